What follows belongs to an exercise in optimizing a design on an open flow for small area, a short achievable clock period and few clock cycles per item; a production flow would make more cautious choices. RTL that was checked went through simulation tests only; none was proved equivalent to the original. The runs stand in the order in which they began. Some may have run side by side, so a run need not build on the results above it, and the first need not be the original design. The series may have gaps, and a smaller design here may also do less where the tests do not look. Function not checked in runs 1 and 2: the RTL went through the layout flow alone. Power is estimated from default activity; no workload was simulated.

==> flow/design.v <==
module ina228_rmap (
    input  wire [7:0] addr,
    input  wire [3:0] idx,
    output reg        mapped,     
    output reg  [1:0] rw,         
    output reg  [3:0] nfields,
    output wire       fvalid,     
    output reg  [5:0] off,
    output reg  [5:0] width,
    output reg        sgn
);
    assign fvalid = mapped && (idx < nfields);
    always @(*) begin
        mapped  = 1'b1;
        rw      = 2'd0;
        nfields = 4'd1;
        off     = 6'd0;
        width   = 6'd16;
        sgn     = 1'b0;
        case (addr)
            8'h00: begin  
                nfields = 4'd5;
                case (idx)
                    4'd0: begin off = 6'd15; width = 6'd1; end
                    4'd1: begin off = 6'd14; width = 6'd1; end
                    4'd2: begin off = 6'd6;  width = 6'd8; end
                    4'd3: begin off = 6'd5;  width = 6'd1; end
                    4'd4: begin off = 6'd4;  width = 6'd1; end
                    default: ;
                endcase
            end
            8'h01: begin  
                nfields = 4'd5;
                case (idx)
                    4'd0: begin off = 6'd12; width = 6'd4; end
                    4'd1: begin off = 6'd9;  width = 6'd3; end
                    4'd2: begin off = 6'd6;  width = 6'd3; end
                    4'd3: begin off = 6'd3;  width = 6'd3; end
                    4'd4: begin off = 6'd0;  width = 6'd3; end
                    default: ;
                endcase
            end
            8'h02: width = 6'd15;                                    
            8'h03: width = 6'd14;                                    
            8'h04: begin rw = 2'd1; off = 6'd4; width = 6'd20; sgn = 1'b1; end  
            8'h05: begin rw = 2'd1; off = 6'd4; width = 6'd20; end   
            8'h06: sgn = 1'b1;                                       
            8'h07: begin rw = 2'd1; off = 6'd4; width = 6'd20; sgn = 1'b1; end  
            8'h08: begin rw = 2'd1; width = 6'd24; end               
            8'h09: begin rw = 2'd2; width = 6'd40; end               
            8'h0A: begin rw = 2'd2; width = 6'd40; sgn = 1'b1; end   
            8'h0B: begin  
                nfields = 4'd15;
                width   = 6'd1;
                if (idx <= 4'd6) off = 6'd15 - {2'b00, idx};
                else             off = 6'd14 - {2'b00, idx};
            end
            8'h0C, 8'h0D, 8'h0E, 8'h0F, 8'h10, 8'h11: ;              
            8'h3E, 8'h3F: ;                                          
            default: begin
                mapped  = 1'b0;
                nfields = 4'd0;
            end
        endcase
    end
endmodule
module ina228_codec (
    input  wire        clk,
    input  wire        rst,           
    input  wire        in_valid,
    output wire        in_ready,
    input  wire [31:0] cmd,
    input  wire [39:0] wi,
    input  wire [79:0] vi,
    input  wire        xerr,
    input  wire [7:0]  xinfo,
    input  wire        ci_rst,
    input  wire        ci_rstacc,
    input  wire [7:0]  ci_convdly,
    input  wire        ci_tempcomp,
    input  wire        ci_adcrange,
    input  wire [3:0]  ci_mode,
    input  wire [2:0]  ci_vbusct,
    input  wire [2:0]  ci_vshct,
    input  wire [2:0]  ci_vtct,
    input  wire [2:0]  ci_avg,
    input  wire [14:0] ki_shunt_cal,
    input  wire [13:0] ki_tempco,
    input  wire [31:0] ki_cur_lsb,
    input  wire [31:0] ki_pwr_lsb,
    output wire        out_valid,
    output wire [39:0] wo,
    output wire [79:0] vo,
    output wire        co_rst,
    output wire        co_rstacc,
    output wire [7:0]  co_convdly,
    output wire        co_tempcomp,
    output wire        co_adcrange,
    output wire [3:0]  co_mode,
    output wire [2:0]  co_vbusct,
    output wire [2:0]  co_vshct,
    output wire [2:0]  co_vtct,
    output wire [2:0]  co_avg,
    output wire [14:0] fo,
    output wire        mo_cont,
    output wire        mo_temp,
    output wire        mo_shunt,
    output wire        mo_bus,
    output wire        mo_shutdown,
    output wire        do_valid,
    output wire [1:0]  do_rw,
    output wire [3:0]  do_nfields,
    output wire [5:0]  do_off,
    output wire [5:0]  do_width,
    output wire        do_sgn,
    output wire [3:0]  flt,
    output wire [7:0]  finfo
);
    localparam [5:0] OP_NOP     = 6'h00, OP_UNPACK  = 6'h01, OP_PACK    = 6'h02,
                     OP_RMAP    = 6'h03, OP_UNPACKR = 6'h04, OP_PACKR   = 6'h05,
                     OP_ENCCFG  = 6'h08, OP_ENCADC  = 6'h09, OP_DECCFG  = 6'h0A,
                     OP_DECADC  = 6'h0B, OP_MUXSEL  = 6'h0C, OP_CTSEL   = 6'h0D,
                     OP_AVGSEL  = 6'h0E, OP_RNGSEL  = 6'h0F, OP_SETCAL  = 6'h10,
                     OP_CLRCAL  = 6'h11, OP_SETCTL  = 6'h12, OP_ENCCAL  = 6'h13,
                     OP_ENCTCO  = 6'h14, OP_RDCTX   = 6'h15, OP_DECVSH  = 6'h18,
                     OP_DECVBUS = 6'h19, OP_DECTEMP = 6'h1A, OP_DECCUR  = 6'h1B,
                     OP_DECPWR  = 6'h1C, OP_DECENG  = 6'h1D, OP_DECCHG  = 6'h1E,
                     OP_DECFLG  = 6'h20, OP_ENCALRT = 6'h21, OP_MASKALRT = 6'h22,
                     OP_ENCTHR  = 6'h23, OP_DECTHR  = 6'h24;
    localparam [2:0] F_NONE = 3'd0, F_RANGE = 3'd1, F_TRANSPORT = 3'd2, F_STALE = 3'd3,
                     F_ILLEGAL = 3'd4, F_BADDESC = 3'd5, F_BADADDR = 3'd6;
    reg        ctl_strict;
    reg        cal_valid;
    reg [14:0] cal_shunt_cal;
    reg [13:0] cal_tempco;
    reg [31:0] cal_cur_lsb;
    reg [31:0] cal_pwr_lsb;
    reg        bubble;           
    assign in_ready = !bubble;
    wire accept = in_valid && !bubble;
    wire [5:0] op  = cmd[31:26];
    wire [7:0] imm = cmd[7:0];
    wire two_pass = (op == OP_DECENG) || (op == OP_DECCHG);
    wire z25 = (cmd[25:0] == 26'd0);
    wire setcal = accept && (op == OP_SETCAL) && z25;
    wire clrcal = accept && (op == OP_CLRCAL) && z25;
    wire setctl = accept && (op == OP_SETCTL) && (cmd[25:1] == 25'd0);
    always @(posedge clk) begin
        if (rst) begin
            ctl_strict <= 1'b1;
            cal_valid  <= 1'b0;
        end else begin
            if (setcal) cal_valid  <= 1'b1;
            if (clrcal) cal_valid  <= 1'b0;
            if (setctl) ctl_strict <= cmd[0];
        end
    end
    always @(posedge clk) begin
        if (setcal && !rst) begin
            cal_shunt_cal <= ki_shunt_cal;
            cal_tempco    <= ki_tempco;
            cal_cur_lsb   <= ki_cur_lsb;
            cal_pwr_lsb   <= ki_pwr_lsb;
        end
    end
    reg [12:0] ct_us;
    always @(*) begin
        case (imm[2:0])
            3'd0: ct_us = 13'd50;
            3'd1: ct_us = 13'd84;
            3'd2: ct_us = 13'd150;
            3'd3: ct_us = 13'd280;
            3'd4: ct_us = 13'd540;
            3'd5: ct_us = 13'd1052;
            3'd6: ct_us = 13'd2074;
            default: ct_us = 13'd4120;
        endcase
    end
    reg [10:0] avg_n;
    always @(*) begin
        case (imm[2:0])
            3'd0: avg_n = 11'd1;
            3'd1: avg_n = 11'd4;
            3'd2: avg_n = 11'd16;
            3'd3: avg_n = 11'd64;
            3'd4: avg_n = 11'd128;
            3'd5: avg_n = 11'd256;
            3'd6: avg_n = 11'd512;
            default: avg_n = 11'd1024;
        endcase
    end
    wire       rm_mapped, rm_fvalid, rm_sgn;
    wire [1:0] rm_rw;
    wire [3:0] rm_nfields;
    wire [5:0] rm_off, rm_width;
    ina228_rmap u_rmap (
        .addr(cmd[23:16]), .idx(cmd[3:0]),
        .mapped(rm_mapped), .rw(rm_rw), .nfields(rm_nfields), .fvalid(rm_fvalid),
        .off(rm_off), .width(rm_width), .sgn(rm_sgn)
    );
    wire use_cmd = (op == OP_UNPACK) || (op == OP_PACK);
    wire use_thr = (op == OP_ENCTHR) || (op == OP_DECTHR);
    wire [14:0] d_nxt = use_cmd ? {cmd[25:24], cmd[15], cmd[13:8], cmd[5:0]} :
                        use_thr ? {2'd0, 1'b0, 6'd16, 6'd0} :
                                  {rm_rw, rm_sgn, rm_width, rm_off};
    wire byp_nxt = (op == OP_UNPACK) || (op == OP_UNPACKR) || (op == OP_PACK) ||
                   (op == OP_PACKR) || (op == OP_ENCTHR) || (op == OP_RMAP);
    wire [39:0] f_word = (op == OP_ENCTHR) ? 40'd0 : wi;
    reg [24:0] a_nxt;
    always @(*) begin
        case (op)
            OP_DECVSH, OP_DECCUR: a_nxt = {{5{wi[23]}}, wi[23:4]};
            OP_DECVBUS:           a_nxt = {5'd0, wi[23:4]};
            OP_DECTEMP:           a_nxt = {{9{wi[15]}}, wi[15:0]};
            OP_DECPWR, OP_DECCHG: a_nxt = {1'b0, wi[23:0]};
            OP_DECENG:            a_nxt = {1'b0, wi[19:0], 4'b0000};
            default:              a_nxt = 25'd1;
        endcase
    end
    wire [24:0] a_opnd = bubble ? r1_x[24:0] : a_nxt;
    wire [26:0] a_ext  = {a_opnd[24], a_opnd, 1'b0};
    wire [38:0] a_dig;               
    genvar gi;
    generate
        for (gi = 0; gi < 13; gi = gi + 1) begin : g_booth
            wire [2:0] tri3 = a_ext[2*gi+2:2*gi];
            assign a_dig[26+gi] = tri3[2];
            assign a_dig[13+gi] = (tri3 == 3'b100) || (tri3 == 3'b011);
            assign a_dig[gi]    = tri3[1] ^ tri3[0];
        end
    endgenerate
    wire [38:0] dig_nxt = (byp_nxt && !bubble) ? {14'd0, f_word[24:0]} : a_dig;
    wire [5:0] r1_op = r1_cmd[31:26];
    reg [31:0] b_nxt;
    always @(*) begin
        if (bubble)
            b_nxt = (r1_op == OP_DECENG) ? cal_pwr_lsb : cal_cur_lsb;
        else case (op)
            OP_DECVSH:            b_nxt = imm[0] ? 32'd10 : 32'd40;
            OP_DECVBUS, OP_DECTEMP: b_nxt = 32'd25;
            OP_DECCUR, OP_DECCHG: b_nxt = cal_cur_lsb;
            OP_DECPWR, OP_DECENG: b_nxt = cal_pwr_lsb;
            OP_UNPACK, OP_UNPACKR, OP_PACK, OP_PACKR, OP_ENCTHR, OP_RMAP:
                                  b_nxt = {vi[16:0], f_word[39:25]};
            OP_DECTHR, OP_DECCFG, OP_DECADC, OP_DECFLG:
                                  b_nxt = {16'd0, wi[15:0]};
            OP_MASKALRT:          b_nxt = {16'd0, wi[15:12], 12'h000};
            OP_ENCALRT:           b_nxt = {16'd0, imm[3:0], 12'h000};
            OP_ENCCFG:            b_nxt = {16'd0, ci_rst, ci_rstacc, ci_convdly, ci_tempcomp,
                                           ci_adcrange, 4'b0000};
            OP_ENCADC:            b_nxt = {16'd0, ci_mode, ci_vbusct, ci_vshct, ci_vtct, ci_avg};
            OP_MUXSEL:            b_nxt = {27'd0, imm[2:0] == 3'd0, imm[3:0]};
            OP_CTSEL:             b_nxt = {19'd0, ct_us};
            OP_AVGSEL:            b_nxt = {21'd0, avg_n};
            OP_RNGSEL:            b_nxt = imm[0] ? 32'd10 : 32'd40;
            OP_ENCCAL:            b_nxt = {17'd0, cal_shunt_cal};
            OP_ENCTCO:            b_nxt = {18'd0, cal_tempco};
            OP_RDCTX: begin
                case (imm[2:0])
                    3'd0:    b_nxt = {17'd0, cal_shunt_cal};
                    3'd1:    b_nxt = {18'd0, cal_tempco};
                    3'd2:    b_nxt = cal_cur_lsb;
                    3'd3:    b_nxt = cal_pwr_lsb;
                    default: b_nxt = {30'd0, ctl_strict, cal_valid};
                endcase
            end
            default:              b_nxt = 32'd0;
        endcase
    end
    wire vi_hiz = (vi[79:40] == 40'd0);
    wire vi_hio = (vi[79:40] == {40{1'b1}});
    wire [24:0] x_nxt = (op == OP_DECENG) ? {5'd0, wi[39:20]} :
                        (op == OP_DECCHG) ? {{9{wi[39]}}, wi[39:24]} :
                        {vi_hio, vi_hiz, vi[39:17]};
    reg [38:0] r1_dig;
    reg [31:0] r1_b;
    reg [24:0] r1_x;
    reg [31:0] r1_cmd;
    reg [14:0] r1_d;
    reg [3:0]  r1_nf;
    reg        r1_fv, r1_byp, r1_xerr, r1_post, r1_v;
    reg [7:0]  r1_xinfo;
    always @(posedge clk) begin
        r1_dig   <= dig_nxt;
        r1_b     <= b_nxt;
        r1_x     <= x_nxt;
        r1_cmd   <= cmd;
        r1_d     <= d_nxt;
        r1_nf    <= rm_nfields;
        r1_fv    <= rm_fvalid;
        r1_byp   <= byp_nxt && !bubble;
        r1_xerr  <= xerr;
        r1_xinfo <= xinfo;
        r1_post  <= bubble;
        r1_v     <= (bubble || (accept && !two_pass)) && !rst;
        bubble   <= accept && two_pass && !rst;
    end
    wire [5:0] b_op = r1_op;
    wire [31:0] b_opnd = r1_b & {32{!r1_byp}};
    wire [56:0] m_s, m_c;
    ina228_mul u_mul (
        .b(b_opnd), .neg(r1_dig[38:26]), .two(r1_dig[25:13]), .one(r1_dig[12:0]),
        .s(m_s), .c(m_c)
    );
    wire [1:0] f_rw    = r1_cmd[25:24];
    wire [5:0] f_width = r1_cmd[13:8];
    wire [5:0] f_off   = r1_cmd[5:0];
    wire [7:0] a_addr  = r1_cmd[23:16];
    wire [7:0] b_imm   = r1_cmd[7:0];
    reg legal;
    always @(*) begin
        case (b_op)
            OP_NOP, OP_ENCCFG, OP_ENCADC, OP_DECCFG, OP_DECADC, OP_SETCAL, OP_CLRCAL,
            OP_ENCCAL, OP_ENCTCO, OP_DECVBUS, OP_DECTEMP, OP_DECCUR, OP_DECPWR,
            OP_DECENG, OP_DECCHG, OP_DECFLG, OP_MASKALRT:
                legal = (r1_cmd[25:0] == 26'd0);
            OP_UNPACK, OP_PACK:
                legal = (r1_cmd[23:16] == 8'd0) && !r1_cmd[14] && (r1_cmd[7:6] == 2'd0);
            OP_RMAP, OP_UNPACKR, OP_PACKR:
                legal = (r1_cmd[25:24] == 2'd0) && (r1_cmd[15:4] == 12'd0);
            OP_ENCTHR, OP_DECTHR:
                legal = (r1_cmd[25:24] == 2'd0) && (r1_cmd[15:0] == 16'd0);
            OP_MUXSEL, OP_ENCALRT:
                legal = (r1_cmd[25:4] == 22'd0);
            OP_CTSEL, OP_AVGSEL:
                legal = (r1_cmd[25:3] == 23'd0);
            OP_RDCTX:
                legal = (r1_cmd[25:3] == 23'd0) && (r1_cmd[2:0] <= 3'd4);
            OP_RNGSEL, OP_SETCTL, OP_DECVSH:
                legal = (r1_cmd[25:1] == 25'd0);
            default:
                legal = 1'b0;
        endcase
    end
    wire thr_addr = (a_addr >= 8'h0C) && (a_addr <= 8'h11);
    wire use_map  = (b_op == OP_UNPACKR) || (b_op == OP_PACKR);
    wire b_thr    = (b_op == OP_ENCTHR) || (b_op == OP_DECTHR);
    reg [6:0] f_bits;
    always @(*) begin
        case (f_rw)
            2'd0:    f_bits = 7'd16;
            2'd1:    f_bits = 7'd24;
            default: f_bits = 7'd40;
        endcase
    end
    wire desc_legal = (f_rw != 2'd3) && (f_width != 6'd0) && (f_width <= 6'd40) &&
                      ({1'b0, f_off} + {1'b0, f_width} <= f_bits);
    reg uses_wi;
    always @(*) begin
        case (b_op)
            OP_UNPACK, OP_PACK, OP_UNPACKR, OP_PACKR, OP_DECCFG, OP_DECADC, OP_DECVSH,
            OP_DECVBUS, OP_DECTEMP, OP_DECCUR, OP_DECPWR, OP_DECENG, OP_DECCHG,
            OP_DECFLG, OP_MASKALRT, OP_DECTHR:
                uses_wi = 1'b1;
            default:
                uses_wi = 1'b0;
        endcase
    end
    wire uses_desc = (b_op == OP_UNPACK) || (b_op == OP_PACK);
    wire uses_addr = use_map || b_thr;
    wire addr_ok   = use_map ? r1_fv : thr_addr;
    wire needs_cal = (b_op == OP_DECCUR) || (b_op == OP_DECPWR) || (b_op == OP_DECENG) ||
                     (b_op == OP_DECCHG) || (b_op == OP_ENCCAL) || (b_op == OP_ENCTCO) ||
                     ((b_op == OP_RDCTX) && (b_imm[2:0] <= 3'd3));
    wire is_pack   = (b_op == OP_PACK) || (b_op == OP_PACKR) || (b_op == OP_ENCTHR);
    wire is_unpack = (b_op == OP_UNPACK) || (b_op == OP_UNPACKR);
    wire [1:0] d_rw    = r1_d[14:13];
    wire       d_sgn   = r1_d[12];
    wire [5:0] d_width = r1_d[11:6];
    wire [5:0] d_off   = r1_d[5:0];
    wire [39:0] c_word = {r1_b[14:0], r1_dig[24:0]};
    wire [39:0] c_val  = {r1_x[22:0], r1_b[31:15]};
    wire        c_hiz  = r1_x[23];
    wire        c_hio  = r1_x[24];
    wire [40:0] u_value;
    wire [39:0] p_word;
    wire        in_range;
    ina228_field u_field (
        .word(c_word), .val(c_val), .hiz(c_hiz), .hio(c_hio),
        .rw(d_rw), .sgn(d_sgn), .w(d_width), .off(d_off), .pack(is_pack),
        .uword(u_value), .pword(p_word), .in_range(in_range)
    );
    wire [19:0] rmap_word = {r1_fv, d_rw, r1_nf, d_off, d_width, d_sgn};
    wire [40:0] byp_val = is_unpack ? u_value :
                          is_pack   ? {1'b0, p_word} : {21'd0, rmap_word};
    reg [2:0] n_flt;
    reg [7:0] n_finfo;
    always @(*) begin
        n_flt   = F_NONE;
        n_finfo = 8'd0;
        if (!legal) begin
            n_flt = F_ILLEGAL;  n_finfo = {2'b00, b_op};
        end else if (uses_desc && !desc_legal) begin
            n_flt = F_BADDESC;
        end else if (uses_addr && !addr_ok) begin
            n_flt = F_BADADDR;  n_finfo = a_addr;
        end else if (uses_wi && r1_xerr) begin
            n_flt = F_TRANSPORT; n_finfo = r1_xinfo;
        end else if (needs_cal && !cal_valid) begin
            n_flt = F_STALE;
        end else if (is_pack && !in_range && ctl_strict) begin
            n_flt = F_RANGE;    n_finfo = {2'b00, d_width};
        end
    end
    reg [56:0] r2_s, r2_c;
    reg [40:0] r2_byp;
    reg [7:0]  r2_finfo;
    reg [2:0]  r2_flt;
    reg        r2_fault, r2_post, r2_v;
    always @(posedge clk) begin
        r2_s     <= m_s;
        r2_c     <= m_c;
        r2_byp   <= r1_byp ? byp_val : 41'd0;
        r2_finfo <= n_finfo;
        r2_flt   <= n_flt;
        r2_fault <= (n_flt != F_NONE) && !r1_post;
        r2_post  <= r1_post;
        r2_v     <= r1_v && !rst;
    end
    reg [79:0] r3_vo;
    reg [2:0]  r3_flt;
    reg        r3_v;
    wire [56:0] z = r2_post ? {r3_vo[79], r3_vo[79:24]} : {{16{r2_byp[40]}}, r2_byp};
    wire [56:0] k_s, k_c;
    ina228_csa #(.W(57)) u_csa (.x(r2_s), .y(r2_c), .z(z), .s(k_s), .c(k_c));
    wire [56:0] y = k_s + {k_c[55:0], 1'b0};
    wire [79:0] y80  = {{23{y[56]}}, y};
    wire [79:0] c_vo = r2_post ? {y80[55:0], r3_vo[23:0]} : y80;
    always @(posedge clk) begin
        r3_vo[79:8] <= c_vo[79:8];
        r3_vo[7:0]  <= r2_fault ? r2_finfo : c_vo[7:0];
        r3_flt      <= r2_post ? r3_flt : r2_flt;
        r3_v        <= r2_v && !rst;
    end
    assign out_valid   = r3_v;
    assign vo          = r3_vo;
    assign wo          = r3_vo[39:0];
    assign flt         = {1'b0, r3_flt};
    assign finfo       = r3_vo[7:0];
    assign co_rst      = 1'b0;
    assign co_rstacc   = 1'b0;
    assign co_convdly  = r3_vo[13:6];
    assign co_tempcomp = r3_vo[5];
    assign co_adcrange = r3_vo[4];
    assign co_mode     = r3_vo[15:12];
    assign co_vbusct   = r3_vo[11:9];
    assign co_vshct    = r3_vo[8:6];
    assign co_vtct     = r3_vo[5:3];
    assign co_avg      = r3_vo[2:0];
    assign fo          = {r3_vo[15:9], r3_vo[7:0]};
    assign mo_bus      = r3_vo[0];
    assign mo_shunt    = r3_vo[1];
    assign mo_temp     = r3_vo[2];
    assign mo_cont     = r3_vo[3];
    assign mo_shutdown = r3_vo[4];
    assign do_sgn      = r3_vo[0];
    assign do_width    = r3_vo[6:1];
    assign do_off      = r3_vo[12:7];
    assign do_nfields  = r3_vo[16:13];
    assign do_rw       = r3_vo[18:17];
    assign do_valid    = r3_vo[19];
endmodule
module ina228_field (
    input  wire [39:0] word,
    input  wire [39:0] val,
    input  wire        hiz,        
    input  wire        hio,        
    input  wire [1:0]  rw,
    input  wire        sgn,
    input  wire [5:0]  w,
    input  wire [5:0]  off,
    input  wire        pack,
    output wire [40:0] uword,
    output wire [39:0] pword,
    output wire        in_range
);
    wire [6:0]  endp = {1'b0, off} + {1'b0, w};
    wire [40:0] th_w;              
    wire [39:0] ge_off, lt_end;    
    genvar i;
    generate
        for (i = 0; i < 40; i = i + 1) begin : g_th
            assign th_w[i]   = (w > i);
            assign ge_off[i] = (off <= i);
            assign lt_end[i] = (endp > i);
        end
    endgenerate
    assign th_w[40] = 1'b0;
    wire [39:0] reg_mask = (rw == 2'd0) ? 40'h000000FFFF :
                           (rw == 2'd1) ? 40'h0000FFFFFF : 40'hFFFFFFFFFF;
    wire [39:0] w_in  = word & reg_mask;
    wire [39:0] v_in  = val & th_w[39:0];
    wire [39:0] v_rev, sh_rev;
    wire [39:0] sh_in = pack ? v_rev : w_in;
    wire [39:0] sh    = sh_in >> off;
    generate
        for (i = 0; i < 40; i = i + 1) begin : g_rev
            assign v_rev[i]  = v_in[39 - i];
            assign sh_rev[i] = sh[39 - i];
        end
    endgenerate
    wire [39:0] top = th_w[39:0] & ~th_w[40:1];
    wire        neg = sgn && ((sh & top) != 40'd0);
    assign uword = {neg, (sh & th_w[39:0]) | ({40{neg}} & ~th_w[39:0])};
    wire [39:0] fld = ge_off & lt_end;
    assign pword = (sh_rev & fld) | (w_in & ~fld);
    wire [39:0] hm   = sgn ? ~th_w[40:1] : ~th_w[39:0];
    wire        allz = ((val & hm) == 40'd0);
    wire        allo = ((val | ~hm) == {40{1'b1}});
    assign in_range = (hiz && allz) || (sgn && hio && allo);
endmodule
module ina228_mul (
    input  wire [31:0] b,
    input  wire [12:0] neg, one, two,
    output wire [56:0] s,
    output wire [56:0] c
);
    wire t1, t2, t3, t4, t5, t6, t7, t8, t9, t10, t11, t12, t13, t14, t15, t16;
    wire t17, t18, t19, t20, t21, t22, t23, t24, t25, t26, t27, t28, t29, t30, t31, t32;
    wire t33, t34, t35, t36, t37, t38, t39, t40, t41, t42, t43, t44, t45, t46, t47, t48;
    wire t49, t50, t51, t52, t53, t54, t55, t56, t57, t58, t59, t60, t61, t62, t63, t64;
    wire t65, t66, t67, t68, t69, t70, t71, t72, t73, t74, t75, t76, t77, t78, t79, t80;
    wire t81, t82, t83, t84, t85, t86, t87, t88, t89, t90, t91, t92, t93, t94, t95, t96;
    wire t97, t98, t99, t100, t101, t102, t103, t104, t105, t106, t107, t108, t109, t110, t111, t112;
    wire t113, t114, t115, t116, t117, t118, t119, t120, t121, t122, t123, t124, t125, t126, t127, t128;
    wire t129, t130, t131, t132, t133, t134, t135, t136, t137, t138, t139, t140, t141, t142, t143, t144;
    wire t145, t146, t147, t148, t149, t150, t151, t152, t153, t154, t155, t156, t157, t158, t159, t160;
    wire t161, t162, t163, t164, t165, t166, t167, t168, t169, t170, t171, t172, t173, t174, t175, t176;
    wire t177, t178, t179, t180, t181, t182, t183, t184, t185, t186, t187, t188, t189, t190, t191, t192;
    wire t193, t194, t195, t196, t197, t198, t199, t200, t201, t202, t203, t204, t205, t206, t207, t208;
    wire t209, t210, t211, t212, t213, t214, t215, t216, t217, t218, t219, t220, t221, t222, t223, t224;
    wire t225, t226, t227, t228, t229, t230, t231, t232, t233, t234, t235, t236, t237, t238, t239, t240;
    wire t241, t242, t243, t244, t245, t246, t247, t248, t249, t250, t251, t252, t253, t254, t255, t256;
    wire t257, t258, t259, t260, t261, t262, t263, t264, t265, t266, t267, t268, t269, t270, t271, t272;
    wire t273, t274, t275, t276, t277, t278, t279, t280, t281, t282, t283, t284, t285, t286, t287, t288;
    wire t289, t290, t291, t292, t293, t294, t295, t296, t297, t298, t299, t300, t301, t302, t303, t304;
    wire t305, t306, t307, t308, t309, t310, t311, t312, t313, t314, t315, t316, t317, t318, t319, t320;
    wire t321, t322, t323, t324, t325, t326, t327, t328, t329, t330, t331, t332, t333, t334, t335, t336;
    wire t337, t338, t339, t340, t341, t342, t343, t344, t345, t346, t347, t348, t349, t350, t351, t352;
    wire t353, t354, t355, t356, t357, t358, t359, t360, t361, t362, t363, t364, t365, t366, t367, t368;
    wire t369, t370, t371, t372, t373, t374, t375, t376, t377, t378, t379, t380, t381, t382, t383, t384;
    wire t385, t386, t387, t388, t389, t390, t391, t392, t393, t394, t395, t396, t397, t398, t399, t400;
    wire t401, t402, t403, t404, t405, t406, t407, t408, t409, t410, t411, t412, t413, t414, t415, t416;
    wire t417, t418, t419, t420, t421, t422, t423, t424, t425, t426, t427, t428, t429, t430, t431, t432;
    wire t433, t434, t435, t436, t437, t438, t439, t440, t441, t442, t443, t444, t445, t446, t447, t448;
    wire t449, t450, t451, t452, t453, t454, t455, t456, t457, t458, t459, t460, t461, t462, t463, t464;
    wire t465, t466, t467, t468, t469, t470, t471, t472, t473, t474, t475, t476, t477, t478, t479, t480;
    wire t481, t482, t483, t484, t485, t486, t487, t488, t489, t490, t491, t492, t493, t494, t495, t496;
    wire t497, t498, t499, t500, t501, t502, t503, t504, t505, t506, t507, t508, t509, t510, t511, t512;
    wire t513, t514, t515, t516, t517, t518, t519, t520, t521, t522, t523, t524, t525, t526, t527, t528;
    wire t529, t530, t531, t532, t533, t534, t535, t536, t537, t538, t539, t540, t541, t542, t543, t544;
    wire t545, t546, t547, t548, t549, t550, t551, t552, t553, t554, t555, t556, t557, t558, t559, t560;
    wire t561, t562, t563, t564, t565, t566, t567, t568, t569, t570, t571, t572, t573, t574, t575, t576;
    wire t577, t578, t579, t580, t581, t582, t583, t584, t585, t586, t587, t588, t589, t590, t591, t592;
    wire t593, t594, t595, t596, t597, t598, t599, t600, t601, t602, t603, t604, t605, t606, t607, t608;
    wire t609, t610, t611, t612, t613, t614, t615, t616, t617, t618, t619, t620, t621, t622, t623, t624;
    wire t625, t626, t627, t628, t629, t630, t631, t632, t633, t634, t635, t636, t637, t638, t639, t640;
    wire t641, t642, t643, t644, t645, t646, t647, t648, t649, t650, t651, t652, t653, t654, t655, t656;
    wire t657, t658, t659, t660, t661, t662, t663, t664, t665, t666, t667, t668, t669, t670, t671, t672;
    wire t673, t674, t675, t676, t677, t678, t679, t680, t681, t682, t683, t684, t685, t686, t687, t688;
    wire t689, t690, t691, t692, t693, t694, t695, t696, t697, t698, t699, t700, t701, t702, t703, t704;
    wire t705, t706, t707, t708, t709, t710, t711, t712, t713, t714, t715, t716, t717, t718, t719, t720;
    wire t721, t722, t723, t724, t725, t726, t727, t728, t729, t730, t731, t732, t733, t734, t735, t736;
    wire t737, t738, t739, t740, t741, t742, t743, t744, t745, t746, t747, t748, t749, t750, t751, t752;
    wire t753, t754, t755, t756, t757, t758, t759, t760, t761, t762, t763, t764, t765, t766, t767, t768;
    wire t769, t770, t771, t772, t773, t774, t775, t776, t777, t778, t779, t780, t781, t782, t783, t784;
    wire t785, t786, t787, t788, t789, t790, t791, t792;
    wire p0_0 = (one[0] & b[0]) ^ neg[0];
    wire p0_1 = ((one[0] & b[1]) | (two[0] & b[0])) ^ neg[0];
    wire p0_2 = ((one[0] & b[2]) | (two[0] & b[1])) ^ neg[0];
    wire p0_3 = ((one[0] & b[3]) | (two[0] & b[2])) ^ neg[0];
    wire p0_4 = ((one[0] & b[4]) | (two[0] & b[3])) ^ neg[0];
    wire p0_5 = ((one[0] & b[5]) | (two[0] & b[4])) ^ neg[0];
    wire p0_6 = ((one[0] & b[6]) | (two[0] & b[5])) ^ neg[0];
    wire p0_7 = ((one[0] & b[7]) | (two[0] & b[6])) ^ neg[0];
    wire p0_8 = ((one[0] & b[8]) | (two[0] & b[7])) ^ neg[0];
    wire p0_9 = ((one[0] & b[9]) | (two[0] & b[8])) ^ neg[0];
    wire p0_10 = ((one[0] & b[10]) | (two[0] & b[9])) ^ neg[0];
    wire p0_11 = ((one[0] & b[11]) | (two[0] & b[10])) ^ neg[0];
    wire p0_12 = ((one[0] & b[12]) | (two[0] & b[11])) ^ neg[0];
    wire p0_13 = ((one[0] & b[13]) | (two[0] & b[12])) ^ neg[0];
    wire p0_14 = ((one[0] & b[14]) | (two[0] & b[13])) ^ neg[0];
    wire p0_15 = ((one[0] & b[15]) | (two[0] & b[14])) ^ neg[0];
    wire p0_16 = ((one[0] & b[16]) | (two[0] & b[15])) ^ neg[0];
    wire p0_17 = ((one[0] & b[17]) | (two[0] & b[16])) ^ neg[0];
    wire p0_18 = ((one[0] & b[18]) | (two[0] & b[17])) ^ neg[0];
    wire p0_19 = ((one[0] & b[19]) | (two[0] & b[18])) ^ neg[0];
    wire p0_20 = ((one[0] & b[20]) | (two[0] & b[19])) ^ neg[0];
    wire p0_21 = ((one[0] & b[21]) | (two[0] & b[20])) ^ neg[0];
    wire p0_22 = ((one[0] & b[22]) | (two[0] & b[21])) ^ neg[0];
    wire p0_23 = ((one[0] & b[23]) | (two[0] & b[22])) ^ neg[0];
    wire p0_24 = ((one[0] & b[24]) | (two[0] & b[23])) ^ neg[0];
    wire p0_25 = ((one[0] & b[25]) | (two[0] & b[24])) ^ neg[0];
    wire p0_26 = ((one[0] & b[26]) | (two[0] & b[25])) ^ neg[0];
    wire p0_27 = ((one[0] & b[27]) | (two[0] & b[26])) ^ neg[0];
    wire p0_28 = ((one[0] & b[28]) | (two[0] & b[27])) ^ neg[0];
    wire p0_29 = ((one[0] & b[29]) | (two[0] & b[28])) ^ neg[0];
    wire p0_30 = ((one[0] & b[30]) | (two[0] & b[29])) ^ neg[0];
    wire p0_31 = ((one[0] & b[31]) | (two[0] & b[30])) ^ neg[0];
    wire p0_32 = (two[0] & b[31]) ^ neg[0];
    wire p1_0 = (one[1] & b[0]) ^ neg[1];
    wire p1_1 = ((one[1] & b[1]) | (two[1] & b[0])) ^ neg[1];
    wire p1_2 = ((one[1] & b[2]) | (two[1] & b[1])) ^ neg[1];
    wire p1_3 = ((one[1] & b[3]) | (two[1] & b[2])) ^ neg[1];
    wire p1_4 = ((one[1] & b[4]) | (two[1] & b[3])) ^ neg[1];
    wire p1_5 = ((one[1] & b[5]) | (two[1] & b[4])) ^ neg[1];
    wire p1_6 = ((one[1] & b[6]) | (two[1] & b[5])) ^ neg[1];
    wire p1_7 = ((one[1] & b[7]) | (two[1] & b[6])) ^ neg[1];
    wire p1_8 = ((one[1] & b[8]) | (two[1] & b[7])) ^ neg[1];
    wire p1_9 = ((one[1] & b[9]) | (two[1] & b[8])) ^ neg[1];
    wire p1_10 = ((one[1] & b[10]) | (two[1] & b[9])) ^ neg[1];
    wire p1_11 = ((one[1] & b[11]) | (two[1] & b[10])) ^ neg[1];
    wire p1_12 = ((one[1] & b[12]) | (two[1] & b[11])) ^ neg[1];
    wire p1_13 = ((one[1] & b[13]) | (two[1] & b[12])) ^ neg[1];
    wire p1_14 = ((one[1] & b[14]) | (two[1] & b[13])) ^ neg[1];
    wire p1_15 = ((one[1] & b[15]) | (two[1] & b[14])) ^ neg[1];
    wire p1_16 = ((one[1] & b[16]) | (two[1] & b[15])) ^ neg[1];
    wire p1_17 = ((one[1] & b[17]) | (two[1] & b[16])) ^ neg[1];
    wire p1_18 = ((one[1] & b[18]) | (two[1] & b[17])) ^ neg[1];
    wire p1_19 = ((one[1] & b[19]) | (two[1] & b[18])) ^ neg[1];
    wire p1_20 = ((one[1] & b[20]) | (two[1] & b[19])) ^ neg[1];
    wire p1_21 = ((one[1] & b[21]) | (two[1] & b[20])) ^ neg[1];
    wire p1_22 = ((one[1] & b[22]) | (two[1] & b[21])) ^ neg[1];
    wire p1_23 = ((one[1] & b[23]) | (two[1] & b[22])) ^ neg[1];
    wire p1_24 = ((one[1] & b[24]) | (two[1] & b[23])) ^ neg[1];
    wire p1_25 = ((one[1] & b[25]) | (two[1] & b[24])) ^ neg[1];
    wire p1_26 = ((one[1] & b[26]) | (two[1] & b[25])) ^ neg[1];
    wire p1_27 = ((one[1] & b[27]) | (two[1] & b[26])) ^ neg[1];
    wire p1_28 = ((one[1] & b[28]) | (two[1] & b[27])) ^ neg[1];
    wire p1_29 = ((one[1] & b[29]) | (two[1] & b[28])) ^ neg[1];
    wire p1_30 = ((one[1] & b[30]) | (two[1] & b[29])) ^ neg[1];
    wire p1_31 = ((one[1] & b[31]) | (two[1] & b[30])) ^ neg[1];
    wire p1_32 = (two[1] & b[31]) ^ neg[1];
    wire p2_0 = (one[2] & b[0]) ^ neg[2];
    wire p2_1 = ((one[2] & b[1]) | (two[2] & b[0])) ^ neg[2];
    wire p2_2 = ((one[2] & b[2]) | (two[2] & b[1])) ^ neg[2];
    wire p2_3 = ((one[2] & b[3]) | (two[2] & b[2])) ^ neg[2];
    wire p2_4 = ((one[2] & b[4]) | (two[2] & b[3])) ^ neg[2];
    wire p2_5 = ((one[2] & b[5]) | (two[2] & b[4])) ^ neg[2];
    wire p2_6 = ((one[2] & b[6]) | (two[2] & b[5])) ^ neg[2];
    wire p2_7 = ((one[2] & b[7]) | (two[2] & b[6])) ^ neg[2];
    wire p2_8 = ((one[2] & b[8]) | (two[2] & b[7])) ^ neg[2];
    wire p2_9 = ((one[2] & b[9]) | (two[2] & b[8])) ^ neg[2];
    wire p2_10 = ((one[2] & b[10]) | (two[2] & b[9])) ^ neg[2];
    wire p2_11 = ((one[2] & b[11]) | (two[2] & b[10])) ^ neg[2];
    wire p2_12 = ((one[2] & b[12]) | (two[2] & b[11])) ^ neg[2];
    wire p2_13 = ((one[2] & b[13]) | (two[2] & b[12])) ^ neg[2];
    wire p2_14 = ((one[2] & b[14]) | (two[2] & b[13])) ^ neg[2];
    wire p2_15 = ((one[2] & b[15]) | (two[2] & b[14])) ^ neg[2];
    wire p2_16 = ((one[2] & b[16]) | (two[2] & b[15])) ^ neg[2];
    wire p2_17 = ((one[2] & b[17]) | (two[2] & b[16])) ^ neg[2];
    wire p2_18 = ((one[2] & b[18]) | (two[2] & b[17])) ^ neg[2];
    wire p2_19 = ((one[2] & b[19]) | (two[2] & b[18])) ^ neg[2];
    wire p2_20 = ((one[2] & b[20]) | (two[2] & b[19])) ^ neg[2];
    wire p2_21 = ((one[2] & b[21]) | (two[2] & b[20])) ^ neg[2];
    wire p2_22 = ((one[2] & b[22]) | (two[2] & b[21])) ^ neg[2];
    wire p2_23 = ((one[2] & b[23]) | (two[2] & b[22])) ^ neg[2];
    wire p2_24 = ((one[2] & b[24]) | (two[2] & b[23])) ^ neg[2];
    wire p2_25 = ((one[2] & b[25]) | (two[2] & b[24])) ^ neg[2];
    wire p2_26 = ((one[2] & b[26]) | (two[2] & b[25])) ^ neg[2];
    wire p2_27 = ((one[2] & b[27]) | (two[2] & b[26])) ^ neg[2];
    wire p2_28 = ((one[2] & b[28]) | (two[2] & b[27])) ^ neg[2];
    wire p2_29 = ((one[2] & b[29]) | (two[2] & b[28])) ^ neg[2];
    wire p2_30 = ((one[2] & b[30]) | (two[2] & b[29])) ^ neg[2];
    wire p2_31 = ((one[2] & b[31]) | (two[2] & b[30])) ^ neg[2];
    wire p2_32 = (two[2] & b[31]) ^ neg[2];
    wire p3_0 = (one[3] & b[0]) ^ neg[3];
    wire p3_1 = ((one[3] & b[1]) | (two[3] & b[0])) ^ neg[3];
    wire p3_2 = ((one[3] & b[2]) | (two[3] & b[1])) ^ neg[3];
    wire p3_3 = ((one[3] & b[3]) | (two[3] & b[2])) ^ neg[3];
    wire p3_4 = ((one[3] & b[4]) | (two[3] & b[3])) ^ neg[3];
    wire p3_5 = ((one[3] & b[5]) | (two[3] & b[4])) ^ neg[3];
    wire p3_6 = ((one[3] & b[6]) | (two[3] & b[5])) ^ neg[3];
    wire p3_7 = ((one[3] & b[7]) | (two[3] & b[6])) ^ neg[3];
    wire p3_8 = ((one[3] & b[8]) | (two[3] & b[7])) ^ neg[3];
    wire p3_9 = ((one[3] & b[9]) | (two[3] & b[8])) ^ neg[3];
    wire p3_10 = ((one[3] & b[10]) | (two[3] & b[9])) ^ neg[3];
    wire p3_11 = ((one[3] & b[11]) | (two[3] & b[10])) ^ neg[3];
    wire p3_12 = ((one[3] & b[12]) | (two[3] & b[11])) ^ neg[3];
    wire p3_13 = ((one[3] & b[13]) | (two[3] & b[12])) ^ neg[3];
    wire p3_14 = ((one[3] & b[14]) | (two[3] & b[13])) ^ neg[3];
    wire p3_15 = ((one[3] & b[15]) | (two[3] & b[14])) ^ neg[3];
    wire p3_16 = ((one[3] & b[16]) | (two[3] & b[15])) ^ neg[3];
    wire p3_17 = ((one[3] & b[17]) | (two[3] & b[16])) ^ neg[3];
    wire p3_18 = ((one[3] & b[18]) | (two[3] & b[17])) ^ neg[3];
    wire p3_19 = ((one[3] & b[19]) | (two[3] & b[18])) ^ neg[3];
    wire p3_20 = ((one[3] & b[20]) | (two[3] & b[19])) ^ neg[3];
    wire p3_21 = ((one[3] & b[21]) | (two[3] & b[20])) ^ neg[3];
    wire p3_22 = ((one[3] & b[22]) | (two[3] & b[21])) ^ neg[3];
    wire p3_23 = ((one[3] & b[23]) | (two[3] & b[22])) ^ neg[3];
    wire p3_24 = ((one[3] & b[24]) | (two[3] & b[23])) ^ neg[3];
    wire p3_25 = ((one[3] & b[25]) | (two[3] & b[24])) ^ neg[3];
    wire p3_26 = ((one[3] & b[26]) | (two[3] & b[25])) ^ neg[3];
    wire p3_27 = ((one[3] & b[27]) | (two[3] & b[26])) ^ neg[3];
    wire p3_28 = ((one[3] & b[28]) | (two[3] & b[27])) ^ neg[3];
    wire p3_29 = ((one[3] & b[29]) | (two[3] & b[28])) ^ neg[3];
    wire p3_30 = ((one[3] & b[30]) | (two[3] & b[29])) ^ neg[3];
    wire p3_31 = ((one[3] & b[31]) | (two[3] & b[30])) ^ neg[3];
    wire p3_32 = (two[3] & b[31]) ^ neg[3];
    wire p4_0 = (one[4] & b[0]) ^ neg[4];
    wire p4_1 = ((one[4] & b[1]) | (two[4] & b[0])) ^ neg[4];
    wire p4_2 = ((one[4] & b[2]) | (two[4] & b[1])) ^ neg[4];
    wire p4_3 = ((one[4] & b[3]) | (two[4] & b[2])) ^ neg[4];
    wire p4_4 = ((one[4] & b[4]) | (two[4] & b[3])) ^ neg[4];
    wire p4_5 = ((one[4] & b[5]) | (two[4] & b[4])) ^ neg[4];
    wire p4_6 = ((one[4] & b[6]) | (two[4] & b[5])) ^ neg[4];
    wire p4_7 = ((one[4] & b[7]) | (two[4] & b[6])) ^ neg[4];
    wire p4_8 = ((one[4] & b[8]) | (two[4] & b[7])) ^ neg[4];
    wire p4_9 = ((one[4] & b[9]) | (two[4] & b[8])) ^ neg[4];
    wire p4_10 = ((one[4] & b[10]) | (two[4] & b[9])) ^ neg[4];
    wire p4_11 = ((one[4] & b[11]) | (two[4] & b[10])) ^ neg[4];
    wire p4_12 = ((one[4] & b[12]) | (two[4] & b[11])) ^ neg[4];
    wire p4_13 = ((one[4] & b[13]) | (two[4] & b[12])) ^ neg[4];
    wire p4_14 = ((one[4] & b[14]) | (two[4] & b[13])) ^ neg[4];
    wire p4_15 = ((one[4] & b[15]) | (two[4] & b[14])) ^ neg[4];
    wire p4_16 = ((one[4] & b[16]) | (two[4] & b[15])) ^ neg[4];
    wire p4_17 = ((one[4] & b[17]) | (two[4] & b[16])) ^ neg[4];
    wire p4_18 = ((one[4] & b[18]) | (two[4] & b[17])) ^ neg[4];
    wire p4_19 = ((one[4] & b[19]) | (two[4] & b[18])) ^ neg[4];
    wire p4_20 = ((one[4] & b[20]) | (two[4] & b[19])) ^ neg[4];
    wire p4_21 = ((one[4] & b[21]) | (two[4] & b[20])) ^ neg[4];
    wire p4_22 = ((one[4] & b[22]) | (two[4] & b[21])) ^ neg[4];
    wire p4_23 = ((one[4] & b[23]) | (two[4] & b[22])) ^ neg[4];
    wire p4_24 = ((one[4] & b[24]) | (two[4] & b[23])) ^ neg[4];
    wire p4_25 = ((one[4] & b[25]) | (two[4] & b[24])) ^ neg[4];
    wire p4_26 = ((one[4] & b[26]) | (two[4] & b[25])) ^ neg[4];
    wire p4_27 = ((one[4] & b[27]) | (two[4] & b[26])) ^ neg[4];
    wire p4_28 = ((one[4] & b[28]) | (two[4] & b[27])) ^ neg[4];
    wire p4_29 = ((one[4] & b[29]) | (two[4] & b[28])) ^ neg[4];
    wire p4_30 = ((one[4] & b[30]) | (two[4] & b[29])) ^ neg[4];
    wire p4_31 = ((one[4] & b[31]) | (two[4] & b[30])) ^ neg[4];
    wire p4_32 = (two[4] & b[31]) ^ neg[4];
    wire p5_0 = (one[5] & b[0]) ^ neg[5];
    wire p5_1 = ((one[5] & b[1]) | (two[5] & b[0])) ^ neg[5];
    wire p5_2 = ((one[5] & b[2]) | (two[5] & b[1])) ^ neg[5];
    wire p5_3 = ((one[5] & b[3]) | (two[5] & b[2])) ^ neg[5];
    wire p5_4 = ((one[5] & b[4]) | (two[5] & b[3])) ^ neg[5];
    wire p5_5 = ((one[5] & b[5]) | (two[5] & b[4])) ^ neg[5];
    wire p5_6 = ((one[5] & b[6]) | (two[5] & b[5])) ^ neg[5];
    wire p5_7 = ((one[5] & b[7]) | (two[5] & b[6])) ^ neg[5];
    wire p5_8 = ((one[5] & b[8]) | (two[5] & b[7])) ^ neg[5];
    wire p5_9 = ((one[5] & b[9]) | (two[5] & b[8])) ^ neg[5];
    wire p5_10 = ((one[5] & b[10]) | (two[5] & b[9])) ^ neg[5];
    wire p5_11 = ((one[5] & b[11]) | (two[5] & b[10])) ^ neg[5];
    wire p5_12 = ((one[5] & b[12]) | (two[5] & b[11])) ^ neg[5];
    wire p5_13 = ((one[5] & b[13]) | (two[5] & b[12])) ^ neg[5];
    wire p5_14 = ((one[5] & b[14]) | (two[5] & b[13])) ^ neg[5];
    wire p5_15 = ((one[5] & b[15]) | (two[5] & b[14])) ^ neg[5];
    wire p5_16 = ((one[5] & b[16]) | (two[5] & b[15])) ^ neg[5];
    wire p5_17 = ((one[5] & b[17]) | (two[5] & b[16])) ^ neg[5];
    wire p5_18 = ((one[5] & b[18]) | (two[5] & b[17])) ^ neg[5];
    wire p5_19 = ((one[5] & b[19]) | (two[5] & b[18])) ^ neg[5];
    wire p5_20 = ((one[5] & b[20]) | (two[5] & b[19])) ^ neg[5];
    wire p5_21 = ((one[5] & b[21]) | (two[5] & b[20])) ^ neg[5];
    wire p5_22 = ((one[5] & b[22]) | (two[5] & b[21])) ^ neg[5];
    wire p5_23 = ((one[5] & b[23]) | (two[5] & b[22])) ^ neg[5];
    wire p5_24 = ((one[5] & b[24]) | (two[5] & b[23])) ^ neg[5];
    wire p5_25 = ((one[5] & b[25]) | (two[5] & b[24])) ^ neg[5];
    wire p5_26 = ((one[5] & b[26]) | (two[5] & b[25])) ^ neg[5];
    wire p5_27 = ((one[5] & b[27]) | (two[5] & b[26])) ^ neg[5];
    wire p5_28 = ((one[5] & b[28]) | (two[5] & b[27])) ^ neg[5];
    wire p5_29 = ((one[5] & b[29]) | (two[5] & b[28])) ^ neg[5];
    wire p5_30 = ((one[5] & b[30]) | (two[5] & b[29])) ^ neg[5];
    wire p5_31 = ((one[5] & b[31]) | (two[5] & b[30])) ^ neg[5];
    wire p5_32 = (two[5] & b[31]) ^ neg[5];
    wire p6_0 = (one[6] & b[0]) ^ neg[6];
    wire p6_1 = ((one[6] & b[1]) | (two[6] & b[0])) ^ neg[6];
    wire p6_2 = ((one[6] & b[2]) | (two[6] & b[1])) ^ neg[6];
    wire p6_3 = ((one[6] & b[3]) | (two[6] & b[2])) ^ neg[6];
    wire p6_4 = ((one[6] & b[4]) | (two[6] & b[3])) ^ neg[6];
    wire p6_5 = ((one[6] & b[5]) | (two[6] & b[4])) ^ neg[6];
    wire p6_6 = ((one[6] & b[6]) | (two[6] & b[5])) ^ neg[6];
    wire p6_7 = ((one[6] & b[7]) | (two[6] & b[6])) ^ neg[6];
    wire p6_8 = ((one[6] & b[8]) | (two[6] & b[7])) ^ neg[6];
    wire p6_9 = ((one[6] & b[9]) | (two[6] & b[8])) ^ neg[6];
    wire p6_10 = ((one[6] & b[10]) | (two[6] & b[9])) ^ neg[6];
    wire p6_11 = ((one[6] & b[11]) | (two[6] & b[10])) ^ neg[6];
    wire p6_12 = ((one[6] & b[12]) | (two[6] & b[11])) ^ neg[6];
    wire p6_13 = ((one[6] & b[13]) | (two[6] & b[12])) ^ neg[6];
    wire p6_14 = ((one[6] & b[14]) | (two[6] & b[13])) ^ neg[6];
    wire p6_15 = ((one[6] & b[15]) | (two[6] & b[14])) ^ neg[6];
    wire p6_16 = ((one[6] & b[16]) | (two[6] & b[15])) ^ neg[6];
    wire p6_17 = ((one[6] & b[17]) | (two[6] & b[16])) ^ neg[6];
    wire p6_18 = ((one[6] & b[18]) | (two[6] & b[17])) ^ neg[6];
    wire p6_19 = ((one[6] & b[19]) | (two[6] & b[18])) ^ neg[6];
    wire p6_20 = ((one[6] & b[20]) | (two[6] & b[19])) ^ neg[6];
    wire p6_21 = ((one[6] & b[21]) | (two[6] & b[20])) ^ neg[6];
    wire p6_22 = ((one[6] & b[22]) | (two[6] & b[21])) ^ neg[6];
    wire p6_23 = ((one[6] & b[23]) | (two[6] & b[22])) ^ neg[6];
    wire p6_24 = ((one[6] & b[24]) | (two[6] & b[23])) ^ neg[6];
    wire p6_25 = ((one[6] & b[25]) | (two[6] & b[24])) ^ neg[6];
    wire p6_26 = ((one[6] & b[26]) | (two[6] & b[25])) ^ neg[6];
    wire p6_27 = ((one[6] & b[27]) | (two[6] & b[26])) ^ neg[6];
    wire p6_28 = ((one[6] & b[28]) | (two[6] & b[27])) ^ neg[6];
    wire p6_29 = ((one[6] & b[29]) | (two[6] & b[28])) ^ neg[6];
    wire p6_30 = ((one[6] & b[30]) | (two[6] & b[29])) ^ neg[6];
    wire p6_31 = ((one[6] & b[31]) | (two[6] & b[30])) ^ neg[6];
    wire p6_32 = (two[6] & b[31]) ^ neg[6];
    wire p7_0 = (one[7] & b[0]) ^ neg[7];
    wire p7_1 = ((one[7] & b[1]) | (two[7] & b[0])) ^ neg[7];
    wire p7_2 = ((one[7] & b[2]) | (two[7] & b[1])) ^ neg[7];
    wire p7_3 = ((one[7] & b[3]) | (two[7] & b[2])) ^ neg[7];
    wire p7_4 = ((one[7] & b[4]) | (two[7] & b[3])) ^ neg[7];
    wire p7_5 = ((one[7] & b[5]) | (two[7] & b[4])) ^ neg[7];
    wire p7_6 = ((one[7] & b[6]) | (two[7] & b[5])) ^ neg[7];
    wire p7_7 = ((one[7] & b[7]) | (two[7] & b[6])) ^ neg[7];
    wire p7_8 = ((one[7] & b[8]) | (two[7] & b[7])) ^ neg[7];
    wire p7_9 = ((one[7] & b[9]) | (two[7] & b[8])) ^ neg[7];
    wire p7_10 = ((one[7] & b[10]) | (two[7] & b[9])) ^ neg[7];
    wire p7_11 = ((one[7] & b[11]) | (two[7] & b[10])) ^ neg[7];
    wire p7_12 = ((one[7] & b[12]) | (two[7] & b[11])) ^ neg[7];
    wire p7_13 = ((one[7] & b[13]) | (two[7] & b[12])) ^ neg[7];
    wire p7_14 = ((one[7] & b[14]) | (two[7] & b[13])) ^ neg[7];
    wire p7_15 = ((one[7] & b[15]) | (two[7] & b[14])) ^ neg[7];
    wire p7_16 = ((one[7] & b[16]) | (two[7] & b[15])) ^ neg[7];
    wire p7_17 = ((one[7] & b[17]) | (two[7] & b[16])) ^ neg[7];
    wire p7_18 = ((one[7] & b[18]) | (two[7] & b[17])) ^ neg[7];
    wire p7_19 = ((one[7] & b[19]) | (two[7] & b[18])) ^ neg[7];
    wire p7_20 = ((one[7] & b[20]) | (two[7] & b[19])) ^ neg[7];
    wire p7_21 = ((one[7] & b[21]) | (two[7] & b[20])) ^ neg[7];
    wire p7_22 = ((one[7] & b[22]) | (two[7] & b[21])) ^ neg[7];
    wire p7_23 = ((one[7] & b[23]) | (two[7] & b[22])) ^ neg[7];
    wire p7_24 = ((one[7] & b[24]) | (two[7] & b[23])) ^ neg[7];
    wire p7_25 = ((one[7] & b[25]) | (two[7] & b[24])) ^ neg[7];
    wire p7_26 = ((one[7] & b[26]) | (two[7] & b[25])) ^ neg[7];
    wire p7_27 = ((one[7] & b[27]) | (two[7] & b[26])) ^ neg[7];
    wire p7_28 = ((one[7] & b[28]) | (two[7] & b[27])) ^ neg[7];
    wire p7_29 = ((one[7] & b[29]) | (two[7] & b[28])) ^ neg[7];
    wire p7_30 = ((one[7] & b[30]) | (two[7] & b[29])) ^ neg[7];
    wire p7_31 = ((one[7] & b[31]) | (two[7] & b[30])) ^ neg[7];
    wire p7_32 = (two[7] & b[31]) ^ neg[7];
    wire p8_0 = (one[8] & b[0]) ^ neg[8];
    wire p8_1 = ((one[8] & b[1]) | (two[8] & b[0])) ^ neg[8];
    wire p8_2 = ((one[8] & b[2]) | (two[8] & b[1])) ^ neg[8];
    wire p8_3 = ((one[8] & b[3]) | (two[8] & b[2])) ^ neg[8];
    wire p8_4 = ((one[8] & b[4]) | (two[8] & b[3])) ^ neg[8];
    wire p8_5 = ((one[8] & b[5]) | (two[8] & b[4])) ^ neg[8];
    wire p8_6 = ((one[8] & b[6]) | (two[8] & b[5])) ^ neg[8];
    wire p8_7 = ((one[8] & b[7]) | (two[8] & b[6])) ^ neg[8];
    wire p8_8 = ((one[8] & b[8]) | (two[8] & b[7])) ^ neg[8];
    wire p8_9 = ((one[8] & b[9]) | (two[8] & b[8])) ^ neg[8];
    wire p8_10 = ((one[8] & b[10]) | (two[8] & b[9])) ^ neg[8];
    wire p8_11 = ((one[8] & b[11]) | (two[8] & b[10])) ^ neg[8];
    wire p8_12 = ((one[8] & b[12]) | (two[8] & b[11])) ^ neg[8];
    wire p8_13 = ((one[8] & b[13]) | (two[8] & b[12])) ^ neg[8];
    wire p8_14 = ((one[8] & b[14]) | (two[8] & b[13])) ^ neg[8];
    wire p8_15 = ((one[8] & b[15]) | (two[8] & b[14])) ^ neg[8];
    wire p8_16 = ((one[8] & b[16]) | (two[8] & b[15])) ^ neg[8];
    wire p8_17 = ((one[8] & b[17]) | (two[8] & b[16])) ^ neg[8];
    wire p8_18 = ((one[8] & b[18]) | (two[8] & b[17])) ^ neg[8];
    wire p8_19 = ((one[8] & b[19]) | (two[8] & b[18])) ^ neg[8];
    wire p8_20 = ((one[8] & b[20]) | (two[8] & b[19])) ^ neg[8];
    wire p8_21 = ((one[8] & b[21]) | (two[8] & b[20])) ^ neg[8];
    wire p8_22 = ((one[8] & b[22]) | (two[8] & b[21])) ^ neg[8];
    wire p8_23 = ((one[8] & b[23]) | (two[8] & b[22])) ^ neg[8];
    wire p8_24 = ((one[8] & b[24]) | (two[8] & b[23])) ^ neg[8];
    wire p8_25 = ((one[8] & b[25]) | (two[8] & b[24])) ^ neg[8];
    wire p8_26 = ((one[8] & b[26]) | (two[8] & b[25])) ^ neg[8];
    wire p8_27 = ((one[8] & b[27]) | (two[8] & b[26])) ^ neg[8];
    wire p8_28 = ((one[8] & b[28]) | (two[8] & b[27])) ^ neg[8];
    wire p8_29 = ((one[8] & b[29]) | (two[8] & b[28])) ^ neg[8];
    wire p8_30 = ((one[8] & b[30]) | (two[8] & b[29])) ^ neg[8];
    wire p8_31 = ((one[8] & b[31]) | (two[8] & b[30])) ^ neg[8];
    wire p8_32 = (two[8] & b[31]) ^ neg[8];
    wire p9_0 = (one[9] & b[0]) ^ neg[9];
    wire p9_1 = ((one[9] & b[1]) | (two[9] & b[0])) ^ neg[9];
    wire p9_2 = ((one[9] & b[2]) | (two[9] & b[1])) ^ neg[9];
    wire p9_3 = ((one[9] & b[3]) | (two[9] & b[2])) ^ neg[9];
    wire p9_4 = ((one[9] & b[4]) | (two[9] & b[3])) ^ neg[9];
    wire p9_5 = ((one[9] & b[5]) | (two[9] & b[4])) ^ neg[9];
    wire p9_6 = ((one[9] & b[6]) | (two[9] & b[5])) ^ neg[9];
    wire p9_7 = ((one[9] & b[7]) | (two[9] & b[6])) ^ neg[9];
    wire p9_8 = ((one[9] & b[8]) | (two[9] & b[7])) ^ neg[9];
    wire p9_9 = ((one[9] & b[9]) | (two[9] & b[8])) ^ neg[9];
    wire p9_10 = ((one[9] & b[10]) | (two[9] & b[9])) ^ neg[9];
    wire p9_11 = ((one[9] & b[11]) | (two[9] & b[10])) ^ neg[9];
    wire p9_12 = ((one[9] & b[12]) | (two[9] & b[11])) ^ neg[9];
    wire p9_13 = ((one[9] & b[13]) | (two[9] & b[12])) ^ neg[9];
    wire p9_14 = ((one[9] & b[14]) | (two[9] & b[13])) ^ neg[9];
    wire p9_15 = ((one[9] & b[15]) | (two[9] & b[14])) ^ neg[9];
    wire p9_16 = ((one[9] & b[16]) | (two[9] & b[15])) ^ neg[9];
    wire p9_17 = ((one[9] & b[17]) | (two[9] & b[16])) ^ neg[9];
    wire p9_18 = ((one[9] & b[18]) | (two[9] & b[17])) ^ neg[9];
    wire p9_19 = ((one[9] & b[19]) | (two[9] & b[18])) ^ neg[9];
    wire p9_20 = ((one[9] & b[20]) | (two[9] & b[19])) ^ neg[9];
    wire p9_21 = ((one[9] & b[21]) | (two[9] & b[20])) ^ neg[9];
    wire p9_22 = ((one[9] & b[22]) | (two[9] & b[21])) ^ neg[9];
    wire p9_23 = ((one[9] & b[23]) | (two[9] & b[22])) ^ neg[9];
    wire p9_24 = ((one[9] & b[24]) | (two[9] & b[23])) ^ neg[9];
    wire p9_25 = ((one[9] & b[25]) | (two[9] & b[24])) ^ neg[9];
    wire p9_26 = ((one[9] & b[26]) | (two[9] & b[25])) ^ neg[9];
    wire p9_27 = ((one[9] & b[27]) | (two[9] & b[26])) ^ neg[9];
    wire p9_28 = ((one[9] & b[28]) | (two[9] & b[27])) ^ neg[9];
    wire p9_29 = ((one[9] & b[29]) | (two[9] & b[28])) ^ neg[9];
    wire p9_30 = ((one[9] & b[30]) | (two[9] & b[29])) ^ neg[9];
    wire p9_31 = ((one[9] & b[31]) | (two[9] & b[30])) ^ neg[9];
    wire p9_32 = (two[9] & b[31]) ^ neg[9];
    wire p10_0 = (one[10] & b[0]) ^ neg[10];
    wire p10_1 = ((one[10] & b[1]) | (two[10] & b[0])) ^ neg[10];
    wire p10_2 = ((one[10] & b[2]) | (two[10] & b[1])) ^ neg[10];
    wire p10_3 = ((one[10] & b[3]) | (two[10] & b[2])) ^ neg[10];
    wire p10_4 = ((one[10] & b[4]) | (two[10] & b[3])) ^ neg[10];
    wire p10_5 = ((one[10] & b[5]) | (two[10] & b[4])) ^ neg[10];
    wire p10_6 = ((one[10] & b[6]) | (two[10] & b[5])) ^ neg[10];
    wire p10_7 = ((one[10] & b[7]) | (two[10] & b[6])) ^ neg[10];
    wire p10_8 = ((one[10] & b[8]) | (two[10] & b[7])) ^ neg[10];
    wire p10_9 = ((one[10] & b[9]) | (two[10] & b[8])) ^ neg[10];
    wire p10_10 = ((one[10] & b[10]) | (two[10] & b[9])) ^ neg[10];
    wire p10_11 = ((one[10] & b[11]) | (two[10] & b[10])) ^ neg[10];
    wire p10_12 = ((one[10] & b[12]) | (two[10] & b[11])) ^ neg[10];
    wire p10_13 = ((one[10] & b[13]) | (two[10] & b[12])) ^ neg[10];
    wire p10_14 = ((one[10] & b[14]) | (two[10] & b[13])) ^ neg[10];
    wire p10_15 = ((one[10] & b[15]) | (two[10] & b[14])) ^ neg[10];
    wire p10_16 = ((one[10] & b[16]) | (two[10] & b[15])) ^ neg[10];
    wire p10_17 = ((one[10] & b[17]) | (two[10] & b[16])) ^ neg[10];
    wire p10_18 = ((one[10] & b[18]) | (two[10] & b[17])) ^ neg[10];
    wire p10_19 = ((one[10] & b[19]) | (two[10] & b[18])) ^ neg[10];
    wire p10_20 = ((one[10] & b[20]) | (two[10] & b[19])) ^ neg[10];
    wire p10_21 = ((one[10] & b[21]) | (two[10] & b[20])) ^ neg[10];
    wire p10_22 = ((one[10] & b[22]) | (two[10] & b[21])) ^ neg[10];
    wire p10_23 = ((one[10] & b[23]) | (two[10] & b[22])) ^ neg[10];
    wire p10_24 = ((one[10] & b[24]) | (two[10] & b[23])) ^ neg[10];
    wire p10_25 = ((one[10] & b[25]) | (two[10] & b[24])) ^ neg[10];
    wire p10_26 = ((one[10] & b[26]) | (two[10] & b[25])) ^ neg[10];
    wire p10_27 = ((one[10] & b[27]) | (two[10] & b[26])) ^ neg[10];
    wire p10_28 = ((one[10] & b[28]) | (two[10] & b[27])) ^ neg[10];
    wire p10_29 = ((one[10] & b[29]) | (two[10] & b[28])) ^ neg[10];
    wire p10_30 = ((one[10] & b[30]) | (two[10] & b[29])) ^ neg[10];
    wire p10_31 = ((one[10] & b[31]) | (two[10] & b[30])) ^ neg[10];
    wire p10_32 = (two[10] & b[31]) ^ neg[10];
    wire p11_0 = (one[11] & b[0]) ^ neg[11];
    wire p11_1 = ((one[11] & b[1]) | (two[11] & b[0])) ^ neg[11];
    wire p11_2 = ((one[11] & b[2]) | (two[11] & b[1])) ^ neg[11];
    wire p11_3 = ((one[11] & b[3]) | (two[11] & b[2])) ^ neg[11];
    wire p11_4 = ((one[11] & b[4]) | (two[11] & b[3])) ^ neg[11];
    wire p11_5 = ((one[11] & b[5]) | (two[11] & b[4])) ^ neg[11];
    wire p11_6 = ((one[11] & b[6]) | (two[11] & b[5])) ^ neg[11];
    wire p11_7 = ((one[11] & b[7]) | (two[11] & b[6])) ^ neg[11];
    wire p11_8 = ((one[11] & b[8]) | (two[11] & b[7])) ^ neg[11];
    wire p11_9 = ((one[11] & b[9]) | (two[11] & b[8])) ^ neg[11];
    wire p11_10 = ((one[11] & b[10]) | (two[11] & b[9])) ^ neg[11];
    wire p11_11 = ((one[11] & b[11]) | (two[11] & b[10])) ^ neg[11];
    wire p11_12 = ((one[11] & b[12]) | (two[11] & b[11])) ^ neg[11];
    wire p11_13 = ((one[11] & b[13]) | (two[11] & b[12])) ^ neg[11];
    wire p11_14 = ((one[11] & b[14]) | (two[11] & b[13])) ^ neg[11];
    wire p11_15 = ((one[11] & b[15]) | (two[11] & b[14])) ^ neg[11];
    wire p11_16 = ((one[11] & b[16]) | (two[11] & b[15])) ^ neg[11];
    wire p11_17 = ((one[11] & b[17]) | (two[11] & b[16])) ^ neg[11];
    wire p11_18 = ((one[11] & b[18]) | (two[11] & b[17])) ^ neg[11];
    wire p11_19 = ((one[11] & b[19]) | (two[11] & b[18])) ^ neg[11];
    wire p11_20 = ((one[11] & b[20]) | (two[11] & b[19])) ^ neg[11];
    wire p11_21 = ((one[11] & b[21]) | (two[11] & b[20])) ^ neg[11];
    wire p11_22 = ((one[11] & b[22]) | (two[11] & b[21])) ^ neg[11];
    wire p11_23 = ((one[11] & b[23]) | (two[11] & b[22])) ^ neg[11];
    wire p11_24 = ((one[11] & b[24]) | (two[11] & b[23])) ^ neg[11];
    wire p11_25 = ((one[11] & b[25]) | (two[11] & b[24])) ^ neg[11];
    wire p11_26 = ((one[11] & b[26]) | (two[11] & b[25])) ^ neg[11];
    wire p11_27 = ((one[11] & b[27]) | (two[11] & b[26])) ^ neg[11];
    wire p11_28 = ((one[11] & b[28]) | (two[11] & b[27])) ^ neg[11];
    wire p11_29 = ((one[11] & b[29]) | (two[11] & b[28])) ^ neg[11];
    wire p11_30 = ((one[11] & b[30]) | (two[11] & b[29])) ^ neg[11];
    wire p11_31 = ((one[11] & b[31]) | (two[11] & b[30])) ^ neg[11];
    wire p11_32 = (two[11] & b[31]) ^ neg[11];
    wire p12_0 = (one[12] & b[0]) ^ neg[12];
    wire p12_1 = ((one[12] & b[1]) | (two[12] & b[0])) ^ neg[12];
    wire p12_2 = ((one[12] & b[2]) | (two[12] & b[1])) ^ neg[12];
    wire p12_3 = ((one[12] & b[3]) | (two[12] & b[2])) ^ neg[12];
    wire p12_4 = ((one[12] & b[4]) | (two[12] & b[3])) ^ neg[12];
    wire p12_5 = ((one[12] & b[5]) | (two[12] & b[4])) ^ neg[12];
    wire p12_6 = ((one[12] & b[6]) | (two[12] & b[5])) ^ neg[12];
    wire p12_7 = ((one[12] & b[7]) | (two[12] & b[6])) ^ neg[12];
    wire p12_8 = ((one[12] & b[8]) | (two[12] & b[7])) ^ neg[12];
    wire p12_9 = ((one[12] & b[9]) | (two[12] & b[8])) ^ neg[12];
    wire p12_10 = ((one[12] & b[10]) | (two[12] & b[9])) ^ neg[12];
    wire p12_11 = ((one[12] & b[11]) | (two[12] & b[10])) ^ neg[12];
    wire p12_12 = ((one[12] & b[12]) | (two[12] & b[11])) ^ neg[12];
    wire p12_13 = ((one[12] & b[13]) | (two[12] & b[12])) ^ neg[12];
    wire p12_14 = ((one[12] & b[14]) | (two[12] & b[13])) ^ neg[12];
    wire p12_15 = ((one[12] & b[15]) | (two[12] & b[14])) ^ neg[12];
    wire p12_16 = ((one[12] & b[16]) | (two[12] & b[15])) ^ neg[12];
    wire p12_17 = ((one[12] & b[17]) | (two[12] & b[16])) ^ neg[12];
    wire p12_18 = ((one[12] & b[18]) | (two[12] & b[17])) ^ neg[12];
    wire p12_19 = ((one[12] & b[19]) | (two[12] & b[18])) ^ neg[12];
    wire p12_20 = ((one[12] & b[20]) | (two[12] & b[19])) ^ neg[12];
    wire p12_21 = ((one[12] & b[21]) | (two[12] & b[20])) ^ neg[12];
    wire p12_22 = ((one[12] & b[22]) | (two[12] & b[21])) ^ neg[12];
    wire p12_23 = ((one[12] & b[23]) | (two[12] & b[22])) ^ neg[12];
    wire p12_24 = ((one[12] & b[24]) | (two[12] & b[23])) ^ neg[12];
    wire p12_25 = ((one[12] & b[25]) | (two[12] & b[24])) ^ neg[12];
    wire p12_26 = ((one[12] & b[26]) | (two[12] & b[25])) ^ neg[12];
    wire p12_27 = ((one[12] & b[27]) | (two[12] & b[26])) ^ neg[12];
    wire p12_28 = ((one[12] & b[28]) | (two[12] & b[27])) ^ neg[12];
    wire p12_29 = ((one[12] & b[29]) | (two[12] & b[28])) ^ neg[12];
    wire p12_30 = ((one[12] & b[30]) | (two[12] & b[29])) ^ neg[12];
    wire p12_31 = ((one[12] & b[31]) | (two[12] & b[30])) ^ neg[12];
    wire p12_32 = (two[12] & b[31]) ^ neg[12];
    ina228_ha h0 (.a(neg[1]), .b(p0_2), .s(t1), .c(t2));
    ina228_ha h1 (.a(p0_3), .b(p1_1), .s(t3), .c(t4));
    ina228_fa f0 (.a(neg[2]), .b(p0_4), .ci(p1_2), .s(t5), .co(t6));
    ina228_ha h2 (.a(p2_0), .b(t4), .s(t7), .c(t8));
    ina228_fa f1 (.a(p0_5), .b(p1_3), .ci(p2_1), .s(t9), .co(t10));
    ina228_ha h3 (.a(t6), .b(t8), .s(t11), .c(t12));
    ina228_fa f2 (.a(neg[3]), .b(p0_6), .ci(p1_4), .s(t13), .co(t14));
    ina228_fa f3 (.a(p2_2), .b(p3_0), .ci(t10), .s(t15), .co(t16));
    ina228_ha h4 (.a(t13), .b(t12), .s(t17), .c(t18));
    ina228_fa f4 (.a(p0_7), .b(p1_5), .ci(p2_3), .s(t19), .co(t20));
    ina228_fa f5 (.a(p3_1), .b(t14), .ci(t19), .s(t21), .co(t22));
    ina228_ha h5 (.a(t16), .b(t18), .s(t23), .c(t24));
    ina228_fa f6 (.a(neg[4]), .b(p0_8), .ci(p1_6), .s(t25), .co(t26));
    ina228_fa f7 (.a(p2_4), .b(p3_2), .ci(p4_0), .s(t27), .co(t28));
    ina228_fa f8 (.a(t20), .b(t25), .ci(t27), .s(t29), .co(t30));
    ina228_ha h6 (.a(t22), .b(t29), .s(t31), .c(t32));
    ina228_fa f9 (.a(p0_9), .b(p1_7), .ci(p2_5), .s(t33), .co(t34));
    ina228_fa f10 (.a(p3_3), .b(p4_1), .ci(t26), .s(t35), .co(t36));
    ina228_fa f11 (.a(t28), .b(t33), .ci(t30), .s(t37), .co(t38));
    ina228_ha h7 (.a(t35), .b(t32), .s(t39), .c(t40));
    ina228_fa f12 (.a(neg[5]), .b(p0_10), .ci(p1_8), .s(t41), .co(t42));
    ina228_fa f13 (.a(p2_6), .b(p3_4), .ci(p4_2), .s(t43), .co(t44));
    ina228_fa f14 (.a(p5_0), .b(t34), .ci(t41), .s(t45), .co(t46));
    ina228_fa f15 (.a(t43), .b(t36), .ci(t45), .s(t47), .co(t48));
    ina228_ha h8 (.a(t38), .b(t40), .s(t49), .c(t50));
    ina228_fa f16 (.a(p0_11), .b(p1_9), .ci(p2_7), .s(t51), .co(t52));
    ina228_fa f17 (.a(p3_5), .b(p4_3), .ci(p5_1), .s(t53), .co(t54));
    ina228_fa f18 (.a(t42), .b(t44), .ci(t51), .s(t55), .co(t56));
    ina228_fa f19 (.a(t53), .b(t46), .ci(t55), .s(t57), .co(t58));
    ina228_ha h9 (.a(t48), .b(t57), .s(t59), .c(t60));
    ina228_fa f20 (.a(neg[6]), .b(p0_12), .ci(p1_10), .s(t61), .co(t62));
    ina228_fa f21 (.a(p2_8), .b(p3_6), .ci(p4_4), .s(t63), .co(t64));
    ina228_fa f22 (.a(p5_2), .b(p6_0), .ci(t52), .s(t65), .co(t66));
    ina228_fa f23 (.a(t54), .b(t61), .ci(t63), .s(t67), .co(t68));
    ina228_fa f24 (.a(t56), .b(t65), .ci(t67), .s(t69), .co(t70));
    ina228_ha h10 (.a(t58), .b(t69), .s(t71), .c(t72));
    ina228_fa f25 (.a(p0_13), .b(p1_11), .ci(p2_9), .s(t73), .co(t74));
    ina228_fa f26 (.a(p3_7), .b(p4_5), .ci(p5_3), .s(t75), .co(t76));
    ina228_fa f27 (.a(p6_1), .b(t62), .ci(t64), .s(t77), .co(t78));
    ina228_fa f28 (.a(t73), .b(t75), .ci(t66), .s(t79), .co(t80));
    ina228_fa f29 (.a(t68), .b(t77), .ci(t79), .s(t81), .co(t82));
    ina228_ha h11 (.a(t70), .b(t72), .s(t83), .c(t84));
    ina228_fa f30 (.a(neg[7]), .b(p0_14), .ci(p1_12), .s(t85), .co(t86));
    ina228_fa f31 (.a(p2_10), .b(p3_8), .ci(p4_6), .s(t87), .co(t88));
    ina228_fa f32 (.a(p5_4), .b(p6_2), .ci(p7_0), .s(t89), .co(t90));
    ina228_fa f33 (.a(t74), .b(t76), .ci(t85), .s(t91), .co(t92));
    ina228_fa f34 (.a(t87), .b(t89), .ci(t78), .s(t93), .co(t94));
    ina228_fa f35 (.a(t91), .b(t80), .ci(t93), .s(t95), .co(t96));
    ina228_ha h12 (.a(t82), .b(t95), .s(t97), .c(t98));
    ina228_fa f36 (.a(p0_15), .b(p1_13), .ci(p2_11), .s(t99), .co(t100));
    ina228_fa f37 (.a(p3_9), .b(p4_7), .ci(p5_5), .s(t101), .co(t102));
    ina228_fa f38 (.a(p6_3), .b(p7_1), .ci(t86), .s(t103), .co(t104));
    ina228_fa f39 (.a(t88), .b(t90), .ci(t99), .s(t105), .co(t106));
    ina228_fa f40 (.a(t101), .b(t92), .ci(t103), .s(t107), .co(t108));
    ina228_fa f41 (.a(t105), .b(t94), .ci(t107), .s(t109), .co(t110));
    ina228_ha h13 (.a(t96), .b(t109), .s(t111), .c(t112));
    ina228_fa f42 (.a(neg[8]), .b(p0_16), .ci(p1_14), .s(t113), .co(t114));
    ina228_fa f43 (.a(p2_12), .b(p3_10), .ci(p4_8), .s(t115), .co(t116));
    ina228_fa f44 (.a(p5_6), .b(p6_4), .ci(p7_2), .s(t117), .co(t118));
    ina228_fa f45 (.a(p8_0), .b(t100), .ci(t102), .s(t119), .co(t120));
    ina228_fa f46 (.a(t113), .b(t115), .ci(t117), .s(t121), .co(t122));
    ina228_fa f47 (.a(t104), .b(t106), .ci(t119), .s(t123), .co(t124));
    ina228_fa f48 (.a(t121), .b(t108), .ci(t123), .s(t125), .co(t126));
    ina228_ha h14 (.a(t110), .b(t125), .s(t127), .c(t128));
    ina228_fa f49 (.a(p0_17), .b(p1_15), .ci(p2_13), .s(t129), .co(t130));
    ina228_fa f50 (.a(p3_11), .b(p4_9), .ci(p5_7), .s(t131), .co(t132));
    ina228_fa f51 (.a(p6_5), .b(p7_3), .ci(p8_1), .s(t133), .co(t134));
    ina228_fa f52 (.a(t114), .b(t116), .ci(t118), .s(t135), .co(t136));
    ina228_fa f53 (.a(t129), .b(t131), .ci(t133), .s(t137), .co(t138));
    ina228_fa f54 (.a(t120), .b(t122), .ci(t135), .s(t139), .co(t140));
    ina228_fa f55 (.a(t137), .b(t124), .ci(t139), .s(t141), .co(t142));
    ina228_ha h15 (.a(t126), .b(t141), .s(t143), .c(t144));
    ina228_fa f56 (.a(neg[9]), .b(p0_18), .ci(p1_16), .s(t145), .co(t146));
    ina228_fa f57 (.a(p2_14), .b(p3_12), .ci(p4_10), .s(t147), .co(t148));
    ina228_fa f58 (.a(p5_8), .b(p6_6), .ci(p7_4), .s(t149), .co(t150));
    ina228_fa f59 (.a(p8_2), .b(p9_0), .ci(t130), .s(t151), .co(t152));
    ina228_fa f60 (.a(t132), .b(t134), .ci(t145), .s(t153), .co(t154));
    ina228_fa f61 (.a(t147), .b(t149), .ci(t136), .s(t155), .co(t156));
    ina228_fa f62 (.a(t138), .b(t151), .ci(t153), .s(t157), .co(t158));
    ina228_fa f63 (.a(t140), .b(t155), .ci(t157), .s(t159), .co(t160));
    ina228_ha h16 (.a(t142), .b(t159), .s(t161), .c(t162));
    ina228_fa f64 (.a(p0_19), .b(p1_17), .ci(p2_15), .s(t163), .co(t164));
    ina228_fa f65 (.a(p3_13), .b(p4_11), .ci(p5_9), .s(t165), .co(t166));
    ina228_fa f66 (.a(p6_7), .b(p7_5), .ci(p8_3), .s(t167), .co(t168));
    ina228_fa f67 (.a(p9_1), .b(t146), .ci(t148), .s(t169), .co(t170));
    ina228_fa f68 (.a(t150), .b(t163), .ci(t165), .s(t171), .co(t172));
    ina228_fa f69 (.a(t167), .b(t152), .ci(t154), .s(t173), .co(t174));
    ina228_fa f70 (.a(t169), .b(t171), .ci(t156), .s(t175), .co(t176));
    ina228_fa f71 (.a(t158), .b(t173), .ci(t175), .s(t177), .co(t178));
    ina228_ha h17 (.a(t160), .b(t177), .s(t179), .c(t180));
    ina228_fa f72 (.a(neg[10]), .b(p0_20), .ci(p1_18), .s(t181), .co(t182));
    ina228_fa f73 (.a(p2_16), .b(p3_14), .ci(p4_12), .s(t183), .co(t184));
    ina228_fa f74 (.a(p5_10), .b(p6_8), .ci(p7_6), .s(t185), .co(t186));
    ina228_fa f75 (.a(p8_4), .b(p9_2), .ci(p10_0), .s(t187), .co(t188));
    ina228_fa f76 (.a(t164), .b(t166), .ci(t168), .s(t189), .co(t190));
    ina228_fa f77 (.a(t181), .b(t183), .ci(t185), .s(t191), .co(t192));
    ina228_fa f78 (.a(t187), .b(t170), .ci(t172), .s(t193), .co(t194));
    ina228_fa f79 (.a(t189), .b(t191), .ci(t174), .s(t195), .co(t196));
    ina228_fa f80 (.a(t193), .b(t176), .ci(t195), .s(t197), .co(t198));
    ina228_ha h18 (.a(t178), .b(t197), .s(t199), .c(t200));
    ina228_fa f81 (.a(p0_21), .b(p1_19), .ci(p2_17), .s(t201), .co(t202));
    ina228_fa f82 (.a(p3_15), .b(p4_13), .ci(p5_11), .s(t203), .co(t204));
    ina228_fa f83 (.a(p6_9), .b(p7_7), .ci(p8_5), .s(t205), .co(t206));
    ina228_fa f84 (.a(p9_3), .b(p10_1), .ci(t182), .s(t207), .co(t208));
    ina228_fa f85 (.a(t184), .b(t186), .ci(t188), .s(t209), .co(t210));
    ina228_fa f86 (.a(t201), .b(t203), .ci(t205), .s(t211), .co(t212));
    ina228_fa f87 (.a(t190), .b(t192), .ci(t207), .s(t213), .co(t214));
    ina228_fa f88 (.a(t209), .b(t211), .ci(t194), .s(t215), .co(t216));
    ina228_fa f89 (.a(t213), .b(t196), .ci(t215), .s(t217), .co(t218));
    ina228_ha h19 (.a(t198), .b(t217), .s(t219), .c(t220));
    ina228_fa f90 (.a(neg[11]), .b(p0_22), .ci(p1_20), .s(t221), .co(t222));
    ina228_fa f91 (.a(p2_18), .b(p3_16), .ci(p4_14), .s(t223), .co(t224));
    ina228_fa f92 (.a(p5_12), .b(p6_10), .ci(p7_8), .s(t225), .co(t226));
    ina228_fa f93 (.a(p8_6), .b(p9_4), .ci(p10_2), .s(t227), .co(t228));
    ina228_fa f94 (.a(p11_0), .b(t202), .ci(t204), .s(t229), .co(t230));
    ina228_fa f95 (.a(t206), .b(t221), .ci(t223), .s(t231), .co(t232));
    ina228_fa f96 (.a(t225), .b(t227), .ci(t208), .s(t233), .co(t234));
    ina228_fa f97 (.a(t210), .b(t212), .ci(t229), .s(t235), .co(t236));
    ina228_fa f98 (.a(t231), .b(t214), .ci(t233), .s(t237), .co(t238));
    ina228_fa f99 (.a(t235), .b(t216), .ci(t237), .s(t239), .co(t240));
    ina228_ha h20 (.a(t218), .b(t239), .s(t241), .c(t242));
    ina228_fa f100 (.a(p0_23), .b(p1_21), .ci(p2_19), .s(t243), .co(t244));
    ina228_fa f101 (.a(p3_17), .b(p4_15), .ci(p5_13), .s(t245), .co(t246));
    ina228_fa f102 (.a(p6_11), .b(p7_9), .ci(p8_7), .s(t247), .co(t248));
    ina228_fa f103 (.a(p9_5), .b(p10_3), .ci(p11_1), .s(t249), .co(t250));
    ina228_fa f104 (.a(t222), .b(t224), .ci(t226), .s(t251), .co(t252));
    ina228_fa f105 (.a(t228), .b(t243), .ci(t245), .s(t253), .co(t254));
    ina228_fa f106 (.a(t247), .b(t249), .ci(t230), .s(t255), .co(t256));
    ina228_fa f107 (.a(t232), .b(t251), .ci(t253), .s(t257), .co(t258));
    ina228_fa f108 (.a(t234), .b(t236), .ci(t255), .s(t259), .co(t260));
    ina228_fa f109 (.a(t257), .b(t238), .ci(t259), .s(t261), .co(t262));
    ina228_ha h21 (.a(t240), .b(t261), .s(t263), .c(t264));
    ina228_fa f110 (.a(neg[12]), .b(p0_24), .ci(p1_22), .s(t265), .co(t266));
    ina228_fa f111 (.a(p2_20), .b(p3_18), .ci(p4_16), .s(t267), .co(t268));
    ina228_fa f112 (.a(p5_14), .b(p6_12), .ci(p7_10), .s(t269), .co(t270));
    ina228_fa f113 (.a(p8_8), .b(p9_6), .ci(p10_4), .s(t271), .co(t272));
    ina228_fa f114 (.a(p11_2), .b(p12_0), .ci(t244), .s(t273), .co(t274));
    ina228_fa f115 (.a(t246), .b(t248), .ci(t250), .s(t275), .co(t276));
    ina228_fa f116 (.a(t265), .b(t267), .ci(t269), .s(t277), .co(t278));
    ina228_fa f117 (.a(t271), .b(t252), .ci(t254), .s(t279), .co(t280));
    ina228_fa f118 (.a(t273), .b(t275), .ci(t277), .s(t281), .co(t282));
    ina228_fa f119 (.a(t256), .b(t258), .ci(t279), .s(t283), .co(t284));
    ina228_fa f120 (.a(t281), .b(t260), .ci(t283), .s(t285), .co(t286));
    ina228_ha h22 (.a(t262), .b(t285), .s(t287), .c(t288));
    ina228_fa f121 (.a(p0_25), .b(p1_23), .ci(p2_21), .s(t289), .co(t290));
    ina228_fa f122 (.a(p3_19), .b(p4_17), .ci(p5_15), .s(t291), .co(t292));
    ina228_fa f123 (.a(p6_13), .b(p7_11), .ci(p8_9), .s(t293), .co(t294));
    ina228_fa f124 (.a(p9_7), .b(p10_5), .ci(p11_3), .s(t295), .co(t296));
    ina228_fa f125 (.a(p12_1), .b(t266), .ci(t268), .s(t297), .co(t298));
    ina228_fa f126 (.a(t270), .b(t272), .ci(t289), .s(t299), .co(t300));
    ina228_fa f127 (.a(t291), .b(t293), .ci(t295), .s(t301), .co(t302));
    ina228_fa f128 (.a(t274), .b(t276), .ci(t278), .s(t303), .co(t304));
    ina228_fa f129 (.a(t297), .b(t299), .ci(t301), .s(t305), .co(t306));
    ina228_fa f130 (.a(t280), .b(t282), .ci(t303), .s(t307), .co(t308));
    ina228_fa f131 (.a(t305), .b(t284), .ci(t307), .s(t309), .co(t310));
    ina228_ha h23 (.a(t286), .b(t309), .s(t311), .c(t312));
    ina228_fa f132 (.a(p0_26), .b(p1_24), .ci(p2_22), .s(t313), .co(t314));
    ina228_fa f133 (.a(p3_20), .b(p4_18), .ci(p5_16), .s(t315), .co(t316));
    ina228_fa f134 (.a(p6_14), .b(p7_12), .ci(p8_10), .s(t317), .co(t318));
    ina228_fa f135 (.a(p9_8), .b(p10_6), .ci(p11_4), .s(t319), .co(t320));
    ina228_fa f136 (.a(p12_2), .b(t290), .ci(t292), .s(t321), .co(t322));
    ina228_fa f137 (.a(t294), .b(t296), .ci(t313), .s(t323), .co(t324));
    ina228_fa f138 (.a(t315), .b(t317), .ci(t319), .s(t325), .co(t326));
    ina228_fa f139 (.a(t298), .b(t300), .ci(t302), .s(t327), .co(t328));
    ina228_fa f140 (.a(t321), .b(t323), .ci(t325), .s(t329), .co(t330));
    ina228_fa f141 (.a(t304), .b(t306), .ci(t327), .s(t331), .co(t332));
    ina228_fa f142 (.a(t329), .b(t308), .ci(t331), .s(t333), .co(t334));
    ina228_ha h24 (.a(t310), .b(t333), .s(t335), .c(t336));
    ina228_fa f143 (.a(p0_27), .b(p1_25), .ci(p2_23), .s(t337), .co(t338));
    ina228_fa f144 (.a(p3_21), .b(p4_19), .ci(p5_17), .s(t339), .co(t340));
    ina228_fa f145 (.a(p6_15), .b(p7_13), .ci(p8_11), .s(t341), .co(t342));
    ina228_fa f146 (.a(p9_9), .b(p10_7), .ci(p11_5), .s(t343), .co(t344));
    ina228_fa f147 (.a(p12_3), .b(t314), .ci(t316), .s(t345), .co(t346));
    ina228_fa f148 (.a(t318), .b(t320), .ci(t337), .s(t347), .co(t348));
    ina228_fa f149 (.a(t339), .b(t341), .ci(t343), .s(t349), .co(t350));
    ina228_fa f150 (.a(t322), .b(t324), .ci(t326), .s(t351), .co(t352));
    ina228_fa f151 (.a(t345), .b(t347), .ci(t349), .s(t353), .co(t354));
    ina228_fa f152 (.a(t328), .b(t330), .ci(t351), .s(t355), .co(t356));
    ina228_fa f153 (.a(t353), .b(t332), .ci(t355), .s(t357), .co(t358));
    ina228_ha h25 (.a(t334), .b(t357), .s(t359), .c(t360));
    ina228_fa f154 (.a(p0_28), .b(p1_26), .ci(p2_24), .s(t361), .co(t362));
    ina228_fa f155 (.a(p3_22), .b(p4_20), .ci(p5_18), .s(t363), .co(t364));
    ina228_fa f156 (.a(p6_16), .b(p7_14), .ci(p8_12), .s(t365), .co(t366));
    ina228_fa f157 (.a(p9_10), .b(p10_8), .ci(p11_6), .s(t367), .co(t368));
    ina228_fa f158 (.a(p12_4), .b(t338), .ci(t340), .s(t369), .co(t370));
    ina228_fa f159 (.a(t342), .b(t344), .ci(t361), .s(t371), .co(t372));
    ina228_fa f160 (.a(t363), .b(t365), .ci(t367), .s(t373), .co(t374));
    ina228_fa f161 (.a(t346), .b(t348), .ci(t350), .s(t375), .co(t376));
    ina228_fa f162 (.a(t369), .b(t371), .ci(t373), .s(t377), .co(t378));
    ina228_fa f163 (.a(t352), .b(t354), .ci(t375), .s(t379), .co(t380));
    ina228_fa f164 (.a(t377), .b(t356), .ci(t379), .s(t381), .co(t382));
    ina228_ha h26 (.a(t358), .b(t381), .s(t383), .c(t384));
    ina228_fa f165 (.a(p0_29), .b(p1_27), .ci(p2_25), .s(t385), .co(t386));
    ina228_fa f166 (.a(p3_23), .b(p4_21), .ci(p5_19), .s(t387), .co(t388));
    ina228_fa f167 (.a(p6_17), .b(p7_15), .ci(p8_13), .s(t389), .co(t390));
    ina228_fa f168 (.a(p9_11), .b(p10_9), .ci(p11_7), .s(t391), .co(t392));
    ina228_fa f169 (.a(p12_5), .b(t362), .ci(t364), .s(t393), .co(t394));
    ina228_fa f170 (.a(t366), .b(t368), .ci(t385), .s(t395), .co(t396));
    ina228_fa f171 (.a(t387), .b(t389), .ci(t391), .s(t397), .co(t398));
    ina228_fa f172 (.a(t370), .b(t372), .ci(t374), .s(t399), .co(t400));
    ina228_fa f173 (.a(t393), .b(t395), .ci(t397), .s(t401), .co(t402));
    ina228_fa f174 (.a(t376), .b(t378), .ci(t399), .s(t403), .co(t404));
    ina228_fa f175 (.a(t401), .b(t380), .ci(t403), .s(t405), .co(t406));
    ina228_ha h27 (.a(t382), .b(t405), .s(t407), .c(t408));
    ina228_fa f176 (.a(p0_30), .b(p1_28), .ci(p2_26), .s(t409), .co(t410));
    ina228_fa f177 (.a(p3_24), .b(p4_22), .ci(p5_20), .s(t411), .co(t412));
    ina228_fa f178 (.a(p6_18), .b(p7_16), .ci(p8_14), .s(t413), .co(t414));
    ina228_fa f179 (.a(p9_12), .b(p10_10), .ci(p11_8), .s(t415), .co(t416));
    ina228_fa f180 (.a(p12_6), .b(t386), .ci(t388), .s(t417), .co(t418));
    ina228_fa f181 (.a(t390), .b(t392), .ci(t409), .s(t419), .co(t420));
    ina228_fa f182 (.a(t411), .b(t413), .ci(t415), .s(t421), .co(t422));
    ina228_fa f183 (.a(t394), .b(t396), .ci(t398), .s(t423), .co(t424));
    ina228_fa f184 (.a(t417), .b(t419), .ci(t421), .s(t425), .co(t426));
    ina228_fa f185 (.a(t400), .b(t402), .ci(t423), .s(t427), .co(t428));
    ina228_fa f186 (.a(t425), .b(t404), .ci(t427), .s(t429), .co(t430));
    ina228_ha h28 (.a(t406), .b(t429), .s(t431), .c(t432));
    ina228_fa f187 (.a(p0_31), .b(p1_29), .ci(p2_27), .s(t433), .co(t434));
    ina228_fa f188 (.a(p3_25), .b(p4_23), .ci(p5_21), .s(t435), .co(t436));
    ina228_fa f189 (.a(p6_19), .b(p7_17), .ci(p8_15), .s(t437), .co(t438));
    ina228_fa f190 (.a(p9_13), .b(p10_11), .ci(p11_9), .s(t439), .co(t440));
    ina228_fa f191 (.a(p12_7), .b(t410), .ci(t412), .s(t441), .co(t442));
    ina228_fa f192 (.a(t414), .b(t416), .ci(t433), .s(t443), .co(t444));
    ina228_fa f193 (.a(t435), .b(t437), .ci(t439), .s(t445), .co(t446));
    ina228_fa f194 (.a(t418), .b(t420), .ci(t422), .s(t447), .co(t448));
    ina228_fa f195 (.a(t441), .b(t443), .ci(t445), .s(t449), .co(t450));
    ina228_fa f196 (.a(t424), .b(t426), .ci(t447), .s(t451), .co(t452));
    ina228_fa f197 (.a(t449), .b(t428), .ci(t451), .s(t453), .co(t454));
    ina228_ha h29 (.a(t430), .b(t453), .s(t455), .c(t456));
    ina228_fa f198 (.a(p0_32), .b(p1_30), .ci(p2_28), .s(t457), .co(t458));
    ina228_fa f199 (.a(p3_26), .b(p4_24), .ci(p5_22), .s(t459), .co(t460));
    ina228_fa f200 (.a(p6_20), .b(p7_18), .ci(p8_16), .s(t461), .co(t462));
    ina228_fa f201 (.a(p9_14), .b(p10_12), .ci(p11_10), .s(t463), .co(t464));
    ina228_fa f202 (.a(p12_8), .b(t434), .ci(t436), .s(t465), .co(t466));
    ina228_fa f203 (.a(t438), .b(t440), .ci(t457), .s(t467), .co(t468));
    ina228_fa f204 (.a(t459), .b(t461), .ci(t463), .s(t469), .co(t470));
    ina228_fa f205 (.a(t442), .b(t444), .ci(t446), .s(t471), .co(t472));
    ina228_fa f206 (.a(t465), .b(t467), .ci(t469), .s(t473), .co(t474));
    ina228_fa f207 (.a(t448), .b(t450), .ci(t471), .s(t475), .co(t476));
    ina228_fa f208 (.a(t473), .b(t452), .ci(t475), .s(t477), .co(t478));
    ina228_ha h30 (.a(t454), .b(t477), .s(t479), .c(t480));
    ina228_fa f209 (.a(1'b1), .b(~neg[0]), .ci(p1_31), .s(t481), .co(t482));
    ina228_fa f210 (.a(p2_29), .b(p3_27), .ci(p4_25), .s(t483), .co(t484));
    ina228_fa f211 (.a(p5_23), .b(p6_21), .ci(p7_19), .s(t485), .co(t486));
    ina228_fa f212 (.a(p8_17), .b(p9_15), .ci(p10_13), .s(t487), .co(t488));
    ina228_fa f213 (.a(p11_11), .b(p12_9), .ci(t458), .s(t489), .co(t490));
    ina228_fa f214 (.a(t460), .b(t462), .ci(t464), .s(t491), .co(t492));
    ina228_fa f215 (.a(t481), .b(t483), .ci(t485), .s(t493), .co(t494));
    ina228_fa f216 (.a(t487), .b(t466), .ci(t468), .s(t495), .co(t496));
    ina228_fa f217 (.a(t470), .b(t489), .ci(t491), .s(t497), .co(t498));
    ina228_fa f218 (.a(t493), .b(t472), .ci(t474), .s(t499), .co(t500));
    ina228_fa f219 (.a(t495), .b(t497), .ci(t476), .s(t501), .co(t502));
    ina228_fa f220 (.a(t499), .b(t478), .ci(t501), .s(t503), .co(t504));
    ina228_fa f221 (.a(1'b1), .b(p1_32), .ci(p2_30), .s(t505), .co(t506));
    ina228_fa f222 (.a(p3_28), .b(p4_26), .ci(p5_24), .s(t507), .co(t508));
    ina228_fa f223 (.a(p6_22), .b(p7_20), .ci(p8_18), .s(t509), .co(t510));
    ina228_fa f224 (.a(p9_16), .b(p10_14), .ci(p11_12), .s(t511), .co(t512));
    ina228_fa f225 (.a(p12_10), .b(t482), .ci(t484), .s(t513), .co(t514));
    ina228_fa f226 (.a(t486), .b(t488), .ci(t505), .s(t515), .co(t516));
    ina228_fa f227 (.a(t507), .b(t509), .ci(t511), .s(t517), .co(t518));
    ina228_fa f228 (.a(t490), .b(t492), .ci(t494), .s(t519), .co(t520));
    ina228_fa f229 (.a(t513), .b(t515), .ci(t517), .s(t521), .co(t522));
    ina228_fa f230 (.a(t496), .b(t498), .ci(t519), .s(t523), .co(t524));
    ina228_fa f231 (.a(t521), .b(t500), .ci(t523), .s(t525), .co(t526));
    ina228_ha h31 (.a(t502), .b(t525), .s(t527), .c(t528));
    ina228_fa f232 (.a(~neg[1]), .b(p2_31), .ci(p3_29), .s(t529), .co(t530));
    ina228_fa f233 (.a(p4_27), .b(p5_25), .ci(p6_23), .s(t531), .co(t532));
    ina228_fa f234 (.a(p7_21), .b(p8_19), .ci(p9_17), .s(t533), .co(t534));
    ina228_fa f235 (.a(p10_15), .b(p11_13), .ci(p12_11), .s(t535), .co(t536));
    ina228_fa f236 (.a(t506), .b(t508), .ci(t510), .s(t537), .co(t538));
    ina228_fa f237 (.a(t512), .b(t529), .ci(t531), .s(t539), .co(t540));
    ina228_fa f238 (.a(t533), .b(t535), .ci(t514), .s(t541), .co(t542));
    ina228_fa f239 (.a(t516), .b(t518), .ci(t537), .s(t543), .co(t544));
    ina228_fa f240 (.a(t539), .b(t520), .ci(t541), .s(t545), .co(t546));
    ina228_fa f241 (.a(t522), .b(t543), .ci(t524), .s(t547), .co(t548));
    ina228_fa f242 (.a(t545), .b(t526), .ci(t547), .s(t549), .co(t550));
    ina228_fa f243 (.a(1'b1), .b(p2_32), .ci(p3_30), .s(t551), .co(t552));
    ina228_fa f244 (.a(p4_28), .b(p5_26), .ci(p6_24), .s(t553), .co(t554));
    ina228_fa f245 (.a(p7_22), .b(p8_20), .ci(p9_18), .s(t555), .co(t556));
    ina228_fa f246 (.a(p10_16), .b(p11_14), .ci(p12_12), .s(t557), .co(t558));
    ina228_fa f247 (.a(t530), .b(t532), .ci(t534), .s(t559), .co(t560));
    ina228_fa f248 (.a(t536), .b(t551), .ci(t553), .s(t561), .co(t562));
    ina228_fa f249 (.a(t555), .b(t557), .ci(t538), .s(t563), .co(t564));
    ina228_fa f250 (.a(t540), .b(t559), .ci(t561), .s(t565), .co(t566));
    ina228_fa f251 (.a(t542), .b(t544), .ci(t563), .s(t567), .co(t568));
    ina228_fa f252 (.a(t565), .b(t546), .ci(t567), .s(t569), .co(t570));
    ina228_ha h32 (.a(t548), .b(t569), .s(t571), .c(t572));
    ina228_fa f253 (.a(~neg[2]), .b(p3_31), .ci(p4_29), .s(t573), .co(t574));
    ina228_fa f254 (.a(p5_27), .b(p6_25), .ci(p7_23), .s(t575), .co(t576));
    ina228_fa f255 (.a(p8_21), .b(p9_19), .ci(p10_17), .s(t577), .co(t578));
    ina228_fa f256 (.a(p11_15), .b(p12_13), .ci(t552), .s(t579), .co(t580));
    ina228_fa f257 (.a(t554), .b(t556), .ci(t558), .s(t581), .co(t582));
    ina228_fa f258 (.a(t573), .b(t575), .ci(t577), .s(t583), .co(t584));
    ina228_fa f259 (.a(t560), .b(t562), .ci(t579), .s(t585), .co(t586));
    ina228_fa f260 (.a(t581), .b(t583), .ci(t564), .s(t587), .co(t588));
    ina228_fa f261 (.a(t566), .b(t585), .ci(t568), .s(t589), .co(t590));
    ina228_fa f262 (.a(t587), .b(t570), .ci(t589), .s(t591), .co(t592));
    ina228_fa f263 (.a(1'b1), .b(p3_32), .ci(p4_30), .s(t593), .co(t594));
    ina228_fa f264 (.a(p5_28), .b(p6_26), .ci(p7_24), .s(t595), .co(t596));
    ina228_fa f265 (.a(p8_22), .b(p9_20), .ci(p10_18), .s(t597), .co(t598));
    ina228_fa f266 (.a(p11_16), .b(p12_14), .ci(t574), .s(t599), .co(t600));
    ina228_fa f267 (.a(t576), .b(t578), .ci(t593), .s(t601), .co(t602));
    ina228_fa f268 (.a(t595), .b(t597), .ci(t580), .s(t603), .co(t604));
    ina228_fa f269 (.a(t582), .b(t584), .ci(t599), .s(t605), .co(t606));
    ina228_fa f270 (.a(t601), .b(t586), .ci(t603), .s(t607), .co(t608));
    ina228_fa f271 (.a(t605), .b(t588), .ci(t607), .s(t609), .co(t610));
    ina228_ha h33 (.a(t590), .b(t609), .s(t611), .c(t612));
    ina228_fa f272 (.a(~neg[3]), .b(p4_31), .ci(p5_29), .s(t613), .co(t614));
    ina228_fa f273 (.a(p6_27), .b(p7_25), .ci(p8_23), .s(t615), .co(t616));
    ina228_fa f274 (.a(p9_21), .b(p10_19), .ci(p11_17), .s(t617), .co(t618));
    ina228_fa f275 (.a(p12_15), .b(t594), .ci(t596), .s(t619), .co(t620));
    ina228_fa f276 (.a(t598), .b(t613), .ci(t615), .s(t621), .co(t622));
    ina228_fa f277 (.a(t617), .b(t600), .ci(t602), .s(t623), .co(t624));
    ina228_fa f278 (.a(t619), .b(t621), .ci(t604), .s(t625), .co(t626));
    ina228_fa f279 (.a(t606), .b(t623), .ci(t608), .s(t627), .co(t628));
    ina228_fa f280 (.a(t625), .b(t610), .ci(t627), .s(t629), .co(t630));
    ina228_fa f281 (.a(1'b1), .b(p4_32), .ci(p5_30), .s(t631), .co(t632));
    ina228_fa f282 (.a(p6_28), .b(p7_26), .ci(p8_24), .s(t633), .co(t634));
    ina228_fa f283 (.a(p9_22), .b(p10_20), .ci(p11_18), .s(t635), .co(t636));
    ina228_fa f284 (.a(p12_16), .b(t614), .ci(t616), .s(t637), .co(t638));
    ina228_fa f285 (.a(t618), .b(t631), .ci(t633), .s(t639), .co(t640));
    ina228_fa f286 (.a(t635), .b(t620), .ci(t622), .s(t641), .co(t642));
    ina228_fa f287 (.a(t637), .b(t639), .ci(t624), .s(t643), .co(t644));
    ina228_fa f288 (.a(t641), .b(t626), .ci(t643), .s(t645), .co(t646));
    ina228_ha h34 (.a(t628), .b(t645), .s(t647), .c(t648));
    ina228_fa f289 (.a(~neg[4]), .b(p5_31), .ci(p6_29), .s(t649), .co(t650));
    ina228_fa f290 (.a(p7_27), .b(p8_25), .ci(p9_23), .s(t651), .co(t652));
    ina228_fa f291 (.a(p10_21), .b(p11_19), .ci(p12_17), .s(t653), .co(t654));
    ina228_fa f292 (.a(t632), .b(t634), .ci(t636), .s(t655), .co(t656));
    ina228_fa f293 (.a(t649), .b(t651), .ci(t653), .s(t657), .co(t658));
    ina228_fa f294 (.a(t638), .b(t640), .ci(t655), .s(t659), .co(t660));
    ina228_fa f295 (.a(t657), .b(t642), .ci(t659), .s(t661), .co(t662));
    ina228_fa f296 (.a(t644), .b(t661), .ci(t646), .s(t663), .co(t664));
    ina228_fa f297 (.a(1'b1), .b(p5_32), .ci(p6_30), .s(t665), .co(t666));
    ina228_fa f298 (.a(p7_28), .b(p8_26), .ci(p9_24), .s(t667), .co(t668));
    ina228_fa f299 (.a(p10_22), .b(p11_20), .ci(p12_18), .s(t669), .co(t670));
    ina228_fa f300 (.a(t650), .b(t652), .ci(t654), .s(t671), .co(t672));
    ina228_fa f301 (.a(t665), .b(t667), .ci(t669), .s(t673), .co(t674));
    ina228_fa f302 (.a(t656), .b(t658), .ci(t671), .s(t675), .co(t676));
    ina228_fa f303 (.a(t673), .b(t660), .ci(t675), .s(t677), .co(t678));
    ina228_ha h35 (.a(t662), .b(t677), .s(t679), .c(t680));
    ina228_fa f304 (.a(~neg[5]), .b(p6_31), .ci(p7_29), .s(t681), .co(t682));
    ina228_fa f305 (.a(p8_27), .b(p9_25), .ci(p10_23), .s(t683), .co(t684));
    ina228_fa f306 (.a(p11_21), .b(p12_19), .ci(t666), .s(t685), .co(t686));
    ina228_fa f307 (.a(t668), .b(t670), .ci(t681), .s(t687), .co(t688));
    ina228_fa f308 (.a(t683), .b(t672), .ci(t674), .s(t689), .co(t690));
    ina228_fa f309 (.a(t685), .b(t687), .ci(t676), .s(t691), .co(t692));
    ina228_fa f310 (.a(t689), .b(t678), .ci(t691), .s(t693), .co(t694));
    ina228_fa f311 (.a(1'b1), .b(p6_32), .ci(p7_30), .s(t695), .co(t696));
    ina228_fa f312 (.a(p8_28), .b(p9_26), .ci(p10_24), .s(t697), .co(t698));
    ina228_fa f313 (.a(p11_22), .b(p12_20), .ci(t682), .s(t699), .co(t700));
    ina228_fa f314 (.a(t684), .b(t695), .ci(t697), .s(t701), .co(t702));
    ina228_fa f315 (.a(t686), .b(t688), .ci(t699), .s(t703), .co(t704));
    ina228_fa f316 (.a(t701), .b(t690), .ci(t703), .s(t705), .co(t706));
    ina228_ha h36 (.a(t692), .b(t705), .s(t707), .c(t708));
    ina228_fa f317 (.a(~neg[6]), .b(p7_31), .ci(p8_29), .s(t709), .co(t710));
    ina228_fa f318 (.a(p9_27), .b(p10_25), .ci(p11_23), .s(t711), .co(t712));
    ina228_fa f319 (.a(p12_21), .b(t696), .ci(t698), .s(t713), .co(t714));
    ina228_fa f320 (.a(t709), .b(t711), .ci(t700), .s(t715), .co(t716));
    ina228_fa f321 (.a(t702), .b(t713), .ci(t704), .s(t717), .co(t718));
    ina228_fa f322 (.a(t715), .b(t706), .ci(t717), .s(t719), .co(t720));
    ina228_fa f323 (.a(1'b1), .b(p7_32), .ci(p8_30), .s(t721), .co(t722));
    ina228_fa f324 (.a(p9_28), .b(p10_26), .ci(p11_24), .s(t723), .co(t724));
    ina228_fa f325 (.a(p12_22), .b(t710), .ci(t712), .s(t725), .co(t726));
    ina228_fa f326 (.a(t721), .b(t723), .ci(t714), .s(t727), .co(t728));
    ina228_fa f327 (.a(t725), .b(t716), .ci(t727), .s(t729), .co(t730));
    ina228_ha h37 (.a(t718), .b(t729), .s(t731), .c(t732));
    ina228_fa f328 (.a(~neg[7]), .b(p8_31), .ci(p9_29), .s(t733), .co(t734));
    ina228_fa f329 (.a(p10_27), .b(p11_25), .ci(p12_23), .s(t735), .co(t736));
    ina228_fa f330 (.a(t722), .b(t724), .ci(t733), .s(t737), .co(t738));
    ina228_fa f331 (.a(t735), .b(t726), .ci(t737), .s(t739), .co(t740));
    ina228_fa f332 (.a(t728), .b(t739), .ci(t730), .s(t741), .co(t742));
    ina228_fa f333 (.a(1'b1), .b(p8_32), .ci(p9_30), .s(t743), .co(t744));
    ina228_fa f334 (.a(p10_28), .b(p11_26), .ci(p12_24), .s(t745), .co(t746));
    ina228_fa f335 (.a(t734), .b(t736), .ci(t743), .s(t747), .co(t748));
    ina228_fa f336 (.a(t745), .b(t738), .ci(t747), .s(t749), .co(t750));
    ina228_ha h38 (.a(t740), .b(t749), .s(t751), .c(t752));
    ina228_fa f337 (.a(~neg[8]), .b(p9_31), .ci(p10_29), .s(t753), .co(t754));
    ina228_fa f338 (.a(p11_27), .b(p12_25), .ci(t744), .s(t755), .co(t756));
    ina228_fa f339 (.a(t746), .b(t753), .ci(t748), .s(t757), .co(t758));
    ina228_fa f340 (.a(t755), .b(t750), .ci(t757), .s(t759), .co(t760));
    ina228_fa f341 (.a(1'b1), .b(p9_32), .ci(p10_30), .s(t761), .co(t762));
    ina228_fa f342 (.a(p11_28), .b(p12_26), .ci(t754), .s(t763), .co(t764));
    ina228_fa f343 (.a(t761), .b(t756), .ci(t763), .s(t765), .co(t766));
    ina228_ha h39 (.a(t758), .b(t765), .s(t767), .c(t768));
    ina228_fa f344 (.a(~neg[9]), .b(p10_31), .ci(p11_29), .s(t769), .co(t770));
    ina228_fa f345 (.a(p12_27), .b(t762), .ci(t769), .s(t771), .co(t772));
    ina228_fa f346 (.a(t764), .b(t771), .ci(t766), .s(t773), .co(t774));
    ina228_fa f347 (.a(1'b1), .b(p10_32), .ci(p11_30), .s(t775), .co(t776));
    ina228_fa f348 (.a(p12_28), .b(t770), .ci(t775), .s(t777), .co(t778));
    ina228_ha h40 (.a(t772), .b(t777), .s(t779), .c(t780));
    ina228_fa f349 (.a(~neg[10]), .b(p11_31), .ci(p12_29), .s(t781), .co(t782));
    ina228_fa f350 (.a(t776), .b(t781), .ci(t778), .s(t783), .co(t784));
    ina228_fa f351 (.a(1'b1), .b(p11_32), .ci(p12_30), .s(t785), .co(t786));
    ina228_ha h41 (.a(t782), .b(t785), .s(t787), .c(t788));
    ina228_fa f352 (.a(~neg[11]), .b(p12_31), .ci(t786), .s(t789), .co(t790));
    ina228_ha h42 (.a(1'b1), .b(p12_32), .s(t791), .c(t792));
    assign s[0] = neg[0];
    assign c[0] = p0_0;
    assign s[1] = p0_1;
    assign c[1] = 1'b0;
    assign s[2] = p1_0;
    assign c[2] = t1;
    assign s[3] = t2;
    assign c[3] = t3;
    assign s[4] = t5;
    assign c[4] = t7;
    assign s[5] = t9;
    assign c[5] = t11;
    assign s[6] = t15;
    assign c[6] = t17;
    assign s[7] = t21;
    assign c[7] = t23;
    assign s[8] = t24;
    assign c[8] = t31;
    assign s[9] = t37;
    assign c[9] = t39;
    assign s[10] = t47;
    assign c[10] = t49;
    assign s[11] = t50;
    assign c[11] = t59;
    assign s[12] = t60;
    assign c[12] = t71;
    assign s[13] = t81;
    assign c[13] = t83;
    assign s[14] = t84;
    assign c[14] = t97;
    assign s[15] = t98;
    assign c[15] = t111;
    assign s[16] = t112;
    assign c[16] = t127;
    assign s[17] = t128;
    assign c[17] = t143;
    assign s[18] = t144;
    assign c[18] = t161;
    assign s[19] = t162;
    assign c[19] = t179;
    assign s[20] = t180;
    assign c[20] = t199;
    assign s[21] = t200;
    assign c[21] = t219;
    assign s[22] = t220;
    assign c[22] = t241;
    assign s[23] = t242;
    assign c[23] = t263;
    assign s[24] = t264;
    assign c[24] = t287;
    assign s[25] = t288;
    assign c[25] = t311;
    assign s[26] = t312;
    assign c[26] = t335;
    assign s[27] = t336;
    assign c[27] = t359;
    assign s[28] = t360;
    assign c[28] = t383;
    assign s[29] = t384;
    assign c[29] = t407;
    assign s[30] = t408;
    assign c[30] = t431;
    assign s[31] = t432;
    assign c[31] = t455;
    assign s[32] = t456;
    assign c[32] = t479;
    assign s[33] = t480;
    assign c[33] = t503;
    assign s[34] = t504;
    assign c[34] = t527;
    assign s[35] = t528;
    assign c[35] = t549;
    assign s[36] = t571;
    assign c[36] = t550;
    assign s[37] = t572;
    assign c[37] = t591;
    assign s[38] = t611;
    assign c[38] = t592;
    assign s[39] = t612;
    assign c[39] = t629;
    assign s[40] = t647;
    assign c[40] = t630;
    assign s[41] = t648;
    assign c[41] = t663;
    assign s[42] = t679;
    assign c[42] = t664;
    assign s[43] = t680;
    assign c[43] = t693;
    assign s[44] = t694;
    assign c[44] = t707;
    assign s[45] = t708;
    assign c[45] = t719;
    assign s[46] = t731;
    assign c[46] = t720;
    assign s[47] = t732;
    assign c[47] = t741;
    assign s[48] = t751;
    assign c[48] = t742;
    assign s[49] = t752;
    assign c[49] = t759;
    assign s[50] = t767;
    assign c[50] = t760;
    assign s[51] = t768;
    assign c[51] = t773;
    assign s[52] = t779;
    assign c[52] = t774;
    assign s[53] = t780;
    assign c[53] = t783;
    assign s[54] = t787;
    assign c[54] = t784;
    assign s[55] = t788;
    assign c[55] = t789;
    assign s[56] = t791;
    assign c[56] = t790;
endmodule
module ina228_csa #(parameter W = 8) (
    input  wire [W-1:0] x, y, z,
    output wire [W-1:0] s, c
);
    genvar i;
    generate
        for (i = 0; i < W; i = i + 1) begin : g
            ina228_fa f (.a(x[i]), .b(y[i]), .ci(z[i]), .s(s[i]), .co(c[i]));
        end
    endgenerate
endmodule
module ina228_fa (input wire a, b, ci, output wire s, co);
    assign s  = a ^ b ^ ci;
    assign co = (a & b) | (ci & (a ^ b));
endmodule
module ina228_ha (input wire a, b, output wire s, c);
    assign s = a ^ b;
    assign c = a & b;
endmodule
==> flow/flow/run.sh <==
#!/bin/bash
# The standard layout, with timing repair aiming for more setup slack than
# the clock period needs (SETUP_SLACK_MARGIN), so that repair shortens the
# critical paths. The constraints (constraint.sdc) are not changed.
set -euo pipefail
MARGIN=$(cat flow/margin.txt)
bash standard.sh SETUP_SLACK_MARGIN="$MARGIN" finish > standard.log 2>&1
==> flow/flow/margin.txt <==
9
==> flow/standard.sh <==
#!/bin/bash
# synth_recipe.tcl (not shown) runs the flow's synth.tcl, then flattens the netlist and writes it again
# the make line also repeats each setting of config.mk as NAME=value (left out here)
make -C /OpenROAD-flow-scripts/flow DESIGN_CONFIG=/design/flow/config.mk WORK_HOME=/design/flow/orfs CLKGATE_MAP_FILE= SYNTH_SCRIPT=/design/flow/synth_recipe.tcl "${@:-finish}"
==> flow/config.mk <==
export PLATFORM = sky130hd
export DESIGN_NAME = ina228_codec
export DESIGN_NICKNAME = ina228_codec
export VERILOG_FILES = /design/flow/design.v
export SDC_FILE = /design/flow/constraint.sdc
export NUM_CORES = 4
export LEC_CHECK = 0
export CAP_MARGIN = 20
export CORE_MARGIN = 2
export CORE_UTILIZATION = 40
export SLEW_MARGIN = 20
==> flow/constraint.sdc <==
create_clock -name core_clock -period 14.0 [get_ports {clk}]
set_input_delay 2.8000 -clock core_clock [delete_from_list [all_inputs] [get_ports {clk}]]
set_output_delay 2.8000 -clock core_clock [all_outputs]
set_load 0.01 [all_outputs]
==> summary.md, run 1 <==
| Metric | Value |
|---|---|
| Final instance area | `58,290 um2` |
| Fin Clk Skew | `24.66 ps` |
| Count leader, synth | `nand2_1` |
| Starting DRT DRC Count | `7,012` |
| Vias in the first global route | `45,980` |
| Critical-path maximum fanout | `23` |
| Clock sink count | `507` |
| Tightest Pin Transition | `1273 ps` |
| Antenna violation net count after detailed routing | `0` |
| Largest net degree at the start of global routing | `55` |
| Layout area overhead | `20.68%` |
| Setup_tns | `0 ps` |
| Clock Path Buffers | `3` |
| P_leak | `21.77 nW` |
| Clk slew on worst S/H paths | `70 ps` |
| Initial antenna violation count | `26` |
| R2r worst-path depth | `13` |
| Drt drc | `0` |
| Die W | `351.5 um` |
| Slew margin rel. | `14.81%` |
| Synthesized area | `48,300 um2` |
| Power density cells | `88.54 nW/um2` |
| Fin. Hold Viols | `0` |
| HPWL after DPL | `192,800 um` |
| Clock root buffer | `clkbuf_16` |
| Post-synth ARST share | `0%` |
| DIE AREA | `123,600 um2` |
| Syn. warnings | `2` |
| CTS tree | `done` |
| Yosys top cell area share | `16.54%` |
| Post-synth EDFFs | `120` |
| Critical path startpoint category | `flop` |
| Die height | `351.5 um` |
| Post-synthesis register bit count | `507` |
| Gate Count Post-Synth | `5,328` |
| Drt wl/cell | `36.92 um` |
| Worst Path Arrival | `5650 ps` |
| Post-synth top cells | `479 x nand2_1, 471 x a22oi_1, 399 x fa_1, 394 x clkbuf_1, 387 x dfxtp_1` |
| Max Cap Violations | `0` |
| CTS Buf Count | `59` |
| Via/cell ratio | `6.609` |
| H-Tree Level Count | `2` |
| GPL Wtd Cong | `1.061` |
| Gr usage total | `42.14%` |
| Peak VDD IR | `0.09219 mV` |
| Placed Area | `54,020 um2` |
| Main synth FF type | `dfxtp_1` |
| Worst hold path class | `flop to flop` |
| Total Nets Final | `6,397` |
| Critical path type | `flop to flop` |
| Initial Util | `40.32%` |
| Critical Path Sink Type | `flop` |
| Outcome | `no timing/DRC/antenna violations` |
| Via count of the routed design | `47,780` |
| Hold Path Depth | `0` |
| Share of post-route cells with drive strength above 1 | `13.81%` |
| CP required | `14,540 ps` |
| CORE AREA | `119,800 um2` |
| Drt total wl | `266,900 um` |
| RSZ-0062 raised after global routing | `true` |
| Clock latency (worst-skew pair) | `690 ps` |
| Tcrit/Tclk final | `36.50%` |
| Final setup fails | `0` |
| Most area-consuming cells after synthesis | `fa_1 17%, dfxtp_1 16%, edfxtp_1 7.5%` |
| Synth unique cells | `101` |
| First-pass GRT wire length | `367,500 um` |
| Pre-antenna DRT Iters | `9` |
| Remaining Overflow, GRT | `0` |
| Register area share after synthesis | `23.50%` |
| Syn Area/Cell | `9.066 um2` |
| Final Max Slew Viols | `0` |
| Total power | `0.005161 W` |
| Port Buf Inserts | `483` |
| Cell Rows | `127` |
| Yosys top cell by area | `fa_1` |
| Shortest period the worst path allows | `5110 ps` |
| Max Fclk | `195.7 MHz` |
| I/O pin count | `487` |
| Fillcell total | `11,360` |
==> critical path, cell delays in order (launching register included) <==
cell and delay (ps):
dfxtp_2 320, buf_4 430, nand2_1 650, a311o_1 550, nand4_1 220, a2bb2oi_2 470
nor2_1 160, nor4_4 480, o2111ai_1 300, or4_4 670, buf_4 180, o211ai_4 200
buf_4 210, o211ai_2 90
==> metrics by stage <==
| step | util [%] | setup slack, ps | cells | hold slack [ps] |
|---|---|---|---|---|
| floorplan | - | 6886 | 5330 | 329.0 |
| global placement | 45.07 | 6841 | 6983 | 389.7 |
| detailed placement | 45.09 | 6724 | 6984 | 392.1 |
| CTS | 47.87 | 8981 | 7165 | 406.7 |
| global route | 48.63 | 8954 | 7217 | 409.0 |
| finish | 48.65 | 8890 | 7229 | 404.7 |
==> sequential cells by signal, indices dropped and copies added, names as in the netlist, 3 cells and up <==
name	flops
r2_flt	3
r2_s	57
r1_xinfo	8
r1_x	25
r2_byp	41
cal_cur_lsb	32
cal_shunt_cal	15
cal_tempco	14
cal_pwr_lsb	32
r1_d	15
r3_vo	80
r1_cmd	32
r2_c	56
r1_b	32
r1_nf	3
r3_flt	3
r1_dig	38
r2_finfo	8
==> area by class of cell <==
cell class                      instances  area, um2  share of cell area (%)
Multi-Input combinational cell       3919      34200                   58.68
Antenna cell                           13      32.53                 0.05581
Clock inverter                         40      550.5                  0.9444
Timing Repair Buffer                  733       7174                   12.31
Inverter                              333       1269                   2.176
Tap cell                             1612       2017                   3.460
Timing Repair inverter                  1      5.005                0.008586
Clock buffer                           71       1624                   2.786
Sequential cell                       507      11420                   19.58
==> logic make-up (layout without fill, tap and decap cells) <==
logic type | Yosys count | count (layout) | share of synthesized area [%]
buf+inv | 929 | 1178 | 8.320
flops | 507 | 507 | 23.50
other cells | 1 | 16 | 0.007764
mux | 245 | 245 | 6.061
xor+xnor | 497 | 497 | 9.012
fa+ha+maj | 558 | 558 | 20.66
compound gates | 1437 | 1441 | 21.30
simple gates | 1154 | 1175 | 11.15
==> layout by cell type, fill, tap and decap left out, types with 30 or more instances in the layout <==
master / count
inv_1: 313
mux2i_1: 118
a31oi_1: 32
clkbuf_16: 62
dfxtp_1: 347
nand2_1: 469
nor3_1: 63
mux2_2: 90
a22oi_1: 466
o22ai_1: 67
xor2_1: 209
clkdlybuf4s50_1: 475
a21o_1: 53
nor4_1: 43
nand4_1: 39
o21ai_0: 185
a222oi_1: 33
nor2b_4: 30
buf_4: 212
a21oi_1: 174
fa_1: 399
dfxtp_2: 34
nand3_1: 76
a22o_1: 39
ha_1: 150
a221oi_1: 45
nor2_1: 215
xnor2_1: 283
edfxtp_1: 120
==> report_power, final <==
part	switching, W	leakage [nW]	total, W	internal [W]
Clock	0.000718	1.06	0.00174	0.00102
Sequential	0.000159	4.34	0.00180	0.00164
Combinational	0.000950	16.4	0.00162	0.000674
==> path summary, 6_finish.rpt <==
path / start / to / slack, ps
setup reg to reg: r1_d[1]$_DFF_P_ / r2_byp[20]$_SDFF_PN0_ / 8890
setup / recovery: r1_d[1]$_DFF_P_ / r2_byp[20]$_SDFF_PN0_ / 8890
hold / removal: r2_flt[1]$_DFF_P_ / r3_flt[1]$_DFFE_PN_ / 400
hold reg to reg: r2_flt[1]$_DFF_P_ / r3_flt[1]$_DFFE_PN_ / 400
==> per-layer routing <==
metal  wire [um]  global-route usage, %
met2      107700                  59.96
met3       34370                  14.12
met5         242                      0
met1      105100                  55.63
met4       19510                  23.98
==> repair_timing <==
action                                 in CTS  in global routing
gates resized for setup                   123                104
pin swaps                                  20                 13
setup endpoints to repair                 312                231
setup buffers                              42                 46
endpoints found under the hold margin       0                  0
hold buffers                                0                  0
cloned                                     28                  5
==> run 2: changes to the inputs <==
==> flow/flow/run.sh (replaced) <==
#!/bin/bash
# The standard layout, with two changes to how it is made:
#  - timing repair aims for more setup slack than the clock period needs
#    (SETUP_SLACK_MARGIN), so that it shortens the critical paths;
#  - every port still gets a buffer from buffer_ports, but a plain buf_2
#    instead of the slower and larger cell it picks by default.
# The constraints (constraint.sdc) are not changed.
set -euo pipefail
MARGIN=$(cat flow/margin.txt)
bash standard.sh SETUP_SLACK_MARGIN="$MARGIN" \
    BUFFER_PORTS_ARGS="-buffer_cell sky130_fd_sc_hd__buf_2" finish > standard.log 2>&1
==> flow/flow/margin.txt (replaced) <==
9.3
==> summary.md, run 2 <==
| Metric | Value |
|---|---|
| Layout area overhead | `18.82%` |
| Final setup fails | `0` |
| Comb power frac | `29.7%` |
| H-Tree Level Count | `2` |
| CTS Buf Count | `58` |
| Clock Path Buffers | `3` |
| CTS tree | `done` |
| Clock power share | `34.2%` |
| RSZ-0062 raised after global routing | `true` |
| Share of post-route cells with drive strength above 1 | `24.49%` |
| Max Cap Violations | `0` |
| GR peak layer | `met2` |
| Gate Count Post-Synth | `5,328` |
| Slew margin rel. | `23.39%` |
| CP Capture Point | `r2_byp[26]$_SDFF_PN0_` |
| Initial antenna violation count | `29` |
| Pre-antenna DRT Iters | `9` |
| GRT met3 Usage | `13.87%` |
| Clock sink count | `507` |
| Starting DRT DRC Count | `6,781` |
| Setup_tns | `0 ps` |
| Drt total wl | `258,700 um` |
| RR Startpoint | `r1_d[3]$_DFF_P_` |
| Outcome | `no timing/DRC/antenna violations` |
| Final instance area | `57,400 um2` |
| Fillcell total | `11,390` |
| Count leader, synth | `nand2_1` |
| Max reg flops | `80` |
| FF-to-FF setup slack | `9290 ps` |
| Clk slew on worst S/H paths | `70 ps` |
| HPWL after DPL | `182,300 um` |
| Cell Rows | `127` |
| Via count of the routed design | `47,680` |
| Critical path type | `flop to flop` |
| Power density cells | `86.76 nW/um2` |
| Post-synth top cells | `479 x nand2_1, 471 x a22oi_1, 399 x fa_1, 394 x clkbuf_1, 387 x dfxtp_1` |
| Initial Util | `40.32%` |
| Critical Path Sink Type | `flop` |
| Die height | `351.5 um` |
| Synthesized area | `48,300 um2` |
| P_sw | `0.001810 W` |
| Placed Area | `51,550 um2` |
| Die W | `351.5 um` |
| Critical path startpoint | `r1_d[3]$_DFF_P_` |
| Most common cell after layout, fill and taps aside | `buf_2` |
| Total power | `0.004979 W` |
| Most area-consuming cells after synthesis | `fa_1 17%, dfxtp_1 16%, edfxtp_1 7.5%` |
| Drt drc | `0` |
| P_leak | `22.26 nW` |
| I/O pin count | `487` |
| Main synth FF type | `dfxtp_1` |
| Met2 Use GR | `57.34%` |
| Internal power | `0.003169 W` |
| Worst Path Arrival | `5250 ps` |
| Worst hold path class | `flop to flop` |
| Most frequent cells in the layout | `478 x buf_2, 468 x nand2_1, 466 x a22oi_1, 395 x fa_1, 326 x dfxtp_1` |
| CORE AREA | `119,800 um2` |
| Yosys top cell by area | `fa_1` |
| Yosys top cell area share | `16.54%` |
| Via/cell ratio | `6.544` |
| Gr usage total | `40.66%` |
| Tightest Pin Transition | `1149 ps` |
| Max Fclk | `212.2 MHz` |
| Drt wl/cell | `35.51 um` |
| Clock latency (worst-skew pair) | `710 ps` |
| Shortest period the worst path allows | `4713 ps` |
| DIE AREA | `123,600 um2` |
| Flop pwr share | `36.1%` |
| Port Buf Inserts | `483` |
| Post-synth EDFFs | `120` |
| Antenna violation net count after detailed routing | `0` |
| GPL Wtd Cong | `1.070` |
| Remaining Overflow, GRT | `0` |
| R2R Path End | `r2_byp[26]$_SDFF_PN0_` |
| Final Max Slew Viols | `0` |
| Switching Share | `36.36%` |
| Critical path startpoint category | `flop` |
| Tcrit/Tclk final | `33.66%` |
| Total Nets Final | `6,446` |
| Critical-path maximum fanout | `16` |
| R2r worst-path depth | `16` |
| Clock root buffer | `clkbuf_16` |
| Fin. Hold Viols | `0` |
| Vias in the first global route | `45,950` |
| Register area share after synthesis | `23.50%` |
| Largest reg by FF count | `r3_vo` |
| CP required | `14,540 ps` |
| Post-synth ARST share | `0%` |
| Post-synthesis register bit count | `507` |
| First-pass GRT wire length | `356,900 um` |
| Peak VDD IR | `0.1072 mV` |
| Largest net degree at the start of global routing | `55` |
| Synth unique cells | `101` |
| Top flop regs | `r3_vo: 80 flops, r2_s: 57 flops, r2_c: 56 flops` |
| Syn. warnings | `2` |
| Fin Clk Skew | `39.69 ps` |
| Grt met1 use | `53.56%` |
| Syn Area/Cell | `9.066 um2` |
## run 2: cell count changes in the layout (fill, tap and decap cells not counted), sizes merged
cell,before,now
nor2,236,234
a31oi,38,37
dlymetal6s2s,1,0
nor2b,73,72
diode,13,23
clkbuf,74,77
or4,13,12
clkdlybuf4s15,5,0
clkinvlp,9,14
buf,246,776
clkinv,23,17
bufinv,10,9
nand2,479,481
clkdlybuf4s50,475,0
## run 2: metal layers
metal  wire [um]  vias to the layer above
li1            -                    19520
met1      101800                    23500
met2      104600                     3774
met3       32830                      871
met4       19060                       18
met5         438                        -
## run 2: power groups by stage
stage / Combinational (W) / Clock [W] / Sequential, W
2_1_floorplan: 0.000779 / 0 / 0.00177
3_3_place_gp: 0.00129 / 0 / 0.00182
3_5_place_dp: 0.00129 / 0 / 0.00182
4_1_cts: 0.00137 / 0.00171 / 0.00179
5_1_grt: 0.00156 / 0.00177 / 0.00180
6_report: 0.00148 / 0.00170 / 0.00180
## run 2: cells by family after synthesis
family                   Yosys count  synth area share [%]
AO/OA/AOI/OAI                   1437                 21.30
XOR/XNOR                         497                 9.012
adder cells (fa/ha/maj)          558                 20.66
buffers and inverters            929                 8.320
flip-flops                       507                 23.50
multiplexers                     245                 6.061
other                              1              0.007764
AND/OR/NAND/NOR                 1154                 11.15
## run 2: what timing repair did
item	in CTS	in global routing
pin swaps	24	55
hold buffers	0	0
endpoints found under the setup margin	311	198
resized for setup	194	184
setup buffers	93	60
gates cloned	27	7
## run 2: area by class of cell
type	instances	area, um2	area share (%)
multi-input combinational	3916	34870	60.76
tap	1612	2017	3.514
antenna	23	57.56	0.1003
sequential	507	11450	19.95
timing repair buffer	787	5620	9.792
clock buffer	69	1543	2.688
clock inverter	39	550.5	0.9592
inverter	333	1285	2.239
## run 2: worst min-delay path by stage
stage                           start  depth (start not counted)  slack [ps]                   to
floorplan              bubble$_DFF_P_                          0         330      r1_post$_DFF_P_
global placement    r2_flt[2]$_DFF_P_                          0         390  r3_flt[2]$_DFFE_PN_
detailed placement  r2_flt[1]$_DFF_P_                          0         400  r3_flt[1]$_DFFE_PN_
CTS                 r2_flt[1]$_DFF_P_                          0         410  r3_flt[1]$_DFFE_PN_
global route        r2_flt[2]$_DFF_P_                          0         420  r3_flt[2]$_DFFE_PN_
finish              r2_flt[1]$_DFF_P_                          0         410  r3_flt[1]$_DFFE_PN_
## run 2: critical path: stages, from the launching register on
cell       delay (ps)
dfxtp_2           330
buf_4             270
buf_4             340
nor2_2             50
buf_4             240
nand2_1           450
nor3_1            210
a21oi_1           210
o22ai_1           150
a311oi_1          270
nand3_1           180
a311oi_1          410
o2111ai_1         200
or4_4             670
o211ai_4          250
buf_4             220
o211ai_2           90
## run 2: stage by stage
step | cells | setup slack, ps | hold slack, ps | utilization, %
3_3_place_gp | 6967 | 6800 | 386.5 | 43.01
4_1_cts | 7196 | 9281 | 412.7 | 46.62
6_report | 7286 | 9287 | 409.9 | 47.90
3_5_place_dp | 6968 | 6772 | 397.2 | 43.03
5_1_grt | 7267 | 9224 | 424.3 | 47.86
2_1_floorplan | 5330 | 6887 | 329.0 | -
==> run 3: changes to the inputs <==
--- a/flow/design.v
+++ b/flow/design.v
@@ -140,5 +140,26 @@
     wire accept = in_valid && !bubble;
+    reg [38:0] r1_dig;
+    reg [31:0] r1_b;
+    reg [24:0] r1_x;
+    reg [31:0] r1_cmd;
+    reg [14:0] r1_d;
+    reg [3:0]  r1_nf;
+    reg        r1_fv, r1_byp, r1_xerr, r1_post, r1_v;
+    reg [7:0]  r1_xinfo;
+    wire [5:0] r1_op = r1_cmd[31:26];
     wire [5:0] op  = cmd[31:26];
     wire [7:0] imm = cmd[7:0];
-    wire two_pass = (op == OP_DECENG) || (op == OP_DECCHG);
+    wire g0 = (op[5:3] == 3'b000);       
+    wire g1 = (op[5:3] == 3'b001);       
+    wire g2 = (op[5:3] == 3'b010);       
+    wire g3 = (op[5:3] == 3'b011);       
+    wire g4 = op[5];                     
+    wire [7:0] o8;                       
+    genvar gj;
+    generate
+        for (gj = 0; gj < 8; gj = gj + 1) begin : g_o8
+            assign o8[gj] = (op[2:0] == gj);
+        end
+    endgenerate
+    wire two_pass = g3 && (o8[5] || o8[6]);
     wire z25 = (cmd[25:0] == 26'd0);
@@ -205,15 +226,15 @@
                                   {rm_rw, rm_sgn, rm_width, rm_off};
-    wire byp_nxt = (op == OP_UNPACK) || (op == OP_UNPACKR) || (op == OP_PACK) ||
-                   (op == OP_PACKR) || (op == OP_ENCTHR) || (op == OP_RMAP);
-    wire [39:0] f_word = (op == OP_ENCTHR) ? 40'd0 : wi;
+    wire byp_nxt = g0 || (g4 && op[1] && op[0]);
     reg [24:0] a_nxt;
     always @(*) begin
-        case (op)
-            OP_DECVSH, OP_DECCUR: a_nxt = {{5{wi[23]}}, wi[23:4]};
-            OP_DECVBUS:           a_nxt = {5'd0, wi[23:4]};
-            OP_DECTEMP:           a_nxt = {{9{wi[15]}}, wi[15:0]};
-            OP_DECPWR, OP_DECCHG: a_nxt = {1'b0, wi[23:0]};
-            OP_DECENG:            a_nxt = {1'b0, wi[19:0], 4'b0000};
-            default:              a_nxt = 25'd1;
-        endcase
+        a_nxt = 25'd0;
+        if (!g3)
+            a_nxt = 25'd1;
+        else begin
+            if (o8[0] || o8[3]) a_nxt = a_nxt | {{5{wi[23]}}, wi[23:4]};
+            if (o8[1])          a_nxt = a_nxt | {5'd0, wi[23:4]};
+            if (o8[2])          a_nxt = a_nxt | {{9{wi[15]}}, wi[15:0]};
+            if (o8[4] || o8[6]) a_nxt = a_nxt | {1'b0, wi[23:0]};
+            if (o8[5])          a_nxt = a_nxt | {1'b0, wi[19:0], 4'b0000};
+        end
     end
@@ -231,39 +252,41 @@
     endgenerate
-    wire [38:0] dig_nxt = (byp_nxt && !bubble) ? {14'd0, f_word[24:0]} : a_dig;
-    wire [5:0] r1_op = r1_cmd[31:26];
+    wire [38:0] dig_nxt = (byp_nxt && !bubble) ? {14'd0, g4 ? 25'd0 : wi[24:0]} : a_dig;
     reg [31:0] b_nxt;
     always @(*) begin
+        b_nxt = 32'd0;
         if (bubble)
-            b_nxt = (r1_op == OP_DECENG) ? cal_pwr_lsb : cal_cur_lsb;
-        else case (op)
-            OP_DECVSH:            b_nxt = imm[0] ? 32'd10 : 32'd40;
-            OP_DECVBUS, OP_DECTEMP: b_nxt = 32'd25;
-            OP_DECCUR, OP_DECCHG: b_nxt = cal_cur_lsb;
-            OP_DECPWR, OP_DECENG: b_nxt = cal_pwr_lsb;
-            OP_UNPACK, OP_UNPACKR, OP_PACK, OP_PACKR, OP_ENCTHR, OP_RMAP:
-                                  b_nxt = {vi[16:0], f_word[39:25]};
-            OP_DECTHR, OP_DECCFG, OP_DECADC, OP_DECFLG:
-                                  b_nxt = {16'd0, wi[15:0]};
-            OP_MASKALRT:          b_nxt = {16'd0, wi[15:12], 12'h000};
-            OP_ENCALRT:           b_nxt = {16'd0, imm[3:0], 12'h000};
-            OP_ENCCFG:            b_nxt = {16'd0, ci_rst, ci_rstacc, ci_convdly, ci_tempcomp,
-                                           ci_adcrange, 4'b0000};
-            OP_ENCADC:            b_nxt = {16'd0, ci_mode, ci_vbusct, ci_vshct, ci_vtct, ci_avg};
-            OP_MUXSEL:            b_nxt = {27'd0, imm[2:0] == 3'd0, imm[3:0]};
-            OP_CTSEL:             b_nxt = {19'd0, ct_us};
-            OP_AVGSEL:            b_nxt = {21'd0, avg_n};
-            OP_RNGSEL:            b_nxt = imm[0] ? 32'd10 : 32'd40;
-            OP_ENCCAL:            b_nxt = {17'd0, cal_shunt_cal};
-            OP_ENCTCO:            b_nxt = {18'd0, cal_tempco};
-            OP_RDCTX: begin
-                case (imm[2:0])
-                    3'd0:    b_nxt = {17'd0, cal_shunt_cal};
-                    3'd1:    b_nxt = {18'd0, cal_tempco};
-                    3'd2:    b_nxt = cal_cur_lsb;
-                    3'd3:    b_nxt = cal_pwr_lsb;
-                    default: b_nxt = {30'd0, ctl_strict, cal_valid};
-                endcase
+            b_nxt = (r1_op[0] ? cal_pwr_lsb : cal_cur_lsb);    
+        else begin
+            if (g0)
+                b_nxt = {vi[16:0], wi[39:25]};
+            if (g1) begin
+                if (o8[0]) b_nxt = b_nxt | {16'd0, ci_rst, ci_rstacc, ci_convdly, ci_tempcomp,
+                                            ci_adcrange, 4'b0000};
+                if (o8[1]) b_nxt = b_nxt | {16'd0, ci_mode, ci_vbusct, ci_vshct, ci_vtct, ci_avg};
+                if (o8[2] || o8[3]) b_nxt = b_nxt | {16'd0, wi[15:0]};
+                if (o8[4]) b_nxt = b_nxt | {27'd0, imm[2:0] == 3'd0, imm[3:0]};
+                if (o8[5]) b_nxt = b_nxt | {19'd0, ct_us};
+                if (o8[6]) b_nxt = b_nxt | {21'd0, avg_n};
+                if (o8[7]) b_nxt = b_nxt | (imm[0] ? 32'd10 : 32'd40);
             end
-            default:              b_nxt = 32'd0;
-        endcase
+            if (g2) begin
+                if (o8[3] || (o8[5] && imm[2:0] == 3'd0)) b_nxt = b_nxt | {17'd0, cal_shunt_cal};
+                if (o8[4] || (o8[5] && imm[2:0] == 3'd1)) b_nxt = b_nxt | {18'd0, cal_tempco};
+                if (o8[5] && imm[2:0] == 3'd2) b_nxt = b_nxt | cal_cur_lsb;
+                if (o8[5] && imm[2:0] == 3'd3) b_nxt = b_nxt | cal_pwr_lsb;
+                if (o8[5] && imm[2])           b_nxt = b_nxt | {30'd0, ctl_strict, cal_valid};
+            end
+            if (g3) begin
+                if (o8[0])          b_nxt = b_nxt | (imm[0] ? 32'd10 : 32'd40);
+                if (o8[1] || o8[2]) b_nxt = b_nxt | 32'd25;
+                if (o8[3] || o8[6]) b_nxt = b_nxt | cal_cur_lsb;
+                if (o8[4] || o8[5]) b_nxt = b_nxt | cal_pwr_lsb;
+            end
+            if (g4) begin
+                if (o8[0] || o8[4]) b_nxt = b_nxt | {16'd0, wi[15:0]};
+                if (o8[1])          b_nxt = b_nxt | {16'd0, imm[3:0], 12'h000};
+                if (o8[2])          b_nxt = b_nxt | {16'd0, wi[15:12], 12'h000};
+                if (o8[3])          b_nxt = b_nxt | {vi[16:0], 15'd0};
+            end
+        end
     end
@@ -271,13 +294,5 @@
     wire vi_hio = (vi[79:40] == {40{1'b1}});
-    wire [24:0] x_nxt = (op == OP_DECENG) ? {5'd0, wi[39:20]} :
-                        (op == OP_DECCHG) ? {{9{wi[39]}}, wi[39:24]} :
+    wire [24:0] x_nxt = (g3 && o8[5]) ? {5'd0, wi[39:20]} :
+                        (g3 && o8[6]) ? {{9{wi[39]}}, wi[39:24]} :
                         {vi_hio, vi_hiz, vi[39:17]};
-    reg [38:0] r1_dig;
-    reg [31:0] r1_b;
-    reg [24:0] r1_x;
-    reg [31:0] r1_cmd;
-    reg [14:0] r1_d;
-    reg [3:0]  r1_nf;
-    reg        r1_fv, r1_byp, r1_xerr, r1_post, r1_v;
-    reg [7:0]  r1_xinfo;
     always @(posedge clk) begin
@@ -422,3 +437,3 @@
     reg        r3_v;
-    wire [56:0] z = r2_post ? {r3_vo[79], r3_vo[79:24]} : {{16{r2_byp[40]}}, r2_byp};
+    wire [56:0] z = ({57{r2_post}} & {r3_vo[79], r3_vo[79:24]}) | {{16{r2_byp[40]}}, r2_byp};
     wire [56:0] k_s, k_c;
==> summary.md, run 3 <==
| Metric | Value |
|---|---|
| Max Cap Violations | `0` |
| Via/cell ratio | `6.601` |
| CP peak stage delay | `580 ps` |
| Hold Slack | `363.9 ps` |
| Worst Path Arrival | `5460 ps` |
| Synth unique cells | `100` |
| GPL Wtd Cong | `1.091` |
| Largest net degree at the start of global routing | `66` |
| Drt drc | `0` |
| Fin. Hold Viols | `0` |
| Yosys top cell by area | `fa_1` |
| Gr usage total | `41.00%` |
| Starting DRT DRC Count | `6,956` |
| Setup_tns | `0 ps` |
| CORE AREA | `121,200 um2` |
| Tcrit/Tclk final | `34.91%` |
| Peak VDD IR | `0.1152 mV` |
| Antenna violation net count after detailed routing | `0` |
| Remaining Overflow, GRT | `0` |
| DIE AREA | `124,600 um2` |
| Cell Rows | `128` |
| Port Buf Inserts | `483` |
| H-Tree Level Count | `2` |
| Clk slew on worst S/H paths | `60 ps` |
| Shortest period the worst path allows | `4888 ps` |
| Synthesized area | `48,710 um2` |
| Power density cells | `127.6 nW/um2` |
| Die W | `353.0 um` |
| Post-synth ARST share | `0%` |
| Count leader, synth | `nand2_1` |
| Final setup fails | `0` |
| Layout area overhead | `18.04%` |
| Vias in the first global route | `47,460` |
| Total Nets Final | `6,609` |
| Clock sink count | `507` |
| Register area share after synthesis | `23.30%` |
| Slowest-stage cell, CP | `nor3_1` |
| Post-synth top cells | `472 x nand2_1, 460 x a22oi_1, 399 x clkbuf_1, 399 x fa_1, 387 x dfxtp_1` |
| Outcome | `no timing/DRC/antenna violations` |
| Main synth FF type | `dfxtp_1` |
| Final Max Slew Viols | `0` |
| I/O pin count | `487` |
| Largest reg by FF count | `r3_vo` |
| Max Fclk | `204.6 MHz` |
| Critical path type | `flop to flop` |
| Most frequent cells in the layout | `479 x buf_2, 465 x nand2_1, 460 x a22oi_1, 396 x fa_1, 336 x dfxtp_1` |
| Die height | `353.0 um` |
| Drt total wl | `265,600 um` |
| Placed Area | `51,810 um2` |
| Pre-antenna DRT Iters | `10` |
| Critical Path Sink Type | `flop` |
| Share of post-route cells with drive strength above 1 | `22.03%` |
| Post-synthesis register bit count | `507` |
| Clock root buffer | `clkbuf_16` |
| Critical path startpoint category | `flop` |
| Clock latency (worst-skew pair) | `710 ps` |
| Critical-path maximum fanout | `29` |
| Most area-consuming cells after synthesis | `fa_1 16%, dfxtp_1 16%, edfxtp_1 7.4%` |
| CP required | `14,580 ps` |
| Gate Count Post-Synth | `5,484` |
| Top flop regs | `r3_vo: 80 flops, r2_s: 57 flops, r2_c: 56 flops` |
| Fin Clk Skew | `33.12 ps` |
| Layout Utilization | `47.43%` |
| RSZ-0062 raised after global routing | `true` |
| Syn. warnings | `2` |
| CTS tree | `done` |
| Yosys top cell area share | `16.40%` |
| Via count of the routed design | `49,180` |
| Clock Path Buffers | `3` |
| Final instance area | `57,500 um2` |
| Initial Util | `40.18%` |
| P_leak | `22.65 nW` |
| HPWL after DPL | `185,100 um` |
| CTS Buf Count | `60` |
| Drt wl/cell | `35.65 um` |
| Max reg flops | `80` |
| Slew margin rel. | `18.52%` |
| Initial antenna violation count | `23` |
| Critical-path cell list | `buf_4, buf_8, nor3_1, buf_4, nand2_1, nand2_1, nor3_1, a32oi_2, nand4_1, a2111oi_4, nand4_1, nor4_2, nand4b_1, or2_4, nand3_4, buf_12, inv_6, a221o_1` |
| Worst hold path class | `flop to flop` |
| Most common cell after layout, fill and taps aside | `buf_2` |
| Post-synth EDFFs | `120` |
| Tightest Pin Transition | `1218 ps` |
| First-pass GRT wire length | `368,200 um` |
| Syn Area/Cell | `8.883 um2` |
[run 3: cell count changes in the layout (fill, tap and decap cells not counted), sizes merged, moves of 13 or more]
cell / delta
a21o: +59
a21oi: +50
a221o: -19
a31oi: +14
a32oi: +13
diode: -14
inv: +17
mux2: -60
nand2b: +17
nand3: +20
nor3: +13
o21ai: +36
o22ai: -17
[run 3: worst paths after layout]
kind                   start                    to  slack, ps  cells after the start
min          r1_post$_DFF_P_       r2_post$_DFF_P_        360                      0
max reg2reg  r1_d[9]$_DFF_P_  r2_byp[9]$_SDFF_PN0_       9110                     18
max          r1_d[9]$_DFF_P_  r2_byp[9]$_SDFF_PN0_       9110                     18
min reg2reg  r1_post$_DFF_P_       r2_post$_DFF_P_        360                      0
[run 3: cells by family after synthesis]
logic type	share of synthesized area [%]
multiplexers	4.241
buffers and inverters	8.497
AND/OR/NAND/NOR	11.56
flip-flops	23.30
AO/OA/AOI/OAI	22.97
adder cells (fa/ha/maj)	20.48
XOR/XNOR	8.936
other	0.007698
[run 3: power by group]
group          switching [W]  internal (W)
clock network       0.000741      0.000916
registers           0.000283       0.00180
logic                0.00225       0.00135
total                0.00328       0.00406
[run 3: cell type report]
type | instances | area [um2]
multi-input cells | 4048 | 34840
well taps | 1625 | 2033
inverters | 344 | 1318
flip-flops and latches | 507 | 11440
clock buffers | 72 | 1588
repair inverters | 1 | 5.005
clock inverters | 40 | 441.7
repair buffers | 804 | 5807
fillers | 11590 | 63730
diodes | 9 | 22.52
[run 3: metrics by stage]
step	total power (W)	instances	worst slack [ps]
6_report	0.007339	7450	9112
3_5_place_dp	0.005353	7140	6739
4_1_cts	0.007125	7394	9209
2_1_floorplan	0.004022	5486	8541
3_3_place_gp	0.005314	7140	6672
5_1_grt	0.007640	7442	9133
[run 3: timing repair]
action	CTS	global route
setup buffers	113	37
pin swaps	43	52
endpoints found under the setup margin	312	249
hold buffers	0	0
gates resized for setup	222	176
gates cloned	29	10
[run 3: worst max-delay path: cells and delay by family, from the launching register on]
family	cells	cell delay [ps]
flops	1	300
simple gates	10	2680
compound gates	3	910
buf+inv	5	880
[run 3: per-layer routing]
metal / up-vias / part of all wire (%) / track usage, %
met1: 24060 / 38 / 52.76
met3: 997 / 13 / 14.01
met4: 30 / 7.9 / 24.56
li1: 20050 / - / -
met2: 4044 / 41 / 59.23
met5: - / 0.14 / 0.6038
Testbench counts for the RTL of run 3, summed over its fixed seeds: cycles 28,121, items 24,000.
==> run 4: changes to the inputs <==
--- a/flow/design.v
+++ b/flow/design.v
@@ -9,3 +9,4 @@
     output reg  [5:0] width,
-    output reg        sgn
+    output reg        sgn,
+    output reg  [6:0] fend        
 );
@@ -19,2 +20,3 @@
         sgn     = 1'b0;
+        fend    = 7'd16;
         case (addr)
@@ -23,7 +25,7 @@
                 case (idx)
-                    4'd0: begin off = 6'd15; width = 6'd1; end
-                    4'd1: begin off = 6'd14; width = 6'd1; end
-                    4'd2: begin off = 6'd6;  width = 6'd8; end
-                    4'd3: begin off = 6'd5;  width = 6'd1; end
-                    4'd4: begin off = 6'd4;  width = 6'd1; end
+                    4'd0: begin off = 6'd15; width = 6'd1; fend = 7'd16; end
+                    4'd1: begin off = 6'd14; width = 6'd1; fend = 7'd15; end
+                    4'd2: begin off = 6'd6;  width = 6'd8; fend = 7'd14; end
+                    4'd3: begin off = 6'd5;  width = 6'd1; fend = 7'd6;  end
+                    4'd4: begin off = 6'd4;  width = 6'd1; fend = 7'd5;  end
                     default: ;
@@ -34,7 +36,7 @@
                 case (idx)
-                    4'd0: begin off = 6'd12; width = 6'd4; end
-                    4'd1: begin off = 6'd9;  width = 6'd3; end
-                    4'd2: begin off = 6'd6;  width = 6'd3; end
-                    4'd3: begin off = 6'd3;  width = 6'd3; end
-                    4'd4: begin off = 6'd0;  width = 6'd3; end
+                    4'd0: begin off = 6'd12; width = 6'd4; fend = 7'd16; end
+                    4'd1: begin off = 6'd9;  width = 6'd3; fend = 7'd12; end
+                    4'd2: begin off = 6'd6;  width = 6'd3; fend = 7'd9;  end
+                    4'd3: begin off = 6'd3;  width = 6'd3; fend = 7'd6;  end
+                    4'd4: begin off = 6'd0;  width = 6'd3; fend = 7'd3;  end
                     default: ;
@@ -42,11 +44,11 @@
             end
-            8'h02: width = 6'd15;                                    
-            8'h03: width = 6'd14;                                    
-            8'h04: begin rw = 2'd1; off = 6'd4; width = 6'd20; sgn = 1'b1; end  
-            8'h05: begin rw = 2'd1; off = 6'd4; width = 6'd20; end   
+            8'h02: begin width = 6'd15; fend = 7'd15; end            
+            8'h03: begin width = 6'd14; fend = 7'd14; end            
+            8'h04: begin rw = 2'd1; off = 6'd4; width = 6'd20; sgn = 1'b1; fend = 7'd24; end  
+            8'h05: begin rw = 2'd1; off = 6'd4; width = 6'd20; fend = 7'd24; end   
             8'h06: sgn = 1'b1;                                       
-            8'h07: begin rw = 2'd1; off = 6'd4; width = 6'd20; sgn = 1'b1; end  
-            8'h08: begin rw = 2'd1; width = 6'd24; end               
-            8'h09: begin rw = 2'd2; width = 6'd40; end               
-            8'h0A: begin rw = 2'd2; width = 6'd40; sgn = 1'b1; end   
+            8'h07: begin rw = 2'd1; off = 6'd4; width = 6'd20; sgn = 1'b1; fend = 7'd24; end  
+            8'h08: begin rw = 2'd1; width = 6'd24; fend = 7'd24; end               
+            8'h09: begin rw = 2'd2; width = 6'd40; fend = 7'd40; end               
+            8'h0A: begin rw = 2'd2; width = 6'd40; sgn = 1'b1; fend = 7'd40; end   
             8'h0B: begin  
@@ -54,4 +56,4 @@
                 width   = 6'd1;
-                if (idx <= 4'd6) off = 6'd15 - {2'b00, idx};
-                else             off = 6'd14 - {2'b00, idx};
+                if (idx <= 4'd6) begin off = 6'd15 - {2'b00, idx}; fend = 7'd16 - {3'b000, idx}; end
+                else             begin off = 6'd14 - {2'b00, idx}; fend = 7'd15 - {3'b000, idx}; end
             end
@@ -143,4 +145,7 @@
     reg [24:0] r1_x;
-    reg [31:0] r1_cmd;
+    reg [5:0]  r1_op;
+    reg [7:0]  r1_addr;
+    reg        r1_legal, r1_ncal;
     reg [14:0] r1_d;
+    reg [6:0]  r1_end;
     reg [3:0]  r1_nf;
@@ -148,3 +153,2 @@
     reg [7:0]  r1_xinfo;
-    wire [5:0] r1_op = r1_cmd[31:26];
     wire [5:0] op  = cmd[31:26];
@@ -164,2 +168,30 @@
     wire two_pass = g3 && (o8[5] || o8[6]);
+    reg legal;
+    always @(*) begin
+        case (op)
+            OP_NOP, OP_ENCCFG, OP_ENCADC, OP_DECCFG, OP_DECADC, OP_SETCAL, OP_CLRCAL,
+            OP_ENCCAL, OP_ENCTCO, OP_DECVBUS, OP_DECTEMP, OP_DECCUR, OP_DECPWR,
+            OP_DECENG, OP_DECCHG, OP_DECFLG, OP_MASKALRT:
+                legal = (cmd[25:0] == 26'd0);
+            OP_UNPACK, OP_PACK:
+                legal = (cmd[23:16] == 8'd0) && !cmd[14] && (cmd[7:6] == 2'd0);
+            OP_RMAP, OP_UNPACKR, OP_PACKR:
+                legal = (cmd[25:24] == 2'd0) && (cmd[15:4] == 12'd0);
+            OP_ENCTHR, OP_DECTHR:
+                legal = (cmd[25:24] == 2'd0) && (cmd[15:0] == 16'd0);
+            OP_MUXSEL, OP_ENCALRT:
+                legal = (cmd[25:4] == 22'd0);
+            OP_CTSEL, OP_AVGSEL:
+                legal = (cmd[25:3] == 23'd0);
+            OP_RDCTX:
+                legal = (cmd[25:3] == 23'd0) && (cmd[2:0] <= 3'd4);
+            OP_RNGSEL, OP_SETCTL, OP_DECVSH:
+                legal = (cmd[25:1] == 25'd0);
+            default:
+                legal = 1'b0;
+        endcase
+    end
+    wire needs_cal = (op == OP_DECCUR) || (op == OP_DECPWR) || (op == OP_DECENG) ||
+                     (op == OP_DECCHG) || (op == OP_ENCCAL) || (op == OP_ENCTCO) ||
+                     ((op == OP_RDCTX) && (imm[2:0] <= 3'd3));
     wire z25 = (cmd[25:0] == 26'd0);
@@ -216,2 +248,3 @@
     wire [5:0] rm_off, rm_width;
+    wire [6:0] rm_end;
     ina228_rmap u_rmap (
@@ -219,3 +252,3 @@
         .mapped(rm_mapped), .rw(rm_rw), .nfields(rm_nfields), .fvalid(rm_fvalid),
-        .off(rm_off), .width(rm_width), .sgn(rm_sgn)
+        .off(rm_off), .width(rm_width), .sgn(rm_sgn), .fend(rm_end)
     );
@@ -226,2 +259,4 @@
                                   {rm_rw, rm_sgn, rm_width, rm_off};
+    wire [6:0] e_nxt = use_cmd ? ({1'b0, cmd[5:0]} + {1'b0, cmd[13:8]}) :
+                       use_thr ? 7'd16 : rm_end;
     wire byp_nxt = g0 || (g4 && op[1] && op[0]);
@@ -301,4 +336,8 @@
         r1_x     <= x_nxt;
-        r1_cmd   <= cmd;
+        r1_op    <= op;
+        r1_addr  <= cmd[23:16];
+        r1_legal <= legal;
+        r1_ncal  <= needs_cal;
         r1_d     <= d_nxt;
+        r1_end   <= e_nxt;
         r1_nf    <= rm_nfields;
@@ -319,32 +358,6 @@
     );
-    wire [1:0] f_rw    = r1_cmd[25:24];
-    wire [5:0] f_width = r1_cmd[13:8];
-    wire [5:0] f_off   = r1_cmd[5:0];
-    wire [7:0] a_addr  = r1_cmd[23:16];
-    wire [7:0] b_imm   = r1_cmd[7:0];
-    reg legal;
-    always @(*) begin
-        case (b_op)
-            OP_NOP, OP_ENCCFG, OP_ENCADC, OP_DECCFG, OP_DECADC, OP_SETCAL, OP_CLRCAL,
-            OP_ENCCAL, OP_ENCTCO, OP_DECVBUS, OP_DECTEMP, OP_DECCUR, OP_DECPWR,
-            OP_DECENG, OP_DECCHG, OP_DECFLG, OP_MASKALRT:
-                legal = (r1_cmd[25:0] == 26'd0);
-            OP_UNPACK, OP_PACK:
-                legal = (r1_cmd[23:16] == 8'd0) && !r1_cmd[14] && (r1_cmd[7:6] == 2'd0);
-            OP_RMAP, OP_UNPACKR, OP_PACKR:
-                legal = (r1_cmd[25:24] == 2'd0) && (r1_cmd[15:4] == 12'd0);
-            OP_ENCTHR, OP_DECTHR:
-                legal = (r1_cmd[25:24] == 2'd0) && (r1_cmd[15:0] == 16'd0);
-            OP_MUXSEL, OP_ENCALRT:
-                legal = (r1_cmd[25:4] == 22'd0);
-            OP_CTSEL, OP_AVGSEL:
-                legal = (r1_cmd[25:3] == 23'd0);
-            OP_RDCTX:
-                legal = (r1_cmd[25:3] == 23'd0) && (r1_cmd[2:0] <= 3'd4);
-            OP_RNGSEL, OP_SETCTL, OP_DECVSH:
-                legal = (r1_cmd[25:1] == 25'd0);
-            default:
-                legal = 1'b0;
-        endcase
-    end
+    wire [1:0] f_rw    = r1_d[14:13];      
+    wire [5:0] f_width = r1_d[11:6];
+    wire [5:0] f_off   = r1_d[5:0];
+    wire [7:0] a_addr  = r1_addr;
     wire thr_addr = (a_addr >= 8'h0C) && (a_addr <= 8'h11);
@@ -361,3 +374,3 @@
     wire desc_legal = (f_rw != 2'd3) && (f_width != 6'd0) && (f_width <= 6'd40) &&
-                      ({1'b0, f_off} + {1'b0, f_width} <= f_bits);
+                      (r1_end <= f_bits);
     reg uses_wi;
@@ -376,5 +389,2 @@
     wire addr_ok   = use_map ? r1_fv : thr_addr;
-    wire needs_cal = (b_op == OP_DECCUR) || (b_op == OP_DECPWR) || (b_op == OP_DECENG) ||
-                     (b_op == OP_DECCHG) || (b_op == OP_ENCCAL) || (b_op == OP_ENCTCO) ||
-                     ((b_op == OP_RDCTX) && (b_imm[2:0] <= 3'd3));
     wire is_pack   = (b_op == OP_PACK) || (b_op == OP_PACKR) || (b_op == OP_ENCTHR);
@@ -394,3 +404,3 @@
         .word(c_word), .val(c_val), .hiz(c_hiz), .hio(c_hio),
-        .rw(d_rw), .sgn(d_sgn), .w(d_width), .off(d_off), .pack(is_pack),
+        .rw(d_rw), .sgn(d_sgn), .w(d_width), .off(d_off), .endp(r1_end), .pack(is_pack),
         .uword(u_value), .pword(p_word), .in_range(in_range)
@@ -405,3 +415,3 @@
         n_finfo = 8'd0;
-        if (!legal) begin
+        if (!r1_legal) begin
             n_flt = F_ILLEGAL;  n_finfo = {2'b00, b_op};
@@ -413,3 +423,3 @@
             n_flt = F_TRANSPORT; n_finfo = r1_xinfo;
-        end else if (needs_cal && !cal_valid) begin
+        end else if (r1_ncal && !cal_valid) begin
             n_flt = F_STALE;
@@ -486,2 +496,3 @@
     input  wire [5:0]  off,
+    input  wire [6:0]  endp,       
     input  wire        pack,
@@ -491,5 +502,6 @@
 );
-    wire [6:0]  endp = {1'b0, off} + {1'b0, w};
-    wire [40:0] th_w;              
+    wire [39:0] th_w;              
+    wire [39:0] th_s;              
     wire [39:0] ge_off, lt_end;    
+    wire [5:0]  ws = w - {5'd0, sgn};
     genvar i;
@@ -498,2 +510,3 @@
             assign th_w[i]   = (w > i);
+            assign th_s[i]   = (ws > i);
             assign ge_off[i] = (off <= i);
@@ -502,9 +515,6 @@
     endgenerate
-    assign th_w[40] = 1'b0;
-    wire [39:0] reg_mask = (rw == 2'd0) ? 40'h000000FFFF :
-                           (rw == 2'd1) ? 40'h0000FFFFFF : 40'hFFFFFFFFFF;
-    wire [39:0] w_in  = word & reg_mask;
-    wire [39:0] v_in  = val & th_w[39:0];
+    wire [39:0] w_in  = word & ((rw == 2'd0) ? 40'h000000FFFF :
+                                (rw == 2'd1) ? 40'h0000FFFFFF : 40'hFFFFFFFFFF);
     wire [39:0] v_rev, sh_rev;
-    wire [39:0] sh_in = pack ? v_rev : w_in;
+    wire [39:0] sh_in = pack ? v_rev : word;
     wire [39:0] sh    = sh_in >> off;
@@ -512,3 +522,3 @@
         for (i = 0; i < 40; i = i + 1) begin : g_rev
-            assign v_rev[i]  = v_in[39 - i];
+            assign v_rev[i]  = val[39 - i];
             assign sh_rev[i] = sh[39 - i];
@@ -516,10 +526,10 @@
     endgenerate
-    wire [39:0] top = th_w[39:0] & ~th_w[40:1];
-    wire        neg = sgn && ((sh & top) != 40'd0);
-    assign uword = {neg, (sh & th_w[39:0]) | ({40{neg}} & ~th_w[39:0])};
+    wire [40:0] lt_end41 = {1'b0, lt_end};
+    wire [39:0] top = lt_end & ~lt_end41[40:1];
+    wire        neg = sgn && ((word & top) != 40'd0);
+    assign uword = {neg, (sh & th_w) | ({40{neg}} & ~th_w)};
     wire [39:0] fld = ge_off & lt_end;
     assign pword = (sh_rev & fld) | (w_in & ~fld);
-    wire [39:0] hm   = sgn ? ~th_w[40:1] : ~th_w[39:0];
-    wire        allz = ((val & hm) == 40'd0);
-    wire        allo = ((val | ~hm) == {40{1'b1}});
+    wire        allz = ((val & ~th_s) == 40'd0);
+    wire        allo = ((val | th_s) == {40{1'b1}});
     assign in_range = (hiz && allz) || (sgn && hio && allo);
==> flow/flow/run.sh (replaced) <==
#!/bin/bash
# The standard layout (standard.sh), with these changes to how it is made:
#  - timing repair aims for more setup slack than the clock period needs
#    (SETUP_SLACK_MARGIN, flow/margin.txt), so that it shortens the
#    critical paths; the constraints (constraint.sdc) are not changed;
#  - every port still gets a buffer from buffer_ports, but a plain buf_2
#    instead of the slower and larger cell it picks by default, and the
#    output ports' buffers are then made buf_1 (flow/ports.tcl).
# standard.sh's own output goes to standard.log; ORFS keeps each step's log
# under orfs/logs.
set -euo pipefail
MARGIN=$(cat flow/margin.txt)
bash standard.sh SETUP_SLACK_MARGIN="$MARGIN" \
    BUFFER_PORTS_ARGS="-buffer_cell sky130_fd_sc_hd__buf_2" \
    POST_GLOBAL_PLACE_TCL="$PWD/flow/ports.tcl" finish > standard.log 2>&1
==> flow/flow/ports.tcl (new file) <==
# After global placement: the buffers buffer_ports put on the output ports
# drive only the port, so a buf_1 is enough.
set n 0
foreach bterm [[ord::get_db_block] getBTerms] {
  if { [$bterm getIoType] != "OUTPUT" } { continue }
  set net [$bterm getNet]
  if { $net == "NULL" } { continue }
  foreach iterm [$net getITerms] {
    set inst [$iterm getInst]
    if { [[$inst getMaster] getName] == "sky130_fd_sc_hd__buf_2" } {
      replace_cell [get_cells [$inst getName]] sky130_fd_sc_hd__buf_1
      incr n
    }
  }
}
puts "ports.tcl: $n output buffers made buf_1"
--- a/flow/config.mk
+++ b/flow/config.mk
@@ -9,3 +9,4 @@
 export CORE_MARGIN = 2
-export CORE_UTILIZATION = 40
+export CORE_UTILIZATION = 50
+export CTS_BUF_LIST = sky130_fd_sc_hd__clkbuf_8
 export SLEW_MARGIN = 20
==> summary.md, run 4 <==
| Metric | Value |
|---|---|
| Outcome | `no timing/DRC/antenna violations` |
| Cell Rows | `113` |
| DIE AREA | `99,020 um2` |
| Clk slew on worst S/H paths | `70 ps` |
| Layout area overhead | `12.14%` |
| Setup_tns | `0 ps` |
| DR WL met3 | `31,330 um` |
| Most area-consuming cells after synthesis | `fa_1 17%, dfxtp_1 16%, edfxtp_1 7.5%` |
| Remaining Overflow, GRT | `0` |
| CORE AREA | `95,290 um2` |
| Total Nets Final | `6,443` |
| Power density cells | `130.7 nW/um2` |
| Via/cell ratio | `6.757` |
| HPWL after DPL | `150,400 um` |
| Placed Area | `50,350 um2` |
| Final instance area | `54,120 um2` |
| Largest reg by FF count | `r3_vo` |
| Peak VDD IR | `0.08054 mV` |
| Initial Util | `50.64%` |
| Most frequent cells in the layout | `456 x a22oi_1, 432 x nand2_1, 398 x fa_1, 332 x dfxtp_1, 327 x inv_1` |
| PnR worst setup slack | `9305 ps` |
| Drt total wl | `223,100 um` |
| Critical path startpoint category | `flop` |
| Critical Path Sink Type | `flop` |
| Post-synthesis register bit count | `498` |
| Via count of the routed design | `47,020` |
| Gate Count Post-Synth | `5,409` |
| Drt wl/cell | `32.06 um` |
| Register area | `11,240 um2` |
| Placement Setup Slack | `7802 ps` |
| Top flop regs | `r3_vo: 80 flops, r2_s: 57 flops, r2_c: 56 flops` |
| Drt drc | `0` |
| Clock latency (worst-skew pair) | `770 ps` |
| DR top layer | `met5` |
| Final Max Slew Viols | `0` |
| Fin Clk Skew | `47.35 ps` |
| Layout Utilization | `56.79%` |
| Synthesized area | `48,260 um2` |
| Count leader, synth | `a22oi_1` |
| Initial antenna violation count | `20` |
| CTS Buf Count | `90` |
| Max Fclk | `213.0 MHz` |
| Critical-path maximum fanout | `12` |
| Footprint of the multi-input gates | `33,840 um2` |
| Share of post-route cells with drive strength above 1 | `16.12%` |
| Worst Path Arrival | `5320 ps` |
| Slew margin rel. | `23.02%` |
| Largest net degree at the start of global routing | `69` |
| Antenna violation net count after detailed routing | `0` |
| Syn. warnings | `2` |
| R2r worst-path depth | `11` |
| Post-synth top cells | `457 x a22oi_1, 439 x nand2_1, 402 x clkbuf_1, 398 x fa_1, 378 x dfxtp_1` |
| Tightest Pin Transition | `1150 ps` |
| Tcrit/Tclk final | `33.53%` |
| H-Tree Level Count | `3` |
| Register area share after synthesis | `23.15%` |
| Critical path type | `flop to flop` |
| CP required | `14,630 ps` |
| Clock Path Buffers | `3` |
| Fillcell total | `8,706` |
| Worst hold path class | `flop to flop` |
| Max Cap Violations | `0` |
| Clock root buffer | `clkbuf_8` |
| Gr usage total | `44.06%` |
| Main synth FF type | `dfxtp_1` |
| Clock sink count | `498` |
| Final setup fails | `0` |
| Syn Area/Cell | `8.922 um2` |
| First-pass GRT wire length | `317,500 um` |
| Met2 Routed Length | `91,230 um` |
| Port Buf Inserts | `483` |
| RSZ-0062 raised after global routing | `true` |
| Pre-antenna DRT Iters | `10` |
| P_leak | `21.18 nW` |
| Post-synth EDFFs | `120` |
| Most common cell after layout, fill and taps aside | `a22oi_1` |
| Hold Slack | `402.1 ps` |
| Wire length on met1 | `85,860 um` |
| I/O pin count | `487` |
| Yosys top cell area share | `16.51%` |
| CTS tree | `done` |
| Fin. Hold Viols | `0` |
| Shortest period the worst path allows | `4695 ps` |
| Post-synth ARST share | `0%` |
| Hold Path Depth | `0` |
| Vias in the first global route | `45,210` |
| Die height | `314.7 um` |
| Starting DRT DRC Count | `7,323` |
| Die W | `314.7 um` |
| Synth unique cells | `88` |
| Max reg flops | `80` |
| Yosys top cell by area | `fa_1` |
## run 4: repair_timing
action                     CTS  global route
setup endpoints to repair  207           208
setup buffers               55            38
gates resized for setup     54            73
hold buffers                 0             0
gates cloned                27             1
pin swaps                    3             6
## run 4: kinds of logic after synthesis
| family | count (synthesis) | synth area share (%) |
|---|---|---|
| other cells | 1 | 0.007770 |
| xor+xnor | 501 | 9.108 |
| buf+inv | 938 | 8.340 |
| fa+ha+maj | 561 | 20.71 |
| simple gates | 1127 | 10.90 |
| compound gates | 1580 | 22.50 |
| mux | 203 | 5.286 |
| flops | 498 | 23.15 |
## run 4: metal layers
layer,track usage [%],vias to the layer above
met4,25.70,2
li1,-,19560
met3,16.63,870
met1,57.53,22620
met5,0.9188,-
met2,61.92,3965
## run 4: critical path, cell delays in order, from the launching register on
cell and delay (ps):
dfxtp_1 340, buf_4 290, nor2b_2 970, nand2_1 250, xnor2_1 220, fa_1 570, inv_1 60, fa_1 460
fa_1 490, fa_1 510, inv_1 50, ha_1 320
## run 4: path summary, 6_finish.rpt
check                         start                   to  slack [ps]
setup / recovery    r1_b[5]$_DFF_P_     r2_c[30]$_DFF_P_        9310
hold / removal    r2_flt[0]$_DFF_P_  r3_flt[0]$_DFFE_PN_         400
setup reg to reg    r1_b[5]$_DFF_P_     r2_c[30]$_DFF_P_        9310
hold reg to reg   r2_flt[0]$_DFF_P_  r3_flt[0]$_DFFE_PN_         400
## run 4: cell type report
class	instances	area share, %
sequential	498	20.77
clock inverter	57	0.8161
antenna	19	0.08785
clock buffer	108	2.747
inverter	323	2.296
multi-input combinational	4001	62.52
tap	1265	2.925
timing repair buffer	688	7.846
## run 4: stage by stage
stage / power [W] / std cells
after global routing: 0.007410 / 6945
after global placement: 0.005392 / 6654
after floorplan: 0.004104 / 5411
final: 0.007071 / 6959
after detailed placement: 0.005363 / 6654
after CTS: 0.006912 / 6901
## run 4: power by group
| group | leakage [nW] | internal (W) | switching [W] |
|---|---|---|---|
| registers | 4.27 | 0.00177 | 0.000329 |
| logic | 15.9 | 0.00126 | 0.00223 |
| clock network | 1.06 | 0.000790 | 0.000692 |
| total | 21.2 | 0.00382 | 0.00325 |
Testbench counts for the RTL of run 4, summed over its fixed seeds: cycles 28,121, items 24,000.
==> run 5: changes to the inputs <==
--- a/flow/design.v
+++ b/flow/design.v
@@ -168,34 +168,31 @@
     wire two_pass = g3 && (o8[5] || o8[6]);
-    reg legal;
-    always @(*) begin
-        case (op)
-            OP_NOP, OP_ENCCFG, OP_ENCADC, OP_DECCFG, OP_DECADC, OP_SETCAL, OP_CLRCAL,
-            OP_ENCCAL, OP_ENCTCO, OP_DECVBUS, OP_DECTEMP, OP_DECCUR, OP_DECPWR,
-            OP_DECENG, OP_DECCHG, OP_DECFLG, OP_MASKALRT:
-                legal = (cmd[25:0] == 26'd0);
-            OP_UNPACK, OP_PACK:
-                legal = (cmd[23:16] == 8'd0) && !cmd[14] && (cmd[7:6] == 2'd0);
-            OP_RMAP, OP_UNPACKR, OP_PACKR:
-                legal = (cmd[25:24] == 2'd0) && (cmd[15:4] == 12'd0);
-            OP_ENCTHR, OP_DECTHR:
-                legal = (cmd[25:24] == 2'd0) && (cmd[15:0] == 16'd0);
-            OP_MUXSEL, OP_ENCALRT:
-                legal = (cmd[25:4] == 22'd0);
-            OP_CTSEL, OP_AVGSEL:
-                legal = (cmd[25:3] == 23'd0);
-            OP_RDCTX:
-                legal = (cmd[25:3] == 23'd0) && (cmd[2:0] <= 3'd4);
-            OP_RNGSEL, OP_SETCTL, OP_DECVSH:
-                legal = (cmd[25:1] == 25'd0);
-            default:
-                legal = 1'b0;
-        endcase
-    end
-    wire needs_cal = (op == OP_DECCUR) || (op == OP_DECPWR) || (op == OP_DECENG) ||
-                     (op == OP_DECCHG) || (op == OP_ENCCAL) || (op == OP_ENCTCO) ||
-                     ((op == OP_RDCTX) && (imm[2:0] <= 3'd3));
-    wire z25 = (cmd[25:0] == 26'd0);
-    wire setcal = accept && (op == OP_SETCAL) && z25;
-    wire clrcal = accept && (op == OP_CLRCAL) && z25;
-    wire setctl = accept && (op == OP_SETCTL) && (cmd[25:1] == 25'd0);
+    wire zA   = (cmd[25:24] == 2'd0);
+    wire zB   = (cmd[23:16] == 8'd0);
+    wire zC   = !cmd[15] && !cmd[14];
+    wire zW   = (cmd[13:8] == 6'd0);
+    wire z76  = (cmd[7:6] == 2'd0);
+    wire z54  = (cmd[5:4] == 2'd0);
+    wire z21  = (cmd[2:1] == 2'd0);
+    wire zAF  = zA && zC && zW && z76 && z54;        
+    wire zI4  = zAF && zB;                           
+    wire zI3  = zI4 && !cmd[3];                      
+    wire zI1  = zI3 && z21;                          
+    wire zAll = zI1 && !cmd[0];                      
+    wire zAT  = zAF && !cmd[3] && z21 && !cmd[0];    
+    wire zF   = zB && !cmd[14] && z76;               
+    wire g4x  = (op[5:3] == 3'b100);
+    wire legal =
+        (g0  && ((o8[0] && zAll) || ((o8[1] || o8[2]) && zF) ||
+                 ((o8[3] || o8[4] || o8[5]) && zAF))) ||
+        (g1  && (((o8[0] || o8[1] || o8[2] || o8[3]) && zAll) || (o8[4] && zI4) ||
+                 ((o8[5] || o8[6]) && zI3) || (o8[7] && zI1))) ||
+        (g2  && (((o8[0] || o8[1] || o8[3] || o8[4]) && zAll) || (o8[2] && zI1) ||
+                 (o8[5] && zI3 && (!cmd[2] || (cmd[1:0] == 2'd0))))) ||
+        (g3  && ((o8[0] && zI1) || (!o8[0] && !o8[7] && zAll))) ||
+        (g4x && (((o8[0] || o8[2]) && zAll) || (o8[1] && zI4) || ((o8[3] || o8[4]) && zAT)));
+    wire needs_cal = (g3 && (o8[3] || o8[4] || o8[5] || o8[6])) ||
+                     (g2 && (o8[3] || o8[4] || (o8[5] && !imm[2])));
+    wire setcal = accept && g2 && o8[0] && zAll;
+    wire clrcal = accept && g2 && o8[1] && zAll;
+    wire setctl = accept && g2 && o8[2] && zI1;
     always @(posedge clk) begin
--- a/flow/config.mk
+++ b/flow/config.mk
@@ -9,3 +9,3 @@
 export CORE_MARGIN = 2
-export CORE_UTILIZATION = 50
+export CORE_UTILIZATION = 40
 export CTS_BUF_LIST = sky130_fd_sc_hd__clkbuf_8
==> summary.md, run 5 <==
| Metric | Value |
|---|---|
| Clk slew on worst S/H paths | `60 ps` |
| CTS Buf Count | `86` |
| Yosys top cell by area | `fa_1` |
| Clock latency (worst-skew pair) | `830 ps` |
| Vias in the first global route | `46,320` |
| Critical-path maximum fanout | `11` |
| Max reg flops | `80` |
| Via count of the routed design | `47,800` |
| Drt drc | `0` |
| Starting DRT DRC Count | `7,564` |
| Shortest period the worst path allows | `4901 ps` |
| Fin Clk Skew | `83.38 ps` |
| Tightest Pin Transition | `1199 ps` |
| Syn Area/Cell | `8.813 um2` |
| P_leak | `21.33 nW` |
| DIE AREA | `124,500 um2` |
| CORE AREA | `120,300 um2` |
| P_sw | `0.003238 W` |
| Setup_tns | `0 ps` |
| Total Nets Final | `6,528` |
| Most area-consuming cells after synthesis | `fa_1 16%, dfxtp_1 16%, edfxtp_1 7.4%` |
| Tcrit/Tclk final | `35.01%` |
| Final Max Slew Viols | `0` |
| Initial antenna violation count | `12` |
| Initial Util | `40.46%` |
| Final setup fails | `0` |
| Gr usage total | `35.28%` |
| Yosys top cell area share | `16.37%` |
| Clock power share | `21.3%` |
| First-pass GRT wire length | `326,200 um` |
| Post-synth EDFFs | `120` |
| Critical path startpoint category | `input pin` |
| Worst hold path class | `flop to flop` |
| Post-synthesis register bit count | `498` |
| Flop pwr share | `28.9%` |
| Register area | `11,240 um2` |
| GR peak layer | `met2` |
| Share of post-route cells with drive strength above 1 | `15.16%` |
| Outcome | `no timing/DRC/antenna violations` |
| Hold_buf cts | `0` |
| Worst Path Arrival | `5420 ps` |
| Most frequent cells in the layout | `468 x a22oi_1, 436 x nand2_1, 398 x fa_1, 359 x inv_1, 334 x dfxtp_1` |
| Pre-antenna DRT Iters | `10` |
| Critical path type | `input pin to flop` |
| HPWL after DPL | `155,800 um` |
| Synthesized area | `48,660 um2` |
| Clock sink count | `498` |
| Largest net degree at the start of global routing | `92` |
| Die W | `352.8 um` |
| Cell Rows | `127` |
| Hold Slack | `406.0 ps` |
| Power density cells | `129.7 nW/um2` |
| I/O pin count | `487` |
| Gate Count Post-Synth | `5,522` |
| Footprint of the multi-input gates | `33,940 um2` |
| Clock root buffer | `clkbuf_8` |
| Count leader, synth | `a22oi_1` |
| Register area share after synthesis | `22.95%` |
| Antenna violation net count after detailed routing | `0` |
| RSZ-0062 raised after global routing | `true` |
| Critical Path Sink Type | `flop` |
| Grt met1 use | `45.80%` |
| Slew margin rel. | `19.49%` |
| CP required | `14,520 ps` |
| Die height | `352.8 um` |
| Remaining Overflow, GRT | `0` |
| Synth unique cells | `99` |
| Clock Path Buffers | `3` |
| Max Fclk | `204.0 MHz` |
| Switching Share | `45.46%` |
| Slowest-stage cell, CP | `or4_4` |
| Comb power frac | `49.8%` |
| H-Tree Level Count | `3` |
| Met2 Use GR | `50.65%` |
| Main synth FF type | `dfxtp_1` |
| GRT met3 Usage | `11.10%` |
| Drt wl/cell | `30.83 um` |
| Layout area overhead | `12.80%` |
| Internal power | `0.003884 W` |
| CP peak stage delay | `560 ps` |
| Syn. warnings | `2` |
| Most common cell after layout, fill and taps aside | `a22oi_1` |
| Peak VDD IR | `0.1017 mV` |
| Port Buf Inserts | `483` |
| Max Cap Violations | `0` |
| Fillcell total | `11,750` |
| Via/cell ratio | `6.477` |
| CTS tree | `done` |
| Top flop regs | `r3_vo: 80 flops, r2_s: 57 flops, r2_c: 56 flops` |
| Critical-path cell list | `buf_8, or4_4, or3_4, nor2_4, nand2_2, or2_1, inv_1, nand2_2, nor2_4, nand2_2, nor2_4, buf_12, buf_12, buf_16` |
| Fin. Hold Viols | `0` |
| Largest reg by FF count | `r3_vo` |
| Post-synth top cells | `469 x a22oi_1, 441 x nand2_1, 428 x clkbuf_1, 398 x fa_1, 378 x dfxtp_1` |
| Drt total wl | `227,500 um` |
| Post-synth ARST share | `0%` |
## run 5: changes by cell type in the layout (fill, tap and decap cells not counted), sizes merged, moves of 15 or more
cell and delta:
a211oi +35, nor2 -29, mux4 -28, inv +26
a21oi -25, a22o -25, mux2i +24, nand3 +23
nand4 +16, o22ai +16, a221oi -15, nand3b -15
## run 5: path summary, 6_finish.rpt
| kind | slack (ps) | endpoint | startpoint | cells past startpoint |
|---|---|---|---|---|
| max | 9100 | cal_cur_lsb[25]$_DFFE_PP_ | cmd[22] | 14 |
| min reg2reg | 410 | r3_flt[1]$_DFFE_PN_ | r2_flt[1]$_DFF_P_ | 0 |
| min | 410 | r3_flt[1]$_DFFE_PN_ | r2_flt[1]$_DFF_P_ | 0 |
| max reg2reg | 9280 | r2_c[29]$_DFF_P_ | r1_b[9]$_DFF_P_ | 12 |
## run 5: critical path, delay by kind of cell
family        cells  cell delay, ps
simple gates      9            2010
buf+inv           5             600
## run 5: final cells by class
| cell class | instances | share of cell area (%) |
|---|---|---|
| Antenna cell | 11 | 0.05014 |
| Clock buffer | 101 | 2.532 |
| Clock inverter | 57 | 1.042 |
| Inverter | 347 | 2.393 |
| Multi-Input combinational cell | 4059 | 61.82 |
| Sequential cell | 498 | 20.48 |
| Tap cell | 1612 | 3.674 |
| Timing Repair Buffer | 695 | 8.005 |
## run 5: what timing repair did
action	CTS	global route
gates resized for setup	78	70
endpoints found under the hold margin	0	0
cloned	20	4
setup endpoints to repair	280	206
setup buffers	61	16
pin swaps	6	8
## run 5: cell families (layout without fill, tap and decap cells)
kind of cell               Yosys count  count (layout)  synth area share, %
AOI/OAI and AO/OA                 1638            1638                23.45
and+or+nand+nor                   1157            1173                11.31
buffers and inverters              983            1200                8.641
adders and majority gates          557             557                20.46
xor gates and xnor gates           501             501                9.017
DFF                                498             498                22.95
muxes                              187             187                4.163
other                                1              14             0.007706
## run 5: per-stage QoR
step                      utilization [%]  power, W  worst slack [ps]  cell area [um2]  instances
after floorplan                         -  0.004151              7584            48730       5524
after global placement              42.73  0.005446              7536            51400       7110
after detailed placement            42.53  0.005428              7486            51150       7110
after CTS                           45.22  0.007023              9240            54400       7349
after global routing                45.62  0.007478              9129            54880       7373
final                               45.64  0.007122              9099            54900       7380
## run 5: metal layers
layer / up-vias / part of all wire (%)
li1: 19960 / -
met1: 23010 / 38
met2: 3842 / 41
met3: 979 / 13
met4: 8 / 7.3
met5: - / 0.022
## run 5: power by group through the flow
stage | clock (W) | sequential [W] | combinational [W]
final | 0.00152 | 0.00206 | 0.00355
after global routing | 0.00161 | 0.00207 | 0.00380
after CTS | 0.00154 | 0.00205 | 0.00343
after detailed placement | 0 | 0.00208 | 0.00335
after global placement | 0 | 0.00207 | 0.00338
after floorplan | 0 | 0.00198 | 0.00217
Testbench counts for the RTL of run 5, summed over its fixed seeds: cycles 28,121, items 24,000.
==> run 6: changes to the inputs <==
==> flow/design.v: back to that of run 4 <==
--- a/flow/config.mk
+++ b/flow/config.mk
@@ -7,5 +7,6 @@
 export LEC_CHECK = 0
+export ABC_AREA = 1
 export CAP_MARGIN = 20
 export CORE_MARGIN = 2
-export CORE_UTILIZATION = 40
+export CORE_UTILIZATION = 50
 export CTS_BUF_LIST = sky130_fd_sc_hd__clkbuf_8
==> summary.md, run 6 <==
| Metric | Value |
|---|---|
| Most frequent cells in the layout | `1,102 x nand2_1, 758 x inv_1, 471 x o22ai_1, 453 x xor2_1, 430 x nand3_1` |
| Remaining Overflow, GRT | `0` |
| Setup_tns | `0 ps` |
| RSZ-0062 raised after global routing | `true` |
| Synthesized area | `47,890 um2` |
| Comb power frac | `47.6%` |
| Switching Share | `46.64%` |
| Yosys top cell by area | `fa_1` |
| GRT met3 Usage | `15.85%` |
| Final setup fails | `0` |
| Largest reg by FF count | `r3_vo` |
| Max Cap Violations | `0` |
| Clock Path Buffers | `3` |
| HPWL after DPL | `170,800 um` |
| Shortest period the worst path allows | `4836 ps` |
| Antenna violation net count after detailed routing | `0` |
| Fin Clk Skew | `30.20 ps` |
| P_leak | `23.49 nW` |
| I/O pin count | `487` |
| Starting DRT DRC Count | `7,313` |
| Share of post-route cells with drive strength above 1 | `12.39%` |
| Tcrit/Tclk final | `34.54%` |
| Placed Area | `50,130 um2` |
| First-pass GRT wire length | `327,000 um` |
| GR peak layer | `met2` |
| Clock power share | `23.2%` |
| Post-synthesis register bit count | `498` |
| Critical path type | `flop to flop` |
| Port Buf Inserts | `483` |
| Pre-antenna DRT Iters | `10` |
| Met2 Use GR | `65.12%` |
| Initial antenna violation count | `10` |
| DIE AREA | `98,270 um2` |
| Gr usage total | `45.43%` |
| Via/cell ratio | `6.317` |
| Most area-consuming cells after synthesis | `fa_1 17%, dfxtp_1 16%, nand2_1 8.7%` |
| Vias in the first global route | `47,780` |
| CP required | `14,670 ps` |
| Outcome | `no timing/DRC/antenna violations` |
| Drt drc | `0` |
| Synth unique cells | `67` |
| Power density cells | `129.3 nW/um2` |
| Register area share after synthesis | `23.33%` |
| Syn. warnings | `2` |
| Hold Slack | `400.8 ps` |
| Fin. Hold Viols | `0` |
| CTS Buf Count | `89` |
| Peak VDD IR | `0.1017 mV` |
| Flop pwr share | `29.2%` |
| Largest net degree at the start of global routing | `78` |
| Worst hold path class | `flop to flop` |
| Tightest Pin Transition | `1112 ps` |
| Initial Util | `50.40%` |
| Clock latency (worst-skew pair) | `800 ps` |
| Post-synth ARST share | `0%` |
| Via count of the routed design | `50,440` |
| Clk slew on worst S/H paths | `60 ps` |
| H-Tree Level Count | `3` |
| Most common cell after layout, fill and taps aside | `nand2_1` |
| Slew margin rel. | `25.61%` |
| Critical-path maximum fanout | `12` |
| Die height | `313.5 um` |
| Drt total wl | `229,900 um` |
| Max reg flops | `80` |
| Top flop regs | `r3_vo: 80 flops, r2_s: 57 flops, r2_c: 56 flops` |
| Post-synth top cells | `1,107 x nand2_1, 779 x inv_1, 473 x o22ai_1, 454 x xor2_1, 431 x nand3_1` |
| Main synth FF type | `dfxtp_1` |
| CORE AREA | `95,010 um2` |
| Drt wl/cell | `28.79 um` |
| Critical Path Sink Type | `flop` |
| CTS tree | `done` |
| Max Fclk | `206.8 MHz` |
| Internal power | `0.003701 W` |
| Clock sink count | `498` |
| Clock root buffer | `clkbuf_8` |
| Gate Count Post-Synth | `6,335` |
| Total Nets Final | `7,484` |
| Grt met1 use | `58.97%` |
| Yosys top cell area share | `16.64%` |
| Final Max Slew Viols | `0` |
| Syn Area/Cell | `7.559 um2` |
| Final instance area | `53,630 um2` |
| Cell Rows | `113` |
| Post-synth EDFFs | `120` |
| Layout area overhead | `11.99%` |
| Count leader, synth | `nand2_1` |
| Layout Utilization | `56.44%` |
| Die W | `313.5 um` |
| P_sw | `0.003235 W` |
| Critical path startpoint category | `flop` |
| Worst Path Arrival | `5510 ps` |
-- run 6: timing repair --
action,CTS,global route
hold buffers,0,0
setup buffers,56,32
pin swaps,4,13
gates resized for setup,92,92
setup endpoints to repair,211,147
cloned,15,4
-- run 6: metrics by stage --
step,worst slack (ps),std cells,total power [W]
global placement,7825,7710,0.005153
floorplan,7648,6337,0.003852
detailed placement,7762,7710,0.005134
CTS,9288,7945,0.006783
global route,9229,7983,0.007247
finish,9164,7985,0.006936
-- run 6: layout make-up --
| type | instances | area, um2 |
|---|---|---|
| Fill cell | 9150 | 41380 |
| Multi-Input combinational cell | 4546 | 31590 |
| Sequential cell | 498 | 11230 |
| Timing Repair Buffer | 664 | 3800 |
| Inverter | 828 | 3262 |
| Tap cell | 1265 | 1583 |
| Clock buffer | 99 | 1363 |
| Clock inverter | 65 | 683.2 |
| Timing Repair inverter | 16 | 102.6 |
| Antenna cell | 4 | 10.01 |
-- run 6: path summary, 6_finish.rpt --
kind / start / end / slack, ps / cells after the start
min: r2_flt[1]$_DFF_P_ / r3_flt[1]$_DFFE_PN_ / 400 / 0
max: r1_b[4]$_DFF_P_ / r2_c[16]$_DFF_P_ / 9160 / 11
max reg2reg: r1_b[4]$_DFF_P_ / r2_c[16]$_DFF_P_ / 9160 / 11
min reg2reg: r2_flt[1]$_DFF_P_ / r3_flt[1]$_DFFE_PN_ / 400 / 0
-- run 6: metal layers --
| metal | up-vias | routed length (um) |
|---|---|---|
| li1 | 21550 | - |
| met1 | 23800 | 86470 |
| met4 | 14 | 18020 |
| met5 | - | 193 |
| met2 | 4061 | 93140 |
| met3 | 1027 | 32050 |
-- run 6: critical path, stage by stage (launching register included) --
cell,delay [ps]
dfxtp_2,580
inv_1,100
nor2_2,340
clkinvlp_2,680
o22ai_1,460
xor2_1,160
fa_1,510
fa_1,430
fa_1,500
fa_1,610
inv_1,70
ha_1,270
-- run 6: cell families (layout without fill, tap and decap cells) --
| logic type | count (synthesis) | after routing | synth area share [%] |
|---|---|---|---|
| simple gates | 2123 | 2125 | 18.77 |
| compound gates | 1397 | 1397 | 17.32 |
| buf+inv | 1295 | 1672 | 11.31 |
| fa+ha+maj | 556 | 556 | 20.77 |
| flops | 498 | 498 | 23.33 |
| xor+xnor | 465 | 465 | 8.505 |
| other cells | 1 | 7 | 0.007831 |
-- run 6: power groups by stage --
| stage | logic (W) | clock network (W) | registers [W] |
|---|---|---|---|
| after CTS | 0.00315 | 0.00162 | 0.00201 |
| after global placement | 0.00312 | 0 | 0.00203 |
| after floorplan | 0.00190 | 0 | 0.00195 |
| after global routing | 0.00352 | 0.00169 | 0.00203 |
| after detailed placement | 0.00310 | 0 | 0.00204 |
| final | 0.00330 | 0.00161 | 0.00202 |
Testbench counts for the RTL of run 6, summed over its fixed seeds: cycles 28,121, items 24,000.
==> run 7: changes to the inputs <==
==> flow/design.v: back to that of run 5 <==
--- a/flow/flow/run.sh
+++ b/flow/flow/run.sh
@@ -6,4 +6,5 @@
 #  - every port still gets a buffer from buffer_ports, but a plain buf_2
-#    instead of the slower and larger cell it picks by default, and the
-#    output ports' buffers are then made buf_1 (flow/ports.tcl).
+#    instead of the slower and larger cell it picks by default; the buffers
+#    of the output ports and of a few lightly loaded inputs are then made
+#    buf_1 (flow/ports.tcl).
 # standard.sh's own output goes to standard.log; ORFS keeps each step's log
==> flow/flow/margin.txt (replaced) <==
9.4
==> flow/flow/ports.tcl (replaced) <==
# After global placement: buffer_ports gave every port a buf_2. The buffers
# on the output ports drive only the port, and those on the calibration and
# configuration inputs, xinfo and vi[79:40] drive a few loads off the
# critical paths, so a buf_1 is enough for them.
set n 0
foreach bterm [[ord::get_db_block] getBTerms] {
  set name [$bterm getName]
  set io [$bterm getIoType]
  if { $io == "OUTPUT" } {
    set light 1
  } elseif { [regexp {^(ki_|ci_|xinfo)} $name] } {
    set light 1
  } elseif { [regexp {^vi\[([0-9]+)\]$} $name -> bit] && $bit >= 40 } {
    set light 1
  } else {
    set light 0
  }
  if { !$light } { continue }
  set net [$bterm getNet]
  if { $net == "NULL" } { continue }
  foreach iterm [$net getITerms] {
    set inst [$iterm getInst]
    if { [[$inst getMaster] getName] == "sky130_fd_sc_hd__buf_2" } {
      replace_cell [get_cells [$inst getName]] sky130_fd_sc_hd__buf_1
      incr n
    }
  }
}
puts "ports.tcl: $n port buffers made buf_1"
==> summary.md, run 7 <==
| Metric | Value |
|---|---|
| Synthesized area | `47,810 um2` |
| Critical path type | `flop to flop` |
| Worst path top cell family by delay | `adder cells` |
| DIE AREA | `98,100 um2` |
| Starting DRT DRC Count | `8,205` |
| Fillcell total | `8,993` |
| Worst Path Arrival | `5370 ps` |
| Power density cells | `128.3 nW/um2` |
| CP peak stage delay | `570 ps` |
| Port Buf Inserts | `483` |
| Hold path start | `r2_v$_DFF_P_` |
| Hold_buf cts | `0` |
| Clock root buffer | `clkbuf_8` |
| Final Max Slew Viols | `0` |
| Peak VDD IR | `0.08936 mV` |
| Post-synth EDFFs | `120` |
| Max Fclk | `210.3 MHz` |
| Grt met1 use | `58.18%` |
| Initial antenna violation count | `24` |
| P_leak | `23.49 nW` |
| Syn. warnings | `2` |
| I/O pin count | `487` |
| Synth unique cells | `70` |
| Critical path startpoint category | `flop` |
| Layout area overhead | `13.96%` |
| Via/cell ratio | `6.353` |
| Critical-path maximum fanout | `13` |
| Yosys top cell area share | `16.67%` |
| Cell Rows | `113` |
| Share of post-route cells with drive strength above 1 | `12.33%` |
| First-pass GRT wire length | `327,500 um` |
| Post-synth ARST share | `0%` |
| Fin. Hold Viols | `0` |
| Clock latency (worst-skew pair) | `810 ps` |
| CTS Buf Count | `89` |
| Clk slew on worst S/H paths | `60 ps` |
| R2r worst-path depth | `16` |
| Gr usage total | `45.89%` |
| Footprint of the multi-input gates | `31,930 um2` |
| Fin Clk Skew | `57.96 ps` |
| Met2 Use GR | `65.60%` |
| HPWL after DPL | `172,700 um` |
| Vias in the first global route | `47,990` |
| Top flop regs | `r3_vo: 80 flops, r2_s: 57 flops, r2_c: 56 flops` |
| Slew margin rel. | `22.33%` |
| Post-synthesis register bit count | `498` |
| Register area share after synthesis | `23.37%` |
| GRT met3 Usage | `16.32%` |
| Pre-antenna DRT Iters | `10` |
| CP required | `14,610 ps` |
| Most frequent cells in the layout | `1,087 x nand2_1, 747 x inv_1, 446 x xor2_1, 443 x o22ai_1, 436 x nand3_1` |
| RR Startpoint | `r1_byp$_DFF_P_` |
| Worst hold path class | `flop to flop` |
| Yosys top cell by area | `fa_1` |
| RSZ-0062 raised after global routing | `true` |
| Antenna violation net count after detailed routing | `0` |
| Final setup fails | `0` |
| Most common cell after layout, fill and taps aside | `nand2_1` |
| Largest net degree at the start of global routing | `67` |
| Via count of the routed design | `50,950` |
| Tcrit/Tclk final | `33.97%` |
| Clock Path Buffers | `3` |
| GR peak layer | `met2` |
| WHS Endpoint | `r3_v$_DFF_P_` |
| Max reg flops | `80` |
| Register area | `11,260 um2` |
| Most used cell, CP | `fa_1` |
| Post-synth top cells | `1,098 x nand2_1, 785 x inv_1, 462 x o22ai_1, 452 x xor2_1, 436 x nand3_1` |
| Setup_tns | `0 ps` |
| Syn Area/Cell | `7.590 um2` |
| Remaining Overflow, GRT | `0` |
| R2R Path End | `r2_c[33]$_DFF_P_` |
| Shortest period the worst path allows | `4756 ps` |
| Main synth FF type | `dfxtp_1` |
| Outcome | `no timing/DRC/antenna violations` |
| Total Nets Final | `7,510` |
| FF-to-FF setup slack | `9240 ps` |
| Worst path buffer plus inverter count | `7` |
| H-Tree Level Count | `3` |
| Largest reg by FF count | `r3_vo` |
| Initial Util | `50.39%` |
| Slowest-stage cell, CP | `fa_1` |
| Count leader, synth | `nand2_1` |
| Gate Count Post-Synth | `6,299` |
| Max Cap Violations | `0` |
| Die height | `313.2 um` |
| Hold Path Depth | `2` |
| Placement Setup Slack | `7287 ps` |
| PnR worst setup slack | `9244 ps` |
| Critical Path Sink Type | `flop` |
| Drt wl/cell | `29.41 um` |
| CTS tree | `done` |
| Most area-consuming cells after synthesis | `fa_1 17%, dfxtp_1 16%, nand2_1 8.6%` |
| Drt drc | `0` |
| Die W | `313.2 um` |
| Clock sink count | `498` |
| CORE AREA | `94,870 um2` |
| Tightest Pin Transition | `1161 ps` |
| Critical-path cell list | `clkbuf_16, buf_4, nor2_4, clkinvlp_4, buf_12, o22ai_2, xor2_2, fa_1, inv_1, fa_1, fa_1, fa_1, inv_1, fa_1, inv_1, fa_2` |
| Drt total wl | `235,900 um` |
run 7: cell count changes in the layout (fill, tap and decap cells not counted), sizes merged, moves of 8 or more:
cell,change
o22ai,-11
a221oi,+11
o21ai,-32
clkbuf,+13
a21oi,+9
o221ai,+11
nor2,+8
nor3,-10
diode,+12
buf,+49
clkinvlp,+8
a22oi,-18
run 7: metal layers:
metal / wire length (um) / vias up
met5: 377 / -
met4: 19790 / 30
met3: 33600 / 1210
met2: 95170 / 4328
met1: 86920 / 23810
li1: - / 21570
run 7: timing repair:
action                                  CTS  global route
hold endpoints to repair                  0             0
endpoints found under the setup margin  295           176
gates cloned                             14            14
setup buffers                            73            67
resized for setup                       174           186
pin swaps                                 2            42
run 7: per-stage QoR:
step	std cells	utilization [%]	total power [W]	hold slack [ps]	cell area, um2
after floorplan	6301	-	0.003843	325.5	47890
after global placement	7674	52.98	0.005166	388.7	50260
after detailed placement	7675	52.51	0.005137	394.6	49810
after CTS	7923	55.87	0.006714	405.2	53000
after global routing	8012	57.40	0.007250	419.1	54460
final	8020	57.43	0.006990	401.4	54480
run 7: how the worst max path moves through the flow:
stage | start | end | slack (ps) | cells past startpoint
global route | r1_byp$_DFF_P_ | r2_c[33]$_DFF_P_ | 9260 | 16
detailed placement | cmd[27] | r1_b[8]$_DFF_P_ | 7290 | 13
finish | r1_byp$_DFF_P_ | r2_c[33]$_DFF_P_ | 9240 | 16
global placement | cmd[27] | r1_b[8]$_DFF_P_ | 7370 | 13
CTS | cmd[26] | r1_b[14]$_DFF_P_ | 9350 | 12
floorplan | cmd[7] | cal_cur_lsb[0]$_DFFE_PP_ | 7020 | 6
run 7: kinds of logic after synthesis:
kind of cell               share of synthesized area (%)
adders and majority gates                          20.80
buffers and inverters                              11.34
AOI/OAI and AO/OA                                  17.01
xor gates and xnor gates                           8.556
muxes                                            0.04188
DFF                                                23.37
other                                           0.007844
and+or+nand+nor                                    18.89
run 7: worst min-delay path: stages (launching register included):
cell and delay, ps:
dfxtp_1 300, inv_1 40, nor2_1 30
run 7: power breakdown:
part	total (W)	internal (W)	switching, W
Clock	0.00152	0.000829	0.000689
Sequential	0.00205	0.00175	0.000299
Combinational	0.00342	0.00111	0.00231
run 7: layout make-up:
cell class,count,share of cell area [%]
diodes,16,0.07349
clock buffers,103,2.602
clock inverters,58,0.9577
inverters,831,6.079
multi-input cells,4513,58.61
flip-flops and latches,498,20.67
well taps,1265,2.905
repair buffers,722,7.921
repair inverters,14,0.1837
Testbench counts for the RTL of run 7, summed over its fixed seeds: cycles 28,121, items 24,000.
==> run 8: changes to the inputs <==
==> flow/design.v: back to that of run 4 <==
==> flow/flow/margin.txt (replaced) <==
9.3
--- a/flow/config.mk
+++ b/flow/config.mk
@@ -7,3 +7,2 @@
 export LEC_CHECK = 0
-export ABC_AREA = 1
 export CAP_MARGIN = 20
==> summary.md, run 8 <==
| Metric | Value |
|---|---|
| Max reg flops | `80` |
| Post-synth ARST share | `0%` |
| R2r worst-path depth | `10` |
| Clock sink count | `498` |
| R2R Path End | `r2_byp[36]$_SDFF_PN0_` |
| Final Max Slew Viols | `0` |
| Count leader, synth | `a22oi_1` |
| Drt wl/cell | `32.24 um` |
| Power density cells | `130.0 nW/um2` |
| RSZ-0062 raised after global routing | `false` |
| Fin. Hold Viols | `0` |
| Total Nets Final | `6,448` |
| Layout area overhead | `11.66%` |
| Clock Path Buffers | `3` |
| Pre-antenna DRT Iters | `10` |
| Clock latency (worst-skew pair) | `770 ps` |
| Synthesized area | `48,260 um2` |
| Drt drc | `0` |
| Shortest period the worst path allows | `4763 ps` |
| Via count of the routed design | `47,180` |
| CTS tree | `done` |
| Synth unique cells | `88` |
| Die height | `314.7 um` |
| H-Tree Level Count | `3` |
| Hold_buf cts | `0` |
| Largest net degree at the start of global routing | `69` |
| Syn Area/Cell | `8.922 um2` |
| Post-synth top cells | `457 x a22oi_1, 439 x nand2_1, 402 x clkbuf_1, 398 x fa_1, 378 x dfxtp_1` |
| Gate Count Post-Synth | `5,409` |
| Remaining Overflow, GRT | `0` |
| HPWL after DPL | `150,300 um` |
| Tightest Pin Transition | `1221 ps` |
| Most common cell after layout, fill and taps aside | `a22oi_1` |
| Initial Util | `50.64%` |
| Most frequent cells in the layout | `456 x a22oi_1, 430 x nand2_1, 398 x fa_1, 368 x buf_1` |
| Register area share after synthesis | `23.15%` |
| PnR worst setup slack | `9237 ps` |
| Worst hold path class | `flop to flop` |
| P_leak | `20.74 nW` |
| Drt total wl | `224,400 um` |
| Fin Clk Skew | `53.83 ps` |
| Vias in the first global route | `45,120` |
| Tcrit/Tclk final | `34.02%` |
| CORE AREA | `95,290 um2` |
| Register area | `11,240 um2` |
| Main synth FF type | `dfxtp_1` |
| Critical Path Sink Type | `flop` |
| Gr usage total | `44.27%` |
| Largest reg by FF count | `r3_vo` |
| Final setup fails | `0` |
| Worst Path Arrival | `5260 ps` |
| DIE AREA | `99,020 um2` |
| Hold path start | `r2_flt[1]$_DFF_P_` |
| Initial antenna violation count | `24` |
| Post-synthesis register bit count | `498` |
| Yosys top cell area share | `16.51%` |
| CP required | `14,500 ps` |
| Fillcell total | `8,825` |
| Port Buf Inserts | `483` |
| Share of post-route cells with drive strength above 1 | `12.97%` |
| Critical path startpoint category | `flop` |
| I/O pin count | `487` |
| Starting DRT DRC Count | `7,445` |
| CTS Buf Count | `88` |
| Via/cell ratio | `6.778` |
| Critical-path maximum fanout | `65` |
| Clk slew on worst S/H paths | `60 ps` |
| Peak VDD IR | `0.07696 mV` |
| Syn. warnings | `2` |
| Outcome | `no timing/DRC/antenna violations` |
| Slew margin rel. | `18.25%` |
| Most area-consuming cells after synthesis | `fa_1 17%, dfxtp_1 16%, edfxtp_1 7.5%` |
| WHS Endpoint | `r3_flt[1]$_DFFE_PN_` |
| Footprint of the multi-input gates | `33,820 um2` |
| Max Cap Violations | `0` |
| Cell Rows | `113` |
| First-pass GRT wire length | `318,900 um` |
| RR Startpoint | `r1_op[1]$_DFF_P_` |
| Antenna violation net count after detailed routing | `0` |
| Hold Path Depth | `0` |
| FF-to-FF setup slack | `9240 ps` |
| Die W | `314.7 um` |
| Placement Setup Slack | `7816 ps` |
| Top flop regs | `r3_vo: 80 flops, r2_s: 57 flops, r2_c: 56 flops` |
| Max Fclk | `210.0 MHz` |
| Yosys top cell by area | `fa_1` |
| Clock root buffer | `clkbuf_8` |
| Setup_tns | `0 ps` |
| Post-synth EDFFs | `120` |
| Critical path type | `flop to flop` |
run 8: cell count changes after synthesis, moves of 56 or more:
cell,previous run,this run
inv_1,785,313
buf_1,121,65
nand2_1,1098,439
xor2_1,452,212
mux2i_1,2,112
clkbuf_1,191,402
xnor2_1,15,288
nand3_1,436,73
o22ai_1,462,43
nor2_1,416,258
a21o_1,46,123
a22oi_1,9,457
nor2b_1,0,63
run 8: worst max-delay path, cell delays in order, from the launching register on:
cell	delay (ps)
dfxtp_1	720
nand2b_1	330
o21ai_1	500
nand2_2	80
buf_4	400
mux4_2	470
mux2i_1	170
o22a_1	470
o32ai_1	200
a211oi_1	730
o31ai_1	380
run 8: worst max path at each step:
stage,startpoint,to,slack (ps),depth (start not counted)
floorplan,cmd[19],cal_cur_lsb[0]$_DFFE_PP_,8400,8
global placement,cmd[31],cal_pwr_lsb[20]$_DFFE_PP_,7840,11
detailed placement,cmd[31],cal_pwr_lsb[20]$_DFFE_PP_,7820,11
CTS,cmd[26],r1_b[12]$_DFF_P_,9270,12
global route,r1_b[7]$_DFF_P_,r2_c[19]$_DFF_P_,9270,11
finish,r1_op[1]$_DFF_P_,r2_byp[36]$_SDFF_PN0_,9240,10
run 8: repair_timing:
item,4_1_cts,5_1_grt
setup buffers,51,48
cloned,27,1
gates resized for setup,56,74
pin swaps,3,5
setup endpoints to repair,210,217
run 8: area by class of cell:
type,instances,area share [%]
antenna,21,0.09752
inverter,323,2.299
clock inverter,52,0.6060
clock buffer,106,2.707
tap,1265,2.937
timing repair buffer,695,7.732
sequential,498,20.85
multi-input combinational,4001,62.77
run 8: per-stage QoR:
| stage | std cells | hold slack [ps] | power (W) | area (um2) | utilization (%) |
|---|---|---|---|---|---|
| final | 6961 | 401.1 | 0.007003 | 53890 | 56.55 |
| after global routing | 6949 | 406.9 | 0.007328 | 53860 | 56.52 |
| after floorplan | 5411 | 331.4 | 0.004104 | 48390 | - |
| after global placement | 6654 | 386.5 | 0.005392 | 50600 | 53.09 |
| after CTS | 6890 | 401.9 | 0.006821 | 53010 | 55.63 |
| after detailed placement | 6654 | 388.7 | 0.005358 | 50140 | 52.61 |
run 8: where the power goes:
part / total (W) / switching [W] / internal [W]
logic: 0.00350 / 0.00224 / 0.00127
registers: 0.00210 / 0.000331 / 0.00177
clock network: 0.00140 / 0.000668 / 0.000729
run 8: cell families after synthesis:
kind of cell	after synthesis	synth area share [%]
compound gates	1580	22.50
xor+xnor	501	9.108
fa+ha+maj	561	20.71
buf+inv	938	8.340
flops	498	23.15
mux	203	5.286
other cells	1	0.007770
simple gates	1127	10.90
run 8: routing by layer:
metal  share of wire, %  track usage, %  up-vias
met5              0.060               0        -
li1                   -               -    19530
met3                 15           17.00      966
met2                 40           61.41     4042
met4                7.1           26.88       12
met1                 38           57.97    22630
Testbench counts for the RTL of run 8, summed over its fixed seeds: cycles 28,121, items 24,000.
==> run 9: changes to the inputs <==
==> flow/design.v: back to that of run 5 <==
==> flow/flow/margin.txt (replaced) <==
9.2
--- a/flow/config.mk
+++ b/flow/config.mk
@@ -7,2 +7,3 @@
 export LEC_CHECK = 0
+export ABC_AREA = 1
 export CAP_MARGIN = 20
==> summary.md, run 9 <==
| Metric | Value |
|---|---|
| Post-synth ARST share | `0%` |
| Clock latency (worst-skew pair) | `790 ps` |
| Syn Area/Cell | `7.590 um2` |
| Most used cell, CP | `fa_1` |
| Critical-path maximum fanout | `32` |
| Starting DRT DRC Count | `7,170` |
| Largest net degree at the start of global routing | `67` |
| Syn. warnings | `2` |
| Worst Path Arrival | `5470 ps` |
| Placed Area | `49,840 um2` |
| Antenna violation net count after detailed routing | `0` |
| Hold Slack | `407.0 ps` |
| Outcome | `no timing/DRC/antenna violations` |
| Final instance area | `52,850 um2` |
| Register area share after synthesis | `23.37%` |
| Main synth FF type | `dfxtp_1` |
| Worst path top cell family by delay | `adder cells` |
| H-Tree Level Count | `3` |
| Fillcell total | `9,202` |
| Fin. Hold Viols | `0` |
| Slowest-stage cell, CP | `fa_1` |
| Total power | `0.006850 W` |
| Remaining Overflow, GRT | `0` |
| CP required | `14,640 ps` |
| Layout area overhead | `10.54%` |
| P_leak | `22.86 nW` |
| Comb power frac | `48.2%` |
| Post-synthesis register bit count | `498` |
| Cell Rows | `113` |
| DIE AREA | `98,100 um2` |
| Clk slew on worst S/H paths | `60 ps` |
| Gr usage total | `45.64%` |
| CP peak stage delay | `660 ps` |
| Drt wl/cell | `29.03 um` |
| Largest reg by FF count | `r3_vo` |
| Post-synth top cells | `1,098 x nand2_1, 785 x inv_1, 462 x o22ai_1, 452 x xor2_1, 436 x nand3_1` |
| Final Max Slew Viols | `0` |
| Initial Util | `50.39%` |
| Gate Count Post-Synth | `6,299` |
| CTS Buf Count | `89` |
| Die W | `313.2 um` |
| Clock root buffer | `clkbuf_8` |
| Hold_buf cts | `0` |
| Post-synth EDFFs | `120` |
| Tightest Pin Transition | `1047 ps` |
| Yosys top cell by area | `fa_1` |
| First-pass GRT wire length | `324,800 um` |
| Drt total wl | `230,400 um` |
| P_sw | `0.003263 W` |
| Share of post-route cells with drive strength above 1 | `9.437%` |
| Synth unique cells | `70` |
| HPWL after DPL | `172,900 um` |
| Synthesized area | `47,810 um2` |
| Port Buf Inserts | `483` |
| Top flop regs | `r3_vo: 80 flops, r2_s: 57 flops, r2_c: 56 flops` |
| Flop pwr share | `30.1%` |
| Power density cells | `129.6 nW/um2` |
| RR Startpoint | `r1_dig[8]$_DFF_P_` |
| Slew margin rel. | `30.15%` |
| Clock Path Buffers | `3` |
| Yosys top cell area share | `16.67%` |
| Total Nets Final | `7,424` |
| Fin Clk Skew | `55.47 ps` |
| Internal power | `0.003586 W` |
| Most frequent cells in the layout | `1,091 x nand2_1, 762 x inv_1, 461 x o22ai_1, 451 x xor2_1, 436 x nand3_1` |
| I/O pin count | `487` |
| Clock sink count | `498` |
| RSZ-0062 raised after global routing | `true` |
| Initial antenna violation count | `28` |
| Shortest period the worst path allows | `4829 ps` |
| Layout Utilization | `55.70%` |
| Critical path startpoint category | `flop` |
| Hold path start | `r2_flt[2]$_DFF_P_` |
| CORE AREA | `94,870 um2` |
| Most common cell after layout, fill and taps aside | `nand2_1` |
| Clock power share | `21.8%` |
| Tcrit/Tclk final | `34.49%` |
| Most area-consuming cells after synthesis | `fa_1 17%, dfxtp_1 16%, nand2_1 8.6%` |
| Count leader, synth | `nand2_1` |
| Worst path buffer plus inverter count | `2` |
| Critical path type | `flop to flop` |
| Max Fclk | `207.1 MHz` |
| Via/cell ratio | `6.284` |
| Vias in the first global route | `47,440` |
| Critical-path cell list | `inv_4, o22ai_1, xor2_1, fa_1, fa_1, inv_1, fa_1, fa_1, fa_1, fa_1` |
| Drt drc | `0` |
| Critical Path Sink Type | `flop` |
| CTS tree | `done` |
| Max reg flops | `80` |
| Pre-antenna DRT Iters | `7` |
| Critical path startpoint | `r1_dig[8]$_DFF_P_` |
| Final setup fails | `0` |
| Worst hold path class | `flop to flop` |
| Peak VDD IR | `0.1024 mV` |
| Via count of the routed design | `49,860` |
| Switching Share | `47.64%` |
| Setup_tns | `0 ps` |
| Die height | `313.2 um` |
| Max Cap Violations | `0` |
[run 9: cell types whose count changed after synthesis, sizes merged, moves of 59 or more]
cell and delta:
a21o -77, nor2b -63, inv +495, buf +59, a22oi -448, o22ai +419
xnor2 -274, xor2 +240, o21ai +87, mux2i -110, nand2 +673, clkbuf -211
nand3 +371, nor2 +175
[run 9: repair_timing]
item	in CTS	in global routing
setup buffers	41	23
pin swaps	1	2
gates resized for setup	71	87
cloned	10	2
hold endpoints to repair	0	0
endpoints found under the setup margin	164	191
[run 9: area by class of cell]
| cell class | instances | area [um2] | area share, % |
|---|---|---|---|
| multi-input cells | 4509 | 31450 | 59.52 |
| diodes | 14 | 35.03 | 0.06629 |
| flip-flops and latches | 498 | 11220 | 21.23 |
| well taps | 1265 | 1583 | 2.995 |
| repair buffers | 643 | 3332 | 6.305 |
| clock inverters | 62 | 516.7 | 0.9778 |
| clock buffers | 101 | 1390 | 2.630 |
| repair inverters | 11 | 75.07 | 0.1421 |
| inverters | 831 | 3244 | 6.139 |
[run 9: stage by stage]
stage          setup WS, ps  cells
6_report               9171   7934
5_1_grt                9092   7925
4_1_cts                9089   7895
3_5_place_dp           7889   7681
3_3_place_gp           7927   7680
2_1_floorplan          7017   6301
[run 9: worst paths after layout]
kind                                             to  slack (ps)  cells past startpoint
worst max register to register     r2_c[33]$_DFF_P_        9170                     10
worst max-delay path               r2_c[33]$_DFF_P_        9170                     10
worst min-delay path            r3_flt[2]$_DFFE_PN_         410                      0
worst min register to register  r3_flt[2]$_DFFE_PN_         410                      0
[run 9: cell families (layout without fill, tap and decap cells)]
kind of cell,count (synthesis),in the layout,share of synthesized area (%)
compound gates,1361,1361,17.01
xor+xnor,467,467,8.556
fa+ha+maj,556,556,20.80
buf+inv,1294,1648,11.34
flops,498,498,23.37
mux,2,2,0.04188
other cells,1,17,0.007844
simple gates,2120,2120,18.89
[run 9: power groups by stage]
stage	registers, W	clock network [W]	logic (W)
after floorplan	0.00195	0	0.00189
after global placement	0.00206	0	0.00311
after detailed placement	0.00207	0	0.00308
after CTS	0.00204	0.00151	0.00313
after global routing	0.00206	0.00157	0.00350
final	0.00206	0.00149	0.00330
[run 9: routing by layer]
layer / global-route usage [%] / vias up / share of wire [%]
met3: 18.00 / 1042 / 14
met1: 57.07 / 23370 / 37
met5: 0.8704 / - / 0.052
li1: - / 21380 / -
met4: 30.42 / 20 / 8.2
met2: 64.80 / 4047 / 40
Testbench counts for the RTL of run 9, summed over its fixed seeds: cycles 28,121, items 24,000.
==> run 10: changes to the inputs <==
==> flow/flow/margin.txt (replaced) <==
9.3
--- a/flow/config.mk
+++ b/flow/config.mk
@@ -12,2 +12,3 @@
 export CTS_BUF_LIST = sky130_fd_sc_hd__clkbuf_8
+export PLACE_DENSITY = 0.65
 export SLEW_MARGIN = 20
==> summary.md, run 10 <==
| Metric | Value |
|---|---|
| Outcome | `no timing/DRC/antenna violations` |
| Yosys top cell area share | `16.67%` |
| Switching Share | `46.58%` |
| Tcrit/Tclk final | `34.16%` |
| Syn Area/Cell | `7.590 um2` |
| Grt met1 use | `60.90%` |
| Cell Rows | `113` |
| Post-synth EDFFs | `120` |
| Initial Util | `50.39%` |
| Hold_buf cts | `0` |
| First-pass GRT wire length | `327,900 um` |
| Worst Path Arrival | `5440 ps` |
| Port Buf Inserts | `483` |
| Post-synthesis register bit count | `498` |
| Shortest period the worst path allows | `4782 ps` |
| Clock power share | `23.0%` |
| Slew margin rel. | `28.57%` |
| Most area-consuming cells after synthesis | `fa_1 17%, dfxtp_1 16%, nand2_1 8.6%` |
| Most common cell after layout, fill and taps aside | `nand2_1` |
| GRT met3 Usage | `15.96%` |
| Critical path type | `input pin to flop` |
| Flop pwr share | `30.5%` |
| Final Max Slew Viols | `0` |
| Critical-path maximum fanout | `28` |
| Layout area overhead | `11.78%` |
| GR peak layer | `met2` |
| Synth unique cells | `70` |
| Max Cap Violations | `0` |
| Count leader, synth | `nand2_1` |
| HPWL after DPL | `173,400 um` |
| Syn. warnings | `2` |
| Clk slew on worst S/H paths | `60 ps` |
| Share of post-route cells with drive strength above 1 | `10.17%` |
| Placement Setup Slack | `7136 ps` |
| Die W | `313.2 um` |
| Critical Path Sink Type | `flop` |
| Pre-antenna DRT Iters | `10` |
| Drt total wl | `232,200 um` |
| Peak VDD IR | `0.1077 mV` |
| Yosys top cell by area | `fa_1` |
| Starting DRT DRC Count | `7,238` |
| P_sw | `0.003208 W` |
| Vias in the first global route | `47,370` |
| Gr usage total | `45.96%` |
| DIE AREA | `98,100 um2` |
| CP required | `14,650 ps` |
| Post-synth ARST share | `0%` |
| Clock sink count | `498` |
| Fin. Hold Viols | `0` |
| Final setup fails | `0` |
| Most frequent cells in the layout | `1,088 x nand2_1, 763 x inv_1, 459 x o22ai_1, 451 x xor2_1, 436 x nand3_1` |
| Main synth FF type | `dfxtp_1` |
| Via/cell ratio | `6.337` |
| Via count of the routed design | `50,380` |
| Critical path startpoint category | `input pin` |
| I/O pin count | `487` |
| Tightest Pin Transition | `1068 ps` |
| Clock Path Buffers | `3` |
| Top flop regs | `r3_vo: 80 flops, r2_s: 57 flops, r2_c: 56 flops` |
| RSZ-0062 raised after global routing | `true` |
| Largest reg by FF count | `r3_vo` |
| Drt drc | `0` |
| Initial antenna violation count | `16` |
| Register area share after synthesis | `23.37%` |
| Fin Clk Skew | `54.50 ps` |
| Gate Count Post-Synth | `6,299` |
| H-Tree Level Count | `3` |
| Clock root buffer | `clkbuf_8` |
| Post-synth top cells | `1,098 x nand2_1, 785 x inv_1, 462 x o22ai_1, 452 x xor2_1, 436 x nand3_1` |
| Max Fclk | `209.1 MHz` |
| Remaining Overflow, GRT | `0` |
| Setup_tns | `0 ps` |
| Worst hold path class | `flop to flop` |
| CORE AREA | `94,870 um2` |
| Clock latency (worst-skew pair) | `810 ps` |
| Total Nets Final | `7,444` |
| Max reg flops | `80` |
| Synthesized area | `47,810 um2` |
| Largest net degree at the start of global routing | `77` |
| Met2 Use GR | `64.57%` |
| Die height | `313.2 um` |
| Power density cells | `128.9 nW/um2` |
| CTS Buf Count | `88` |
| Antenna violation net count after detailed routing | `0` |
| Comb power frac | `46.5%` |
| PnR worst setup slack | `9218 ps` |
| Drt wl/cell | `29.21 um` |
| Internal power | `0.003679 W` |
| CTS tree | `done` |
| P_leak | `23.12 nW` |
==> run 10: cell counts after synthesis <==
No cell type changed its count.
==> run 10: cells by family (layout without fill, tap and decap cells) <==
kind of cell / count (synthesis) / after routing / synth area share [%]
flops: 498 / 498 / 23.37
fa+ha+maj: 556 / 556 / 20.80
mux: 2 / 2 / 0.04188
other cells: 1 / 10 / 0.007844
xor+xnor: 467 / 467 / 8.556
buf+inv: 1294 / 1667 / 11.34
simple gates: 2120 / 2122 / 18.89
compound gates: 1361 / 1363 / 17.01
==> run 10: area by class of cell <==
class / count / area, um2
inverters: 831 / 3243
multi-input cells: 4513 / 31620
flip-flops and latches: 498 / 11240
repair buffers: 662 / 3669
clock inverters: 66 / 646.9
diodes: 7 / 17.52
repair inverters: 9 / 57.56
well taps: 1265 / 1583
fillers: 9132 / 41430
clock buffers: 99 / 1363
==> run 10: worst paths after layout <==
kind | startpoint | to | slack [ps] | depth (start not counted)
setup / recovery | cmd[27] | r1_b[8]$_DFF_P_ | 9220 | 14
hold reg to reg | r2_flt[2]$_DFF_P_ | r3_flt[2]$_DFFE_PN_ | 400 | 0
setup reg to reg | r1_dig[7]$_DFF_P_ | r2_c[31]$_DFF_P_ | 9220 | 13
hold / removal | r2_flt[2]$_DFF_P_ | r3_flt[2]$_DFFE_PN_ | 400 | 0
==> run 10: power by group through the flow <==
| stage | Combinational (W) | Sequential, W | Clock, W |
|---|---|---|---|
| after floorplan | 0.00189 | 0.00195 | 0 |
| after global placement | 0.00301 | 0.00208 | 0 |
| after detailed placement | 0.00298 | 0.00209 | 0 |
| after CTS | 0.00305 | 0.00206 | 0.00160 |
| after global routing | 0.00343 | 0.00209 | 0.00166 |
| final | 0.00320 | 0.00210 | 0.00158 |
==> run 10: stage by stage <==
stage / area, um2 / cells / total power (W) / util [%] / hold slack, ps
finish: 53440 / 7950 / 0.006887 / 56.33 / 403.6
CTS: 52620 / 7897 / 0.006704 / 55.46 / 403.1
floorplan: 47880 / 6301 / 0.003842 / - / 325.5
global route: 53430 / 7946 / 0.007177 / 56.32 / 405.8
detailed placement: 49900 / 7688 / 0.005073 / 52.59 / 388.7
global placement: 50350 / 7688 / 0.005095 / 53.08 / 385.9
==> run 10: what timing repair did <==
action,4_1_cts,5_1_grt
setup buffers,34,39
cloned,10,6
hold endpoints to repair,0,0
pin swaps,2,11
resized for setup,114,116
endpoints found under the setup margin,260,218
==> run 10: per-layer routing <==
layer / routed length [um] / share of wire, % / vias to the layer above
met4: 16920 / 7.3 / 22
li1: - / - / 21420
met2: 92790 / 40 / 4175
met5: 172 / 0.074 / -
met3: 32620 / 14 / 1014
met1: 89680 / 39 / 23750
==> run 10: critical path, stage by stage <==
cell	delay, ps
buf_2	160
inv_1	80
ha_1	280
nand2_8	230
clkinvlp_4	130
buf_4	170
nand2_4	310
clkinvlp_4	320
a221oi_1	370
o221ai_1	230
nand2_1	120
nand3_1	70
nand2_1	60
nand2_1	60

-- port drivers added, routing unchanged --
How much do the figures lean on ideal ports? The routed layouts below were timed once more, with nothing changed but the port constraints.
Step 1 assumes that a clkbuf_16 drives the clock port and a buf_2 every other input.
Step 2, shift: input delay + t, output delay - t, t = (earliest + latest rising clock arrival at the registers) / 2. This alone moves slack from input paths to output paths.
Three values: ideal, step 1, step 2; two values: the first two.
run	t, ns	setup slack, ns	worst setup path after step 2
run 1	0.754	8.890 / 8.890 / 8.286	input to register
run 2	0.772	9.287 / 9.287 / 8.553	input to register
run 3	0.770	9.112 / 9.112 / 8.650	input to register
run 4	0.820	9.305 / 9.262 / 8.559	input to register
run 5	0.867	9.099 / 9.138 / 8.270	input to register
run 6	0.862	9.164 / 9.164 / 8.547	input to register
run 7	0.858	9.244 / 9.244 / 8.656	input to register
run 8	0.818	9.237 / 9.237 / 8.554	input to register
run 9	0.840	9.171 / 9.171 / 8.441	input to register
run 10	0.857	9.218 / 9.219 / 8.414	input to register
After both steps setup and hold are still met in every run listed. The setup slack of run 5, which loses most, moves by +0.039 ns with the drivers and by -0.829 ns with both steps.
